Context: an optimization exercise on an open-source flow, tuned for small area, a short achievable clock period and few clock cycles. The choices shown serve that exercise and are no tape-out recipe. RTL that was checked went through simulation tests only; none was proved equivalent to the original. The runs stand in the order in which they began. Some may have run side by side, so a run need not build on the results above it, and the first need not be the original design. The series may have gaps, and a smaller design here may also do less where the tests do not look. The RTL of runs 5, 6, 9 and 12 to 15 was laid out without a check of its function. Power and IR drop assume default switching activity.

$ cat design/flow/run.sh
#!/bin/bash
# synth_recipe.tcl (not shown) runs the flow's synth.tcl, then flattens the netlist and writes it again
# the make line also repeats each setting of config.mk as NAME=value (left out here)
make -C /OpenROAD-flow-scripts/flow DESIGN_CONFIG=/design/flow/config.mk WORK_HOME=/design/flow/orfs CLKGATE_MAP_FILE= SYNTH_SCRIPT=/design/flow/synth_recipe.tcl finish
$ cat design/flow/config.mk
export PLATFORM = sky130hd
export DESIGN_NAME = patch_encoder
export DESIGN_NICKNAME = patch_encoder
export VERILOG_FILES = /design/flow/design.v
export SDC_FILE = /design/flow/constraint.sdc
export NUM_CORES = 4
export LEC_CHECK = 0
export CAP_MARGIN = 20
export CORE_MARGIN = 2
export CORE_UTILIZATION = 40
export SLEW_MARGIN = 20
$ cat design/flow/constraint.sdc
create_clock -name core_clock -period 6.5 [get_ports {clk}]
set_input_delay 1.3000 -clock core_clock [delete_from_list [all_inputs] [get_ports {clk}]]
set_output_delay 1.3000 -clock core_clock [all_outputs]
set_load 0.01 [all_outputs]
$ cat design/flow/design.v
module patch_encoder (
    input             clk,
    input             rst,
    input             large_patch,
    input             in_valid,
    output            in_ready,
    input      [1:0]  in_kind,
    input      [31:0] in_coef,
    input      [15:0] in_stride,
    input      [7:0]  in_patch_size,
    input      [7:0]  in_layer_type,
    input      [7:0]  in_quant_wbits,
    input      [31:0] in_dc_offset,
    input      [15:0] in_range,
    input      [31:0] in_patch_ids,
    input      [15:0] in_postquant,
    output reg        out_valid,
    input             out_ready,
    output reg [7:0]  out_data,
    output reg        out_last
);
    localparam [1:0] C_GH = 2'd0, C_PH = 2'd1, C_COEF = 2'd2, C_END = 2'd3;
    localparam [7:0] END_OF_PATCHES = 8'h61;
    localparam       MAX_N = 64;
    localparam [3:0] S_CMD  = 4'd0,    
                     S_CIN  = 4'd1,    
                     S_H0   = 4'd2,    
                     S_H1   = 4'd3,    
                     S_H2   = 4'd4,    
                     S_H3   = 4'd5,    
                     S_C    = 4'd6,    
                     S_CM   = 4'd7,    
                     S_FL   = 4'd8,    
                     S_SEND = 4'd9;    
    reg [3:0]  state, ret;
    reg [31:0] mem [0:MAX_N-1];
    reg [7:0]  psize;
    reg [7:0]  q_in;
    reg [31:0] dc;
    reg [15:0] rng;
    reg [31:0] ids;
    reg [15:0] cutoff;
    reg [6:0]  cnt;           
    reg [6:0]  i0;            
    reg [6:0]  ci;            
    reg [4:0]  wrun;          
    reg [31:0] f_val;
    reg [5:0]  f_n;
    reg [5:0]  f_k;
    reg        ending;
    reg [7:0]  acc;
    reg [2:0]  acc_bits;
    wire [15:0] n_coefs = psize * psize;
    assign in_ready = (state == S_CMD) || (state == S_CIN);
    wire in_fire = in_valid && in_ready;
    wire [4:0]  base = {1'b0, q_in[3:0]} + 5'd2;
    wire [4:0]  minw = base >> 1;
    wire [4:0]  maxw = base + 5'd5;
    wire [31:0] in_abs = in_coef[31] ? (32'd0 - in_coef) : in_coef;
    reg  [4:0]  in_h;
    reg         in_hit;
    integer j;
    always @(*) begin
        in_h   = 5'd0;
        in_hit = 1'b0;
        for (j = 0; j < 23; j = j + 1) begin
            if (in_abs[j] && j >= minw && j <= maxw) begin
                in_h   = j;
                in_hit = 1'b1;
            end
        end
    end
    wire [4:0]  wbits   = wrun + 5'd1;
    wire [31:0] cv      = mem[ci[5:0]];
    wire [31:0] cv_abs  = cv[31] ? (32'd0 - cv) : cv;
    wire        clamp   = (cv_abs >> wbits) != 32'd0;
    wire [31:0] cv_mag  = clamp ? 32'd0 : cv_abs;
    wire [7:0]  q_out   = {q_in[7:4], wbits[3:0] - 4'd2};
    wire [2:0]  f_c      = f_k[5:3];
    wire [2:0]  f_last_c = (f_n - 6'd1) >> 3;
    wire [3:0]  f_d      = (f_c == f_last_c) ? (f_n - {f_c, 3'b000}) : 4'd8;
    wire [5:0]  f_idx    = {f_c, 3'b000} + f_d - 6'd1 - f_k[2:0];
    wire        f_bit    = f_val[f_idx];
    wire        f_done   = (f_k + 6'd1 == f_n);
    wire        slot_free = !out_valid || out_ready;
    wire        send_ok  = (acc_bits != 3'd7) || slot_free;
    task load(input [31:0] v, input [5:0] n, input [3:0] r);
        begin
            f_val <= v;
            f_n   <= n;
            f_k   <= 6'd0;
            ret   <= r;
            state <= S_SEND;
        end
    endtask
    always @(posedge clk) begin
        if (rst) begin
            state     <= S_CMD;
            ret       <= S_CMD;
            acc       <= 8'd0;
            acc_bits  <= 3'd0;
            out_valid <= 1'b0;
            out_last  <= 1'b0;
            ending    <= 1'b0;
            psize     <= 8'd0;
            cnt       <= 7'd0;
            ci        <= 7'd0;
            i0        <= 7'd0;
            wrun      <= 5'd0;
        end else begin
            if (out_valid && out_ready) out_valid <= 1'b0;
            case (state)
                S_CMD: if (in_valid) begin
                    case (in_kind)
                        C_GH: begin
                            psize <= in_patch_size;
                            load({in_layer_type, in_patch_size, in_stride}, 6'd32, S_CMD);
                        end
                        C_PH: begin
                            q_in   <= in_quant_wbits;
                            dc     <= in_dc_offset;
                            rng    <= in_range;
                            ids    <= in_patch_ids;
                            cutoff <= n_coefs - in_postquant;
                            cnt    <= 7'd0;
                            i0     <= 7'd0;
                            wrun   <= ({1'b0, in_quant_wbits[3:0]} + 5'd2) >> 1;
                            state  <= (n_coefs == 16'd0) ? S_H0 : S_CIN;
                        end
                        C_END: begin
                            ending <= 1'b1;
                            load({24'd0, END_OF_PATCHES}, 6'd8, S_FL);
                        end
                        default: ;    
                    endcase
                end
                S_CIN: if (in_valid) begin
                    mem[cnt[5:0]] <= in_coef;
                    if (in_hit && in_h > wrun) wrun <= in_h;
                    if (in_coef != 32'd0 && {9'd0, cnt} < cutoff) i0 <= cnt + 7'd1;
                    cnt <= cnt + 7'd1;
                    if ({9'd0, cnt} + 16'd1 == n_coefs) state <= S_H0;
                end
                S_H0: load({24'd0, q_out}, 6'd8, S_H1);
                S_H1: load(dc, 6'd32, S_H2);
                S_H2: load({16'd0, rng}, 6'd16, S_H3);
                S_H3: begin
                    ci <= 7'd0;
                    load(ids, large_patch ? 6'd32 : 6'd10, S_C);
                end
                S_C: begin
                    if (ci < i0) begin
                        if (cv == 32'd0) begin
                            ci <= ci + 7'd1;
                            load(32'd0, 6'd1, S_C);                
                        end else begin
                            load({29'd0, 2'b11, cv[31]}, 6'd3, S_CM);  
                        end
                    end else if ({9'd0, i0} < n_coefs) begin
                        load(32'd2, 6'd2, S_CMD);                 
                    end else begin
                        state <= S_CMD;
                    end
                end
                S_CM: begin
                    ci <= ci + 7'd1;
                    load(cv_mag, {1'b0, wbits}, S_C);
                end
                S_FL: begin
                    if (acc_bits == 3'd0) begin
                        ending <= 1'b0;
                        state  <= S_CMD;
                    end else if (slot_free) begin
                        out_valid <= 1'b1;
                        out_data  <= acc << (4'd8 - {1'b0, acc_bits});
                        out_last  <= 1'b1;
                        acc       <= 8'd0;
                        acc_bits  <= 3'd0;
                        ending    <= 1'b0;
                        state     <= S_CMD;
                    end
                end
                S_SEND: if (send_ok) begin
                    if (acc_bits == 3'd7) begin
                        out_valid <= 1'b1;
                        out_data  <= {acc[6:0], f_bit};
                        out_last  <= ending && f_done;
                        acc       <= 8'd0;
                        acc_bits  <= 3'd0;
                    end else begin
                        acc      <= {acc[6:0], f_bit};
                        acc_bits <= acc_bits + 3'd1;
                    end
                    f_k <= f_k + 6'd1;
                    if (f_done) state <= ret;
                end
                default: state <= S_CMD;
            endcase
        end
    end
endmodule
==> reports/summary.md, run 1 <==
Routability-driven placement finished with a final weighted congestion of 0.862. Type of the worst setup path: register to register. The number of buffer and inverter stages on the critical path was 4. The flow ran to the end and the layout has no timing, DRC or antenna violations. For the pin with the worst max-slew slack, the measured transition is 1180 ps. Synthesis handed over a netlist of 5604 instances. The floorplan step set the die height to 491 um. Insertion delay of the later-clocked pin in the worst-skew pair: 900 ps. The first detailed-routing pass ran for 6 iterations.

The run gives 0 as the number of max-cap violations. The routed wire length came out at 303 mm. On the critical path, the stage with the largest delay is an instance of dfxtp_4. The number of pins exceeding their max-slew limit in the final report is 0, and the hold violation total from the final report is 0.

The main combinational cell family by area after synthesis was multiplexers. The post-detailed-placement cell area is 0.103 sq mm. Counting along the longest clock path gives a buffer depth of 3. The largest stage delay on the critical path was 760 ps. In this run the worst path has a maximum fanout of 28. Among the stages of the critical path, the cell type that occurs most often is buf_4. The post-detailed-placement half-perimeter wirelength came out at 193 mm. The run gives 10 as the number of antenna violations at the first check in global routing. The tightest slew margin relative to the limit is 21.4%. Entering global routing, the biggest net connects 71 pins. Clock skew on the completed layout was measured at 53.6 ps. Counting cells, the worst reg-to-reg path comes to 21. Sequential fraction of the synthesis area: 70.9%. The clock root buffer master is clkbuf_16.

The number of port buffers was 185. Terminus of the critical flop-to-flop path: f_val[2]$_DFFE_PP_. The capturing element type of the critical path is a register. For the first-pass GRT wire length, the log shows 422 mm.

The path class of the tightest hold or removal check is register to register. Traced cell by cell, the critical path runs through nand2b_1 > o22ai_1 > o21ai_0 > nand4_1 > nor2_1 > buf_4 > ha_1 > and3_1 > nand4_1 > buf_4 > nor4_1 > mux2_2 > a211oi_1 > buf_4 > a32oi_1 > and2_1 > o31ai_1 > and3_1 > nand4_2 > buf_4 > o221ai_2. From left edge to right edge, the die measures 491 um. The post-synthesis sequential element count works out to 2266. For this run the aggregate overflow at the end of global routing stands at 0. The utilization after layout came out at 46.9%. For this run, the leading register cell type out of synthesis is edfxtp_1.

The setup slack of the worst register-to-register path is 230 ps, and the setup violation total in the final timing report is 0. The completed layout was analyzed and its total power is 30.9 mW. Summing the areas of all compound-gate instances in the mapped netlist gives 6.09% of the synthesized area. Number of nets in the synthesized netlist: 5901. Of the total synthesized cell area, the portion taken by XOR and XNOR cells is 1.10%. The routed via count divided by cell count works out to 6.00. The clock net in this run drives a total of 2266 sinks. For the arrival time of the worst setup path, the log shows 6970 ps. The number of unique standard cell types used by synthesis is 104, and the adder-cell share of the synthesized area is 1.81%. The detailed router's first-iteration violation count was 7864; the count of vias placed by the detailed router was 56.9k. The clock buffer count from CTS is 222, and the top-level I/O count is 186. The analysis attributes to cell leakage a power of 34.8 nW. The number of global-route vias before repair was 54.9k. The detail route stage leaves a number of antenna-violating nets equal to 0. Summing every instance area after synthesis gives 0.0951 sq mm. The core area was 0.236 sq mm. In the routed design, unresolved DRC markers number 0. The floorplan step defined a die boundary enclosing 0.242 sq mm. With fillers left out, the area of the finished cells amounts to 0.111 sq mm. After Yosys synthesis, and, or, nand and nor cells account for 5.27% of the synthesized area. STA puts the critical path data required time at 7200 ps. The floorplan has 178 rows.

Setup repair after global routing left no endpoint under its margin. The hold-critical path depth is 1. Grouping stages by cell kind, the critical path spends the most delay in simple AND/OR/NAND/NOR gates.

Averaged over all synthesized cells, the footprint is 17.0 sq um. The portion of netlist area occupied by mux cells works out to 12.4%. The run gives 1 as the yosys synthesis warning count. The worst hold path begins at ret[2]$_SDFFE_PP0P_.

The logs give 4 for the deepest level of the CTS H-tree and 24.5% for the total global-route track usage. After layout, the minimum clock period comes to 6270 ps. The final net count was 6443; the post-detailed-route wirelength per cell was 31.9 um.

In the synthesized netlist the async set-or-reset flop fraction comes to 0%. The end of the worst hold path is state[2]$_SDFFE_PP0P_. In the finished design, the share of the clock period the worst path needs comes to 96.5%. The initial utilization of the core area, before any placement, comes to 40.3%. The synthesized design contains 2204 enable-type register cells. The areal power density over the cells came out at 279 mW/mm^2. The share of post-route cells with drive strength above 1 is 19.1%, and the layout-stage area growth over the synthesis result is 16.5%.

The clock slew at the register clock pins of the worst setup and hold paths came out at 60 ps. TritonCTS built the clock tree. VDD sags by at most 0.000302 V. The worst setup path is launched from a register. Derived from the worst setup path, the maximum achievable clock frequency is 0.159 GHz.
==> where the power goes <==
part | internal, mW | switching, mW
Clock | 7.24 | 5.66
Combinational | 0.600 | 1.10
Sequential | 16.2 | 0.0890
Total | 24.0 | 6.85
==> synthesized netlist by cell type, types with 24 or more instances <==
cell,count,area (sq um)
clkbuf_1,115,432
mux4_2,266,5990
nor3_1,71,355
fa_1,26,521
nand4_1,45,282
a221oi_1,29,254
a22oi_1,253,1900
buf_4,48,360
xnor2_1,77,674
buf_1,26,97.6
dfxtp_1,62,1240
and3_1,28,175
mux2i_1,543,5440
ha_1,96,1200
o21ai_1,39,195
nand2b_1,25,156
xor2_1,42,368
o22ai_1,39,244
buf_6,45,507
edfxtp_1,2204,66200
a21oi_1,127,636
nor2_1,247,927
inv_1,134,503
nor2b_1,30,188
mux2_2,24,270
nand3_1,165,826
buf_2,64,320
nand2_1,206,773
and2_1,34,213
o21ai_0,95,475
==> per-layer routing <==
metal | routed length, um | GRT usage (%)
met1 | 123000 | 34.4
met2 | 138000 | 38.0
met3 | 32000 | 5.77
met4 | 10200 | 7.52
met5 | 58 | 0
==> layout make-up <==
cell class,count,area (sq um)
diodes,6,15.0
well taps,3150,3940
repair buffers,620,5640
clock buffers,268,5830
inverters,139,522
clock inverters,141,1420
fillers,19800,125000
multi-input cells,2897,25900
flip-flops and latches,2266,67400
==> sequential cells by signal, indices dropped and copies added (netlist names), 7 cells and up, named ones only <==
register	flops
dc	32
ids	32
cnt	7
out_data	8
psize	8
rng	16
i0	7
ci	7
acc	8
cutoff	16
mem	2048
q_in	8
f_val	32
==> worst register-to-register path, stage by stage (launching register included) <==
cell	delay (ps)
dfxtp_4	760
nand2b_1	610
o22ai_1	130
o21ai_0	590
nand4_1	170
nor2_1	280
buf_4	240
ha_1	180
and3_1	190
nand4_1	220
buf_4	270
nor4_1	300
mux2_2	360
a211oi_1	340
buf_4	180
a32oi_1	90
and2_1	220
o31ai_1	240
and3_1	210
nand4_2	190
buf_4	210
o221ai_2	140
==> worst max path at each step <==
| stage | to | slack, ps | depth (start not counted) |
|---|---|---|---|
| 2_1_floorplan | f_n[0]$_DFFE_PP_ | 360 | 25 |
| 3_3_place_gp | wrun[1]$_SDFFE_PP0P_ | -20 | 22 |
| 3_5_place_dp | wrun[1]$_SDFFE_PP0P_ | 90 | 22 |
| 4_1_cts | f_k[1]$_SDFFCE_PN0P_ | 160 | 22 |
| 5_1_grt | f_val[4]$_DFFE_PP_ | 10 | 24 |
| 6_report | f_val[2]$_DFFE_PP_ | 230 | 21 |
==> cell usage in the layout (no fill, tap or decap), types with 96 or more instances in the layout <==
cell,n
nand3_1,165
nand2_1,205
mux2i_1,543
clkbuf_16,226
a21oi_1,127
nor2_1,182
inv_1,134
buf_4,381
a22oi_1,253
mux4_2,266
ha_1,96
edfxtp_1,2204
clkdlybuf4s50_1,152
==> cells by family (layout without fill, tap and decap cells) <==
kind of cell,Yosys count,count (layout)
buffers and inverters,442,1168
adder cells (fa/ha/maj),122,122
multiplexers,836,836
AO/OA/AOI/OAI,830,830
AND/OR/NAND/NOR,989,990
XOR/XNOR,119,119
other,0,6
flip-flops,2266,2266
==> stage by stage <==
step | TNS [ps] | cells | setup WS (ps) | hold WS [ps]
after floorplan | 0 | 5604 | 362 | 447
after global placement | -21.7 | 9062 | -21.7 | 476
after detailed placement | 0 | 9064 | 89.8 | 482
after CTS | 0 | 9473 | 161 | 491
after global routing | 0 | 9481 | 12.6 | 514
final | 0 | 9487 | 230 | 494
==> what timing repair did <==
action | CTS | global route
setup buffers | 0 | 7
hold buffers | 0 | 0
gates resized for setup | 0 | 3
setup endpoints to repair | 0 | 69
Testbench counts, summed over its fixed seeds: cycles 105,380.
==> run 2: changes to the inputs <==
==> design/flow/design.v (replaced) <==
module patch_encoder (
    input             clk,
    input             rst,
    input             large_patch,
    input             in_valid,
    output            in_ready,
    input      [1:0]  in_kind,
    input      [31:0] in_coef,
    input      [15:0] in_stride,
    input      [7:0]  in_patch_size,
    input      [7:0]  in_layer_type,
    input      [7:0]  in_quant_wbits,
    input      [31:0] in_dc_offset,
    input      [15:0] in_range,
    input      [31:0] in_patch_ids,
    input      [15:0] in_postquant,
    output            out_valid,
    input             out_ready,
    output     [7:0]  out_data,
    output            out_last
);
    localparam [1:0] C_GH = 2'd0, C_PH = 2'd1, C_COEF = 2'd2, C_END = 2'd3;
    localparam [1:0] E_GH = 2'd0, E_PE = 2'd1, E_CF = 2'd2;    
    reg        in_ready_q;
    assign in_ready = in_ready_q;
    wire       fire = in_valid & in_ready_q;
    reg [1:0]  exp_k;
    reg [6:0]  n_cur;         
    reg [6:0]  coef_left;     
    reg [6:0]  pq_r;          
    wire       k_cf  = (exp_k == E_CF);
    wire       f_cf  = fire & k_cf;
    wire       f_gh  = fire & !k_cf & (in_kind == C_GH);
    wire       f_ph  = fire & !k_cf & (in_kind == C_PH);
    wire       f_end = fire & !k_cf & (in_kind == C_END);
    wire       f_job = f_gh | f_ph | f_end;
    reg [6:0]  n_lut;
    always @(*) begin
        case (in_patch_size[3:0])
            4'd0: n_lut = 7'd0;
            4'd1: n_lut = 7'd1;
            4'd2: n_lut = 7'd4;
            4'd3: n_lut = 7'd9;
            4'd4: n_lut = 7'd16;
            4'd5: n_lut = 7'd25;
            4'd6: n_lut = 7'd36;
            4'd7: n_lut = 7'd49;
            default: n_lut = 7'd64;
        endcase
    end
    reg [1:0]  jq_type [0:3];
    reg [3:0]  jq_done;
    reg [4:0]  jq_w    [0:3];
    reg        jq_eob  [0:3];
    reg [6:0]  jq_ntok [0:3];
    reg [1:0]  jq_wp, jq_rp;
    reg [2:0]  jq_cnt;
    reg [3:0]  ds_qh  [0:1];
    reg [31:0] ds_dc  [0:1];
    reg [15:0] ds_rng [0:1];
    reg [31:0] ds_ids [0:1];
    reg        ds_wp, ds_rp;
    reg [1:0]  ds_cnt;
    reg [31:0] gh_d;
    reg        gh_full;
    reg        c_cf, c_ph;
    reg [16:0] c_lo;
    reg        c_sg, c_up0, c_up1, c_last, c_beyond, c_n0;
    reg [3:0]  c_q;
    reg [1:0]  c_j;
    wire       jq_pop, ds_pop, gh_pop;
    reg [18:0] mem [0:63];
    reg [6:0]  wptr, rptr;
    wire [6:0] fifo_cnt = wptr - rptr;
    reg        t1_v, t1_end;
    reg [1:0]  t1_j;
    reg        wr_v, pend_v;
    reg [6:0]  zcnt;
    wire [2:0] pt_x = {2'b0, wr_v} + {2'b0, pend_v} + {2'b0, (zcnt != 7'd0)}
                    + {2'b0, t1_v} + {2'b0, c_cf};
    wire [7:0] pt   = {1'b0, fifo_cnt} + {5'b0, pt_x};
    reg [1:0]  exp_n;
    always @(*) begin
        exp_n = exp_k;
        if (f_cf)       exp_n = (coef_left == 7'd1) ? E_PE : E_CF;
        else if (f_gh)  exp_n = E_PE;
        else if (f_ph)  exp_n = (n_cur != 7'd0) ? E_CF : E_PE;
        else if (f_end) exp_n = E_GH;
    end
    wire [2:0] jq_cnt_n  = jq_cnt + {2'b0, f_job} - {2'b0, jq_pop};
    wire [1:0] ds_cnt_n  = ds_cnt + {1'b0, f_ph} - {1'b0, ds_pop};
    wire       gh_full_n = f_gh | (gh_full & !gh_pop);
    wire       room_cf   = f_cf ? (pt <= 8'd62) : (pt <= 8'd63);
    wire       ready_n   = (exp_n == E_CF) ? room_cf :
                           (exp_n == E_PE) ? (jq_cnt_n != 3'd4) && (ds_cnt_n != 2'd2) :
                                             (jq_cnt_n != 3'd4) && !gh_full_n;
    always @(posedge clk) begin
        c_cf     <= f_cf;
        c_ph     <= f_ph;
        c_lo     <= in_coef[16:0];
        c_sg     <= in_coef[31];
        c_up0    <= (in_coef[31:17] == 15'd0);
        c_up1    <= (in_coef[31:17] == 15'h7fff);
        c_last   <= (coef_left == 7'd1);
        c_beyond <= (coef_left <= pq_r);
        c_n0     <= (n_cur == 7'd0);
        c_q      <= in_quant_wbits[3:0];
        c_j      <= jq_wp;
        if (f_gh) begin
            n_cur <= n_lut;
            gh_d  <= {in_layer_type, in_patch_size, in_stride};
        end
        if (f_ph) begin
            coef_left    <= n_cur;
            pq_r         <= in_postquant[6:0];
            ds_qh[ds_wp]  <= in_quant_wbits[7:4];
            ds_dc[ds_wp]  <= in_dc_offset;
            ds_rng[ds_wp] <= in_range;
            ds_ids[ds_wp] <= in_patch_ids;
        end
        if (f_cf) coef_left <= coef_left - 7'd1;
        if (f_job) jq_type[jq_wp] <= in_kind;
        if (f_job)  jq_done[jq_wp] <= !f_ph;
        if (t1_end) jq_done[t1_j]  <= 1'b1;
        if (rst) begin
            in_ready_q <= 1'b1;
            exp_k      <= E_GH;
            jq_wp      <= 2'd0;
            jq_cnt     <= 3'd0;
            ds_wp      <= 1'b0;
            ds_cnt     <= 2'd0;
            gh_full    <= 1'b0;
            c_cf       <= 1'b0;
            c_ph       <= 1'b0;
        end else begin
            in_ready_q <= ready_n;
            exp_k      <= exp_n;
            jq_cnt     <= jq_cnt_n;
            ds_cnt     <= ds_cnt_n;
            gh_full    <= gh_full_n;
            if (f_job) jq_wp <= jq_wp + 2'd1;
            if (f_ph)  ds_wp <= !ds_wp;
        end
    end
    reg [3:0]  q_lo;
    reg [16:0] oracc;
    reg [1:0]  pj;
    reg        t1_eff, t1_sg;
    reg [16:0] t1_mag;
    wire [16:0] c_neg  = 17'd0 - c_lo;
    wire [16:0] c_mag  = c_sg ? c_neg : c_lo;
    wire        c_lo0  = (c_lo == 17'd0);
    wire        c_hi   = c_sg ? (!c_up1 | c_lo0) : !c_up0;
    wire        c_nz   = c_sg | !c_up0 | !c_lo0;
    wire [16:0] upmask;
    genvar gi;
    generate
        for (gi = 0; gi < 17; gi = gi + 1) begin : g_up
            if (gi <= 7) assign upmask[gi] = 1'b1;
            else         assign upmask[gi] = ({1'b0, q_lo} >= gi - 7);
        end
    endgenerate
    always @(posedge clk) begin
        t1_eff <= c_nz & !c_beyond;
        t1_sg  <= c_sg;
        t1_mag <= c_hi ? 17'd0 : c_mag;
        t1_j   <= c_ph ? c_j : pj;
        if (c_ph) begin
            q_lo  <= c_q;
            oracc <= 17'd0;
            pj    <= c_j;
        end
        if (c_cf) oracc <= oracc | (c_mag & upmask);
        if (rst) begin
            t1_v   <= 1'b0;
            t1_end <= 1'b0;
        end else begin
            t1_v   <= c_cf;
            t1_end <= (c_cf & c_last) | (c_ph & c_n0);
        end
    end
    reg [18:0] pend_tok;
    reg [18:0] wr_d;
    reg [6:0]  ntok;
    wire [18:0] t1_tok  = {1'b1, t1_sg, t1_mag};
    wire [18:0] run_tok = {12'd0, zcnt};
    wire        t1_nz   = t1_v & t1_eff;
    wire        z_any   = (zcnt != 7'd0);
    reg        wr_n_v, pend_n_v;
    reg [18:0] wr_n_d, pend_n_tok;
    always @(*) begin
        wr_n_v     = pend_v;
        wr_n_d     = pend_tok;
        pend_n_v   = 1'b0;
        pend_n_tok = t1_tok;
        if (t1_nz) begin
            if (z_any) begin
                wr_n_v = 1'b1; wr_n_d = run_tok; pend_n_v = 1'b1;
            end else if (pend_v) begin
                pend_n_v = 1'b1;
            end else begin
                wr_n_v = 1'b1; wr_n_d = t1_tok;
            end
        end
    end
    wire [6:0] ntok_add = ntok + {6'd0, t1_nz} + {6'd0, t1_nz & z_any};
    wire [3:0] minw = q_lo[3:1] + 4'd1;
    reg  [4:0] hb;
    integer hj;
    always @(*) begin
        hb = 5'd0;
        for (hj = 0; hj < 17; hj = hj + 1) if (oracc[hj]) hb = hj;
    end
    wire [4:0] wfin = ((hb > {1'b0, minw}) ? hb : {1'b0, minw}) + 5'd1;
    always @(posedge clk) begin
        wr_d     <= wr_n_d;
        pend_tok <= pend_n_tok;
        if (wr_v) mem[wptr[5:0]] <= wr_d;
        if (t1_end) begin
            jq_w[t1_j]    <= wfin;
            jq_eob[t1_j]  <= t1_v & !t1_eff;
            jq_ntok[t1_j] <= ntok_add;
        end
        if (rst) begin
            wr_v   <= 1'b0;
            pend_v <= 1'b0;
            zcnt   <= 7'd0;
            ntok   <= 7'd0;
            wptr   <= 7'd0;
        end else begin
            wr_v   <= wr_n_v;
            pend_v <= pend_n_v;
            if (t1_end)                zcnt <= 7'd0;
            else if (t1_v & !t1_eff)   zcnt <= zcnt + 7'd1;
            else if (t1_nz)            zcnt <= 7'd0;
            ntok <= t1_end ? 7'd0 : ntok_add;
            if (wr_v) wptr <= wptr + 7'd1;
        end
    end
    localparam [3:0] S_IDLE = 4'd0, S_GH1 = 4'd1, S_H1 = 4'd2, S_H2 = 4'd3,
                     S_H3 = 4'd4, S_H4 = 4'd5, S_H5 = 4'd6, S_TOK = 4'd7,
                     S_EOB = 4'd8;
    reg [3:0]  es;
    reg [6:0]  toks_left;
    reg        ceob;
    reg [4:0]  cw;
    reg [16:0] lowmask;       
    reg [2:0]  shA, shB;
    reg        cw_ge8;
    reg        tok_v;
    reg [18:0] tok_q;
    reg        u_v, u_end;
    reg [19:0] u_val;
    reg [5:0]  u_len;
    wire       u_acc;                 
    wire       u_rdy = !u_v | u_acc;
    wire [1:0] h_type = jq_type[jq_rp];
    wire       h_ok   = (jq_cnt != 3'd0) && jq_done[jq_rp];
    wire [4:0] h_w    = jq_w[jq_rp];
    wire [3:0] d_qh   = ds_qh[ds_rp];
    wire [31:0] d_dc  = ds_dc[ds_rp];
    wire [15:0] d_rng = ds_rng[ds_rp];
    wire [31:0] d_ids = ds_ids[ds_rp];
    wire [16:0] tm    = tok_q[16:0];
    wire        clamp = |(tm & ~lowmask);
    wire [16:0] mg    = clamp ? 17'd0 : tm;
    wire [7:0]  fa    = cw_ge8 ? mg[7:0] : (mg[7:0] << shA);
    wire [7:0]  fb    = mg[15:8] << shB;
    wire [19:0] t_val = tok_q[18] ? {2'b11, tok_q[17], fa, fb, mg[16]} : 20'd0;
    wire [5:0]  t_len = tok_q[18] ? ({1'b0, cw} + 6'd3) : tm[5:0];
    wire       tok_use = (es == S_TOK) & tok_v & u_rdy;
    wire       last_tok = (toks_left == 7'd1);
    reg        go;            
    reg [19:0] n_val;
    reg [5:0]  n_len;
    reg        n_end;
    reg [3:0]  es_n;
    reg        pop_j, pop_d, pop_g;
    always @(*) begin
        go = 1'b0; n_val = 20'd0; n_len = 6'd16; n_end = 1'b0;
        es_n = es; pop_j = 1'b0; pop_d = 1'b0; pop_g = 1'b0;
        case (es)
            S_IDLE: if (h_ok & u_rdy) begin
                go = 1'b1;
                case (h_type)
                    C_GH: begin
                        n_val = {gh_d[7:0], gh_d[15:8], 4'd0};
                        es_n  = S_GH1;
                    end
                    C_PH: begin
                        n_val = {d_qh, h_w[3:0] - 4'd2, d_dc[7:0], 4'd0};
                        es_n  = S_H1;
                    end
                    default: begin
                        n_val = {8'h61, 12'd0};
                        n_len = 6'd8;
                        n_end = 1'b1;
                        pop_j = 1'b1;
                    end
                endcase
            end
            S_GH1: if (u_rdy) begin
                go = 1'b1;
                n_val = {gh_d[23:16], gh_d[31:24], 4'd0};
                pop_j = 1'b1; pop_g = 1'b1;
                es_n = S_IDLE;
            end
            S_H1: if (u_rdy) begin
                go = 1'b1; n_val = {d_dc[15:8], d_dc[23:16], 4'd0}; es_n = S_H2;
            end
            S_H2: if (u_rdy) begin
                go = 1'b1; n_val = {d_dc[31:24], d_rng[7:0], 4'd0}; es_n = S_H3;
            end
            S_H3: if (u_rdy) begin
                go = 1'b1; n_val = {d_rng[15:8], d_ids[7:0], 4'd0}; es_n = S_H4;
            end
            S_H4: if (u_rdy) begin
                go = 1'b1;
                if (large_patch) begin
                    n_val = {d_ids[15:8], d_ids[23:16], 4'd0};
                    es_n  = S_H5;
                end else begin
                    n_val = {d_ids[9], d_ids[8], 18'd0};
                    n_len = 6'd2;
                    pop_d = 1'b1;
                    es_n  = (toks_left != 7'd0) ? S_TOK : ceob ? S_EOB : S_IDLE;
                    pop_j = (toks_left == 7'd0) & !ceob;
                end
            end
            S_H5: if (u_rdy) begin
                go = 1'b1; n_val = {d_ids[31:24], 12'd0}; n_len = 6'd8;
                pop_d = 1'b1;
                es_n  = (toks_left != 7'd0) ? S_TOK : ceob ? S_EOB : S_IDLE;
                pop_j = (toks_left == 7'd0) & !ceob;
            end
            S_TOK: if (tok_v & u_rdy) begin
                go = 1'b1; n_val = t_val; n_len = t_len;
                if (last_tok) begin
                    es_n  = ceob ? S_EOB : S_IDLE;
                    pop_j = !ceob;
                end
            end
            S_EOB: if (u_rdy) begin
                go = 1'b1; n_val = {2'b10, 18'd0}; n_len = 6'd2;
                pop_j = 1'b1; es_n = S_IDLE;
            end
            default: es_n = S_IDLE;
        endcase
    end
    assign jq_pop = pop_j;
    assign ds_pop = pop_d;
    assign gh_pop = pop_g;
    wire tok_load = (!tok_v | tok_use) & (wptr != rptr);
    always @(posedge clk) begin
        if (tok_load) tok_q <= mem[rptr[5:0]];
        if (es == S_IDLE && h_ok && u_rdy && h_type == C_PH) begin
            toks_left <= jq_ntok[jq_rp];
            ceob      <= jq_eob[jq_rp];
            cw        <= h_w;
            lowmask   <= (17'd1 << h_w) - 17'd1;
            shA       <= 3'd0 - h_w[2:0];           
            shB       <= (h_w >= 5'd16) ? 3'd0 : 3'd0 - h_w[2:0];    
            cw_ge8    <= (h_w >= 5'd8);
        end
        if (tok_use) toks_left <= toks_left - 7'd1;
        if (go) begin
            u_val <= n_val;
            u_len <= n_len;
            u_end <= n_end;
        end
        if (rst) begin
            es     <= S_IDLE;
            jq_rp  <= 2'd0;
            ds_rp  <= 1'b0;
            rptr   <= 7'd0;
            tok_v  <= 1'b0;
            u_v    <= 1'b0;
        end else begin
            es <= es_n;
            if (pop_j) jq_rp <= jq_rp + 2'd1;
            if (pop_d) ds_rp <= !ds_rp;
            if (tok_load) rptr <= rptr + 7'd1;
            if (tok_load)     tok_v <= 1'b1;
            else if (tok_use) tok_v <= 1'b0;
            if (go)         u_v <= 1'b1;
            else if (u_acc) u_v <= 1'b0;
        end
    end
    reg [31:0] acc;
    reg [6:0]  cnt;
    reg        ending;
    reg        ob0_v, ob1_v, ob0_l, ob1_l;
    reg [7:0]  ob0_d, ob1_d;
    wire       avail  = (cnt >= 7'd8) | (ending & (cnt != 7'd0));
    wire       do_out = avail & !ob1_v;
    wire       b_last = ending & (cnt <= 7'd8);
    wire [6:0] cnt1   = do_out ? (b_last ? 7'd0 : cnt - 7'd8) : cnt;
    wire [31:0] acc1  = do_out ? {acc[23:0], 8'd0} : acc;
    assign     u_acc  = u_v & !ending & (cnt1 <= 7'd12);
    wire [31:0] ins   = {u_val, 12'd0} >> cnt1[3:0];
    wire       pop    = ob0_v & out_ready;
    always @(posedge clk) begin
        if (rst) begin
            acc    <= 32'd0;
            cnt    <= 7'd0;
            ending <= 1'b0;
            ob0_v  <= 1'b0;
            ob1_v  <= 1'b0;
        end else begin
            acc    <= u_acc ? (acc1 | ins) : acc1;
            cnt    <= cnt1 + (u_acc ? {1'b0, u_len} : 7'd0);
            ending <= (u_acc & u_end) | (ending & !(do_out & b_last));
            if (pop) begin
                ob0_v <= ob1_v | do_out;
                ob0_d <= ob1_v ? ob1_d : acc[31:24];
                ob0_l <= ob1_v ? ob1_l : b_last;
                ob1_v <= ob1_v & do_out;
                ob1_d <= acc[31:24];
                ob1_l <= b_last;
            end else if (!ob0_v) begin
                ob0_v <= do_out;
                ob0_d <= acc[31:24];
                ob0_l <= b_last;
            end else if (do_out) begin
                ob1_v <= 1'b1;
                ob1_d <= acc[31:24];
                ob1_l <= b_last;
            end
        end
    end
    assign out_valid = ob0_v;
    assign out_data  = ob0_d;
    assign out_last  = ob0_l;
endmodule
==> run 2 against run 1 <==
Still clean on timing, DRC and antenna. Setup slack improved by 1400 ps. Synthesized cell count is 29% lower. Fmax increased by 29%. Sequential share of layout area rose by 1.6 points. Utilization fell by 0.48 points. Combinational power up 140%. Cell count fell by 29%. Critical path depth shrank 5. Non-clock buffer count is 359 lower. Via count is 34% lower. Total power shrank 8.3%.
==> reports/summary.md, run 2 <==
The run finished with no timing, DRC or antenna violations. Post-cts sizing count: 0. The synthesized design contains 1618 enable-type register cells. The cell-internal power is 21.3 mW, and the final global-route overflow total is 0. The worst register-to-register path ends at in_ready_q$_SDFF_PP1_. The yosys synthesis warning count is 1, and the clock buffer count from CTS is 182. The top cell type by area accounts for 67.1% of the synthesized area. Counting instances in the post-synthesis netlist gives the leading cell types as edfxtp_1 (1618), mux4_2 (420), nor2_1 (262).

The worst hold path passes through 0 cells. The highest net fanout along the worst path came out at 21. The portion of netlist area occupied by mux cells was 14.5%. Number of global-route vias before repair: 38.0k. The filler cells instantiated in the layout total 15.2k. Port buffering added 176 buffers.

Summed over all instances, the cell type with the most area after synthesis is edfxtp_1. The first global-routing pass estimated 259 mm of wire. The synthesized area was 0.0724 sq mm; the tightest slew margin relative to the limit was 27.2%. Depth of the worst register-to-register path: 16.

The tool flagged a number of max-cap violations equal to 0. The final period utilization is 75.0%. The number of pins exceeding their max-slew limit in the final report was 0; the initial core utilization was 40.2%.

For the insertion delay of the later-clocked pin in the worst-skew pair, the log shows 810 ps. STA classifies the critical path startpoint as a register. The worst voltage drop across the vdd grid came out at 0.000267 V. The floorplan step defined a core boundary enclosing 0.180 sq mm. Setup violations remaining at the end of the flow were counted as 0. The die covers 0.185 sq mm.

Using the TritonRoute via totals, the vias-per-cell ratio works out to 5.60. Timing analysis after detailed placement gives a worst setup slack of 1680 ps. The synthesized netlist devotes 0.883% of its cell area to XOR and XNOR gates. Sequential cells account for 47.3% of the total power.

The routed design has 177 mm of wire. The run gives 72.3% as the sequential fraction of the synthesis area. The number of nets handed over by synthesis was 4218. The register with the most flip-flops in the layout has 1216 of them. Dividing the detail-routed wire length by the instance count gives 26.2 um. In this run, the clock network consumes 38.5% of the power. Fraction of synthesis flops using an asynchronous set or reset pin: 0%. The combinational cell fraction of total power was 14.3%; the post-detailed-placement half-perimeter wirelength was 104 mm.

The tools report the final antenna-violating net count as 0. After layout, the worst setup slack is 1630 ps. Of the cells placed in the final design, the portion with a size suffix greater than 1 is 21.5%.

Summing all flip-flop and latch instances after layout gives 0.0524 sq mm. The compound-cell area share of the yosys netlist works out to 5.07%. The most used flip-flop cell after synthesis is edfxtp_1. The clock passes through at most 3 buffers. Setup repair after global routing left no endpoint under its margin.

The detailed router's first-iteration violation count is 3679. The type of the worst setup path was register to register. After technology mapping, the gate count stands at 3978. For hold timing, the worst endpoint is pend_tok[7]$_DFF_P_.

The time the final worst path needs with I/O delays and setup works out to 4870 ps. During I/O placement, the number of pins put on the boundary was 186. The most common cell in the synthesized netlist is edfxtp_1. After Yosys synthesis, full adders, half adders and majority gates account for 1.20% of the synthesized area. Hold repair after CTS inserted 0 buffers. For the global placer's final weighted congestion, the log shows 0.822.

Setup slack on the worst reg-to-reg path comes out at 1630 ps. In this run the number of H-tree levels came out at 4. Summed over all cells, the static leakage comes to 25.1 nW. After synthesis, the largest family of logic cells by area is multiplexers.

On the final layout, the worst clock skew is 24.6 ps. The timing-limited maximum frequency came out at 0.205 GHz. Data arrives at the worst endpoint at 5560 ps. For this run, design rule violations remaining after detail routing come to 0. In the layout the commonest cells are edfxtp_1 (1618), mux4_2 (420), nor2_1 (205). The areal power density over the cells was 338 mW/mm^2; the die extent in y was 430 um. After clock tree synthesis, the clock-pin slew on the worst setup and hold paths is 70 ps. For the final routed database, the setup TNS stands at 0 ps. Sorting the synthesized cells by area gives the leading types as edfxtp_1 (67%), mux4_2 (13%), dfxtp_1 (5.2%). For this design the total switching power over the nets is 7.04 mW. The area used by multi-input combinational logic is 0.0193 sq mm, and the number of unique standard cell types used by synthesis is 91.

STA classifies the critical path endpoint as a register. The post-synthesis sequential element count is 1807. The floorplan step set the die width to 430 um. The path class of the tightest hold or removal check is register to register. The worst register-to-register path begins at wptr[0]$_SDFFE_PP0P_.

The endpoint required time on the critical path came out at 7180 ps. The clock drives 1807 sinks. The number of post-CTS setup repair buffers is 0, and the number of standard-cell rows in the floorplan is 156.

The hold violation total from the final report was 0; the count of vias placed by the detailed router was 37.8k. Net switching share of the total power: 24.9%. The number of antenna violations at the first check in global routing came out at 12.

The net count of the finished layout is 4455. TritonCTS built the clock tree. The run gives 124 as the pin count of the biggest net entering global routing.

The tools report the total global-route track usage as 19.0%. The average instance area after synthesis came out at 18.2 sq um. The startpoint identified for the worst hold timing path is t1_mag[7]$_SDFF_PP0_. The most common cell after layout, fill and taps aside is edfxtp_1. The measured slew at the worst slew-check pin was 1090 ps; the basic-gate share of the synthesized area counting and, or, nand and nor cells was 4.39%. The area growth from synthesis to layout is 15.7%. The tree is rooted in a clkbuf_16.

Before antenna repair, the detailed router went through 7 iterations.
-- run 2: cell types whose count changed after synthesis, sizes merged, moves of 36 or more --
cell    delta
buf      -137
mux4     +152
clkbuf    +42
nand3    -129
edfxtp   -586
ha        -38
nand2     -57
xnor2     -38
o21ai     -36
dfxtp    +127
mux2i    -466
a22oi    -241
-- run 2: area by class of cell --
cell class / count / area share, %
antenna: 7 / 0.0209
clock buffer: 235 / 5.91
clock inverter: 106 / 1.54
inverter: 104 / 0.472
multi-input combinational: 1859 / 23.0
sequential: 1807 / 62.5
tap: 2370 / 3.54
timing repair buffer: 261 / 2.94
-- run 2: worst max path at each step --
stage / startpoint / end / cells after the start
3_5_place_dp: wptr[0]$_SDFFE_PP0P_ / in_ready_q$_SDFF_PP1_ / 16
4_1_cts: wptr[0]$_SDFFE_PP0P_ / in_ready_q$_SDFF_PP1_ / 16
6_report: wptr[0]$_SDFFE_PP0P_ / in_ready_q$_SDFF_PP1_ / 16
3_3_place_gp: wptr[0]$_SDFFE_PP0P_ / in_ready_q$_SDFF_PP1_ / 16
5_1_grt: wptr[0]$_SDFFE_PP0P_ / in_ready_q$_SDFF_PP1_ / 16
2_1_floorplan: in_valid / ds_dc[0][0]$_DFFE_PP_ / 4
-- run 2: power by group through the flow --
stage	Combinational [mW]	Sequential [mW]	Clock, mW
5_1_grt	4.41	13.4	11.5
6_report	4.04	13.4	10.9
3_3_place_gp	4.06	13.6	0
3_5_place_dp	4.09	13.6	0
4_1_cts	4.11	13.4	11.1
2_1_floorplan	3.05	13.4	0
-- run 2: layer usage --
layer	part of all wire [%]	up-vias	GRT usage, %
met5	0.012	-	0
met4	2.4	4	5.06
met3	6.2	238	3.20
met2	49	1169	31.4
met1	42	19800	26.2
li1	-	16600	-
-- run 2: cell families (layout without fill, tap and decap cells) --
logic type | Yosys count | count (layout)
mux | 523 | 523
compound gates | 523 | 523
flops | 1807 | 1807
xor+xnor | 73 | 73
simple gates | 675 | 675
fa+ha+maj | 65 | 65
buf+inv | 312 | 706
other cells | 0 | 7
-- run 2: worst max-delay path: stages (launching register included) --
cell and delay, ps:
dfxtp_1 910, inv_1 310, ha_1 410, inv_1 90
fa_1 500, inv_1 60, fa_1 490, inv_1 40
ha_1 200, fa_1 430, xnor2_1 140, or3_1 320
nor2_1 120, nor2_1 50, nor4_1 260, a211oi_1 120
a211o_1 300
-- run 2: metrics by stage --
step | util (%) | std cells | hold WS (ps) | power, mW | area (sq um)
final | 46.5 | 6749 | 350 | 28.3 | 83800
after global routing | 46.5 | 6745 | 360 | 29.4 | 83800
after CTS | 46.5 | 6742 | 353 | 28.6 | 83800
after detailed placement | 43.0 | 6401 | 339 | 17.7 | 77500
after global placement | 43.0 | 6399 | 341 | 17.7 | 77500
after floorplan | - | 3978 | 329 | 16.5 | 72400
Testbench counts for the RTL of run 2, summed over its fixed seeds: cycles 13,638.
==> run 3: changes to the inputs <==
--- a/design/flow/config.mk
+++ b/design/flow/config.mk
@@ -5,7 +5,9 @@
 export SDC_FILE = /design/flow/constraint.sdc
 export NUM_CORES = 4
 export LEC_CHECK = 0
+export ABC_CLOCK_PERIOD_IN_PS = 4000
 export CAP_MARGIN = 20
 export CORE_MARGIN = 2
 export CORE_UTILIZATION = 40
+export SETUP_SLACK_MARGIN = 2.5
 export SLEW_MARGIN = 20
==> run 3 against run 2 <==
First-iteration DRC count shrank 2.2%. Largest power group unchanged. Sequential power hardly changed. Utilization hardly changed. Combinational power is 5.2% higher. Cell count is essentially flat. Total power fell by 1.6%. Area after synthesis is the same. Critical path depth did not move. Via count rose by 0.73%. Clock power shrank 6%. Still clean. Fmax increased by 22%.
==> reports/summary.md, run 3 <==
The run finished with no timing, DRC or antenna violations. The count of vias placed by the detailed router was 38.1k. Yosys instantiated no cell more often than edfxtp_1. Measured along the x axis, the die boundary spans 430 um. The proportion of netlist area held by the largest area contributor came out at 67.1%. The run gives 38.4k as the number of global-route vias before repair. For this configuration, the core starts out at a cell density of 40.2%. The tools report the post-detailed-placement half-perimeter wirelength as 104 mm.

Of the cells placed in the final design, the portion with a size suffix greater than 1 is 22.0%. In the global route stage, met1 resource usage came out at 26.7%. The tools report the startpoint of the tightest hold check path as t1_mag[10]$_SDFF_PP0_. After the last flow step, the layout net total stands at 4460. The number of standard-cell rows in the floorplan came out at 156. The run gives 0 as the hold violation total from the final report. The layout-stage area growth over the synthesis result was 15.6%; the total global-route track usage was 19.0%.

Clock latency on the worst-skew pair, taken at its later pin, is 820 ps. The tools report the post-route setup TNS as 0 ps. Cell with the largest stage delay on the worst path: fa_2.

The measured slew at the worst slew-check pin came out at 1040 ps. The global routing's busiest layer was met2. For the number of fill cells, the log shows 15.2k. The die extent in y is 430 um, and the average instance area after synthesis is 18.2 sq um. The number of nets in the synthesized netlist is 4218. The run gives 0.0775 sq mm as the post-detailed-placement cell area. The cell accounting for the most synthesized area is edfxtp_1. The global placer's final weighted congestion came out at 0.846. After layout, the worst setup slack is 2490 ps. Cell family contributing the most delay on the critical path: adder cells. In this run the standard cell core region covers 0.180 sq mm. The timing-limited maximum frequency is 0.250 GHz, and the detailed router's first-iteration violation count is 3598.

The number of enable-type register cells in the synthesized netlist works out to 1618. The capturing element type of the critical path is a register. In the synthesized netlist, the cells that appear most often are edfxtp_1 (1618), mux4_2 (420), nor2_1 (262). After clock tree synthesis, the flow added hold-fix buffers numbering 0. The run gives 91 as the number of unique standard cell types used by synthesis. In the post-synthesis netlist, the biggest area contributors are edfxtp_1 (67%), mux4_2 (13%), dfxtp_1 (5.2%). Sequential elements use 72.3% of the synthesized area. For the number of antenna violations at the first check in global routing, the log shows 10. Worst hold-check path type: register to register. The tools report the utilization after layout as 46.4%. Beginning of the critical path: wptr[0]$_SDFFE_PP0P_. The time the final worst path needs with I/O delays and setup is 4010 ps, and the final antenna-violating net count is 0. Synthesis produced a netlist whose cell count is 3978. Leaving out fill and tap cells, the most frequent cell in the layout is edfxtp_1.

Entering global routing, the biggest net connects 116 pins. At the placement stage, the worst setup path has a slack of 1640 ps. The clock slew at the register clock pins of the worst setup and hold paths works out to 60 ps. Of all nets on the critical path, the largest fanout is 3. In this run the tightest slew margin relative to its limit is 30.8%.

For met3 alone, demand over resource in global routing was 3.24%. Setup violations remaining at the end of the flow were counted as 0. The clock passes through at most 3 buffers. Global routing consumed, on the met2 layer, 31.1% of the routing resources.

The first global-routing pass estimated 260 mm of wire. Walking the worst path, the cells encountered are clkinvlp_4 > ha_4 > inv_2 > fa_1 > inv_2 > fa_1 > inv_1 > ha_2 > fa_2 > nand2_1 > or3_4 > a21oi_2 > a211oi_1 > nor4_2 > a211oi_2 > a211o_1. The number of max-cap violations was 0. STA classifies the critical path startpoint as a register.

In this run the power density over the cells is 333 mW/mm^2. The largest stage delay on the critical path was 520 ps; the final period utilization was 61.6%. In the routed design, unresolved DRC markers number 0. The worst setup path is of the register to register kind. After detailed routing, the total wire length is 178 mm. After detailed routing, the number of vias per cell comes to 5.64. Counting flops with an async set or reset pin after synthesis yields a share of 0%. The run gives 1807 as the number of clock sinks seen by CTS. The worst register-to-register path begins at wptr[0]$_SDFFE_PP0P_.

VDD sags by at most 0.000224 V. For the yosys synthesis warning count, the log shows 1. The flip-flop count of the largest register after layout was 1216; the top-level I/O count was 186. Clock tree synthesis selected as its root buffer the cell clkbuf_16. Data on the critical path arrives at its endpoint at 4700 ps. TritonCTS built the clock tree. The worst-case clock skew was 58.3 ps; the post-synthesis sequential element count was 1807. In the layout the commonest cells are edfxtp_1 (1618), mux4_2 (420), nor2_1 (202).

Once layout is done, the placed cells without fillers occupy 0.0837 sq mm. The cell area that synthesis handed to floorplanning was 0.0724 sq mm. For the endpoint required time on the critical path, the log shows 7190 ps. TritonCTS created 185 clock buffers. The number of buffer and inverter stages on the critical path was 4. The H-tree generated during clock tree synthesis spans 4 levels. The die covers 0.185 sq mm. Setup repair after global routing could not meet its margin everywhere.

The number of pins exceeding their max-slew limit in the final report was 0; the detailed-routing iteration count for the pre-antenna-repair pass was 6. In this run the static leakage power is 25.0 nW. Dividing the detail-routed wire length by the instance count gives 26.4 um.

The final global-route overflow total was 0. The most used flip-flop cell after synthesis was edfxtp_1. Input and output buffers added on the ports amount to 176.
run 3: layout make-up:
type	instances	area (sq um)	area share (%)
Antenna cell	5	12.5	0.0149
Clock inverter	115	995	1.19
Tap cell	2370	2970	3.54
Clock buffer	232	4900	5.85
Timing Repair Buffer	263	2560	3.06
Multi-Input combinational cell	1859	19500	23.2
Inverter	104	402	0.480
Sequential cell	1807	52400	62.6
run 3: cell families after synthesis:
family | synth area share (%)
and+or+nand+nor | 4.39
adders and majority gates | 1.20
xor gates and xnor gates | 0.883
muxes | 14.5
DFF | 72.3
buffers and inverters | 1.63
AOI/OAI and AO/OA | 5.07
run 3: through the flow:
stage | cells | hold WS, ps | total power [mW]
2_1_floorplan | 3978 | 329 | 16.5
3_3_place_gp | 6389 | 339 | 17.7
3_5_place_dp | 6389 | 340 | 17.7
4_1_cts | 6738 | 353 | 28.0
5_1_grt | 6752 | 360 | 28.9
6_report | 6755 | 353 | 27.8
run 3: what timing repair did:
action                     CTS  global route
gates resized for setup     16            34
cloned                       0             2
pin swaps                    1             6
setup endpoints to repair   61            22
setup buffers                2            10
run 3: final timing paths:
check / endpoint / slack, ps / cells past startpoint
max: in_ready_q$_SDFF_PP1_ / 2490 / 16
min: pend_tok[10]$_DFF_P_ / 350 / 0
max reg2reg: in_ready_q$_SDFF_PP1_ / 2490 / 16
min reg2reg: pend_tok[10]$_DFF_P_ / 350 / 0
run 3: report_power, final:
| part | internal, mW | total, mW | switching (mW) |
|---|---|---|---|
| Clock | 5.74 | 10.3 | 4.52 |
| Combinational | 1.95 | 4.25 | 2.30 |
| Sequential | 13.0 | 13.3 | 0.344 |
run 3: per-layer routing:
metal  share of wire, %  up-vias
met5              0.039        -
met4                2.1       10
met3                5.8      236
met2                 49     1180
met1                 43    20100
li1                   -    16600
run 3: worst register-to-register path, delay by kind of cell, from the launching register on:
kind	cells	cell delay, ps
adders and majority gates	5	2020
AOI/OAI and AO/OA	4	530
buffers and inverters	4	310
and+or+nand+nor	3	670
DFF	1	370
==> run 4: changes to the inputs <==
==> design/flow/config.mk (replaced) <==
export PLATFORM = sky130hd
export DESIGN_NAME = patch_encoder
export DESIGN_NICKNAME = patch_encoder
export VERILOG_FILES = /design/flow/design.v
export SDC_FILE = /design/flow/constraint.sdc
export NUM_CORES = 4
export LEC_CHECK = 0
export ABC_CLOCK_PERIOD_IN_PS = 3000
export CAP_MARGIN = 20
export CORE_MARGIN = 2
export CORE_UTILIZATION = 40
export SETUP_SLACK_MARGIN = 3.5
export SLEW_MARGIN = 20
==> run 4 against run 3 <==
Still clean on timing, DRC and antenna. Via count increased by 3.6%. Total power is 4.5% higher. Utilization is 1.9 points higher. Hold slack worse by 3.3 ps. Count of clock-buffer cells in the layout increased by 5. Cell count up 2.8%. Clock skew decreased by 25 ps. Die area did not move. Highest routed layer unchanged.
==> reports/summary.md, run 4 <==
Across the VDD grid, the largest voltage drop is 0.000274 V. The most used flip-flop cell after synthesis was edfxtp_1. The run gives 0 as the hold violation total from the final report. The fraction of power consumed by sequential logic is 45.9%.

The first routing iteration left 3703 violations. Cell with the largest stage delay on the worst path: fa_2. For the number of global-route vias before repair, the log shows 38.7k. Combinational cell fraction of total power: 19.1%.

The clock period could shrink to 3940 ps. Final global-route overflow total: 0. In this run the worst setup path begins at wptr[0]$_SDFFE_PP0P_. Setup slack on the critical path of the routed design comes to 2560 ps. The tools report the detailed-routing iteration count for the pre-antenna-repair pass as 5. Yosys mapped a number of flops with a built-in enable equal to 1618. In this run the horizontal extent of the chip is 430 um. The congestion estimate from routability-driven global placement came to 0.828.

Worst-case clock skew: 32.8 ps. In this run the cell area measured after placement is 0.0776 sq mm. At the end of the flow, the number of nets in the layout was 4658. Before CTS, the worst setup slack after placement is 1770 ps.

The number of antenna violations at the first check in global routing was 11. The worst setup path is launched from a register. For the routed wire length, the log shows 189 mm. Post-detailed-route wirelength per cell: 27.2 um. In the routed design, unresolved DRC markers number 0.

The die extent in y came out at 430 um. Using the TritonRoute via totals, the vias-per-cell ratio works out to 5.69. Following the worst setup path forward leads to its endpoint at in_ready_q$_SDFF_PP1_. The number of pins exceeding their max-slew limit in the final report is 0, and the final antenna-violating net count is 0. The logs give 48.4% for the utilization after layout and 39.5k for the count of vias placed by the detailed router.

For this design, the CTS-stage hold fixing added 0 buffers. The capturing element type of the critical path was a register. The flip-flop count of the largest register after layout was 1216; the synthesized area was 0.0724 sq mm. Entering global routing, the biggest net connects 83 pins. Of all nets on the critical path, the largest fanout is 2.

Net switching is 26.0% of the power. Type of the worst setup path: register to register. In the synthesized netlist the async set-or-reset flop fraction comes to 0%. The library cell with the highest instance count after synthesis was edfxtp_1. The number of max-cap violations was 0.

For the post-detailed-placement half-perimeter wirelength, the log shows 105 mm. The deepest level of the CTS H-tree came out at 4. Of all cell types, the one taking the most synthesized area is edfxtp_1. The number of nets in the synthesized netlist came out at 4218.

After detailed placement, the design holds a cell count of 6388. The measured slew at the worst slew-check pin came out at 1020 ps. Sorting the synthesized cells by how often they occur yields edfxtp_1 (1618), mux4_2 (420), nor2_1 (262). The static leakage power was 26.4 nW.

After synthesis, the largest area contributor takes up 67.1% of total cell area. The clock slew at the register clock pins of the worst setup and hold paths is 60 ps. Sorting the synthesized cells by area gives the leading types as edfxtp_1 (67%), mux4_2 (13%), dfxtp_1 (5.2%).

In this run the tool buffered the top-level ports with 176 buffer cells. The run finished with no timing, DRC or antenna violations. In this run, the clock network consumes 35.0% of the power. The final period utilization came out at 60.6%. Clock buffer count from CTS: 181. The number of unique standard cell types used by synthesis was 91.

Setup repair after global routing could not meet its margin everywhere. Setup violations remaining at the end of the flow were counted as 0. For this design the ratio of total power to cell area is 334 mW/mm^2. The run gives 3978 as the number of standard cells after synthesis.

The number of cells on the worst reg-to-reg path is 16. Summing internal, switching and leakage power gives 29.1 mW. The worst hold-check path type was register to register. The tools report the first-pass GRT wire length as 270 mm. The yosys synthesis warning count was 1. After routing the design area is 0.0872 sq mm. The deepest clock path buffer count was 3. Traced cell by cell, the critical path runs through clkinvlp_4 > ha_4 > inv_4 > fa_1 > inv_1 > fa_1 > inv_1 > ha_2 > fa_2 > nand2_1 > or3_1 > nor2_1 > nor2_1 > nor4_2 > a211oi_2 > a211o_1. In this run the power spent charging and discharging nets is 7.57 mW. The top cell types in the final layout, fill and taps aside, are edfxtp_1 (1618), mux4_2 (420), nor2_1 (191).

The terminus of the critical flop-to-flop path was in_ready_q$_SDFF_PP1_. In this design, the stage delay of the slowest critical-path cell is 510 ps. Clock root buffer master: clkbuf_16. Once the floorplan was initialized, standard cells occupied 40.2% of the core.

The count of cells in the finished layout, fillers not included, comes to 6942. The internal portion of the total power is 21.5 mW. The post-route setup TNS came out at 0 ps. Leaving out fill and tap cells, the most frequent cell in the layout is edfxtp_1. TritonCTS built the clock tree. The post-synthesis sequential element count was 1807; the share of post-route cells with drive strength above 1 was 28.0%. Worst flop-to-flop path startpoint: wptr[0]$_SDFFE_PP0P_. Relative to the synthesized area, the layout overhead comes to 20.4%.

Clock latency on the worst-skew pair, taken at its later pin, is 800 ps. Number of standard-cell rows in the floorplan: 156. The final hold slack is 350 ps, and the average instance area after synthesis is 18.2 sq um. Endpoint required time on the critical path: 7180 ps.

The hold-critical path depth is 0, and the arrival time of the worst setup path is 4620 ps. The floorplan step defined a die boundary enclosing 0.185 sq mm. The number of clock sinks seen by CTS was 1807. For the total global-route track usage, the log shows 20.0%.

Setup slack on the worst reg-to-reg path comes out at 2560 ps. Measured against its own limit, the worst slew margin works out to 32.2%. For this run, the top clock speed supported by timing is 0.254 GHz.

Pin placement for this block handled 186 I/O pins. The run gives 14.8k as the number of fill cells. Sequential cells were found to cover 72.3% of the synthesized design area.

After floorplanning, the core was sized to cover 0.180 sq mm.
[run 4: changes by cell type in the layout (fill, tap and decap cells not counted), moves of 15 or more]
cell and delta:
buf_4 +98, buf_6 +37, buf_12 +26, buf_16 +17, ha_1 -15, ha_4 +15
[run 4: cell families after synthesis]
family | count (synthesis) | synth area share, %
compound gates | 523 | 5.07
simple gates | 675 | 4.39
flops | 1807 | 72.3
fa+ha+maj | 65 | 1.20
buf+inv | 312 | 1.63
xor+xnor | 73 | 0.883
mux | 523 | 14.5
[run 4: final cells by class]
type	instances	area (sq um)	share of cell area, %
inverters	104	439	0.504
repair inverters	1	8.76	0.0100
repair buffers	454	5000	5.73
well taps	2370	2970	3.40
flip-flops and latches	1807	52500	60.1
multi-input cells	1869	20600	23.6
diodes	6	15.0	0.0172
clock inverters	94	810	0.928
clock buffers	237	4960	5.69
[run 4: layer usage]
layer	vias up	global-route usage, %	wire (um)
li1	17000	-	-
met1	20800	27.8	79100
met2	1376	32.8	92500
met3	285	3.49	13000
met4	10	4.62	4250
met5	-	0	61
[run 4: worst min path at each step]
stage                               from  slack (ps)                  end
global placement    t1_mag[7]$_SDFF_PP0_         340  pend_tok[7]$_DFF_P_
floorplan                   c_sg$_DFF_P_         330        t1_sg$_DFF_P_
finish              t1_mag[6]$_SDFF_PP0_         350  pend_tok[6]$_DFF_P_
global route        t1_mag[1]$_SDFF_PP0_         360  pend_tok[1]$_DFF_P_
CTS                 t1_mag[6]$_SDFF_PP0_         350  pend_tok[6]$_DFF_P_
detailed placement  t1_mag[6]$_SDFF_PP0_         340  pend_tok[6]$_DFF_P_
[run 4: critical path, delay by kind of cell, from the launching register on]
kind,cells,cell delay [ps]
flops,1,360
buf+inv,4,290
compound gates,2,390
simple gates,5,780
fa+ha+maj,5,1990
[run 4: what timing repair did]
item	4_1_cts	5_1_grt
setup buffers	115	72
pin swaps	59	48
gates cloned	20	10
gates resized for setup	237	92
setup endpoints to repair	426	423
[run 4: power by group through the flow]
stage / combinational [mW] / sequential [mW] / clock, mW
detailed placement: 4.14 / 13.6 / 0
CTS: 5.18 / 13.4 / 10.4
global route: 5.94 / 13.4 / 10.8
floorplan: 3.16 / 13.4 / 0
finish: 5.56 / 13.4 / 10.2
global placement: 4.11 / 13.6 / 0
==> run 5: changes to the inputs <==
--- a/design/flow/design.v
+++ b/design/flow/design.v
@@ -90,7 +90,9 @@
     wire [2:0] jq_cnt_n  = jq_cnt + {2'b0, f_job} - {2'b0, jq_pop};
     wire [1:0] ds_cnt_n  = ds_cnt + {1'b0, f_ph} - {1'b0, ds_pop};
     wire       gh_full_n = f_gh | (gh_full & !gh_pop);
-    wire       room_cf   = f_cf ? (pt <= 8'd62) : (pt <= 8'd63);
+    reg  [7:0] pt_r;
+    wire [7:0] pt_b      = pt_r + {7'd0, c_cf};
+    wire       room_cf   = f_cf ? (pt_b <= 8'd62) : (pt_b <= 8'd63);
     wire       ready_n   = (exp_n == E_CF) ? room_cf :
                            (exp_n == E_PE) ? (jq_cnt_n != 3'd4) && (ds_cnt_n != 2'd2) :
                                              (jq_cnt_n != 3'd4) && !gh_full_n;
@@ -106,6 +108,7 @@
         c_n0     <= (n_cur == 7'd0);
         c_q      <= in_quant_wbits[3:0];
         c_j      <= jq_wp;
+        pt_r     <= pt;
         if (f_gh) begin
             n_cur <= n_lut;
             gh_d  <= {in_layer_type, in_patch_size, in_stride};
@@ -249,11 +252,11 @@
     reg        cw_ge8;
     reg        tok_v;
     reg [18:0] tok_q;
-    reg        u_v, u_end;
-    reg [19:0] u_val;
-    reg [5:0]  u_len;
+    reg        u_v, u_end, u1_v, u1_end;
+    reg [19:0] u_val, u1_val;
+    reg [5:0]  u_len, u1_len;
     wire       u_acc;                 
-    wire       u_rdy = !u_v | u_acc;
+    wire       u_rdy = !u1_v;
     wire [1:0] h_type = jq_type[jq_rp];
     wire       h_ok   = (jq_cnt != 3'd0) && jq_done[jq_rp];
     wire [4:0] h_w    = jq_w[jq_rp];
@@ -363,10 +366,15 @@
             cw_ge8    <= (h_w >= 5'd8);
         end
         if (tok_use) toks_left <= toks_left - 7'd1;
+        if (u_acc || !u_v) begin
+            u_val <= u1_v ? u1_val : n_val;
+            u_len <= u1_v ? u1_len : n_len;
+            u_end <= u1_v ? u1_end : n_end;
+        end
         if (go) begin
-            u_val <= n_val;
-            u_len <= n_len;
-            u_end <= n_end;
+            u1_val <= n_val;
+            u1_len <= n_len;
+            u1_end <= n_end;
         end
         if (rst) begin
             es     <= S_IDLE;
@@ -375,6 +383,7 @@
             rptr   <= 7'd0;
             tok_v  <= 1'b0;
             u_v    <= 1'b0;
+            u1_v   <= 1'b0;
         end else begin
             es <= es_n;
             if (pop_j) jq_rp <= jq_rp + 2'd1;
@@ -382,8 +391,12 @@
             if (tok_load) rptr <= rptr + 7'd1;
             if (tok_load)     tok_v <= 1'b1;
             else if (tok_use) tok_v <= 1'b0;
-            if (go)         u_v <= 1'b1;
-            else if (u_acc) u_v <= 1'b0;
+            if (u_acc || !u_v) begin
+                u_v  <= u1_v | go;
+                u1_v <= 1'b0;
+            end else begin
+                u1_v <= u1_v | go;
+            end
         end
     end
     reg [31:0] acc;
==> design/flow/config.mk (replaced) <==
export PLATFORM = sky130hd
export DESIGN_NAME = patch_encoder
export DESIGN_NICKNAME = patch_encoder
export VERILOG_FILES = /design/flow/design.v
export SDC_FILE = /design/flow/constraint.sdc
export NUM_CORES = 4
export LEC_CHECK = 0
export ABC_CLOCK_PERIOD_IN_PS = 2800
export CAP_MARGIN = 20
export CORE_MARGIN = 2
export CORE_UTILIZATION = 55
export SETUP_SLACK_MARGIN = 3.7
export SLEW_MARGIN = 20
==> run 5 against run 4 <==
Area after synthesis increased by 1.9%. Critical endpoint unchanged. Via count barely moved. Synthesized cell count up 1.5%. Utilization grew 17 points. Total power rose by 0.99%. Clock skew decreased by 6.2 ps. Still clean. Fmax grew 23%. Clock power is essentially flat. Cell area up 0.44%.
==> reports/summary.md, run 5 <==
The run finished with no timing, DRC or antenna violations. The number of standard-cell rows in the floorplan is 134. The topmost layer with routed signal wires was met5.

On the critical path, the stage with the largest delay is an instance of o32a_1. After detailed routing, the wire length on met1 is 75.7 mm. The number of nets in the synthesized netlist was 4282; the worst-case clock skew was 26.6 ps. Layout-stage area growth over the synthesis result: 18.7%. The tools report the startpoint of the tightest hold check path as t1_mag[15]$_SDFF_PP0_. In the post-synthesis netlist, the biggest area contributors are edfxtp_1 (67%), mux4_2 (13%), dfxtp_1 (5.4%). The areal power density over the cells is 336 mW/mm^2. Leaving out fill and tap cells, the most frequent cells in the layout are edfxtp_1 (1645), mux4_2 (417), clkbuf_16 (194). Routability-driven placement finished with a final weighted congestion of 0.856. The tools report the wire length on met2 as 95.3 mm. The tree built by TritonCTS fans out to 1843 sinks. STA classifies the critical path startpoint as an input pin. The routed wire length was 188 mm.

The worst hold path was traced through 0 stages. The post-synthesis sequential element count works out to 1843. The tools report the terminus of the critical flop-to-flop path as jq_w[0][2]$_DFFE_PP_. The total area inside the core boundary comes to 0.133 sq mm. For the sequential fraction of the synthesis area, the log shows 72.3%. The run gives 0 as the number of pins exceeding their max-slew limit in the final report. The logs give 55.4% for the initial core utilization and 0.0204 sq mm for the area used by multi-input combinational logic. The run gives 0 as the number of max-cap violations. In the global route stage, overall resource usage came out at 27.3%.

The H-tree was split into 4 levels. Detailed-routing iteration count for the pre-antenna-repair pass: 5. The post-cts hold buffer count was 0; the share of post-route cells with drive strength above 1 was 27.5%. TritonCTS built the clock tree. The final layout contains 4733 nets. The largest stage delay on the critical path works out to 350 ps. The arrival time of the worst setup path came out at 3910 ps. The commonest cells after synthesis are edfxtp_1 (1645), mux4_2 (415), nor2_1 (242).

In this run the vertical extent of the chip is 370 um. The worst voltage drop across the vdd grid was 0.000254 V; the detailed router's first-iteration violation count was 3493. The run gives 0 as the hold violation total from the final report. The average instance area after synthesis came out at 18.3 sq um. After detailed routing, the average wire length per cell comes to 29.2 um.

For the timing-limited maximum frequency, the log shows 0.312 GHz. The number of enable-type register cells in the synthesized netlist was 1645. Among all flip-flop cells after synthesis, the most frequent one is edfxtp_1. The die covers 0.137 sq mm.

The layout has 9158 filler cells. The netlist uses 96 different library cells. The register with the most flip-flops in the layout has 1216 of them. The tools report the capturing element type of the critical path as a register.

Time the final worst path needs with I/O delays and setup: 3210 ps. In this run the worst path has a maximum fanout of 6. The most common cell in the synthesized netlist is edfxtp_1.

The cell count after synthesis came out at 4039. Setup repair after global routing could not meet its margin everywhere. The tools report the clock root buffer master as clkbuf_16.

Pin placement for this block handled 186 I/O pins. In this design, the critical path's most frequently occurring cell is ha_1. The synthesized area is 0.0738 sq mm, and the measured slew at the worst slew-check pin is 967 ps. For the worst setup path, the data required time is 7200 ps. Traced cell by cell, the critical path runs through buf_2 > nor3b_4 > a21oi_2 > o32a_1 > o221ai_2 > ha_1 > inv_1 > ha_1 > inv_2 > fa_2 > xor2_1 > xnor2_1 > nor3b_2 > o31ai_1. The total overflow left after global routing is 0. The detailed-route DRC error count came out at 0. The detailed router placed 39.5k vias in this run. Power comes to 29.4 mW. The min-delay analysis places its worst path in the category register to register.

The worst register-to-register path has a setup slack of 3300 ps. The first-pass GRT wire length was 269 mm; the insertion delay of the later-clocked pin in the worst-skew pair was 800 ps. The tools report the number of antenna violations at the first check in global routing as 3. The floorplan step set the die width to 370 um. Summed over all nets, wire length on met3 after detailed routing comes to 10.9 mm. The routed via count divided by cell count is 6.15. Static leakage power: 27.3 nW. For the post-detailed-placement cell area, the log shows 0.0784 sq mm. The tools report the post-detailed-placement half-perimeter wirelength as 107 mm. Number of global-route vias before repair: 39.0k. In this run the tightest slew margin relative to its limit is 35.5%. The finished cells cover 0.0876 sq mm. For the pin count of the biggest net entering global routing, the log shows 85. End of the worst hold path: pend_tok[15]$_DFF_P_. The count of nets left with antenna violations once routing finished came out at 0. Clock-pin slew was measured on the worst setup and hold paths at 60 ps. Setup violations remaining at the end of the flow were counted as 0.

The number of port buffers was 176; the yosys synthesis warning count was 1. The clock passes through at most 3 buffers. The worst flop-to-flop path startpoint is oracc[11]$_SDFFCE_PN0P_. Across the whole layout, storage elements account for 0.0534 sq mm.

TritonCTS created 185 clock buffers. The worst path uses 49.4% of the clock period. The most common cell after layout, fill and taps aside was edfxtp_1. Summed over its instances, the top area cell type makes up 66.9% of the synthesized netlist area. The fraction of synthesis flops using an asynchronous set or reset pin works out to 0%. Summed over all instances, the cell type with the most area after synthesis is edfxtp_1. The post-route setup TNS is 0 ps, and the depth of the worst register-to-register path is 11. Type of the worst setup path: input pin to register.
## run 5: cells by family (layout without fill, tap and decap cells)
kind of cell             Yosys count  after routing  synth area share, %
AO/OA/AOI/OAI                    475            477                 4.31
XOR/XNOR                          80             80                0.949
adder cells (fa/ha/maj)           68             68                 1.22
buffers and inverters            291            894                 1.61
flip-flops                      1843           1843                 72.3
multiplexers                     570            571                 14.9
other                              0              3                    0
AND/OR/NAND/NOR                  712            715                 4.72
## run 5: worst max path at each step
stage,endpoint,from,cells after the start,slack [ps]
floorplan,ds_dc[0][0]$_DFFE_PP_,in_kind[1],4,2940
global placement,ds_dc[1][6]$_DFFE_PP_,in_kind[1],6,1990
detailed placement,in_ready_q$_SDFF_PP1_,large_patch,14,1990
CTS,jq_w[0][2]$_DFFE_PP_,oracc[10]$_SDFFCE_PN0P_,11,3320
global route,in_ready_q$_SDFF_PP1_,toks_left[2]$_DFFE_PP_,14,3170
finish,in_ready_q$_SDFF_PP1_,large_patch,14,3290
## run 5: where the power goes
part	leakage (nW)	switching, mW	internal, mW	total (mW)
Clock	2.95	4.48	6.03	10.5
Sequential	15.6	0.370	13.4	13.7
Combinational	8.73	2.69	2.45	5.14
## run 5: critical path, delay by kind of cell
| kind | cells | cell delay (ps) |
|---|---|---|
| buffers and inverters | 3 | 260 |
| and+or+nand+nor | 2 | 290 |
| adders and majority gates | 3 | 750 |
| xor gates and xnor gates | 2 | 420 |
| AOI/OAI and AO/OA | 4 | 880 |
## run 5: per-stage QoR
stage	utilization, %	setup slack, ps	hold slack [ps]	instances
after global placement	58.8	1990	336	5902
after CTS	65.0	3320	350	6363
after detailed placement	58.8	1990	339	5902
final	65.7	3290	351	6419
after global routing	65.7	3170	358	6416
after floorplan	-	2940	329	4039
## run 5: metal layers
layer	up-vias	track usage [%]
li1	17200	-
met1	20700	36.9
met2	1292	46.3
met3	267	4.21
met4	6	7.60
met5	-	0
## run 5: what timing repair did
action,in CTS,in global routing
pin swaps,43,38
setup endpoints to repair,425,304
setup buffers,85,47
gates cloned,31,6
gates resized for setup,191,69
## run 5: cell type report
class                           count  share of cell area, %
Clock inverter                     99                   1.05
Clock buffer                      246                   5.81
Multi-Input combinational cell   1911                   23.3
Timing Repair Buffer              454                   5.87
Tap cell                         1768                   2.53
Sequential cell                  1843                   61.0
Antenna cell                        3                0.00857
Inverter                           95                  0.461
==> run 6: changes to the inputs <==
==> design/flow/config.mk (replaced) <==
export PLATFORM = sky130hd
export DESIGN_NAME = patch_encoder
export DESIGN_NICKNAME = patch_encoder
export VERILOG_FILES = /design/flow/design.v
export SDC_FILE = /design/flow/constraint.sdc
export NUM_CORES = 4
export LEC_CHECK = 0
export ABC_CLOCK_PERIOD_IN_PS = 3000
export CAP_MARGIN = 20
export CORE_MARGIN = 2
export CORE_UTILIZATION = 40
export SETUP_SLACK_MARGIN = 3.5
export SLEW_MARGIN = 20
==> run 6 against run 5 <==
Critical endpoint unchanged. Setup slack improved by 1.8 ps. Area after synthesis did not move. Sequential share of layout area barely moved. Hold slack got worse by 3.1 ps. Clock skew rose by 12 ps. Wire length fell by 0.93%. Clock power barely moved. Register-to-register slack barely moved. Still clean.
==> reports/summary.md, run 6 <==
Summed over all instances, the cell type with the most area after synthesis is edfxtp_1. The synthesized area came out at 0.0738 sq mm. Once the floorplan was initialized, standard cells occupied 40.3% of the core.

Summed over all layers, the global routing overflow is 0. In this run the worst path has a maximum fanout of 6. The internal portion of the total power is 21.6 mW.

The tools report the pin count of the biggest net entering global routing as 85. The number of max-cap violations was 0; the number of global-route vias before repair was 38.6k. Yosys synthesis warning count: 1. For this run, the total global-route usage over all layers was measured as 19.3%. In the synthesized netlist the dominant register cell turns out to be edfxtp_1. In this run, CTS created clock tree buffers numbering 186.

The number of nets handed over by synthesis was 4282. The worst-case clock skew was 38.7 ps; the fraction of synthesis flops using an asynchronous set or reset pin was 0%. Flip-flop count of the largest register after layout: 1216. Sorting the synthesized cells by how often they occur yields edfxtp_1 (1645), mux4_2 (415), nor2_1 (242). Port buffering added 176 buffers.

Per report_power, the clock group accounts for 36.4% of the total. Counting the fill cells in the layout gives 15.2k. For the combinational cell fraction of total power, the log shows 16.1%. In this run switching power makes up 25.3% of total power. Traced cell by cell, the critical path runs through buf_2 > nor3b_4 > a21oi_2 > o32a_1 > o221ai_4 > ha_4 > inv_1 > ha_1 > inv_1 > fa_2 > xor2_2 > xnor2_2 > nor3b_1 > o31ai_1. The type of the worst setup path was input pin to register. The share of synthesized area in the top cell type comes to 66.9%. The final period utilization was 49.3%. The run gives 34.2% as the tightest slew margin relative to the limit. Static leakage power: 26.8 nW. The synthesized design contains 1843 register bits. Setup violations remaining at the end of the flow were counted as 0.

The time the final worst path needs with I/O delays and setup is 3210 ps. The sequential fraction of the synthesis area came out at 72.3%. The average instance area after synthesis was 18.3 sq um. STA classifies the critical path startpoint as an input pin.

The area growth from synthesis to layout is 18.7%. The cell with the largest stage delay on the worst path was o32a_1. At the worst endpoint, the arrival time is 3870 ps. In the layout the commonest cells are edfxtp_1 (1645), mux4_2 (417), clkbuf_16 (192). The die outline width works out to 434 um.

Summed over all nets, the half-perimeter wirelength after detailed placement is 106 mm. The initialized floorplan defines 157 standard-cell rows. Clock tree synthesis found a total of 1843 sinks. Most common cell after layout, fill and taps aside: edfxtp_1. The net count of the finished layout is 4666. In this design, the stage delay of the slowest critical-path cell is 370 ps. The final instance count without filler cells is 7047. Dividing the detail-routed via count by the number of cells gives 5.57. After detailed routing, the average wire length per cell comes to 26.4 um.

The number of antenna violations at the first check in global routing was 14. The number of unique standard cell types used by synthesis came out at 96. The logs give 0 for the number of pins exceeding their max-slew limit in the final report and 0 for the post-cts hold buffer count. The cell that appears most often on the critical path is inv_1. The first global-routing pass estimated 265 mm of wire. The total die area was 0.188 sq mm.

The measured slew at the worst slew-check pin was 976 ps. Global placer's final weighted congestion: 0.856. The insertion delay of the later-clocked pin in the worst-skew pair is 800 ps, and the share of post-route cells with drive strength above 1 is 25.6%. The clock root buffer master was clkbuf_16.

Total placed cells including tap cells: 6566. The worst voltage drop across the vdd grid was 0.000282 V; the switching component of the power was 7.33 mW. For the number of standard cells after synthesis, the log shows 4039. The routed wire length is 186 mm.

The tools report the core area as 0.183 sq mm. For this design the top-level I/O count stands at 186. The areal power density over the cells was 330 mW/mm^2; the count of vias placed by the detailed router was 39.3k.

The tightest min-delay check is of the register to register type. TritonCTS built the clock tree. The final antenna-violating net count was 0; the number of enable-type register cells in the synthesized netlist was 1645. Ranked by total cell area, the synthesized netlist is headed by edfxtp_1 (67%), mux4_2 (13%), dfxtp_1 (5.4%). Setup repair after global routing could not meet its margin everywhere. The detailed-routing iteration count for the pre-antenna-repair pass is 5, and the detailed router's first-iteration violation count is 3672. The run finished with no timing, DRC or antenna violations. In this run the number of H-tree levels came out at 4. The library cell with the highest instance count after synthesis is edfxtp_1. The tools report the hold violation total from the final report as 0. The clock slew at the register clock pins of the worst setup and hold paths came out at 60 ps. The run gives 0 ps as the post-route setup TNS. The die extent in y came out at 434 um.

Sequential cells account for 47.5% of the total power. In the routed design, unresolved DRC markers number 0. The capturing element type of the critical path was a register.

The deepest clock path buffer count is 3. Based on the critical path, the design can be clocked at up to 0.312 GHz. For the worst setup path, the data required time is 7160 ps.
[run 6: changes by cell type in the layout (fill, tap and decap cells not counted), sizes merged]
cell,delta
and2,-1
buf,-65
bufbuf,+1
bufinv,+1
clkdlybuf4s15,-5
clkdlybuf4s50,+2
clkinv,-10
clkinvlp,+5
diode,+1
dlygate4sd2,+2
dlymetal6s2s,+1
inv,+1
nand2b,-1
[run 6: worst max-delay path, delay by kind of cell]
kind	cells	cell delay, ps
buffers and inverters	3	250
and+or+nand+nor	2	440
AOI/OAI and AO/OA	4	810
adders and majority gates	3	750
xor gates and xnor gates	2	320
[run 6: what timing repair did]
action,CTS,global route
setup buffers,82,36
pin swaps,48,44
gates cloned,12,3
hold endpoints to repair,0,0
resized for setup,116,50
endpoints found under the setup margin,779,427
[run 6: final timing paths]
path / startpoint / end / slack, ps / cells past startpoint
worst min-delay path: t1_mag[0]$_SDFF_PP0_ / pend_tok[0]$_DFF_P_ / 350 / 0
worst max register to register: oracc[11]$_SDFFCE_PN0P_ / jq_w[3][3]$_DFFE_PP_ / 3300 / 11
worst max-delay path: large_patch / in_ready_q$_SDFF_PP1_ / 3290 / 14
worst min register to register: t1_mag[0]$_SDFF_PP0_ / pend_tok[0]$_DFF_P_ / 350 / 0
[run 6: layout make-up]
cell class,count,area [sq um],area share (%)
Antenna cell,4,10.0,0.0114
Tap cell,2464,3080,3.52
Timing Repair Buffer,388,4400,5.02
Clock inverter,96,927,1.06
Inverter,95,377,0.430
Sequential cell,1843,53500,61.0
Multi-Input combinational cell,1909,20300,23.2
Clock buffer,248,5070,5.79
[run 6: power by group through the flow]
stage,clock network [mW],registers [mW],logic [mW]
after detailed placement,0,14.0,4.07
after global placement,0,14.0,4.04
after floorplan,0,13.8,2.93
after CTS,10.8,13.7,4.53
final,10.5,13.7,4.65
after global routing,11.2,13.8,4.98
[run 6: kinds of logic after synthesis]
group / Yosys count / synth area share [%]
xor gates and xnor gates: 80 / 0.949
AOI/OAI and AO/OA: 475 / 4.31
and+or+nand+nor: 712 / 4.72
adders and majority gates: 68 / 1.22
muxes: 570 / 14.9
DFF: 1843 / 72.3
buffers and inverters: 291 / 1.61
[run 6: per-stage QoR]
stage / hold slack [ps] / setup slack [ps] / instance area (sq um) / utilization (%) / total power, mW
2_1_floorplan: 329 / 2940 / 74000 / - / 16.7
3_3_place_gp: 337 / 2000 / 79100 / 43.2 / 18.0
3_5_place_dp: 337 / 1990 / 79200 / 43.2 / 18.1
4_1_cts: 350 / 3310 / 86800 / 47.4 / 29.0
5_1_grt: 356 / 3210 / 87600 / 47.8 / 30.0
6_report: 348 / 3290 / 87600 / 47.8 / 28.9
[run 6: layer usage]
metal	GRT usage [%]	routed length, um	share of wire, %	up-vias
met4	4.87	4580	2.5	18
met1	26.7	78100	42	20700
li1	-	-	-	17100
met3	3.35	11800	6.4	268
met2	31.9	91100	49	1238
met5	0	123	0.066	-
==> run 7: changes to the inputs <==
--- a/design/flow/design.v
+++ b/design/flow/design.v
@@ -28,10 +28,14 @@
     reg [6:0]  n_cur;         
     reg [6:0]  coef_left;     
     reg [6:0]  pq_r;          
+    reg        lp_q;          
     wire       k_cf  = (exp_k == E_CF);
     wire       f_cf  = fire & k_cf;
     wire       f_gh  = fire & !k_cf & (in_kind == C_GH);
     wire       f_ph  = fire & !k_cf & (in_kind == C_PH);
+    reg  [1:0] ph_ok;         
+    wire       ph_we0 = in_valid & (in_kind == C_PH) & ph_ok[0];
+    wire       ph_we1 = in_valid & (in_kind == C_PH) & ph_ok[1];
     wire       f_end = fire & !k_cf & (in_kind == C_END);
     wire       f_job = f_gh | f_ph | f_end;
     reg [6:0]  n_lut;
@@ -72,6 +76,8 @@
     reg [18:0] mem [0:63];
     reg [6:0]  wptr, rptr;
     wire [6:0] fifo_cnt = wptr - rptr;
+    reg        e_v;
+    reg [1:0]  e_j;
     reg        t1_v, t1_end;
     reg [1:0]  t1_j;
     reg        wr_v, pend_v;
@@ -90,13 +96,21 @@
     wire [2:0] jq_cnt_n  = jq_cnt + {2'b0, f_job} - {2'b0, jq_pop};
     wire [1:0] ds_cnt_n  = ds_cnt + {1'b0, f_ph} - {1'b0, ds_pop};
     wire       gh_full_n = f_gh | (gh_full & !gh_pop);
+    wire       jq_room_n = !jq_cnt[2] & !(jq_cnt[1] & jq_cnt[0]) |
+                           (jq_cnt == 3'd3) & (!f_job | jq_pop) |
+                           jq_cnt[2] & jq_pop & !f_job;
+    wire       ds_room_n = !ds_cnt[1] & !ds_cnt[0] |
+                           ds_cnt[0] & (!f_ph | ds_pop) |
+                           ds_cnt[1] & ds_pop & !f_ph;
+    wire       gh_free_n = !f_gh & (!gh_full | gh_pop);
     reg  [7:0] pt_r;
     wire [7:0] pt_b      = pt_r + {7'd0, c_cf};
     wire       room_cf   = f_cf ? (pt_b <= 8'd62) : (pt_b <= 8'd63);
     wire       ready_n   = (exp_n == E_CF) ? room_cf :
-                           (exp_n == E_PE) ? (jq_cnt_n != 3'd4) && (ds_cnt_n != 2'd2) :
-                                             (jq_cnt_n != 3'd4) && !gh_full_n;
+                           (exp_n == E_PE) ? jq_room_n & ds_room_n :
+                                             jq_room_n & gh_free_n;
     always @(posedge clk) begin
+        lp_q     <= large_patch;
         c_cf     <= f_cf;
         c_ph     <= f_ph;
         c_lo     <= in_coef[16:0];
@@ -116,17 +130,26 @@
         if (f_ph) begin
             coef_left    <= n_cur;
             pq_r         <= in_postquant[6:0];
-            ds_qh[ds_wp]  <= in_quant_wbits[7:4];
-            ds_dc[ds_wp]  <= in_dc_offset;
-            ds_rng[ds_wp] <= in_range;
-            ds_ids[ds_wp] <= in_patch_ids;
+        end
+        if (ph_we0) begin
+            ds_qh[0]  <= in_quant_wbits[7:4];
+            ds_dc[0]  <= in_dc_offset;
+            ds_rng[0] <= in_range;
+            ds_ids[0] <= in_patch_ids;
+        end
+        if (ph_we1) begin
+            ds_qh[1]  <= in_quant_wbits[7:4];
+            ds_dc[1]  <= in_dc_offset;
+            ds_rng[1] <= in_range;
+            ds_ids[1] <= in_patch_ids;
         end
         if (f_cf) coef_left <= coef_left - 7'd1;
         if (f_job) jq_type[jq_wp] <= in_kind;
         if (f_job)  jq_done[jq_wp] <= !f_ph;
-        if (t1_end) jq_done[t1_j]  <= 1'b1;
+        if (e_v)    jq_done[e_j]   <= 1'b1;
         if (rst) begin
             in_ready_q <= 1'b1;
+            ph_ok      <= 2'b00;
             exp_k      <= E_GH;
             jq_wp      <= 2'd0;
             jq_cnt     <= 3'd0;
@@ -137,6 +160,8 @@
             c_ph       <= 1'b0;
         end else begin
             in_ready_q <= ready_n;
+            ph_ok[0]   <= ready_n & (exp_n != E_CF) & ((ds_wp ^ f_ph) == 1'b0);
+            ph_ok[1]   <= ready_n & (exp_n != E_CF) & ((ds_wp ^ f_ph) == 1'b1);
             exp_k      <= exp_n;
             jq_cnt     <= jq_cnt_n;
             ds_cnt     <= ds_cnt_n;
@@ -214,24 +239,35 @@
         hb = 5'd0;
         for (hj = 0; hj < 17; hj = hj + 1) if (oracc[hj]) hb = hj;
     end
-    wire [4:0] wfin = ((hb > {1'b0, minw}) ? hb : {1'b0, minw}) + 5'd1;
+    reg        e_eob;
+    reg [6:0]  e_ntok;
+    reg [3:0]  e_minw;
+    reg [4:0]  hb_r;
+    wire [4:0] wfin = ((hb_r > {1'b0, e_minw}) ? hb_r : {1'b0, e_minw}) + 5'd1;
     always @(posedge clk) begin
         wr_d     <= wr_n_d;
         pend_tok <= pend_n_tok;
         if (wr_v) mem[wptr[5:0]] <= wr_d;
-        if (t1_end) begin
-            jq_w[t1_j]    <= wfin;
-            jq_eob[t1_j]  <= t1_v & !t1_eff;
-            jq_ntok[t1_j] <= ntok_add;
+        hb_r   <= hb;
+        e_minw <= minw;
+        e_j    <= t1_j;
+        e_eob  <= t1_v & !t1_eff;
+        e_ntok <= ntok_add;
+        if (e_v) begin
+            jq_w[e_j]    <= wfin;
+            jq_eob[e_j]  <= e_eob;
+            jq_ntok[e_j] <= e_ntok;
         end
         if (rst) begin
             wr_v   <= 1'b0;
+            e_v    <= 1'b0;
             pend_v <= 1'b0;
             zcnt   <= 7'd0;
             ntok   <= 7'd0;
             wptr   <= 7'd0;
         end else begin
             wr_v   <= wr_n_v;
+            e_v    <= t1_end;
             pend_v <= pend_n_v;
             if (t1_end)                zcnt <= 7'd0;
             else if (t1_v & !t1_eff)   zcnt <= zcnt + 7'd1;
@@ -319,7 +355,7 @@
             end
             S_H4: if (u_rdy) begin
                 go = 1'b1;
-                if (large_patch) begin
+                if (lp_q) begin
                     n_val = {d_ids[15:8], d_ids[23:16], 4'd0};
                     es_n  = S_H5;
                 end else begin
@@ -404,13 +440,21 @@
     reg        ending;
     reg        ob0_v, ob1_v, ob0_l, ob1_l;
     reg [7:0]  ob0_d, ob1_d;
-    wire       avail  = (cnt >= 7'd8) | (ending & (cnt != 7'd0));
+    wire       c_ge8  = (cnt >= 7'd8);
+    wire       c_le8  = (cnt <= 7'd8);
+    wire       c_le12 = (cnt <= 7'd12);
+    wire       c_le20 = (cnt <= 7'd20);
+    wire       avail  = c_ge8 | (ending & (cnt != 7'd0));
     wire       do_out = avail & !ob1_v;
-    wire       b_last = ending & (cnt <= 7'd8);
-    wire [6:0] cnt1   = do_out ? (b_last ? 7'd0 : cnt - 7'd8) : cnt;
-    wire [31:0] acc1  = do_out ? {acc[23:0], 8'd0} : acc;
-    assign     u_acc  = u_v & !ending & (cnt1 <= 7'd12);
-    wire [31:0] ins   = {u_val, 12'd0} >> cnt1[3:0];
+    wire       b_last = ending & c_le8;
+    assign     u_acc  = u_v & !ending & (c_le12 | (do_out & c_le20));
+    wire [39:0] ins40 = {u_val, 20'd0} >> cnt[4:0];
+    wire [39:0] new40 = {acc, 8'd0} | (u_acc ? ins40 : 40'd0);
+    wire [31:0] acc_n = do_out ? new40[31:0] : new40[39:8];
+    wire [6:0]  sum0  = cnt + {1'b0, u_len};
+    wire [6:0]  sum8  = cnt + {1'b0, u_len} - 7'd8;
+    wire [6:0]  cnt_n = u_acc ? (do_out ? sum8 : sum0) :
+                        do_out ? (b_last ? 7'd0 : cnt - 7'd8) : cnt;
     wire       pop    = ob0_v & out_ready;
     always @(posedge clk) begin
         if (rst) begin
@@ -420,8 +464,8 @@
             ob0_v  <= 1'b0;
             ob1_v  <= 1'b0;
         end else begin
-            acc    <= u_acc ? (acc1 | ins) : acc1;
-            cnt    <= cnt1 + (u_acc ? {1'b0, u_len} : 7'd0);
+            acc    <= acc_n;
+            cnt    <= cnt_n;
             ending <= (u_acc & u_end) | (ending & !(do_out & b_last));
             if (pop) begin
                 ob0_v <= ob1_v | do_out;
==> design/flow/config.mk (replaced) <==
export PLATFORM = sky130hd
export DESIGN_NAME = patch_encoder
export DESIGN_NICKNAME = patch_encoder
export VERILOG_FILES = /design/flow/design.v
export SDC_FILE = /design/flow/constraint.sdc
export NUM_CORES = 4
export LEC_CHECK = 0
export ABC_CLOCK_PERIOD_IN_PS = 2700
export CAP_MARGIN = 20
export CORE_MARGIN = 2
export CORE_UTILIZATION = 40
export CTS_BUF_LIST = sky130_fd_sc_hd__clkbuf_4 sky130_fd_sc_hd__clkbuf_8
export CTS_CLUSTER_SIZE = 30
export SETUP_SLACK_MARGIN = 3.8
export SLEW_MARGIN = 20
==> run 7 against run 6 <==
Still clean. Non-clock buffer count grew 81. Area after synthesis grew 1.7%. Sequential share of layout area shrank 1.3 points. Utilization grew 0.44 points. Setup slack gained 230 ps. Total power grew 0.51%. Flip-flop and latch count grew 22. Count of clock-buffer cells in the layout grew 218. Fmax grew 7.9%. Cell area grew 3.1%. Via count grew 6.5%. Critical path type is now register to register.
==> reports/summary.md, run 7 <==
For the total chip power, the log shows 29.1 mW. Clock tree synthesis inserted a total of 325 buffers. In the final timing run, aggregate negative setup slack is 0 ps. Net switching share of the total power: 26.3%.

The die outline width was 437 um. The largest total area in the synthesized netlist belongs to edfxtp_1. After technology mapping, the gate count stands at 4176. For this design, the slowest cell found on the critical path is fa_2. After detailed routing, the total wire length is 197 mm.

Counting instances in the post-synthesis netlist gives the leading cell types as edfxtp_1 (1645), mux4_2 (418), nor2_1 (232). The routed layout has 41.8k vias. Dividing the synthesized area by the synthesized cell count gives 18.0 sq um. The tools report the pin count of the biggest net entering global routing as 72. TritonCTS built the clock tree. The logs give 34.9% for the share of total power in the clock network and 282 mm for the first-pass GRT wire length.

The kind of start point of the critical path was a register. Across the VDD grid, the largest voltage drop is 0.000245 V. The run finished with no timing, DRC or antenna violations. Data arrives at the worst endpoint at 3840 ps.

The logs give 0 for the number of max-cap violations and 0.0751 sq mm for the synthesized area. Across the whole layout, storage elements account for 0.0539 sq mm. The number of enable-type register cells in the synthesized netlist is 1645. The initial core utilization is 40.1%. The topmost layer with routed signal wires was met5. Global routing consumed, over all layers together, 20.1% of the routing resources. The time the final worst path needs with I/O delays and setup is 2970 ps.

The largest single stage delay on the critical path is 520 ps. The static leakage power is 27.4 nW. Type of the worst setup path: register to register. The hold violation total from the final report came out at 0. The run gives 5 as the deepest level of the CTS H-tree. The analysis attributes to net switching a power of 7.64 mW. Post-detailed-placement half-perimeter wirelength: 110 mm. In this run the worst hold path is classified as register to register. Dividing the detail-routed wire length by the instance count gives 26.4 um. The floorplan has 159 rows. The number of unique standard cell types used by synthesis was 92; the wire length on met2 was 97.5 mm. The run gives 17.3% as the combinational cell fraction of total power. The deepest clock path buffer count came out at 4.

Sorting the synthesized cells by area gives the leading types as edfxtp_1 (66%), mux4_2 (13%), dfxtp_1 (5.9%). Leaving out fill and tap cells, the most frequent cell in the layout is edfxtp_1. In this run, synthesis produced a sequential element count of 1865. The tools report the number of fill cells as 15.5k. The run gives 1050 ps as the insertion delay of the later-clocked pin in the worst-skew pair. The run gives 79.0 mm as the met1 layer wirelength in the final routing. Counting flops with an async set or reset pin after synthesis yields a share of 0%. In the layout the commonest cells are edfxtp_1 (1645), mux4_2 (419), clkbuf_8 (343). The congestion estimate from routability-driven global placement came to 0.863. Cell internal power was estimated by the tool at 21.4 mW.

The count of nets left with antenna violations once routing finished came out at 0. In the synthesized netlist the dominant register cell turns out to be edfxtp_1. The logs give 87.5 ps for the worst-case clock skew and 71.6% for the sequential fraction of the synthesis area. The detailed-routing iteration count for the pre-antenna-repair pass was 6. At the pin with the least slew margin, the transition time is 950 ps. The tools report the number of antenna violations at the first check in global routing as 11.

Dividing total power by cell area gives a power density of 322 mW/mm^2. The number of nets in the synthesized netlist was 4424; the detailed-route DRC error count was 0. Yosys instantiated no cell more often than edfxtp_1.

Wire length on met3: 14.3 mm. Total die area: 0.191 sq mm. The flip-flop count of the largest register after layout was 1216; the detailed router's first-iteration violation count was 4131. Setup repair after global routing could not meet its margin everywhere. The final period utilization is 45.7%. The top-level I/O count is 186, and the number of global-route vias before repair is 41.7k. Sequential cells burn 47.8% of the power. Clock-pin slew was measured on the worst setup and hold paths at 60 ps. For the timing-limited maximum frequency, the log shows 0.336 GHz. Headroom to the max-slew limit came out at 36.7%. The setup violation total in the final timing report is 0. The final net count was 5011. CTS placed an instance of clkbuf_8 at the clock tree root. After global routing the overflow that remains totals 0. Endpoint required time on the critical path: 7370 ps. For the number of pins exceeding their max-slew limit in the final report, the log shows 0.

The capturing element type of the critical path is a register. Of all nets on the critical path, the largest fanout is 3. The proportion of netlist area held by the largest area contributor works out to 65.8%. Walking the worst path, the cells encountered are buf_12 > ha_4 > inv_2 > fa_1 > inv_1 > fa_2 > inv_2 > ha_4 > buf_4 > buf_6 > a21o_1 > a21oi_2 > nor2_2 > and3_1. The layout-stage area growth over the synthesis result works out to 20.3%.

The tools report the setup slack of the worst register-to-register path as 3530 ps. The total area inside the core boundary comes to 0.187 sq mm. The number of port buffers is 176. The die extent in y was 437 um; the share of post-route cells with drive strength above 1 was 32.1%. The routed via count divided by cell count was 5.59; the number of clock sinks seen by CTS was 1865. The Yosys step of the flow raised 5 warnings.

The area used by multi-input combinational logic is 0.0213 sq mm.
-- run 7: changes by cell type after synthesis, moves of 14 or more --
| cell | before | now |
|---|---|---|
| a22oi_1 | 21 | 46 |
| dfxtp_1 | 198 | 220 |
| inv_1 | 92 | 111 |
| nor3_1 | 35 | 49 |
| o31ai_1 | 7 | 22 |
-- run 7: final cells by class --
| cell class | instances | share of cell area, % |
|---|---|---|
| flip-flops and latches | 1865 | 59.7 |
| clock buffers | 466 | 6.25 |
| multi-input cells | 1989 | 23.6 |
| well taps | 2495 | 3.46 |
| diodes | 9 | 0.0249 |
| inverters | 113 | 0.507 |
| clock inverters | 81 | 0.435 |
| repair buffers | 469 | 6.00 |
-- run 7: critical path: cells and delay by family (launching register included) --
kind	cells	cell delay (ps)
flip-flops	1	360
AND/OR/NAND/NOR	2	230
AO/OA/AOI/OAI	2	330
buffers and inverters	6	500
adder cells (fa/ha/maj)	4	1440
-- run 7: power groups by stage --
stage	Sequential, mW	Combinational (mW)	Clock [mW]
CTS	13.9	4.64	10.4
detailed placement	14.2	3.91	0
global route	13.9	5.38	10.9
floorplan	13.9	2.99	0
global placement	14.1	3.88	0
finish	13.9	5.03	10.1
-- run 7: path summary, 6_finish.rpt --
kind,cells past startpoint,startpoint,end
max reg2reg,14,rptr[0]$_SDFFE_PP0P_,pt_r[7]$_DFF_P_
max,14,rptr[0]$_SDFFE_PP0P_,pt_r[7]$_DFF_P_
min reg2reg,0,t1_mag[16]$_SDFF_PP0_,pend_tok[16]$_DFF_P_
min,0,t1_mag[16]$_SDFF_PP0_,pend_tok[16]$_DFF_P_
-- run 7: what timing repair did --
item / in CTS / in global routing
gates resized for setup: 251 / 103
setup buffers: 117 / 49
pin swaps: 65 / 47
endpoints found under the hold margin: 0 / 0
hold buffers: 0 / 0
gates cloned: 21 / 13
setup endpoints to repair: 761 / 529
-- run 7: per-stage QoR --
| stage | hold WS, ps | cell area (sq um) | setup WS, ps | utilization (%) | instances |
|---|---|---|---|---|---|
| 2_1_floorplan | 323 | 75400 | 3040 | - | 4176 |
| 3_3_place_gp | 324 | 80400 | 2230 | 43.0 | 6729 |
| 3_5_place_dp | 334 | 80500 | 2200 | 43.0 | 6731 |
| 4_1_cts | 324 | 89000 | 3560 | 47.6 | 7416 |
| 5_1_grt | 333 | 90300 | 3380 | 48.2 | 7480 |
| 6_report | 329 | 90300 | 3530 | 48.2 | 7487 |
-- run 7: per-layer routing --
metal  global-route usage [%]  vias up
met5                        0        -
met4                     6.97       14
met3                     4.19      361
met2                     33.3     1695
met1                     26.3    21700
li1                         -    18100
-- run 7: kinds of logic after synthesis --
logic type / Yosys count / share of synthesized area (%)
adders and majority gates: 73 / 1.29
buffers and inverters: 329 / 1.86
AOI/OAI and AO/OA: 527 / 4.85
muxes: 576 / 14.7
DFF: 1865 / 71.6
xor gates and xnor gates: 84 / 0.980
and+or+nand+nor: 722 / 4.66
Testbench counts for the RTL of run 7, summed over its fixed seeds: cycles 13,659.
==> run 8: changes to the inputs <==
--- a/design/flow/config.mk
+++ b/design/flow/config.mk
@@ -9,7 +9,5 @@
 export CAP_MARGIN = 20
 export CORE_MARGIN = 2
 export CORE_UTILIZATION = 40
-export CTS_BUF_LIST = sky130_fd_sc_hd__clkbuf_4 sky130_fd_sc_hd__clkbuf_8
-export CTS_CLUSTER_SIZE = 30
 export SETUP_SLACK_MARGIN = 3.8
 export SLEW_MARGIN = 20
==> run 8 against run 7 <==
Still clean on timing, DRC and antenna. Utilization grew 0.24 points. Synthesized cell count unchanged. Flip-flop and latch count stayed put. Total power increased by 2.1%. Hold slack better by 13 ps. Critical path depth is 1 lower. Clock power grew 6%. Cell count shrank 2.1%. Cell area grew 0.49%.
==> reports/summary.md, run 8 <==
The detailed-route DRC error count is 0, and the routed wire length is 196 mm. The final period utilization came out at 45.2%. For the number of standard cells after synthesis, the log shows 4176.

The clock network accounts for 35.9% of the total power. For this run, the register share of the synthesized area comes to 71.6%. The number of clock sinks seen by CTS came out at 1865. Clock-pin slew was measured on the worst setup and hold paths at 60 ps. Setup violations remaining at the end of the flow were counted as 0. The post-detailed-route wirelength per cell works out to 26.7 um. Switching component of the power: 7.72 mW. Between clock sinks in the finished design, the worst skew comes to 44.5 ps. The number of enable-type register cells in the synthesized netlist is 1645.

The logs give 0.191 sq mm for the total die area and 280 mm for the first-pass GRT wire length. Per report_power, the combinational group accounts for 17.3% of the total. The number of nets in the synthesized netlist is 4424, and the areal power density over the cells is 327 mW/mm^2.

Along the worst path, the maximum fanout reaches 3. OpenSTA, run right after detailed placement, puts the worst setup slack at 2200 ps. For this run, the number of standard cells in the final layout without fillers is 7327. Detailed routing inserted a total of 41.2k vias. STA puts the critical path data arrival time at 3690 ps. The routed via count divided by cell count was 5.62; the initial core utilization was 40.1%.

The depth of the worst register-to-register path is 13. The tools report the insertion delay of the later-clocked pin in the worst-skew pair as 840 ps. Setup repair after global routing could not meet its margin everywhere. The library cell used most frequently in the layout, excluding fill and tap cells, is edfxtp_1. The number of unique standard cell types used by synthesis is 92, and the yosys synthesis warning count is 5. Worst hold-check path type: register to register. Each instance of the synthesized netlist takes up on average 18.0 sq um. The root buffer cell chosen for the clock tree is clkbuf_16. Including well taps, the total number of placed cells is 6731. The total area inside the core boundary comes to 0.187 sq mm. The wire-length estimate of the detail-placed layout is 110 mm. TritonCTS built the clock tree. Final net count: 4910. The share of post-route cells with drive strength above 1 is 28.7%. Summing all non-filler instances in the final layout gives an area of 0.0908 sq mm.

For the utilization after layout, the log shows 48.5%. The tools report the end of the worst hold path as e_j[0]$_DFF_P_. The tools report the setup slack of the worst register-to-register path as 3560 ps. The largest total area in the synthesized netlist belongs to edfxtp_1. Buffers placed on the I/O ports in this run total 176.

Final hold slack: 342 ps. The number of antenna violations at the first check in global routing was 16; the global placer's final weighted congestion was 0.863. The startpoint identified for the worst register-to-register timing path is zcnt[0]$_SDFFE_PP0P_. The top-level I/O count was 186; the cell-internal power was 22.0 mW.

After floorplanning, the core was divided into 159 placement rows. Ranked by total cell area, the synthesized netlist is headed by edfxtp_1 (66%), mux4_2 (13%), dfxtp_1 (5.9%). The synthesized area was 0.0751 sq mm; the fraction of synthesis flops using an asynchronous set or reset pin was 0%. In the post-synthesis netlist, the cell with the most instances is edfxtp_1. In the layout the commonest cells are edfxtp_1 (1645), mux4_2 (418), clkbuf_16 (203). Overall power consumption after layout is estimated at 29.7 mW.

Summed over all cells, the static leakage comes to 27.3 nW. Of the post-synthesis cell area, the dominant cell type holds 65.8%. The measured slew at the worst slew-check pin works out to 930 ps. The hold-critical path depth works out to 0. After layout, the worst setup slack is 3560 ps.

The terminus of the critical flop-to-flop path is pt_r[6]$_DFF_P_. The die outline width came out at 437 um. The run gives 0 as the hold violation total from the final report.

The routed design could run at a clock period as short as 2940 ps. The number of hold buffers added after CTS was 0. Counting flops and latches in the post-synthesis netlist gives 1865. For the final global-route overflow total, the log shows 0. In this run the most critical hold path is launched from pj[0]$_DFFE_PP_. In the synthesized netlist the dominant register cell turns out to be edfxtp_1.

The detail route stage leaves a number of antenna-violating nets equal to 0. The tightest slew margin relative to the limit was 38.0%; the number of max-cap violations was 0. IR analysis of the VDD net gives a maximum drop of 0.000285 V. The total global-route track usage is 20.0%. Summing all placed instances gives a cell area of 0.0805 sq mm. Detailed-routing iteration count for the pre-antenna-repair pass: 6. From synthesis to final layout, the design area changed by 20.8%. The first routing iteration left 4416 violations. Sequential cells burn 46.7% of the power.

Derived from the worst setup path, the maximum achievable clock frequency is 0.340 GHz. In this run the number of H-tree levels came out at 4. Type of the worst setup path: register to register. The worst setup path is launched from a register. Counting instances in the post-synthesis netlist gives the leading cell types as edfxtp_1 (1645), mux4_2 (418), nor2_1 (232).

The clock passes through at most 3 buffers. The flip-flop count of the largest register after layout was 1216; the endpoint required time on the critical path was 7250 ps. The run gives 0 as the number of pins exceeding their max-slew limit in the final report.

The number of global-route vias before repair is 40.7k. The run finished with no timing, DRC or antenna violations. Capturing element type of the critical path: a register.

The die extent in y is 437 um, and the pin count of the biggest net entering global routing is 72. After routing, the total negative slack on setup checks comes to 0 ps. In this run the worst setup path begins at zcnt[0]$_SDFFE_PP0P_. The clock buffer count from CTS is 189, and the net switching share of the total power is 26.0%.
## run 8: cell counts after synthesis
No cell type changed its count.
## run 8: worst max-delay path, stage by stage, from the launching register on
cell	delay, ps
dfxtp_4	360
inv_4	60
ha_4	110
or4b_4	480
nor3_4	320
fa_2	500
inv_2	80
ha_4	140
inv_2	40
fa_2	350
inv_2	60
a21oi_2	60
a211oi_2	160
xor2_1	150
## run 8: metal layers
| layer | wire [um] | GRT usage [%] | vias up |
|---|---|---|---|
| met5 | 112 | 0 | - |
| met1 | 79800 | 26.5 | 21500 |
| li1 | - | - | 17800 |
| met2 | 96400 | 33.2 | 1524 |
| met4 | 6210 | 6.16 | 18 |
| met3 | 13400 | 3.80 | 321 |
## run 8: what timing repair did
action / CTS / global route
endpoints found under the setup margin: 929 / 589
setup buffers: 126 / 72
resized for setup: 262 / 102
cloned: 24 / 13
pin swaps: 73 / 46
## run 8: logic make-up after synthesis
logic type      share of synthesized area [%]
flops                                    71.6
simple gates                             4.66
mux                                      14.7
compound gates                           4.85
buf+inv                                  1.86
xor+xnor                                0.980
fa+ha+maj                                1.29
## run 8: worst max-delay path by stage
stage | depth (start not counted) | slack (ps) | endpoint
3_3_place_gp | 4 | 2230 | ds_ids[0][12]$_DFFE_PP_
5_1_grt | 13 | 3410 | pt_r[6]$_DFF_P_
4_1_cts | 14 | 3530 | pt_r[6]$_DFF_P_
2_1_floorplan | 6 | 3040 | in_ready_q$_SDFF_PP1_
6_report | 13 | 3560 | pt_r[6]$_DFF_P_
3_5_place_dp | 4 | 2200 | ds_ids[1][12]$_DFFE_PP_
## run 8: cell type report
cell class	count	area, sq um
Timing Repair Buffer	504	5860
Clock buffer	246	5100
Inverter	113	460
Tap cell	2495	3120
Antenna cell	5	12.5
Sequential cell	1865	53900
Clock inverter	110	1000
Fill cell	15300	96500
Multi-Input combinational cell	1989	21300
## run 8: power by group through the flow
stage	Combinational, mW	Clock, mW	Sequential (mW)
after floorplan	2.99	0	13.9
after global placement	3.88	0	14.1
after detailed placement	3.91	0	14.2
after CTS	4.71	10.9	13.9
after global routing	5.50	11.3	13.9
final	5.14	10.7	13.9
==> run 9: changes to the inputs <==
--- a/design/flow/design.v
+++ b/design/flow/design.v
@@ -75,16 +75,18 @@
     wire       jq_pop, ds_pop, gh_pop;
     reg [18:0] mem [0:63];
     reg [6:0]  wptr, rptr;
-    wire [6:0] fifo_cnt = wptr - rptr;
+    reg  [6:0] fcnt;          
+    wire       tok_load;
     reg        e_v;
     reg [1:0]  e_j;
     reg        t1_v, t1_end;
     reg [1:0]  t1_j;
     reg        wr_v, pend_v;
     reg [6:0]  zcnt;
-    wire [2:0] pt_x = {2'b0, wr_v} + {2'b0, pend_v} + {2'b0, (zcnt != 7'd0)}
+    reg        z_any;         
+    wire [2:0] pt_x = {2'b0, wr_v} + {2'b0, pend_v} + {2'b0, z_any}
                     + {2'b0, t1_v} + {2'b0, c_cf};
-    wire [7:0] pt   = {1'b0, fifo_cnt} + {5'b0, pt_x};
+    wire [7:0] pt   = {1'b0, fcnt} + {5'b0, pt_x};
     reg [1:0]  exp_n;
     always @(*) begin
         exp_n = exp_k;
@@ -93,8 +95,6 @@
         else if (f_ph)  exp_n = (n_cur != 7'd0) ? E_CF : E_PE;
         else if (f_end) exp_n = E_GH;
     end
-    wire [2:0] jq_cnt_n  = jq_cnt + {2'b0, f_job} - {2'b0, jq_pop};
-    wire [1:0] ds_cnt_n  = ds_cnt + {1'b0, f_ph} - {1'b0, ds_pop};
     wire       gh_full_n = f_gh | (gh_full & !gh_pop);
     wire       jq_room_n = !jq_cnt[2] & !(jq_cnt[1] & jq_cnt[0]) |
                            (jq_cnt == 3'd3) & (!f_job | jq_pop) |
@@ -163,8 +163,10 @@
             ph_ok[0]   <= ready_n & (exp_n != E_CF) & ((ds_wp ^ f_ph) == 1'b0);
             ph_ok[1]   <= ready_n & (exp_n != E_CF) & ((ds_wp ^ f_ph) == 1'b1);
             exp_k      <= exp_n;
-            jq_cnt     <= jq_cnt_n;
-            ds_cnt     <= ds_cnt_n;
+            if (f_job & !jq_pop)      jq_cnt <= jq_cnt + 3'd1;
+            else if (!f_job & jq_pop) jq_cnt <= jq_cnt - 3'd1;
+            if (f_ph & !ds_pop)       ds_cnt <= ds_cnt + 2'd1;
+            else if (!f_ph & ds_pop)  ds_cnt <= ds_cnt - 2'd1;
             gh_full    <= gh_full_n;
             if (f_job) jq_wp <= jq_wp + 2'd1;
             if (f_ph)  ds_wp <= !ds_wp;
@@ -213,7 +215,6 @@
     wire [18:0] t1_tok  = {1'b1, t1_sg, t1_mag};
     wire [18:0] run_tok = {12'd0, zcnt};
     wire        t1_nz   = t1_v & t1_eff;
-    wire        z_any   = (zcnt != 7'd0);
     reg        wr_n_v, pend_n_v;
     reg [18:0] wr_n_d, pend_n_tok;
     always @(*) begin
@@ -231,7 +232,7 @@
             end
         end
     end
-    wire [6:0] ntok_add = ntok + {6'd0, t1_nz} + {6'd0, t1_nz & z_any};
+    wire [6:0] ntok_add = !t1_nz ? ntok : z_any ? ntok + 7'd2 : ntok + 7'd1;
     wire [3:0] minw = q_lo[3:1] + 4'd1;
     reg  [4:0] hb;
     integer hj;
@@ -263,8 +264,10 @@
             e_v    <= 1'b0;
             pend_v <= 1'b0;
             zcnt   <= 7'd0;
+            z_any  <= 1'b0;
             ntok   <= 7'd0;
             wptr   <= 7'd0;
+            fcnt   <= 7'd0;
         end else begin
             wr_v   <= wr_n_v;
             e_v    <= t1_end;
@@ -272,8 +275,13 @@
             if (t1_end)                zcnt <= 7'd0;
             else if (t1_v & !t1_eff)   zcnt <= zcnt + 7'd1;
             else if (t1_nz)            zcnt <= 7'd0;
+            if (t1_end)                z_any <= 1'b0;
+            else if (t1_v & !t1_eff)   z_any <= 1'b1;
+            else if (t1_nz)            z_any <= 1'b0;
             ntok <= t1_end ? 7'd0 : ntok_add;
             if (wr_v) wptr <= wptr + 7'd1;
+            if (wr_v & !tok_load)      fcnt <= fcnt + 7'd1;
+            else if (!wr_v & tok_load) fcnt <= fcnt - 7'd1;
         end
     end
     localparam [3:0] S_IDLE = 4'd0, S_GH1 = 4'd1, S_H1 = 4'd2, S_H2 = 4'd3,
@@ -389,18 +397,18 @@
     assign jq_pop = pop_j;
     assign ds_pop = pop_d;
     assign gh_pop = pop_g;
-    wire tok_load = (!tok_v | tok_use) & (wptr != rptr);
+    assign tok_load = (!tok_v | tok_use) & (fcnt != 7'd0);
     always @(posedge clk) begin
         if (tok_load) tok_q <= mem[rptr[5:0]];
         if (es == S_IDLE && h_ok && u_rdy && h_type == C_PH) begin
             toks_left <= jq_ntok[jq_rp];
             ceob      <= jq_eob[jq_rp];
             cw        <= h_w;
-            lowmask   <= (17'd1 << h_w) - 17'd1;
-            shA       <= 3'd0 - h_w[2:0];           
-            shB       <= (h_w >= 5'd16) ? 3'd0 : 3'd0 - h_w[2:0];    
-            cw_ge8    <= (h_w >= 5'd8);
         end
+        lowmask <= (17'd1 << cw) - 17'd1;
+        shA     <= 3'd0 - cw[2:0];                           
+        shB     <= (cw >= 5'd16) ? 3'd0 : 3'd0 - cw[2:0];    
+        cw_ge8  <= (cw >= 5'd8);
         if (tok_use) toks_left <= toks_left - 7'd1;
         if (u_acc || !u_v) begin
             u_val <= u1_v ? u1_val : n_val;
==> run 9 against run 8 <==
Sequential share of layout area rose by 0.65 points. Hold slack improved by 2.3 ps. Combinational power rose by 43%. Via count fell by 0.61%. Highest routed layer unchanged. Cell count fell by 0.29%. Total power rose by 8.0%. Flip-flop and latch count rose by 7. Utilization fell by 0.61 points. Count of clock-buffer cells in the layout fell by 1.
==> reports/summary.md, run 9 <==
Worst hold-check path type: register to register. The number of pins exceeding their max-slew limit in the final report is 0, and the tightest slew margin relative to the limit is 32.3%. The die extent in y was 437 um; the total die area was 0.191 sq mm. Detailed-route DRC error count: 0. By area the synthesized netlist is led by edfxtp_1 (65%), mux4_2 (12%), dfxtp_1 (6.7%).

The tools report the number of antenna violations at the first check in global routing as 5. After synthesis, the share of flip-flops with an asynchronous set or reset is 0%. After the first detailed-routing iteration, the DRC count stood at 3970. STA classifies the critical path endpoint as a register. The run gives 40.1% as the initial core utilization. The die is 437 um wide. Kind of start point of the critical path: a register. Detailed placement finished with a half-perimeter wire length of 107 mm.

Across the run, the number of max-cap violations was 0. The commonest cells after synthesis are edfxtp_1 (1622), mux4_2 (415), dfxtp_1 (250). Among all flip-flop cells after synthesis, the most frequent one is edfxtp_1. The tree is rooted in a clkbuf_16.

For this design, the CTS-stage hold fixing added 0 buffers. In this run, placement finished with an instance count of 6793. The final period utilization is 46.2%, and the highest net fanout along the worst path is 3.

The tools report the worst voltage drop across the vdd grid as 0.000249 V. The timing-limited maximum frequency was 0.333 GHz. Clock-pin slew was measured on the worst setup and hold paths at 60 ps. The critical path is of the register to register type. The first global-routing pass estimated 275 mm of wire. In this design, the stage delay of the slowest critical-path cell is 530 ps.

Counting distinct cell types in the post-synthesis netlist gives 84. In the post-synthesis netlist, the cell with the most instances is edfxtp_1. The top-level I/O count was 186. The top cell types in the final layout, fill and taps aside, are edfxtp_1 (1622), mux4_2 (415), dfxtp_1 (208). Cell with the largest stage delay on the worst path: a2111o_1. The cell family contributing the most delay on the critical path is simple AND/OR/NAND/NOR gates.

The tools report the final global-route overflow total as 0. The sequential fraction of the synthesis area was 71.5%; the deepest clock path buffer count was 3. Using the TritonRoute via totals, the vias-per-cell ratio works out to 5.61. TritonCTS created 190 clock buffers.

The detailed-routing iteration count for the pre-antenna-repair pass is 5. The setup slack of the worst register-to-register path was 3500 ps; the hold violation total from the final report was 0. After technology mapping, the gate count stands at 4246. The count of vias placed by the detailed router is 41.0k, and the proportion of netlist area held by the largest area contributor is 64.9%. In this run the power density over the cells is 358 mW/mm^2. The number of global-route vias before repair was 40.7k; the post-detailed-route wirelength per cell was 26.1 um.

Entering global routing, the biggest net connects 83 pins. The routed wire length was 190 mm; the deepest level of the CTS H-tree was 4. In this run the tool buffered the top-level ports with 176 buffer cells. The number of standard-cell rows in the floorplan is 159, and the flip-flop count of the largest register after layout is 1216.

From synthesis to final layout, the design area changed by 19.4%. Counting flops and latches in the post-synthesis netlist gives 1872. Static leakage power: 28.1 nW.

TritonCTS built the clock tree. For the finished layout, the period the worst path requires is 3000 ps. Setup repair after global routing could not meet its margin everywhere. Clock skew on the completed layout was measured at 39.6 ps.

Leaving out fill and tap cells, the most frequent cell in the layout is edfxtp_1. Averaged over all synthesized cells, the footprint is 17.7 sq um. The number of clock sinks seen by CTS came out at 1872. The layout has 15.5k filler cells. After the flow finishes, the layout carries non-filler instances totaling 7306. Counting flops with a built-in enable in the synthesized netlist gives 1622.

At the worst endpoint, the arrival time is 3750 ps. In the final design database the tool counted 4895 nets. The Yosys step of the flow raised 5 warnings. In the global route stage, overall resource usage came out at 19.5%. STA puts the critical path data required time at 7240 ps. The detail route stage leaves a number of antenna-violating nets equal to 0.

Together, buffers and inverters on the worst path number 0. In the final layout, the share of cells above drive strength 1 is 26.0%. Walking the worst path, the cells encountered are or3b_4 > a2111o_1 > or3_4 > and3_4 > ha_4 > fa_2 > xnor2_1 > or3_1 > a21oi_2. The run finished with no timing, DRC or antenna violations. At the later pin of the worst-skew pair, clock insertion delay measures 830 ps. The number of nets in the synthesized netlist is 4493. The synthesized netlist occupies a cell area of 0.0751 sq mm. The global placer's final weighted congestion was 0.863. Setup violations remaining at the end of the flow were counted as 0. The largest total area in the synthesized netlist belongs to edfxtp_1. After routing, the total negative slack on setup checks comes to 0 ps.

For the pin with the worst max-slew slack, the measured transition is 1010 ps. The floorplan step defined a core boundary enclosing 0.187 sq mm.
## run 9: changes by cell type after synthesis, moves of 12 or more
| cell | previous run | this run |
|---|---|---|
| edfxtp_1 | 1645 | 1622 |
| o22ai_1 | 31 | 43 |
| nand2_1 | 185 | 206 |
| a21oi_1 | 87 | 127 |
| dfxtp_1 | 220 | 250 |
| xnor2_1 | 43 | 31 |
| nor3b_1 | 10 | 30 |
| inv_1 | 111 | 95 |
| buf_1 | 18 | 31 |
| clkbuf_1 | 129 | 149 |
## run 9: what timing repair did
item	4_1_cts	5_1_grt
resized for setup	208	62
setup buffers	78	42
setup endpoints to repair	490	322
gates cloned	28	10
pin swaps	46	39
endpoints found under the hold margin	0	0
## run 9: cell families (layout without fill, tap and decap cells)
family	after synthesis	after routing	synth area share [%]
other	0	6	0
multiplexers	564	565	14.5
AO/OA/AOI/OAI	571	572	5.08
buffers and inverters	321	878	1.71
adder cells (fa/ha/maj)	72	72	1.26
flip-flops	1872	1872	71.5
XOR/XNOR	79	79	0.922
AND/OR/NAND/NOR	767	767	4.98
## run 9: path summary, 6_finish.rpt
check	cells after the start	start	endpoint
worst max-delay path	9	es[0]$_SDFFE_PP0P_	jq_cnt[2]$_SDFFE_PP0P_
worst min-delay path	0	pj[0]$_DFFE_PP_	e_j[0]$_DFF_P_
worst max register to register	9	es[0]$_SDFFE_PP0P_	jq_cnt[2]$_SDFFE_PP0P_
worst min register to register	0	pj[0]$_DFFE_PP_	e_j[0]$_DFF_P_
## run 9: worst register-to-register path, delay by kind of cell (launching register included)
family / cells / cell delay (ps)
AO/OA/AOI/OAI: 2 / 650
XOR/XNOR: 1 / 140
adder cells (fa/ha/maj): 2 / 490
flip-flops: 1 / 370
AND/OR/NAND/NOR: 4 / 1280
## run 9: layout make-up
class                      instances  area [sq um]  share of cell area, %
clock inverter                   104           880                  0.982
inverter                          95           369                  0.412
antenna                            6          15.0                 0.0168
clock buffer                     245          5160                   5.75
sequential                      1872         53800                   60.1
tap                             2495          3120                   3.48
multi-input combinational       2055         21100                   23.6
timing repair buffer             434          5110                   5.71
## run 9: per-stage QoR
stage / utilization [%] / area, sq um / power [mW] / hold slack [ps] / worst slack, ps
2_1_floorplan: - / 75300 / 18.6 / 323 / 3490
3_3_place_gp: 43.0 / 80400 / 20.3 / 328 / 2390
3_5_place_dp: 43.0 / 80500 / 20.3 / 333 / 2420
4_1_cts: 47.3 / 88600 / 32.0 / 346 / 3520
5_1_grt: 47.9 / 89600 / 33.3 / 351 / 3420
6_report: 47.9 / 89600 / 32.0 / 344 / 3500
## run 9: report_power, final
part | internal [mW] | total, mW | switching, mW
clock | 6.01 | 10.6 | 4.61
sequential | 13.6 | 14.1 | 0.495
combinational | 3.61 | 7.33 | 3.72
total | 23.2 | 32.0 | 8.83
## run 9: metal layers
layer | GRT usage, % | vias up | share of wire [%]
met2 | 32.0 | 1408 | 49
li1 | - | 17900 | -
met5 | 0 | - | 0.0079
met3 | 3.66 | 299 | 6.5
met4 | 6.38 | 4 | 3.2
met1 | 26.3 | 21300 | 42
==> run 10: changes to the inputs <==
--- a/design/flow/design.v
+++ b/design/flow/design.v
@@ -74,7 +74,9 @@
     reg [1:0]  c_j;
     wire       jq_pop, ds_pop, gh_pop;
     reg [18:0] mem [0:63];
-    reg [6:0]  wptr, rptr;
+    reg [6:0]  wptr;
+    reg [63:0] rp_oh;         
+    reg        fne;           
     reg  [6:0] fcnt;          
     wire       tok_load;
     reg        e_v;
@@ -268,6 +270,7 @@
             ntok   <= 7'd0;
             wptr   <= 7'd0;
             fcnt   <= 7'd0;
+            fne    <= 1'b0;
         end else begin
             wr_v   <= wr_n_v;
             e_v    <= t1_end;
@@ -280,6 +283,7 @@
             else if (t1_nz)            z_any <= 1'b0;
             ntok <= t1_end ? 7'd0 : ntok_add;
             if (wr_v) wptr <= wptr + 7'd1;
+            fne  <= (fcnt >= 7'd2) | (fcnt == 7'd1) & (wr_v | !tok_load) | wr_v;
             if (wr_v & !tok_load)      fcnt <= fcnt + 7'd1;
             else if (!wr_v & tok_load) fcnt <= fcnt - 7'd1;
         end
@@ -316,7 +320,8 @@
     wire [19:0] t_val = tok_q[18] ? {2'b11, tok_q[17], fa, fb, mg[16]} : 20'd0;
     wire [5:0]  t_len = tok_q[18] ? ({1'b0, cw} + 6'd3) : tm[5:0];
     wire       tok_use = (es == S_TOK) & tok_v & u_rdy;
-    wire       last_tok = (toks_left == 7'd1);
+    reg        tl0, tl1;      
+    wire       last_tok = tl1;
     reg        go;            
     reg [19:0] n_val;
     reg [5:0]  n_len;
@@ -370,15 +375,15 @@
                     n_val = {d_ids[9], d_ids[8], 18'd0};
                     n_len = 6'd2;
                     pop_d = 1'b1;
-                    es_n  = (toks_left != 7'd0) ? S_TOK : ceob ? S_EOB : S_IDLE;
-                    pop_j = (toks_left == 7'd0) & !ceob;
+                    es_n  = !tl0 ? S_TOK : ceob ? S_EOB : S_IDLE;
+                    pop_j = tl0 & !ceob;
                 end
             end
             S_H5: if (u_rdy) begin
                 go = 1'b1; n_val = {d_ids[31:24], 12'd0}; n_len = 6'd8;
                 pop_d = 1'b1;
-                es_n  = (toks_left != 7'd0) ? S_TOK : ceob ? S_EOB : S_IDLE;
-                pop_j = (toks_left == 7'd0) & !ceob;
+                es_n  = !tl0 ? S_TOK : ceob ? S_EOB : S_IDLE;
+                pop_j = tl0 & !ceob;
             end
             S_TOK: if (tok_v & u_rdy) begin
                 go = 1'b1; n_val = t_val; n_len = t_len;
@@ -397,11 +402,20 @@
     assign jq_pop = pop_j;
     assign ds_pop = pop_d;
     assign gh_pop = pop_g;
-    assign tok_load = (!tok_v | tok_use) & (fcnt != 7'd0);
+    assign tok_load = (!tok_v | tok_use) & fne;
+    reg [18:0] rd_tok;
+    integer ri;
+    always @(*) begin
+        rd_tok = 19'd0;
+        for (ri = 0; ri < 64; ri = ri + 1)
+            rd_tok = rd_tok | ({19{rp_oh[ri]}} & mem[ri]);
+    end
     always @(posedge clk) begin
-        if (tok_load) tok_q <= mem[rptr[5:0]];
+        if (tok_load) tok_q <= rd_tok;
         if (es == S_IDLE && h_ok && u_rdy && h_type == C_PH) begin
             toks_left <= jq_ntok[jq_rp];
+            tl0       <= (jq_ntok[jq_rp] == 7'd0);
+            tl1       <= (jq_ntok[jq_rp] == 7'd1);
             ceob      <= jq_eob[jq_rp];
             cw        <= h_w;
         end
@@ -409,7 +423,11 @@
         shA     <= 3'd0 - cw[2:0];                           
         shB     <= (cw >= 5'd16) ? 3'd0 : 3'd0 - cw[2:0];    
         cw_ge8  <= (cw >= 5'd8);
-        if (tok_use) toks_left <= toks_left - 7'd1;
+        if (tok_use) begin
+            toks_left <= toks_left - 7'd1;
+            tl0       <= tl1;
+            tl1       <= (toks_left == 7'd2);
+        end
         if (u_acc || !u_v) begin
             u_val <= u1_v ? u1_val : n_val;
             u_len <= u1_v ? u1_len : n_len;
@@ -424,7 +442,7 @@
             es     <= S_IDLE;
             jq_rp  <= 2'd0;
             ds_rp  <= 1'b0;
-            rptr   <= 7'd0;
+            rp_oh  <= 64'd1;
             tok_v  <= 1'b0;
             u_v    <= 1'b0;
             u1_v   <= 1'b0;
@@ -432,7 +450,7 @@
             es <= es_n;
             if (pop_j) jq_rp <= jq_rp + 2'd1;
             if (pop_d) ds_rp <= !ds_rp;
-            if (tok_load) rptr <= rptr + 7'd1;
+            if (tok_load) rp_oh <= {rp_oh[62:0], rp_oh[63]};
             if (tok_load)     tok_v <= 1'b1;
             else if (tok_use) tok_v <= 1'b0;
             if (u_acc || !u_v) begin
==> run 10 against run 9 <==
Area after synthesis is 1.3% lower. Wire length is 38% higher. Still clean. First-iteration DRC count is 91% higher.
==> reports/summary.md, run 10 <==
The flow ran to the end and the layout has no timing, DRC or antenna violations. Main combinational cell family by area after synthesis: compound AO/OA/AOI/OAI gates. The worst hold-check path type was register to register.

The worst voltage drop across the vdd grid was 0.000263 V; the deepest level of the CTS H-tree was 4. The worst hold path begins at pj[1]$_DFFE_PP_. The time the final worst path needs with I/O delays and setup works out to 2780 ps. Clock slew at the register clock pins of the worst setup and hold paths: 60 ps. The tools report the number of antenna violations at the first check in global routing as 13. The die covers 0.189 sq mm. The number of pins exceeding their max-slew limit in the final report is 0, and the number of nets in the synthesized netlist is 5021. In the final timing run, aggregate negative setup slack is 0 ps. Of all cell types, the one taking the most synthesized area is edfxtp_1. The synthesized design contains 1932 register bits. Pin count of the biggest net entering global routing: 97. The post-synthesis share of cell area spent on xor and xnor gates is 0.910%. Sorting the synthesized cells by area gives the leading types as edfxtp_1 (66%), dfxtp_1 (8.3%), a221oi_1 (3.7%). TritonCTS built the clock tree.

The largest stage delay on the critical path is 810 ps, and the worst-case clock skew is 58.0 ps. The tool flagged a number of max-cap violations equal to 0. Dividing the detail-routed wire length by the instance count gives 33.9 um. The cell area after layout was 0.0877 sq mm. For the post-cts hold buffer count, the log shows 0. For the timing-limited maximum frequency, the log shows 0.360 GHz.

For the routed wire length, the log shows 264 mm. The pre-antenna-repair detailed-routing pass consisted of 7 iterations. Summing the areas of all fa, ha and maj instances in the mapped netlist gives 1.20% of the synthesized area.

The areal power density over the cells is 338 mW/mm^2, and the endpoint required time on the critical path is 7000 ps. The detailed router finished its first iteration with 7592 violations. Summing all flip-flop and latch instances after layout gives 0.0551 sq mm. In the synthesized netlist, the cells that appear most often are edfxtp_1 (1624), a221oi_1 (314), dfxtp_1 (308). The critical path in this run is classified as register to register. Traced cell by cell, the critical path runs through buf_4 > a22o_1 > a221oi_1 > nand4_1 > or4_1.

The deepest clock path buffer count is 3, and the first-pass GRT wire length is 359 mm. Once detail routing completed, the nets flagged for antenna violations numbered 0. At the end of routability-driven placement, the weighted congestion stood at 0.878.

The flip-flop count of the largest register after layout is 1216, and the layout-stage area growth over the synthesis result is 18.3%. The final layout contains 5388 nets. The tightest slew margin relative to the limit was 20.2%; the top-level I/O count was 186. The startpoint identified for the worst register-to-register timing path is rp_oh[42]$_SDFFE_PP0P_. Once the floorplan was initialized, standard cells occupied 40.4% of the core. In the routed design, unresolved DRC markers number 0.

The highest net fanout along the worst path came out at 14. Summing the areas of all and, or, nand and nor instances in the mapped netlist gives 6.21% of the synthesized area. The most common cell in the synthesized netlist is edfxtp_1.

The most used flip-flop cell after synthesis is edfxtp_1. The synthesized netlist occupies a cell area of 0.0741 sq mm. Number of fill cells: 15.7k.

The tools report the beginning of the critical path as rp_oh[42]$_SDFFE_PP0P_. Once detailed placement completed, the half-perimeter wirelength came to 150 mm. The sequential fraction of the synthesis area came out at 74.2%. The kind of start point of the critical path was a register. The routed via count divided by cell count was 6.29; the total global-route track usage was 27.3%. The proportion of netlist area held by the largest area contributor works out to 65.8%. The logs give 88 for the number of unique standard cell types used by synthesis and 0.0795 sq mm for the post-detailed-placement cell area. The portion of synthesized area spent on multiplexers is 3.22%. Data arrives at the worst endpoint at 3270 ps. Most common cell after layout, fill and taps aside: edfxtp_1. Measured along the x axis, the die boundary spans 434 um. The measured slew at the worst slew-check pin was 1200 ps. Buffers placed on the I/O ports in this run total 176. The yosys synthesis warning count is 5. The static leakage power is 28.0 nW. The tools report the clock root buffer master as clkbuf_16.

Summed over all layers, the global routing overflow is 0. Leaving out fill and tap cells, the most frequent cells in the layout are edfxtp_1 (1624), a221oi_1 (307), a22o_1 (306). The die is 434 um tall. Counting flops with a built-in enable in the synthesized netlist gives 1624. The hold violation total from the final report is 0. Of the cells placed in the final design, the portion with a size suffix greater than 1 is 17.1%.

Summing the areas of all compound-gate instances in the mapped netlist gives 12.3% of the synthesized area. The number of global-route vias before repair was 45.4k; the number of standard cells after synthesis was 4778. The final period utilization came out at 42.7%. After floorplanning, the core was sized to cover 0.183 sq mm.

The floorplan has 157 rows. The tools report the clock buffer count from CTS as 190. Averaged over all synthesized cells, the footprint is 15.5 sq um. On the critical path, the stage with the largest delay is an instance of or4_1. The worst setup path is captured at a register.

Power comes to 29.6 mW. The insertion delay of the later-clocked pin in the worst-skew pair is 870 ps. For this run, asynchronously set or reset flops after synthesis account for 0%.

Clock tree synthesis found a total of 1932 sinks. The area used by multi-input combinational logic was 0.0187 sq mm. The setup violation total in the final timing report was 0. The run gives 48.9k as the count of vias placed by the detailed router. Setup repair after global routing could not meet its margin everywhere.
[run 10: cells by family (layout without fill, tap and decap cells)]
kind of cell / count (synthesis) / after routing
xor+xnor: 77 / 77
flops: 1932 / 1932
simple gates: 940 / 944
fa+ha+maj: 68 / 68
buf+inv: 388 / 913
compound gates: 1189 / 1189
other cells: 0 / 5
mux: 184 / 185
[run 10: cell type report]
| class | instances | area share (%) |
|---|---|---|
| antenna | 5 | 0.0143 |
| clock buffer | 262 | 6.06 |
| timing repair buffer | 453 | 4.77 |
| timing repair inverter | 1 | 0.00571 |
| inverter | 104 | 0.478 |
| tap | 2464 | 3.52 |
| clock inverter | 93 | 1.03 |
| sequential | 1932 | 62.8 |
| multi-input combinational | 2463 | 21.3 |
[run 10: repair_timing]
item,CTS,global route
gates cloned,10,1
endpoints found under the setup margin,878,199
gates resized for setup,193,56
setup buffers,56,49
pin swaps,31,24
[run 10: path summary, 6_finish.rpt]
check / endpoint / slack (ps) / cells past startpoint
max: tok_q[18]$_DFFE_PP_ / 3720 / 5
min: e_j[1]$_DFF_P_ / 340 / 0
max reg2reg: tok_q[18]$_DFFE_PP_ / 3720 / 5
min reg2reg: e_j[1]$_DFF_P_ / 340 / 0
[run 10: power by group]
group / switching, mW / leakage (nW) / internal (mW)
sequential: 0.464 / 16.6 / 13.9
clock: 4.83 / 3.05 / 6.18
combinational: 2.51 / 8.31 / 1.72
total: 7.80 / 28.0 / 21.8
[run 10: stage by stage]
stage | setup slack [ps] | utilization (%) | hold WS, ps | std cells
5_1_grt | 3700 | 47.8 | 351 | 7773
6_report | 3720 | 47.8 | 337 | 7777
4_1_cts | 3720 | 47.4 | 340 | 7720
3_3_place_gp | 2460 | 43.3 | 325 | 7298
3_5_place_dp | 2410 | 43.4 | 330 | 7299
2_1_floorplan | 3470 | - | 323 | 4778
[run 10: per-layer routing]
| metal | wire length [um] | global-route usage, % | up-vias |
|---|---|---|---|
| met5 | 125 | 0 | - |
| met2 | 118000 | 41.9 | 3432 |
| met1 | 96200 | 35.9 | 24800 |
| met4 | 15900 | 13.7 | 20 |
| li1 | - | - | 19900 |
| met3 | 33700 | 6.98 | 765 |
[run 10: worst max-delay path: cells and delay by family, from the launching register on]
family                 cells  cell delay, ps
flip-flops                 1             520
AO/OA/AOI/OAI              2             510
buffers and inverters      1             360
AND/OR/NAND/NOR            2            1010
Testbench counts for the RTL of run 10, summed over its fixed seeds: cycles 13,659.
==> run 11: changes to the inputs <==
--- a/design/flow/config.mk
+++ b/design/flow/config.mk
@@ -9,5 +9,7 @@
 export CAP_MARGIN = 20
 export CORE_MARGIN = 2
 export CORE_UTILIZATION = 40
+export CTS_CLUSTER_DIAMETER = 80
+export CTS_CLUSTER_SIZE = 24
 export SETUP_SLACK_MARGIN = 3.8
 export SLEW_MARGIN = 20
==> run 11 against run 10 <==
Highest routed layer unchanged. Still clean. Non-clock buffer count is 11 lower. Setup slack better by 17 ps. Hold slack better by 10 ps. Wire length is 0.96% lower. Register-to-register slack better by 20 ps. Sequential share of layout area is 2.4 points higher.
==> reports/summary.md, run 11 <==
The flow ran to the end and the layout has no timing, DRC or antenna violations. The routed layout has 48.2k vias. The final antenna-violating net count is 0. edfxtp_1 is the most common cell in the netlist.

In the final timing run, aggregate negative setup slack is 0 ps. The average instance area after synthesis was 15.5 sq um. For this run, the leading register cell type out of synthesis is edfxtp_1.

Cells with a size suffix above 1 make up 14.7% of the layout. The run gives 5021 as the number of nets in the synthesized netlist. The library cells used most frequently in the layout, excluding fill and tap cells, are edfxtp_1 (1624), a221oi_1 (307), a22o_1 (306). The tools report the worst-case clock skew as 44.3 ps. The area growth from synthesis to layout is 14.0%. The flip-flop count of the largest register after layout was 1216. Yosys attributes the largest share of cell area to edfxtp_1 (66%), dfxtp_1 (8.3%), a221oi_1 (3.7%). Yosys printed 5 warnings. The worst voltage drop across the vdd grid is 0.000262 V, and the time the final worst path needs with I/O delays and setup is 2760 ps.

The post-detailed-route wirelength per cell is 34.4 um. The root buffer cell chosen for the clock tree is clkbuf_16. Summed over all nets, the half-perimeter wirelength after detailed placement is 150 mm.

The insertion delay of the later-clocked pin in the worst-skew pair is 780 ps, and the clock slew at the register clock pins of the worst setup and hold paths is 100 ps. The synthesized netlist devotes 1.20% of its cell area to adder and majority cells. The multi-input combinational cells in the finished layout cover a total of 0.0187 sq mm. Entering global routing, the biggest net connects 97 pins. The number of antenna violations at the first check in global routing was 16. The tightest min-delay check is of the register to register type. The floorplan step set the die height to 434 um. The worst setup path is launched from a register.

The logs give 25.8 mW for the total chip power and 20.2% for the tightest slew margin relative to the limit. Summed over all instances, the cell type with the most area after synthesis is edfxtp_1. The main combinational cell family by area after synthesis is compound AO/OA/AOI/OAI gates.

Setup repair after global routing could not meet its margin everywhere. For the post-cts hold buffer count, the log shows 0. The deepest level of the CTS H-tree came out at 3. Most common cell after layout, fill and taps aside: edfxtp_1.

The congestion estimate from routability-driven global placement came to 0.878. The type of the worst setup path is register to register. The first global-routing pass estimated 354 mm of wire. The proportion of netlist area held by the largest area contributor came out at 65.8%.

In this run the tool buffered the top-level ports with 176 buffer cells. In this run the power density over the cells is 305 mW/mm^2. Setup violations remaining at the end of the flow were counted as 0. The capturing element type of the critical path is a register. In this run, the number of DRC markers left after iteration 0 of detailed routing was 8244. Summing the areas of all and, or, nand and nor instances in the mapped netlist gives 6.21% of the synthesized area. After synthesis, the most frequently instantiated cells are edfxtp_1 (1624), a221oi_1 (314), dfxtp_1 (308). Measured along the x axis, the die boundary spans 434 um. Number of enable-type register cells in the synthesized netlist: 1624. The number of global-route vias before repair was 44.2k; the synthesized area was 0.0741 sq mm. The hold-critical path depth came out at 0.

For the pin with the worst max-slew slack, the measured transition is 1200 ps. After detailed routing, the number of remaining DRC violations is 0. Of all nets on the critical path, the largest fanout is 15.

The top-level I/O count is 186, and the final period utilization is 42.5%. The routed wire length is 261 mm, and the portion of netlist area occupied by mux cells is 3.22%. The detailed-routing iteration count for the pre-antenna-repair pass was 5. TritonCTS built the clock tree. Hold violation total from the final report: 0.

In this run, CTS created clock tree buffers numbering 98. After global routing the overflow that remains totals 0. Max-cap violations in this run came to 0. Sequential elements use 74.2% of the synthesized area. The compound-cell area share of the yosys netlist is 12.3%. After synthesis, the netlist uses 88 different library cells.

Based on the critical path, the design can be clocked at up to 0.362 GHz. Summed over all cells, the static leakage comes to 26.3 nW. The number of cells on the worst reg-to-reg path is 5. The synthesized netlist devotes 0.910% of its cell area to XOR and XNOR gates. The total global-route track usage is 26.9%, and the number of pins exceeding their max-slew limit in the final report is 0. The deepest clock path buffer count came out at 3.

The routed via count divided by cell count works out to 6.36. The fraction of synthesis flops using an asynchronous set or reset pin was 0%. The arrival time of the worst setup path was 3230 ps; the number of clock sinks seen by CTS was 1932. The storage element area is 0.0551 sq mm, and the post-synthesis sequential element count is 1932.

The final net count was 5285; the core area was 0.183 sq mm. The tools report the number of standard cells after synthesis as 4778. For this configuration, the core starts out at a cell density of 40.4%.

The floorplan has 157 rows. Total die area: 0.189 sq mm. For the number of fill cells, the log shows 15.9k. The tools report the endpoint required time on the critical path as 6970 ps.
## run 11: cell counts after synthesis
No cell type changed its count.
## run 11: worst max-delay path: stages, from the launching register on
cell and delay [ps]:
dfxtp_1 520, buf_4 410, a22o_1 270, a221oi_1 240, nand4_1 250, or4_1 730
## run 11: report_power, final
part | internal, mW | total [mW] | switching (mW)
Sequential | 13.9 | 14.4 | 0.457
Clock | 3.08 | 7.17 | 4.10
Combinational | 1.71 | 4.22 | 2.51
## run 11: area by class of cell
type                    count  area share (%)
clock buffers             141            3.23
diodes                      8          0.0237
well taps                2464            3.65
repair buffers            442            4.81
multi-input cells        2463            22.1
clock inverters            27           0.416
flip-flops and latches   1932            65.2
repair inverters            1         0.00593
inverters                 104           0.495
## run 11: cell families (layout without fill, tap and decap cells)
| group | Yosys count | in the layout |
|---|---|---|
| XOR/XNOR | 77 | 77 |
| flip-flops | 1932 | 1932 |
| AO/OA/AOI/OAI | 1189 | 1189 |
| other | 0 | 8 |
| adder cells (fa/ha/maj) | 68 | 68 |
| buffers and inverters | 388 | 715 |
| AND/OR/NAND/NOR | 940 | 944 |
| multiplexers | 184 | 185 |
## run 11: path summary, 6_finish.rpt
check / start / to / slack, ps
min: pj[0]$_DFFE_PP_ / e_j[0]$_DFF_P_ / 350
max reg2reg: rp_oh[60]$_SDFFE_PP0P_ / tok_q[16]$_DFFE_PP_ / 3740
max: rp_oh[60]$_SDFFE_PP0P_ / tok_q[16]$_DFFE_PP_ / 3740
min reg2reg: pj[0]$_DFFE_PP_ / e_j[0]$_DFF_P_ / 350
## run 11: through the flow
step           setup slack (ps)  cell area, sq um  hold WS (ps)  std cells  util, %
6_report                   3740             84400           347       7582     46.0
5_1_grt                    3740             84400           352       7575     46.0
4_1_cts                    3730             83800           348       7537     45.7
3_5_place_dp               2410             79500           330       7299     43.4
3_3_place_gp               2460             79500           325       7298     43.3
2_1_floorplan              3470             74200           323       4778        -
## run 11: routing by layer
layer | GRT usage (%) | vias up | share of wire, % | wire length [um]
met1 | 35.9 | 24600 | 37 | 96200
li1 | - | 19600 | - | -
met3 | 6.24 | 636 | 12 | 32500
met5 | 0 | - | 0.057 | 149
met4 | 12.6 | 22 | 5.5 | 14300
met2 | 41.8 | 3337 | 45 | 118000
## run 11: timing repair
action	in CTS	in global routing
hold endpoints to repair	0	0
pin swaps	27	22
setup buffers	61	34
resized for setup	169	69
setup endpoints to repair	894	283
cloned	9	2
==> run 12: changes to the inputs <==
--- a/design/flow/design.v
+++ b/design/flow/design.v
@@ -36,6 +36,8 @@
     reg  [1:0] ph_ok;         
     wire       ph_we0 = in_valid & (in_kind == C_PH) & ph_ok[0];
     wire       ph_we1 = in_valid & (in_kind == C_PH) & ph_ok[1];
+    reg        gh_ok;         
+    wire       gh_we  = in_valid & (in_kind == C_GH) & gh_ok;
     wire       f_end = fire & !k_cf & (in_kind == C_END);
     wire       f_job = f_gh | f_ph | f_end;
     reg [6:0]  n_lut;
@@ -125,7 +127,7 @@
         c_q      <= in_quant_wbits[3:0];
         c_j      <= jq_wp;
         pt_r     <= pt;
-        if (f_gh) begin
+        if (gh_we) begin
             n_cur <= n_lut;
             gh_d  <= {in_layer_type, in_patch_size, in_stride};
         end
@@ -152,6 +154,7 @@
         if (rst) begin
             in_ready_q <= 1'b1;
             ph_ok      <= 2'b00;
+            gh_ok      <= 1'b1;
             exp_k      <= E_GH;
             jq_wp      <= 2'd0;
             jq_cnt     <= 3'd0;
@@ -162,6 +165,7 @@
             c_ph       <= 1'b0;
         end else begin
             in_ready_q <= ready_n;
+            gh_ok      <= ready_n & (exp_n != E_CF);
             ph_ok[0]   <= ready_n & (exp_n != E_CF) & ((ds_wp ^ f_ph) == 1'b0);
             ph_ok[1]   <= ready_n & (exp_n != E_CF) & ((ds_wp ^ f_ph) == 1'b1);
             exp_k      <= exp_n;
==> run 12 against run 11 <==
Die area grew 0.34%. Global-route usage shrank 0.61 points. Highest routed layer unchanged. Largest power group unchanged. Count of clock-buffer cells in the layout is 3 lower. Cell area barely moved. Sequential share of layout area about the same. Hold slack lost 7.8 ps. Clock power about the same. Critical endpoint is now jq_cnt[2]$_SDFFE_PP0P_. Cell count fell by 0.24%. Clock skew grew 36 ps. Synthesized cell count is 0.23% lower. Critical path type is now input pin to register. Area after synthesis is 0.34% higher.
==> reports/summary.md, run 12 <==
The number of antenna violations at the first check in global routing was 12. By count the netlist is led by edfxtp_1 (1624), a221oi_1 (315), dfxtp_1 (309). Data arrives at the worst endpoint at 3510 ps. For this design the top-level I/O count stands at 186.

The number of nets in the synthesized netlist was 5010; the detailed-route DRC error count was 0. Pin count of the biggest net entering global routing: 77. The tightest slew margin relative to the limit was 23.2%. The hold violation total from the final report is 0, and the detailed router's first-iteration violation count is 7350. In the synthesized netlist the dominant register cell turns out to be edfxtp_1. For the final global-route overflow total, the log shows 0. The routed wire length came out at 258 mm. After clock tree synthesis, the clock-pin slew on the worst setup and hold paths is 100 ps.

Proportion of netlist area held by the largest area contributor: 65.6%. The number of standard-cell rows in the floorplan is 158, and the global-route track usage on met3 is 6.77%. Timing would allow up to 0.355 GHz. The final instance count without filler cells was 7564. The first global-routing pass estimated 351 mm of wire.

The number of hold buffers added after CTS was 0. The share of post-route cells with drive strength above 1 was 15.0%. The die is 435 um wide. The pre-CTS setup slack came out at 2030 ps. The final worst setup slack came out at 3680 ps. The final antenna-violating net count was 0. The register with the most flip-flops in the layout has 1216 of them. Areal power density over the cells: 306 mW/mm^2. The area growth from synthesis to layout is 13.6%. Global routing used 41.1% of the available met2 tracks. The total global-route track usage was 26.3%.

Hold is met by 340 ps. In this run the cell area measured after placement is 0.0797 sq mm. The global routing stage identified its most utilized layer as met2.

For the initial core utilization, the log shows 40.2%. TritonCTS built the clock tree. The highest net fanout along the worst path works out to 14. The core area was 0.185 sq mm; the number of pins exceeding their max-slew limit in the final report was 0. After layout, the minimum clock period comes to 2820 ps.

The die extent in y was 435 um. For the worst setup path, the data required time is 7190 ps. Counting flops and latches in the post-synthesis netlist gives 1933. The tools report the post-route setup TNS as 0 ps. Summed over all cells, the static leakage comes to 26.1 nW. Utilization after layout: 45.6%. Across the VDD grid, the largest voltage drop is 0.000247 V. The routed via count divided by cell count is 6.33. Summed over all instances, the cell type with the most area after synthesis is edfxtp_1. The filler cells instantiated in the layout total 16.1k. The tool flagged a number of max-cap violations equal to 0. Leaving out fill and tap cells, the most frequent cells in the layout are edfxtp_1 (1624), a221oi_1 (307), a22o_1 (306). The number of enable-type register cells in the synthesized netlist came out at 1624.

For this run, the number of Yosys warnings is 5. Port buffering added 176 buffers. The share of the Yosys chip area taken by registers is 73.9%.

By area the synthesized netlist is led by edfxtp_1 (66%), dfxtp_1 (8.3%), a221oi_1 (3.7%). The count of vias placed by the detailed router is 47.9k. The synthesized netlist occupies a cell area of 0.0743 sq mm. For this run, global-route usage on met1 was measured as 34.5%. Across the routed clock network, the largest skew measured is 80.7 ps. For the global placer's final weighted congestion, the log shows 0.907.

The total placed cells including tap cells came out at 7299. Of all flip-flops after synthesis, the portion carrying an async set or reset was 0%. Setup repair after global routing could not meet its margin everywhere. After synthesis, the mean cell area works out to 15.6 sq um. The deepest clock path buffer count was 3. The post-detailed-route wirelength per cell was 34.2 um; the final net count was 5252. STA classifies the critical path startpoint as an input pin. The flow ran to the end and the layout has no timing, DRC or antenna violations. The later pin in the worst-skew pair is clocked with a latency of 810 ps.

Setup violations remaining at the end of the flow were counted as 0. After routing the design area is 0.0844 sq mm. The clock buffer count from CTS was 97. Dividing the final minimum period by the clock period gives 43.3%. Leaving out fill and tap cells, the most frequent cell in the layout is edfxtp_1.

The die covers 0.189 sq mm. The HPWL after detailed placement is 151 mm. The total chip power was 25.8 mW. The library cell with the highest instance count after synthesis is edfxtp_1. The measured slew at the worst slew-check pin works out to 1150 ps. The tree is rooted in a clkbuf_16.

After synthesis, the netlist uses 96 different library cells. The number of clock sinks seen by CTS was 1933; the detailed-routing iteration count for the pre-antenna-repair pass was 8. For the number of standard cells after synthesis, the log shows 4767.

The critical path is of the input pin to register type. The worst hold-check path type is register to register. The number of global-route vias before repair was 43.9k; the deepest level of the CTS H-tree was 3. The capturing element type of the critical path is a register.
run 12: cell count changes after synthesis, sizes merged, moves of 8 or more:
| cell | before | now |
|---|---|---|
| o21ai | 131 | 110 |
| nor2 | 241 | 218 |
| nand3 | 24 | 39 |
| nand2 | 297 | 283 |
| buf | 38 | 51 |
| a21oi | 178 | 191 |
| a31oi | 19 | 11 |
| clkbuf | 246 | 229 |
| inv | 102 | 86 |
run 12: path summary, 6_finish.rpt:
kind / cells after the start / slack (ps) / start / end
min: 0 / 340 / pj[0]$_DFFE_PP_ / e_j[0]$_DFF_P_
max: 9 / 3680 / in_kind[0] / jq_cnt[2]$_SDFFE_PP0P_
min reg2reg: 0 / 340 / pj[0]$_DFFE_PP_ / e_j[0]$_DFF_P_
max reg2reg: 4 / 3700 / rp_oh[27]$_SDFFE_PP0P_ / tok_q[13]$_DFFE_PP_
run 12: timing repair:
item	4_1_cts	5_1_grt
pin swaps	27	24
gates cloned	5	4
setup buffers	36	45
endpoints found under the setup margin	1115	591
resized for setup	206	71
run 12: worst max-delay path, cell delays in order:
cell and delay (ps):
clkdlybuf4s15_2 540, inv_4 90, a211oi_4 330, ha_2 260, inv_2 40, fa_2 340
xor2_1 170, or3_1 300, a21oi_1 120
run 12: layer usage:
metal	up-vias	share of wire [%]	routed length, um
li1	19500	-	-
met1	24400	37	94400
met2	3292	45	117000
met3	626	12	32300
met4	20	5.5	14200
met5	-	0.046	118
run 12: where the power goes:
| part | leakage [nW] | internal [mW] | total, mW | switching, mW |
|---|---|---|---|---|
| logic | 8.22 | 1.72 | 4.27 | 2.55 |
| clock network | 1.49 | 3.08 | 7.16 | 4.09 |
| registers | 16.4 | 13.9 | 14.4 | 0.514 |
| total | 26.1 | 18.7 | 25.8 | 7.16 |
run 12: layout make-up:
class	count	area, sq um	area share (%)
Sequential cell	1933	55100	65.3
Multi-Input combinational cell	2470	18900	22.3
Timing Repair Buffer	418	3890	4.61
Tap cell	2480	3100	3.67
Clock buffer	138	2700	3.20
Clock inverter	28	385	0.456
Inverter	89	368	0.436
Antenna cell	8	20.0	0.0237
run 12: logic make-up after synthesis:
family / count (synthesis) / synth area share [%]
muxes: 189 / 3.28
and+or+nand+nor: 937 / 6.34
xor gates and xnor gates: 76 / 0.895
DFF: 1933 / 73.9
adders and majority gates: 68 / 1.20
AOI/OAI and AO/OA: 1195 / 12.4
buffers and inverters: 369 / 1.98
==> run 13: changes to the inputs <==
--- a/design/flow/design.v
+++ b/design/flow/design.v
@@ -40,6 +40,14 @@
     wire       gh_we  = in_valid & (in_kind == C_GH) & gh_ok;
     wire       f_end = fire & !k_cf & (in_kind == C_END);
     wire       f_job = f_gh | f_ph | f_end;
+    wire       jq_pop, ds_pop, gh_pop;      
+    reg [1:0]  jq_wp, jq_rp;
+    reg [2:0]  jq_cnt;
+    wire [1:0] jq_tail = jq_wp - 2'd1;
+    wire       tail_ok = (jq_cnt >= 3'd2) | (jq_cnt == 3'd1) & !jq_pop;
+    wire       att_end = f_end & tail_ok & !jq_ghf[jq_tail];
+    wire       att_gh  = f_gh & tail_ok;
+    wire       f_push  = f_job & !att_end & !att_gh;
     reg [6:0]  n_lut;
     always @(*) begin
         case (in_patch_size[3:0])
@@ -56,11 +64,12 @@
     end
     reg [1:0]  jq_type [0:3];
     reg [3:0]  jq_done;
+    reg [3:0]  jq_endf;       
+    reg [3:0]  jq_ghf;        
+    wire       jq_clr_e, jq_clr_g;
     reg [4:0]  jq_w    [0:3];
     reg        jq_eob  [0:3];
     reg [6:0]  jq_ntok [0:3];
-    reg [1:0]  jq_wp, jq_rp;
-    reg [2:0]  jq_cnt;
     reg [3:0]  ds_qh  [0:1];
     reg [31:0] ds_dc  [0:1];
     reg [15:0] ds_rng [0:1];
@@ -74,9 +83,8 @@
     reg        c_sg, c_up0, c_up1, c_last, c_beyond, c_n0;
     reg [3:0]  c_q;
     reg [1:0]  c_j;
-    wire       jq_pop, ds_pop, gh_pop;
-    reg [18:0] mem [0:63];
-    reg [6:0]  wptr;
+    reg [64*19-1:0] mem;      
+    reg [63:0] wp_oh;         
     reg [63:0] rp_oh;         
     reg        fne;           
     reg  [6:0] fcnt;          
@@ -148,8 +156,16 @@
             ds_ids[1] <= in_patch_ids;
         end
         if (f_cf) coef_left <= coef_left - 7'd1;
-        if (f_job) jq_type[jq_wp] <= in_kind;
-        if (f_job)  jq_done[jq_wp] <= !f_ph;
+        if (f_push) jq_type[jq_wp] <= in_kind;
+        if (f_push) jq_done[jq_wp] <= !f_ph;
+        if (jq_clr_e) jq_endf[jq_rp] <= 1'b0;
+        if (jq_clr_g) jq_ghf[jq_rp]  <= 1'b0;
+        if (f_push) begin
+            jq_endf[jq_wp] <= 1'b0;
+            jq_ghf[jq_wp]  <= 1'b0;
+        end
+        if (att_end) jq_endf[jq_tail] <= 1'b1;
+        if (att_gh)  jq_ghf[jq_tail]  <= 1'b1;
         if (e_v)    jq_done[e_j]   <= 1'b1;
         if (rst) begin
             in_ready_q <= 1'b1;
@@ -169,12 +185,12 @@
             ph_ok[0]   <= ready_n & (exp_n != E_CF) & ((ds_wp ^ f_ph) == 1'b0);
             ph_ok[1]   <= ready_n & (exp_n != E_CF) & ((ds_wp ^ f_ph) == 1'b1);
             exp_k      <= exp_n;
-            if (f_job & !jq_pop)      jq_cnt <= jq_cnt + 3'd1;
-            else if (!f_job & jq_pop) jq_cnt <= jq_cnt - 3'd1;
+            if (f_push & !jq_pop)      jq_cnt <= jq_cnt + 3'd1;
+            else if (!f_push & jq_pop) jq_cnt <= jq_cnt - 3'd1;
             if (f_ph & !ds_pop)       ds_cnt <= ds_cnt + 2'd1;
             else if (!f_ph & ds_pop)  ds_cnt <= ds_cnt - 2'd1;
             gh_full    <= gh_full_n;
-            if (f_job) jq_wp <= jq_wp + 2'd1;
+            if (f_push) jq_wp <= jq_wp + 2'd1;
             if (f_ph)  ds_wp <= !ds_wp;
         end
     end
@@ -218,6 +234,7 @@
     reg [18:0] pend_tok;
     reg [18:0] wr_d;
     reg [6:0]  ntok;
+    integer     wi;
     wire [18:0] t1_tok  = {1'b1, t1_sg, t1_mag};
     wire [18:0] run_tok = {12'd0, zcnt};
     wire        t1_nz   = t1_v & t1_eff;
@@ -254,7 +271,8 @@
     always @(posedge clk) begin
         wr_d     <= wr_n_d;
         pend_tok <= pend_n_tok;
-        if (wr_v) mem[wptr[5:0]] <= wr_d;
+        for (wi = 0; wi < 64; wi = wi + 1)
+            if (wr_v & wp_oh[wi]) mem[wi*19 +: 19] <= wr_d;
         hb_r   <= hb;
         e_minw <= minw;
         e_j    <= t1_j;
@@ -272,7 +290,7 @@
             zcnt   <= 7'd0;
             z_any  <= 1'b0;
             ntok   <= 7'd0;
-            wptr   <= 7'd0;
+            wp_oh  <= 64'd1;
             fcnt   <= 7'd0;
             fne    <= 1'b0;
         end else begin
@@ -286,7 +304,7 @@
             else if (t1_v & !t1_eff)   z_any <= 1'b1;
             else if (t1_nz)            z_any <= 1'b0;
             ntok <= t1_end ? 7'd0 : ntok_add;
-            if (wr_v) wptr <= wptr + 7'd1;
+            if (wr_v) wp_oh <= {wp_oh[62:0], wp_oh[63]};
             fne  <= (fcnt >= 7'd2) | (fcnt == 7'd1) & (wr_v | !tok_load) | wr_v;
             if (wr_v & !tok_load)      fcnt <= fcnt + 7'd1;
             else if (!wr_v & tok_load) fcnt <= fcnt - 7'd1;
@@ -294,7 +312,7 @@
     end
     localparam [3:0] S_IDLE = 4'd0, S_GH1 = 4'd1, S_H1 = 4'd2, S_H2 = 4'd3,
                      S_H3 = 4'd4, S_H4 = 4'd5, S_H5 = 4'd6, S_TOK = 4'd7,
-                     S_EOB = 4'd8;
+                     S_EOB = 4'd8, S_POST = 4'd9;
     reg [3:0]  es;
     reg [6:0]  toks_left;
     reg        ceob;
@@ -331,10 +349,13 @@
     reg [5:0]  n_len;
     reg        n_end;
     reg [3:0]  es_n;
-    reg        pop_j, pop_d, pop_g;
+    reg        pop_j, pop_d, pop_g, fin, clr_e, clr_g;
+    wire       endf_h = jq_endf[jq_rp];
+    wire       ghf_h  = jq_ghf[jq_rp];
     always @(*) begin
         go = 1'b0; n_val = 20'd0; n_len = 6'd16; n_end = 1'b0;
         es_n = es; pop_j = 1'b0; pop_d = 1'b0; pop_g = 1'b0;
+        fin = 1'b0; clr_e = 1'b0; clr_g = 1'b0;
         case (es)
             S_IDLE: if (h_ok & u_rdy) begin
                 go = 1'b1;
@@ -351,15 +372,16 @@
                         n_val = {8'h61, 12'd0};
                         n_len = 6'd8;
                         n_end = 1'b1;
-                        pop_j = 1'b1;
+                        fin   = 1'b1;
                     end
                 endcase
             end
             S_GH1: if (u_rdy) begin
                 go = 1'b1;
                 n_val = {gh_d[23:16], gh_d[31:24], 4'd0};
-                pop_j = 1'b1; pop_g = 1'b1;
-                es_n = S_IDLE;
+                pop_g = 1'b1; clr_g = 1'b1;
+                if (endf_h) es_n = S_POST;
+                else begin es_n = S_IDLE; pop_j = 1'b1; end
             end
             S_H1: if (u_rdy) begin
                 go = 1'b1; n_val = {d_dc[15:8], d_dc[23:16], 4'd0}; es_n = S_H2;
@@ -380,29 +402,48 @@
                     n_len = 6'd2;
                     pop_d = 1'b1;
                     es_n  = !tl0 ? S_TOK : ceob ? S_EOB : S_IDLE;
-                    pop_j = tl0 & !ceob;
+                    fin   = tl0 & !ceob;
                 end
             end
             S_H5: if (u_rdy) begin
                 go = 1'b1; n_val = {d_ids[31:24], 12'd0}; n_len = 6'd8;
                 pop_d = 1'b1;
                 es_n  = !tl0 ? S_TOK : ceob ? S_EOB : S_IDLE;
-                pop_j = tl0 & !ceob;
+                fin   = tl0 & !ceob;
             end
             S_TOK: if (tok_v & u_rdy) begin
                 go = 1'b1; n_val = t_val; n_len = t_len;
                 if (last_tok) begin
                     es_n  = ceob ? S_EOB : S_IDLE;
-                    pop_j = !ceob;
+                    fin   = !ceob;
                 end
             end
             S_EOB: if (u_rdy) begin
                 go = 1'b1; n_val = {2'b10, 18'd0}; n_len = 6'd2;
-                pop_j = 1'b1; es_n = S_IDLE;
+                fin = 1'b1; es_n = S_IDLE;
+            end
+            S_POST: if (u_rdy) begin
+                go = 1'b1;
+                if (endf_h) begin
+                    n_val = {8'h61, 12'd0};
+                    n_len = 6'd8;
+                    n_end = 1'b1;
+                    clr_e = 1'b1;
+                    if (!ghf_h) begin es_n = S_IDLE; pop_j = 1'b1; end
+                end else begin
+                    n_val = {gh_d[7:0], gh_d[15:8], 4'd0};
+                    es_n  = S_GH1;
+                end
             end
             default: es_n = S_IDLE;
         endcase
+        if (fin) begin
+            if (endf_h | ghf_h) es_n = S_POST;
+            else                pop_j = 1'b1;
+        end
     end
+    assign jq_clr_e = clr_e;
+    assign jq_clr_g = clr_g;
     assign jq_pop = pop_j;
     assign ds_pop = pop_d;
     assign gh_pop = pop_g;
@@ -412,7 +453,7 @@
     always @(*) begin
         rd_tok = 19'd0;
         for (ri = 0; ri < 64; ri = ri + 1)
-            rd_tok = rd_tok | ({19{rp_oh[ri]}} & mem[ri]);
+            rd_tok = rd_tok | ({19{rp_oh[ri]}} & mem[ri*19 +: 19]);
     end
     always @(posedge clk) begin
         if (tok_load) tok_q <= rd_tok;
==> run 13 against run 12 <==
Clock skew is 16 ps lower. Global-route usage up 0.33 points. Combinational power is 15% lower. First-iteration DRC count rose by 6.0%. Wire length is 2.9% higher. Synthesized cell count rose by 4.9%. Count of clock-buffer cells in the layout is 20 higher. Highest routed layer unchanged. Clock power is 2% higher. Still clean. Via count up 3.6%. Largest cell class unchanged. Area after synthesis rose by 2.5%. Critical path type is now register to register. Die area is 2.5% higher. Critical path depth shrank 5.
==> reports/summary.md, run 13 <==
The flow ran to the end and the layout has no timing, DRC or antenna violations. The share of post-route cells with drive strength above 1 came out at 12.9%. Entering global routing, the biggest net connects 130 pins. Hold is met by 350 ps.

Summing every instance area after synthesis gives 0.0762 sq mm. Counting every net in the synthesized netlist gives 5250. The number of buffer and inverter stages on the critical path is 1. Counting flops with an async set or reset pin after synthesis yields a share of 0%.

The first global-routing pass estimated 362 mm of wire. In this run the biggest area consumer among cell types represents 64.0% of the synthesized area. The areal power density over the cells is 298 mW/mm^2. The detailed-route DRC error count is 0. Cell with the largest stage delay on the worst path: or4_4. The die covers 0.194 sq mm. Depth of the worst register-to-register path: 4. The core region is 0.190 sq mm. The global placer's final weighted congestion is 0.885, and the number of antenna violations at the first check in global routing is 11.

The number of standard-cell rows in the floorplan is 160, and the cell area after layout is 0.0862 sq mm. TritonCTS built the clock tree. The register with the most flip-flops in the layout has 1216 of them.

A synthesized cell averages 15.2 sq um. The yosys synthesis warning count was 5. Ranked by total cell area, the synthesized netlist is headed by edfxtp_1 (64%), dfxtp_1 (9.9%), a221oi_1 (3.7%).

The highest net fanout along the worst path was 13. The logs give 0.0565 sq mm for the storage element area and 150 mm for the post-detailed-placement half-perimeter wirelength. Clock-pin slew was measured on the worst setup and hold paths at 100 ps. The most common cell after layout, fill and taps aside was edfxtp_1. The most used flip-flop cell after synthesis is edfxtp_1. The setup violation total in the final timing report was 0. The post-synthesis sequential element count is 2000. The kind of start point of the critical path is a register.

The initial core utilization was 40.2%; the top-level I/O count was 186. The die extent in y is 440 um. The largest stage delay on the critical path was 740 ps; the number of enable-type register cells in the synthesized netlist was 1624. The final net count was 5482; the setup slack of the worst register-to-register path was 3710 ps. Yosys instantiated no cell more often than edfxtp_1. The run gives 0 as the final antenna-violating net count. The netlist uses 86 different library cells. The post-detailed-route wirelength per cell works out to 34.0 um. Detailed routing inserted a total of 49.6k vias. The tools report the number of pins exceeding their max-slew limit in the final report as 0. Compared with the post-synthesis result, the final layout area differs by 13.1%.

Hold violation total from the final report: 0. Setup repair after global routing could not meet its margin everywhere. For the worst setup path, the data arrival time is 3260 ps. The critical path goes through buf_6 > a221oi_1 > nand4_1 > or4_4.

At the pin with the least slew margin, the transition time is 1180 ps. The insertion delay of the later-clocked pin in the worst-skew pair was 810 ps. The cell family contributing the most delay on the critical path was simple AND/OR/NAND/NOR gates. The tools report the number of clock sinks seen by CTS as 2000. The root buffer cell chosen for the clock tree is clkbuf_16. For the final routed database, the setup TNS stands at 0 ps. The die outline width was 440 um. The smallest clock period supported by the final layout is computed as 2790 ps.

For the worst setup path, the data required time is 6970 ps. Counting every instance in the synthesized netlist gives 5000. In this run the static leakage power is 26.9 nW. The number of global-route vias before repair is 45.7k. Summing all placed instances gives a cell area of 0.0814 sq mm. In the synthesized netlist, the cells that appear most often are edfxtp_1 (1624), dfxtp_1 (376), a221oi_1 (325). The tools report the detailed router's first-iteration violation count as 7791.

The logs give 0 for the post-cts hold buffer count and 73.9% for the sequential fraction of the synthesis area. The logs give 0.358 GHz for the timing-limited maximum frequency and 100 for the clock buffer count from CTS. The worst hold path was traced through 0 stages. The critical path crosses 4 cells after its start point.

The final period utilization was 43.0%; the number of fill cells was 16.5k. STA classifies the critical path endpoint as a register. VDD sags by at most 0.000223 V. The final global-route overflow total is 0.

The logs give 3 for the deepest level of the CTS H-tree and 26.6% for the total global-route track usage. The first detailed-routing pass took 6 iterations. The tools report the area used by multi-input combinational logic as 0.0192 sq mm. Summed over all instances, the cell type with the most area after synthesis is edfxtp_1. In the layout the commonest cells are edfxtp_1 (1624), a22o_1 (310), a221oi_1 (310). Routed via count divided by cell count: 6.34. For the routed wire length, the log shows 266 mm. The number of max-cap violations came out at 0. The tightest min-delay check is of the register to register type. The type of the worst setup path was register to register.

Across the routed clock network, the largest skew measured is 65.2 ps. The number of port buffers is 176. The tightest slew margin relative to the limit is 21.4%, and the deepest clock path buffer count is 3.
## run 13: changes by cell type in the layout (fill, tap and decap cells not counted), sizes merged, moves of 10 or more
cell and delta:
o221ai -11, and2 +58, nand2 +16, nor2 +50, a21oi +65, a211oi -11
a2111oi +11, o21ai +10, dfxtp +67, mux2i -16, clkbuf +19
## run 13: layer usage
metal,share of wire (%),vias up,GRT usage [%]
li1,-,20200,-
met3,13,678,5.96
met2,45,3586,41.3
met4,6.1,12,13.2
met5,0.030,-,0
met1,37,25100,35.3
## run 13: final cells by class
type,instances,area share [%]
Inverter,96,0.457
Timing Repair Buffer,416,4.52
Clock buffer,158,3.18
Multi-Input combinational cell,2618,22.2
Sequential cell,2000,65.5
Tap cell,2511,3.64
Antenna cell,4,0.0116
Clock inverter,27,0.440
## run 13: worst paths after layout
kind | from | end
min reg2reg | t1_mag[14]$_SDFF_PP0_ | pend_tok[14]$_DFF_P_
max | rp_oh[62]$_SDFFE_PP0P_ | tok_q[10]$_DFFE_PP_
max reg2reg | rp_oh[62]$_SDFFE_PP0P_ | tok_q[10]$_DFFE_PP_
min | t1_mag[14]$_SDFF_PP0_ | pend_tok[14]$_DFF_P_
## run 13: kinds of logic after synthesis
logic type                 count (synthesis)  share of synthesized area [%]
muxes                                    177                           3.04
buffers and inverters                    388                           1.98
xor gates and xnor gates                  74                          0.850
adders and majority gates                 75                           1.27
and+or+nand+nor                         1023                           6.60
DFF                                     2000                           73.9
AOI/OAI and AO/OA                       1263                           12.4
## run 13: power breakdown
| part | leakage [nW] | switching, mW | internal [mW] |
|---|---|---|---|
| Clock | 1.48 | 4.23 | 3.09 |
| Combinational | 8.69 | 2.22 | 1.41 |
| Sequential | 16.7 | 0.407 | 14.3 |
## run 13: through the flow
step	power (mW)	worst slack, ps	utilization [%]	std cells
after detailed placement	18.1	2110	42.9	7551
after floorplan	16.9	3550	-	5000
final	25.7	3710	45.4	7830
after CTS	25.5	3730	45.1	7798
after global placement	18.0	2150	42.9	7550
after global routing	26.4	3670	45.4	7827
## run 13: what timing repair did
| action | 4_1_cts | 5_1_grt |
|---|---|---|
| endpoints found under the hold margin | 0 | 0 |
| setup buffers | 52 | 27 |
| gates resized for setup | 185 | 76 |
| setup endpoints to repair | 470 | 117 |
| pin swaps | 16 | 15 |
| cloned | 10 | 1 |
==> run 14: changes to the inputs <==
--- a/design/flow/design.v
+++ b/design/flow/design.v
@@ -41,8 +41,10 @@
     wire       f_end = fire & !k_cf & (in_kind == C_END);
     wire       f_job = f_gh | f_ph | f_end;
     wire       jq_pop, ds_pop, gh_pop;      
-    reg [1:0]  jq_wp, jq_rp;
-    reg [2:0]  jq_cnt;
+    reg [2:0]  jq_wx, jq_rx;    
+    wire [1:0] jq_wp  = jq_wx[1:0];
+    wire [1:0] jq_rp  = jq_rx[1:0];
+    wire [2:0] jq_cnt = jq_wx - jq_rx;
     wire [1:0] jq_tail = jq_wp - 2'd1;
     wire       tail_ok = (jq_cnt >= 3'd2) | (jq_cnt == 3'd1) & !jq_pop;
     wire       att_end = f_end & tail_ok & !jq_ghf[jq_tail];
@@ -83,8 +85,8 @@
     reg        c_sg, c_up0, c_up1, c_last, c_beyond, c_n0;
     reg [3:0]  c_q;
     reg [1:0]  c_j;
-    reg [64*19-1:0] mem;      
-    reg [63:0] wp_oh;         
+    reg [18:0] mem [0:63];
+    reg [6:0]  wptr;
     reg [63:0] rp_oh;         
     reg        fne;           
     reg  [6:0] fcnt;          
@@ -172,8 +174,7 @@
             ph_ok      <= 2'b00;
             gh_ok      <= 1'b1;
             exp_k      <= E_GH;
-            jq_wp      <= 2'd0;
-            jq_cnt     <= 3'd0;
+            jq_wx      <= 3'd0;
             ds_wp      <= 1'b0;
             ds_cnt     <= 2'd0;
             gh_full    <= 1'b0;
@@ -185,12 +186,10 @@
             ph_ok[0]   <= ready_n & (exp_n != E_CF) & ((ds_wp ^ f_ph) == 1'b0);
             ph_ok[1]   <= ready_n & (exp_n != E_CF) & ((ds_wp ^ f_ph) == 1'b1);
             exp_k      <= exp_n;
-            if (f_push & !jq_pop)      jq_cnt <= jq_cnt + 3'd1;
-            else if (!f_push & jq_pop) jq_cnt <= jq_cnt - 3'd1;
             if (f_ph & !ds_pop)       ds_cnt <= ds_cnt + 2'd1;
             else if (!f_ph & ds_pop)  ds_cnt <= ds_cnt - 2'd1;
             gh_full    <= gh_full_n;
-            if (f_push) jq_wp <= jq_wp + 2'd1;
+            if (f_push) jq_wx <= jq_wx + 3'd1;
             if (f_ph)  ds_wp <= !ds_wp;
         end
     end
@@ -234,7 +233,6 @@
     reg [18:0] pend_tok;
     reg [18:0] wr_d;
     reg [6:0]  ntok;
-    integer     wi;
     wire [18:0] t1_tok  = {1'b1, t1_sg, t1_mag};
     wire [18:0] run_tok = {12'd0, zcnt};
     wire        t1_nz   = t1_v & t1_eff;
@@ -271,8 +269,7 @@
     always @(posedge clk) begin
         wr_d     <= wr_n_d;
         pend_tok <= pend_n_tok;
-        for (wi = 0; wi < 64; wi = wi + 1)
-            if (wr_v & wp_oh[wi]) mem[wi*19 +: 19] <= wr_d;
+        if (wr_v) mem[wptr[5:0]] <= wr_d;
         hb_r   <= hb;
         e_minw <= minw;
         e_j    <= t1_j;
@@ -290,7 +287,7 @@
             zcnt   <= 7'd0;
             z_any  <= 1'b0;
             ntok   <= 7'd0;
-            wp_oh  <= 64'd1;
+            wptr   <= 7'd0;
             fcnt   <= 7'd0;
             fne    <= 1'b0;
         end else begin
@@ -304,7 +301,7 @@
             else if (t1_v & !t1_eff)   z_any <= 1'b1;
             else if (t1_nz)            z_any <= 1'b0;
             ntok <= t1_end ? 7'd0 : ntok_add;
-            if (wr_v) wp_oh <= {wp_oh[62:0], wp_oh[63]};
+            if (wr_v) wptr <= wptr + 7'd1;
             fne  <= (fcnt >= 7'd2) | (fcnt == 7'd1) & (wr_v | !tok_load) | wr_v;
             if (wr_v & !tok_load)      fcnt <= fcnt + 7'd1;
             else if (!wr_v & tok_load) fcnt <= fcnt - 7'd1;
@@ -453,7 +450,7 @@
     always @(*) begin
         rd_tok = 19'd0;
         for (ri = 0; ri < 64; ri = ri + 1)
-            rd_tok = rd_tok | ({19{rp_oh[ri]}} & mem[ri*19 +: 19]);
+            rd_tok = rd_tok | ({19{rp_oh[ri]}} & mem[ri]);
     end
     always @(posedge clk) begin
         if (tok_load) tok_q <= rd_tok;
@@ -485,7 +482,7 @@
         end
         if (rst) begin
             es     <= S_IDLE;
-            jq_rp  <= 2'd0;
+            jq_rx  <= 3'd0;
             ds_rp  <= 1'b0;
             rp_oh  <= 64'd1;
             tok_v  <= 1'b0;
@@ -493,7 +490,7 @@
             u1_v   <= 1'b0;
         end else begin
             es <= es_n;
-            if (pop_j) jq_rp <= jq_rp + 2'd1;
+            if (pop_j) jq_rx <= jq_rx + 3'd1;
             if (pop_d) ds_rp <= !ds_rp;
             if (tok_load) rp_oh <= {rp_oh[62:0], rp_oh[63]};
             if (tok_load)     tok_v <= 1'b1;
==> run 14 against run 13 <==
Critical path depth did not move. Setup slack lost 33 ps. Count of clock-buffer cells in the layout down 15. Critical endpoint is now ds_rng[0][12]$_DFFE_PP_. Largest power group unchanged.
==> reports/summary.md, run 14 <==
TritonCTS built the clock tree. The tools report the number of global-route vias before repair as 45.0k. The number of clock buffers added by TritonCTS is 96.

In the final design database the tool counted 5397 nets. The flow ran to the end and the layout has no timing, DRC or antenna violations. The synthesized area is 0.0745 sq mm.

The count of vias placed by the detailed router was 48.7k; the routed wire length was 261 mm. The setup path with the least slack is of type input pin to register. The share of synthesized area in the top cell type comes to 65.5%. Derived from the worst setup path, the maximum achievable clock frequency is 0.354 GHz. After detailed routing, the average wire length per cell comes to 33.9 um. The number of antenna violations at the first check in global routing came out at 16.

In the global route stage, overall resource usage came out at 26.6%. The die outline width is 435 um. The synthesized design contains 1624 enable-type register cells. The tools report the post-detailed-placement half-perimeter wirelength as 152 mm.

Startpoint of the tightest hold check path: t1_mag[7]$_SDFF_PP0_. The min-delay analysis places its worst path in the category register to register. Global routing's busiest layer: met2. Power spread over the standard cell area amounts to 299 mW/mm^2. The initialized floorplan defines 158 standard-cell rows.

Global routing used 41.3% of the available met2 tracks. The initial core utilization was 40.2%. In the final layout, the multi-input gates occupy 0.0192 sq mm.

The number of standard cells after synthesis came out at 4856. In this run the critical register-to-register path is launched from jq_wx[0]$_SDFFE_PP0P_. The logs give 0.190 sq mm for the total die area and 0 for the post-cts hold buffer count. The fraction of synthesis flops using an asynchronous set or reset pin works out to 0%.

The number of port buffers was 176; the post-synthesis sequential element count was 1941. Setup violations remaining at the end of the flow were counted as 0. For this design the static power due to leakage is 26.8 nW. Beginning of the critical path: in_kind[1]. The highest net fanout along the worst path is 24, and the number of pins exceeding their max-slew limit in the final report is 0.

The number of fill cells was 16.0k; the pre-CTS setup slack was 2450 ps. Clock latency on the worst-skew pair, taken at its later pin, is 790 ps. The detailed-route DRC error count is 0.

The worst setup path is launched from an input pin. The first-pass GRT wire length is 356 mm. For the pin with the worst max-slew slack, the measured transition is 1140 ps. For the cell area after layout, the log shows 0.0854 sq mm. Clock-pin slew was measured on the worst setup and hold paths at 90 ps. The number of unique standard cell types used by synthesis came out at 86. Entering global routing, the biggest net connects 65 pins.

Across the run, the number of max-cap violations was 0. The worst setup path is captured at a register. Global routing used 35.8% of the available met1 tracks. After layout, the worst setup slack is 3670 ps. The run gives 0 as the final antenna-violating net count. The most common cell after layout, fill and taps aside is edfxtp_1. The time the final worst path needs with I/O delays and setup is 2830 ps, and the die extent in y is 435 um. The number of nets in the synthesized netlist is 5104, and the arrival time of the worst setup path is 3230 ps. After global routing the overflow that remains totals 0.

The cell accounting for the most synthesized area is edfxtp_1. The detailed-routing iteration count for the pre-antenna-repair pass was 6. For the final routed database, the setup TNS stands at 0 ps.

The worst pin sits at a relative slew slack of 24.3%. The routed via count divided by cell count is 6.33, and the yosys synthesis warning count is 5. At the end of routability-driven placement, the weighted congestion stood at 0.901.

Summing all placed instances gives a cell area of 0.0798 sq mm. Yosys attributes the largest share of cell area to edfxtp_1 (66%), dfxtp_1 (8.5%), a221oi_1 (3.7%). Sorting the synthesized cells by how often they occur yields edfxtp_1 (1624), nand2_1 (326), dfxtp_1 (317).

The clock passes through at most 3 buffers. CTS built an H-tree with a depth of 3. The sequential cells in the finished layout cover a total of 0.0553 sq mm. For the core area, the log shows 0.185 sq mm.

The worst voltage drop across the vdd grid was 0.000271 V. After synthesis, flip-flops and latches occupy 74.0% of the total area. In the layout the commonest cells are edfxtp_1 (1624), a22o_1 (313), nand2_1 (307). For this run, the leading register cell type out of synthesis is edfxtp_1. The register with the most flip-flops in the layout has 1216 of them. Cells with a size suffix above 1 make up 16.2% of the layout.

edfxtp_1 is the most common cell in the netlist. For this run, global-route usage on met3 was measured as 6.58%. For this design, the sink count on the clock tree is 1941. In this run the clock root is driven by a clkbuf_16.

The tools report the worst-case clock skew as 55.4 ps. Setup repair after global routing could not meet its margin everywhere. From synthesis to final layout, the design area changed by 14.7%.

The run gives 0 as the hold violation total from the final report. Final period utilization: 43.5%. Top-level I/O count: 186. The average instance area after synthesis was 15.3 sq um. The logs give 6910 ps for the endpoint required time on the critical path and 7743 for the detailed router's first-iteration violation count.
==> run 14: cell types whose count changed in the layout (fill, tap and decap cells not counted), moves of 14 or more <==
cell      previous run  this run
and2_1              64         6
dfxtp_1            298       240
a222oi_1             3        17
clkbuf_1            57        41
a21oi_1            251       203
nand2_1            285       307
nor2_4               4        41
buf_4              206       255
nor2_1             259       189
nor2_2               5        33
==> run 14: worst paths after layout <==
path,endpoint,slack (ps),depth (start not counted)
worst max-delay path,ds_rng[0][12]$_DFFE_PP_,3670,4
worst min register to register,pend_tok[7]$_DFF_P_,340,0
worst max register to register,jq_type[3][1]$_DFFE_PP_,3700,14
worst min-delay path,pend_tok[7]$_DFF_P_,340,0
==> run 14: logic make-up after synthesis <==
family | Yosys count | synth area share (%)
simple gates | 980 | 6.27
mux | 167 | 3.02
compound gates | 1226 | 12.4
buf+inv | 390 | 2.03
fa+ha+maj | 73 | 1.28
xor+xnor | 79 | 0.949
flops | 1941 | 74.0
==> run 14: final cells by class <==
class | count | share of cell area (%)
Antenna cell | 3 | 0.00879
Clock buffer | 143 | 3.12
Clock inverter | 23 | 0.383
Inverter | 100 | 0.476
Multi-Input combinational cell | 2532 | 22.5
Sequential cell | 1941 | 64.8
Tap cell | 2480 | 3.64
Timing Repair Buffer | 478 | 5.13
==> run 14: power breakdown <==
| group | total [mW] | leakage [nW] | internal [mW] | switching [mW] |
|---|---|---|---|---|
| Sequential | 14.4 | 16.5 | 14.0 | 0.444 |
| Clock | 7.07 | 1.43 | 3.02 | 4.05 |
| Combinational | 4.03 | 8.83 | 1.64 | 2.39 |
==> run 14: per-layer routing <==
| layer | routed length [um] | vias to the layer above |
|---|---|---|
| li1 | - | 19900 |
| met1 | 97700 | 24800 |
| met2 | 117000 | 3347 |
| met3 | 33000 | 656 |
| met4 | 13300 | 16 |
| met5 | 99 | - |
==> run 14: what timing repair did <==
action	in CTS	in global routing
resized for setup	266	110
endpoints found under the setup margin	1426	315
setup buffers	80	55
pin swaps	71	38
gates cloned	7	4
==> run 14: worst max-delay path: stages <==
cell,delay [ps]
clkdlybuf4s15_1,550
nor2b_4,460
and3_4,460
buf_4,410
==> run 14: metrics by stage <==
stage                     utilization [%]  hold slack (ps)  total power [mW]  instances
after floorplan                         -              323              16.7       4856
after global placement               43.1              327              17.9       7383
after detailed placement             43.1              331              17.9       7385
after CTS                            45.6              339              25.3       7638
after global routing                 46.1              349              26.3       7699
final                                46.1              337              25.5       7700
==> run 15: changes to the inputs <==
--- a/design/flow/design.v
+++ b/design/flow/design.v
@@ -85,8 +85,8 @@
     reg        c_sg, c_up0, c_up1, c_last, c_beyond, c_n0;
     reg [3:0]  c_q;
     reg [1:0]  c_j;
-    reg [18:0] mem [0:63];
-    reg [6:0]  wptr;
+    reg [64*19-1:0] mem;      
+    reg [63:0] wp_oh;         
     reg [63:0] rp_oh;         
     reg        fne;           
     reg  [6:0] fcnt;          
@@ -233,6 +233,7 @@
     reg [18:0] pend_tok;
     reg [18:0] wr_d;
     reg [6:0]  ntok;
+    integer     wi;
     wire [18:0] t1_tok  = {1'b1, t1_sg, t1_mag};
     wire [18:0] run_tok = {12'd0, zcnt};
     wire        t1_nz   = t1_v & t1_eff;
@@ -269,7 +270,8 @@
     always @(posedge clk) begin
         wr_d     <= wr_n_d;
         pend_tok <= pend_n_tok;
-        if (wr_v) mem[wptr[5:0]] <= wr_d;
+        for (wi = 0; wi < 64; wi = wi + 1)
+            if (wr_v & wp_oh[wi]) mem[wi*19 +: 19] <= wr_d;
         hb_r   <= hb;
         e_minw <= minw;
         e_j    <= t1_j;
@@ -287,7 +289,7 @@
             zcnt   <= 7'd0;
             z_any  <= 1'b0;
             ntok   <= 7'd0;
-            wptr   <= 7'd0;
+            wp_oh  <= 64'd1;
             fcnt   <= 7'd0;
             fne    <= 1'b0;
         end else begin
@@ -301,7 +303,7 @@
             else if (t1_v & !t1_eff)   z_any <= 1'b1;
             else if (t1_nz)            z_any <= 1'b0;
             ntok <= t1_end ? 7'd0 : ntok_add;
-            if (wr_v) wptr <= wptr + 7'd1;
+            if (wr_v) wp_oh <= {wp_oh[62:0], wp_oh[63]};
             fne  <= (fcnt >= 7'd2) | (fcnt == 7'd1) & (wr_v | !tok_load) | wr_v;
             if (wr_v & !tok_load)      fcnt <= fcnt + 7'd1;
             else if (!wr_v & tok_load) fcnt <= fcnt - 7'd1;
@@ -450,7 +452,7 @@
     always @(*) begin
         rd_tok = 19'd0;
         for (ri = 0; ri < 64; ri = ri + 1)
-            rd_tok = rd_tok | ({19{rp_oh[ri]}} & mem[ri]);
+            rd_tok = rd_tok | ({19{rp_oh[ri]}} & mem[ri*19 +: 19]);
     end
     always @(posedge clk) begin
         if (tok_load) tok_q <= rd_tok;
==> run 15 against run 14 <==
Cell area is 2.4% higher. Combinational power increased by 1%. Flip-flop and latch count is 58 higher. Area after synthesis grew 2.4%. Still clean on timing, DRC and antenna. Clock skew is 5.5 ps higher. Die area grew 2.4%. First-iteration DRC count increased by 5.0%.
==> reports/summary.md, run 15 <==
The final antenna-violating net count is 0, and the fraction of synthesis flops using an asynchronous set or reset pin is 0%. The run gives 152 mm as the post-detailed-placement half-perimeter wirelength. By instance count, the leading cell after synthesis is edfxtp_1. Detailed-routing iteration count for the pre-antenna-repair pass: 7. The pin count of the biggest net entering global routing is 73, and the top-level I/O count is 186.

The first routing iteration left 8127 violations. Cell-internal power: 19.4 mW. The post-detailed-route wirelength per cell was 34.2 um. For this design the total switching power over the nets is 7.15 mW. Die extent in y: 441 um. Clock-pin slew was measured on the worst setup and hold paths at 90 ps.

The run gives 45.6k as the number of global-route vias before repair. In this run the biggest area consumer among cell types represents 63.9% of the synthesized area. The most used flip-flop cell after synthesis was edfxtp_1. TritonCTS built the clock tree. The run gives 0.0197 sq mm as the area used by multi-input combinational logic. Summing the areas of all compound-gate instances in the mapped netlist gives 12.4% of the synthesized area. For the static leakage power, the log shows 27.4 nW. In this design, the stage delay of the slowest critical-path cell is 550 ps. The setup violation total in the final timing report is 0.

The root buffer cell chosen for the clock tree is clkbuf_16. The run finished with no timing, DRC or antenna violations. The tools report the count of vias placed by the detailed router as 49.5k. On the critical path, the stage with the largest delay is an instance of clkdlybuf4s15_1. For the fraction of power consumed by sequential logic, the log shows 55.5%. The post-synthesis sequential element count was 1999; the number of port buffers was 176. For this run, the total global-route usage over all layers was measured as 26.7%. The first-pass GRT wire length is 363 mm, and the number of nets in the synthesized netlist is 5207.

The total overflow left after global routing is 0. Setup repair after global routing could not meet its margin everywhere. Counting flops with a built-in enable in the synthesized netlist gives 1624.

In this run the horizontal extent of the chip is 441 um. Between clock sinks in the finished design, the worst skew comes to 60.9 ps. The run gives 820 ps as the insertion delay of the later-clocked pin in the worst-skew pair. The combinational cell fraction of total power came out at 15.4%.

Per report_power, the clock group accounts for 29.1% of the total. Of the available clock period, the critical path in the final layout requires 45.1%. The die covers 0.194 sq mm. Row generation in the floorplan step produced 160 rows. The average instance area after synthesis is 15.4 sq um. After synthesis, the largest family of logic cells by area is compound AO/OA/AOI/OAI gates. The most common cell after layout, fill and taps aside is edfxtp_1. Headroom to the max-slew limit came out at 18.5%.

The clock buffer count from CTS was 105. For this configuration, the core starts out at a cell density of 40.2%. CTS built an H-tree with a depth of 3. The flip-flop count of the largest register after layout came out at 1216. Counting distinct cell types in the post-synthesis netlist gives 98.

The tools report the final worst setup slack as 3570 ps. Of the total synthesized cell area, the portion taken by full adders, half adders and majority gates is 1.23%. Traced cell by cell, the critical path runs through clkdlybuf4s15_1 > nand3b_1 > o21ai_1 > or4b_4 > o21a_4 > buf_12 > and3_4 > a221o_1. Relative to the synthesized area, the layout overhead comes to 14.6%. The number of max-cap violations is 0. The portion of synthesized area spent on multiplexers is 3.25%.

Net switching is 27.0% of the power. The share of post-route cells with drive strength above 1 is 15.2%. STA classifies the critical path startpoint as an input pin. The type of the worst setup path is input pin to register.

The clock drives 1999 sinks. For the final routed database, the setup TNS stands at 0 ps. At the worst endpoint, the arrival time is 3590 ps.

The Yosys step of the flow raised 5 warnings. For this run, the post-layout net count is 5486. Of the total synthesized cell area, the portion taken by XOR and XNOR cells is 0.879%. The cell accounting for the most synthesized area is edfxtp_1. By area the synthesized netlist is led by edfxtp_1 (64%), dfxtp_1 (9.8%), a221oi_1 (3.7%). The logs give 0 for the detailed-route DRC error count and 2480 ps for the pre-CTS setup slack.

Wires add up to 268 mm. The number of antenna violations at the first check in global routing was 11; the number of fill cells was 16.4k. The hold violation total from the final report was 0; the synthesized area was 0.0763 sq mm.

For the pin with the worst max-slew slack, the measured transition is 1210 ps. The global placer's final weighted congestion is 0.874. The worst setup path is captured at a register. VDD sags by at most 0.000230 V. In the final layout, flip-flops and latches occupy 0.0565 sq mm. The routed via count divided by cell count is 6.31, and the basic-gate share of the synthesized area counting and, or, nand and nor cells is 6.45%.

Power spread over the standard cell area amounts to 303 mW/mm^2. The core region is 0.190 sq mm. The tools report the number of pins exceeding their max-slew limit in the final report as 0. No sink is reached through more buffers than the 3 on the longest clock path.

Leaving out fill and tap cells, the most frequent cells in the layout are edfxtp_1 (1624), a22o_1 (309), a221oi_1 (308). Hold repair after CTS inserted 0 buffers. The tightest min-delay check is of the register to register type.

The routed design could run at a clock period as short as 2930 ps. Of all nets on the critical path, the largest fanout is 13. The number of standard cells after synthesis is 4960. For the worst setup path, the data required time is 7160 ps.

Derived from the worst setup path, the maximum achievable clock frequency is 0.341 GHz. By count the netlist is led by edfxtp_1 (1624), dfxtp_1 (375), a221oi_1 (319). For the sequential fraction of the synthesis area, the log shows 73.8%.
run 15: cells by family after synthesis:
logic type               Yosys count
buffers and inverters            389
adder cells (fa/ha/maj)           72
multiplexers                     190
AND/OR/NAND/NOR                  976
AO/OA/AOI/OAI                   1259
XOR/XNOR                          75
flip-flops                      1999
run 15: area by class of cell:
type / count / share of cell area (%)
clock buffer: 160 / 3.35
clock inverter: 39 / 0.608
multi-input combinational: 2584 / 22.5
sequential: 1999 / 64.6
antenna: 5 / 0.0143
timing repair inverter: 1 / 0.00573
timing repair buffer: 456 / 4.90
inverter: 92 / 0.432
tap: 2511 / 3.59
run 15: power by group through the flow:
stage | Combinational [mW] | Sequential (mW) | Clock, mW
floorplan | 2.16 | 14.8 | 0
global placement | 3.02 | 15.0 | 0
detailed placement | 3.06 | 15.0 | 0
CTS | 3.57 | 14.7 | 7.78
global route | 4.34 | 14.8 | 8.19
finish | 4.07 | 14.7 | 7.72
run 15: worst max-delay path, delay by kind of cell:
family | cells | cell delay (ps)
AOI/OAI and AO/OA | 3 | 710
and+or+nand+nor | 3 | 870
buffers and inverters | 2 | 690
run 15: per-stage QoR:
stage | instances | utilization [%] | total power [mW] | area, sq um | hold WS (ps)
detailed placement | 7510 | 42.9 | 18.1 | 81500 | 333
floorplan | 4960 | - | 17.0 | 76500 | 323
global placement | 7510 | 42.9 | 18.0 | 81500 | 328
finish | 7847 | 46.1 | 26.5 | 87400 | 349
global route | 7845 | 46.1 | 27.3 | 87400 | 348
CTS | 7781 | 45.4 | 26.1 | 86200 | 346
run 15: worst paths after layout:
| kind | startpoint | to | slack (ps) | cells past startpoint |
|---|---|---|---|---|
| hold reg to reg | t1_mag[0]$_SDFF_PP0_ | pend_tok[0]$_DFF_P_ | 350 | 0 |
| hold / removal | t1_mag[0]$_SDFF_PP0_ | pend_tok[0]$_DFF_P_ | 350 | 0 |
| setup reg to reg | jq_wx[0]$_SDFFE_PP0P_ | u_val[4]$_DFFE_PP_ | 3590 | 12 |
| setup / recovery | in_kind[1] | jq_done[1]$_DFF_P_ | 3570 | 8 |
run 15: layer usage:
layer  wire length (um)  up-vias  global-route usage, %
met5                 68        -                      0
met3              34800      681                   6.33
met1              98600    25200                   36.0
met4              16300       10                   13.0
li1                   -    20200                      -
met2             119000     3375                   40.8
run 15: what timing repair did:
item                       CTS  global route
pin swaps                   28            55
gates cloned                12             5
gates resized for setup    202           160
setup endpoints to repair  461           229
setup buffers               60            55
hold endpoints to repair     0             0
==> run 16: changes to the inputs <==
--- a/design/flow/design.v
+++ b/design/flow/design.v
@@ -41,10 +41,8 @@
     wire       f_end = fire & !k_cf & (in_kind == C_END);
     wire       f_job = f_gh | f_ph | f_end;
     wire       jq_pop, ds_pop, gh_pop;      
-    reg [2:0]  jq_wx, jq_rx;    
-    wire [1:0] jq_wp  = jq_wx[1:0];
-    wire [1:0] jq_rp  = jq_rx[1:0];
-    wire [2:0] jq_cnt = jq_wx - jq_rx;
+    reg [1:0]  jq_wp, jq_rp;
+    reg [2:0]  jq_cnt;
     wire [1:0] jq_tail = jq_wp - 2'd1;
     wire       tail_ok = (jq_cnt >= 3'd2) | (jq_cnt == 3'd1) & !jq_pop;
     wire       att_end = f_end & tail_ok & !jq_ghf[jq_tail];
@@ -85,8 +83,8 @@
     reg        c_sg, c_up0, c_up1, c_last, c_beyond, c_n0;
     reg [3:0]  c_q;
     reg [1:0]  c_j;
-    reg [64*19-1:0] mem;      
-    reg [63:0] wp_oh;         
+    reg [18:0] mem [0:63];
+    reg [6:0]  wptr;
     reg [63:0] rp_oh;         
     reg        fne;           
     reg  [6:0] fcnt;          
@@ -174,7 +172,8 @@
             ph_ok      <= 2'b00;
             gh_ok      <= 1'b1;
             exp_k      <= E_GH;
-            jq_wx      <= 3'd0;
+            jq_wp      <= 2'd0;
+            jq_cnt     <= 3'd0;
             ds_wp      <= 1'b0;
             ds_cnt     <= 2'd0;
             gh_full    <= 1'b0;
@@ -186,10 +185,12 @@
             ph_ok[0]   <= ready_n & (exp_n != E_CF) & ((ds_wp ^ f_ph) == 1'b0);
             ph_ok[1]   <= ready_n & (exp_n != E_CF) & ((ds_wp ^ f_ph) == 1'b1);
             exp_k      <= exp_n;
+            if (f_push & !jq_pop)      jq_cnt <= jq_cnt + 3'd1;
+            else if (!f_push & jq_pop) jq_cnt <= jq_cnt - 3'd1;
             if (f_ph & !ds_pop)       ds_cnt <= ds_cnt + 2'd1;
             else if (!f_ph & ds_pop)  ds_cnt <= ds_cnt - 2'd1;
             gh_full    <= gh_full_n;
-            if (f_push) jq_wx <= jq_wx + 3'd1;
+            if (f_push) jq_wp <= jq_wp + 2'd1;
             if (f_ph)  ds_wp <= !ds_wp;
         end
     end
@@ -233,7 +234,6 @@
     reg [18:0] pend_tok;
     reg [18:0] wr_d;
     reg [6:0]  ntok;
-    integer     wi;
     wire [18:0] t1_tok  = {1'b1, t1_sg, t1_mag};
     wire [18:0] run_tok = {12'd0, zcnt};
     wire        t1_nz   = t1_v & t1_eff;
@@ -270,8 +270,7 @@
     always @(posedge clk) begin
         wr_d     <= wr_n_d;
         pend_tok <= pend_n_tok;
-        for (wi = 0; wi < 64; wi = wi + 1)
-            if (wr_v & wp_oh[wi]) mem[wi*19 +: 19] <= wr_d;
+        if (wr_v) mem[wptr[5:0]] <= wr_d;
         hb_r   <= hb;
         e_minw <= minw;
         e_j    <= t1_j;
@@ -289,7 +288,7 @@
             zcnt   <= 7'd0;
             z_any  <= 1'b0;
             ntok   <= 7'd0;
-            wp_oh  <= 64'd1;
+            wptr   <= 7'd0;
             fcnt   <= 7'd0;
             fne    <= 1'b0;
         end else begin
@@ -303,7 +302,7 @@
             else if (t1_v & !t1_eff)   z_any <= 1'b1;
             else if (t1_nz)            z_any <= 1'b0;
             ntok <= t1_end ? 7'd0 : ntok_add;
-            if (wr_v) wp_oh <= {wp_oh[62:0], wp_oh[63]};
+            if (wr_v) wptr <= wptr + 7'd1;
             fne  <= (fcnt >= 7'd2) | (fcnt == 7'd1) & (wr_v | !tok_load) | wr_v;
             if (wr_v & !tok_load)      fcnt <= fcnt + 7'd1;
             else if (!wr_v & tok_load) fcnt <= fcnt - 7'd1;
@@ -452,7 +451,7 @@
     always @(*) begin
         rd_tok = 19'd0;
         for (ri = 0; ri < 64; ri = ri + 1)
-            rd_tok = rd_tok | ({19{rp_oh[ri]}} & mem[ri*19 +: 19]);
+            rd_tok = rd_tok | ({19{rp_oh[ri]}} & mem[ri]);
     end
     always @(posedge clk) begin
         if (tok_load) tok_q <= rd_tok;
@@ -484,7 +483,7 @@
         end
         if (rst) begin
             es     <= S_IDLE;
-            jq_rx  <= 3'd0;
+            jq_rp  <= 2'd0;
             ds_rp  <= 1'b0;
             rp_oh  <= 64'd1;
             tok_v  <= 1'b0;
@@ -492,7 +491,7 @@
             u1_v   <= 1'b0;
         end else begin
             es <= es_n;
-            if (pop_j) jq_rx <= jq_rx + 3'd1;
+            if (pop_j) jq_rp <= jq_rp + 2'd1;
             if (pop_d) ds_rp <= !ds_rp;
             if (tok_load) rp_oh <= {rp_oh[62:0], rp_oh[63]};
             if (tok_load)     tok_v <= 1'b1;
==> run 16 against run 15 <==
Combinational power shrank 9.3%. Non-clock buffer count down 4. Sequential share of layout area rose by 0.37 points. Largest cell class unchanged. Register-to-register slack better by 140 ps. Global-route usage decreased by 0.37 points. Setup slack gained 160 ps. Wire length decreased by 3.3%. Synthesized cell count is 2.5% lower. Count of clock-buffer cells in the layout decreased by 18.
==> reports/summary.md, run 16 <==
Along the worst hold path, the cell count comes to 0. The core region is 0.185 sq mm. In the layout the commonest cells are edfxtp_1 (1624), a22o_1 (307), a221oi_1 (306). Averaged over all synthesized cells, the footprint is 15.4 sq um. The library cell used most frequently in the layout, excluding fill and tap cells, is edfxtp_1. The flip-flop count of the largest register after layout is 1216, and the final global-route overflow total is 0.

The insertion delay of the later-clocked pin in the worst-skew pair was 790 ps. The areal power density over the cells works out to 295 mW/mm^2. The hold violation total from the final report is 0, and the number of unique standard cell types used by synthesis is 92.

The clock arrives with 55.6 ps of skew. The final net count came out at 5370. Yosys instantiated no cell more often than edfxtp_1. Setup violations remaining at the end of the flow were counted as 0.

The worst register-to-register path has a depth of 5. Adding up every negative setup slack in the final design gives 0 ps. Detailed placement ended at an HPWL of 150 mm. The share of post-route cells with drive strength above 1 is 15.2%, and the static leakage power is 26.9 nW.

Among all flip-flop cells after synthesis, the most frequent one is edfxtp_1. For this design, the slowest cell found on the critical path is or4_4. TritonCTS built the clock tree.

No sink is reached through more buffers than the 3 on the longest clock path. The endpoint identified for the worst register-to-register timing path is tok_q[0]$_DFFE_PP_. For the pin with the worst max-slew slack, the measured transition is 1200 ps.

In this run the remaining antenna-violating nets after routing total 0. The proportion of netlist area held by the largest area contributor is 65.4%, and the post-synthesis sequential element count is 1941. The run gives 0.0746 sq mm as the synthesized area. Routed wire length: 259 mm. Hold is met by 341 ps.

For this run, the top clock speed supported by timing is 0.362 GHz. The clock slew at the register clock pins of the worst setup and hold paths works out to 100 ps. CTS placed an instance of clkbuf_16 at the clock tree root.

The fraction of synthesis flops using an asynchronous set or reset pin is 0%. The path class of the tightest hold or removal check is register to register. The tools report the number of pins exceeding their max-slew limit in the final report as 0. Sorting the synthesized cells by area gives the leading types as edfxtp_1 (65%), dfxtp_1 (8.5%), a221oi_1 (3.7%).

The run gives 1941 as the number of clock sinks seen by CTS. The count of vias placed by the detailed router is 48.5k. The filler cells instantiated in the layout total 16.1k. Headroom to the max-slew limit came out at 20.2%.

The first-pass GRT wire length came out at 355 mm. Across the run, the number of max-cap violations was 0. The worst flop-to-flop path startpoint is rp_oh[26]$_SDFFE_PP0P_.

The logs give 7370 for the total placed cells including tap cells and 186 for the top-level I/O count. The tools report the kind of start point of the critical path as a register. In the global route stage, met2 resource usage came out at 41.0%. The worst-case IR drop observed on VDD is 0.000215 V.

The met1 routing resource usage after global routing was 35.1%; the die outline width was 436 um. The number of global-route vias before repair is 45.2k. The capturing element type of the critical path was a register. The biggest area contributor in the post-synthesis netlist is edfxtp_1.

The detailed-routing iteration count for the pre-antenna-repair pass came out at 9. Buffers placed on the I/O ports in this run total 176. The setup slack of the worst register-to-register path is 3730 ps, and the endpoint required time on the critical path is 6980 ps. The H-tree was split into 3 levels. In this design, the stage delay of the slowest critical-path cell is 630 ps. Sequential elements use 73.9% of the synthesized area.

The congestion estimate from routability-driven global placement came to 0.895. In the synthesized netlist, the cells that appear most often are edfxtp_1 (1624), dfxtp_1 (317), a221oi_1 (312). The critical path is of the register to register type. In this run the most used layer during global routing was met2.

After detailed routing, the number of vias per cell comes to 6.32. Compared with the post-synthesis result, the final layout area differs by 14.1%. The time the final worst path needs with I/O delays and setup works out to 2770 ps.

The logs give 45.9% for the utilization after layout and 6 for the number of antenna violations at the first check in global routing. The tools report the arrival time of the worst setup path as 3250 ps. The flow ran to the end and the layout has no timing, DRC or antenna violations.

The destination of the critical timing path was tok_q[0]$_DFFE_PP_. Highest net fanout along the worst path: 21. Entering global routing, the biggest net connects 68 pins. For this block, the initial DRC count from the detailed router was 7593. For this run, design rule violations remaining after detail routing come to 0. The clock buffer count from CTS was 97; the number of enable-type register cells in the synthesized netlist was 1624. The tools report the pre-CTS setup slack as 2210 ps. Global-route track usage on met3: 5.89%.

The number of standard cells after synthesis is 4837. The die extent in y was 436 um. The tools report the beginning of the critical path as rp_oh[26]$_SDFFE_PP0P_.

Excluding fillers, the count of instances in the completed layout stands at 7671. The total die area came out at 0.190 sq mm. For this configuration, the core starts out at a cell density of 40.2%. The run gives 5 as the yosys synthesis warning count.

Setup repair after global routing could not meet its margin everywhere. The number of nets in the synthesized netlist is 5090, and the post-detailed-route wirelength per cell is 33.8 um. The tools report the final worst setup slack as 3730 ps. After layout, the worst path uses 42.6% of the clock period. In the global route stage, overall resource usage came out at 26.4%. The signal on the critical path passes through buf_4 > a22o_1 > a221oi_1 > nand4_1 > or4_4. The number of standard-cell rows in the floorplan was 158.
-- run 16: cell types whose count changed in the layout (fill, tap and decap cells not counted), moves of 22 or more --
cell / before / now
nor2_1: 223 / 188
nor2_4: 5 / 38
a211oi_1: 24 / 46
dfxtp_1: 295 / 237
and2_1: 67 / 16
a21oi_1: 231 / 182
-- run 16: what timing repair did --
| item | CTS | global route |
|---|---|---|
| pin swaps | 32 | 42 |
| setup endpoints to repair | 1115 | 378 |
| setup buffers | 48 | 70 |
| gates cloned | 6 | 4 |
| gates resized for setup | 207 | 100 |
| hold buffers | 0 | 0 |
-- run 16: cell families after synthesis --
logic type | count (synthesis) | share of synthesized area [%]
multiplexers | 185 | 3.22
XOR/XNOR | 81 | 0.951
flip-flops | 1941 | 73.9
adder cells (fa/ha/maj) | 78 | 1.35
AO/OA/AOI/OAI | 1208 | 12.3
buffers and inverters | 377 | 1.96
AND/OR/NAND/NOR | 967 | 6.33
-- run 16: layer usage --
layer,part of all wire (%),vias up
met1,37,24800
li1,-,19800
met2,45,3243
met3,12,723
met4,6.0,5
met5,0.021,-
-- run 16: per-stage QoR --
stage | power (mW) | instance area, sq um
after detailed placement | 17.8 | 80000
after global placement | 17.8 | 80000
after floorplan | 16.6 | 74800
after CTS | 24.8 | 84000
after global routing | 25.9 | 85100
final | 25.1 | 85100
-- run 16: final cells by class --
class | instances | area [sq um] | area share, %
clock buffers | 142 | 2650 | 3.11
multi-input cells | 2524 | 19300 | 22.6
flip-flops and latches | 1941 | 55300 | 65.0
clock inverters | 24 | 269 | 0.316
diodes | 7 | 17.5 | 0.0206
repair inverters | 2 | 10.0 | 0.0118
repair buffers | 452 | 4130 | 4.85
inverters | 99 | 389 | 0.457
well taps | 2480 | 3100 | 3.65
-- run 16: critical path, delay by kind of cell, from the launching register on --
| family | cells | cell delay [ps] |
|---|---|---|
| AOI/OAI and AO/OA | 2 | 740 |
| buffers and inverters | 1 | 300 |
| DFF | 1 | 320 |
| and+or+nand+nor | 2 | 1070 |
-- run 16: how the worst min path moves through the flow --
stage                           end                   from
2_1_floorplan   pend_tok[0]$_DFF_P_   t1_mag[0]$_SDFF_PP0_
3_3_place_gp         e_j[0]$_DFF_P_        pj[0]$_DFFE_PP_
3_5_place_dp         e_j[0]$_DFF_P_        pj[0]$_DFFE_PP_
4_1_cts        pend_tok[10]$_DFF_P_  t1_mag[10]$_SDFF_PP0_
5_1_grt        pend_tok[10]$_DFF_P_  t1_mag[10]$_SDFF_PP0_
6_report       pend_tok[10]$_DFF_P_  t1_mag[10]$_SDFF_PP0_
-- run 16: report_power, final --
group / leakage (nW) / switching (mW) / total (mW) / internal [mW]
combinational: 8.64 / 2.22 / 3.69 / 1.47
clock: 1.41 / 4.08 / 7.01 / 2.93
sequential: 16.8 / 0.465 / 14.4 / 13.9
Testbench counts for the RTL of run 16, summed over its fixed seeds: cycles 13,490.
==> run 17: changes to the inputs <==
--- a/design/flow/config.mk
+++ b/design/flow/config.mk
@@ -10,6 +10,6 @@
 export CORE_MARGIN = 2
 export CORE_UTILIZATION = 40
 export CTS_CLUSTER_DIAMETER = 80
-export CTS_CLUSTER_SIZE = 24
+export CTS_CLUSTER_SIZE = 30
 export SETUP_SLACK_MARGIN = 3.8
 export SLEW_MARGIN = 20
==> run 17 against run 16 <==
Wire length decreased by 0.17%. Setup slack got worse by 35 ps. First-iteration DRC count increased by 1.1%. Still clean. Largest power group unchanged. Register-to-register slack got worse by 40 ps. Total power increased by 0.26%. Global-route usage about the same.
==> reports/summary.md, run 17 <==
The run finished with no timing, DRC or antenna violations. At the pin with the least slew margin, the transition time is 1260 ps. The die covers 0.190 sq mm. TritonCTS built the clock tree.

The post-detailed-route wirelength per cell came out at 33.9 um. Max-cap violations in this run came to 0. VDD sags by at most 0.000243 V. Entering global routing, the biggest net connects 68 pins. In this run the vertical extent of the chip is 436 um. Yosys printed 5 warnings.

The run gives 3700 ps as the setup slack of the worst register-to-register path. The setup path with the least slack is of type register to register. The most used flip-flop cell after synthesis was edfxtp_1. The clock period could shrink to 2800 ps. Timing analysis after detailed placement gives a worst setup slack of 2210 ps. The number of enable-type register cells in the synthesized netlist came out at 1624. In the global route stage, overall resource usage came out at 26.3%.

Setup slack on the critical path of the routed design comes to 3700 ps. In the routed layout, each cell is associated on average with a via count of 6.35. The worst pin sits at a relative slew slack of 15.8%.

The worst-case clock skew is 42.9 ps. The commonest cells after synthesis are edfxtp_1 (1624), dfxtp_1 (317), a221oi_1 (312). The tools report the number of pins exceeding their max-slew limit in the final report as 0. In this run the worst path has a maximum fanout of 12. The die outline width was 436 um; the proportion of netlist area held by the largest area contributor was 65.4%.

The register with the most flip-flops in the layout has 1216 of them. Yosys attributes the largest share of cell area to edfxtp_1 (65%), dfxtp_1 (8.5%), a221oi_1 (3.7%). Leaving out fill and tap cells, the most frequent cell in the layout is edfxtp_1.

The kind of start point of the critical path was a register. The hold-critical path depth was 0. The layout-stage area growth over the synthesis result is 13.9%, and the fraction of power consumed by sequential logic is 57.2%. The share of the Yosys chip area taken by registers is 73.9%. For the global placer's final weighted congestion, the log shows 0.895.

The average instance area after synthesis came out at 15.4 sq um. Post-detailed-placement cell area: 0.0800 sq mm. The number of antenna violations at the first check in global routing is 14, and the net switching share of the total power is 27.5%. CTS built an H-tree with a depth of 3. Of all cell types, the one taking the most synthesized area is edfxtp_1. The final net count was 5343. The top-level I/O count is 186.

Input and output buffers added on the ports amount to 176. For this run, asynchronously set or reset flops after synthesis account for 0%. The routed wire length came out at 259 mm. The hold violation total from the final report is 0, and the number of nets in the synthesized netlist is 5090.

After filler insertion, the fill cell instance count of the layout stands at 16.2k. The first TritonRoute pass finished after 6 iterations. The endpoint required time on the critical path is 6930 ps.

Setup repair after global routing could not meet its margin everywhere. Tracing the worst setup path back leads to its startpoint at wptr[3]$_SDFFE_PP0P_. The static leakage power came out at 26.8 nW.

The number of unique standard cell types used by synthesis is 92. The final hold slack is 338 ps, and the number of clock sinks seen by CTS is 1941. The number of global-route vias before repair is 45.2k. Leaving out fill and tap cells, the most frequent cells in the layout are edfxtp_1 (1624), a22o_1 (307), a221oi_1 (306). The clock root buffer master was clkbuf_16. In this run, post-CTS hold repair placed 0 buffers.

Of the total power, the clock network draws 28.2%. Excluding fillers, the count of instances in the completed layout stands at 7641. The first-pass GRT wire length is 354 mm, and the detailed-route DRC error count is 0. The cell count after synthesis came out at 4837. After routing the design area is 0.0850 sq mm.

For this configuration, the core starts out at a cell density of 40.2%. The areal power density over the cells is 296 mW/mm^2. Summed over all nets, the half-perimeter wirelength after detailed placement is 150 mm. The logs give 0 ps for the post-route setup TNS and 158 for the number of standard-cell rows in the floorplan. The most critical setup path has its endpoint at mem[57][16]$_DFFE_PP_. Worst flop-to-flop path startpoint: wptr[3]$_SDFFE_PP0P_.

For the total chip power, the log shows 25.2 mW. The combinational cell fraction of total power came out at 14.5%. The core region is 0.185 sq mm. The final route contains 48.5k vias.

Of the cells placed in the final design, the portion with a size suffix greater than 1 is 15.1%. Summed over all nets, the switching power comes to 6.92 mW. Cell-internal power: 18.2 mW. The count of nets left with antenna violations once routing finished came out at 0. The min-delay analysis places its worst path in the category register to register. Counting flops and latches in the post-synthesis netlist gives 1941. Setup violations remaining at the end of the flow were counted as 0. Clock tree synthesis inserted a total of 90 buffers.

The worst setup path is captured at a register. For the deepest clock path buffer count, the log shows 3. The final critical path takes up 43.1% of the cycle.

The most common cell in the synthesized netlist is edfxtp_1. Clock-pin slew was measured on the worst setup and hold paths at 100 ps. Global routing finished with a remaining overflow of 0.

The depth of the worst register-to-register path was 3. The detailed router's first-iteration violation count was 7680. Summing every instance area after synthesis gives 0.0746 sq mm. At the later pin of the worst-skew pair, clock insertion delay measures 800 ps. Data on the critical path arrives at its endpoint at 3230 ps.

For the total placed cells including tap cells, the log shows 7370. Cells fill 45.8% of the core in the end. For this run, the top clock speed supported by timing is 0.357 GHz.

The endpoint identified for the worst register-to-register timing path is mem[57][16]$_DFFE_PP_.
run 17: logic make-up (layout without fill, tap and decap cells):
logic type	Yosys count	after routing	share of synthesized area [%]
DFF	1941	1941	73.9
AOI/OAI and AO/OA	1208	1210	12.3
and+or+nand+nor	967	969	6.33
buffers and inverters	377	693	1.96
muxes	185	186	3.22
xor gates and xnor gates	81	81	0.951
adders and majority gates	78	78	1.35
other	0	3	0
run 17: worst min path at each step:
stage / startpoint / endpoint / slack [ps]
2_1_floorplan: t1_mag[0]$_SDFF_PP0_ / pend_tok[0]$_DFF_P_ / 320
3_5_place_dp: pj[0]$_DFFE_PP_ / e_j[0]$_DFF_P_ / 330
5_1_grt: t1_mag[10]$_SDFF_PP0_ / pend_tok[10]$_DFF_P_ / 330
3_3_place_gp: pj[0]$_DFFE_PP_ / e_j[0]$_DFF_P_ / 330
6_report: t1_mag[10]$_SDFF_PP0_ / pend_tok[10]$_DFF_P_ / 340
4_1_cts: t1_mag[10]$_SDFF_PP0_ / pend_tok[10]$_DFF_P_ / 340
run 17: what timing repair did:
| action | 4_1_cts | 5_1_grt |
|---|---|---|
| cloned | 6 | 3 |
| resized for setup | 208 | 80 |
| setup buffers | 50 | 48 |
| hold endpoints to repair | 0 | 0 |
| pin swaps | 36 | 28 |
| setup endpoints to repair | 1109 | 306 |
run 17: power groups by stage:
| stage | Sequential (mW) | Clock [mW] | Combinational (mW) |
|---|---|---|---|
| global route | 14.5 | 7.57 | 3.92 |
| finish | 14.4 | 7.10 | 3.66 |
| global placement | 14.7 | 0 | 3.10 |
| floorplan | 14.4 | 0 | 2.13 |
| CTS | 14.4 | 7.16 | 3.39 |
| detailed placement | 14.7 | 0 | 3.13 |
run 17: cell type report:
class / count / area, sq um / share of cell area, %
clock buffer: 106 / 2350 / 2.77
inverter: 99 / 389 / 0.458
timing repair buffer: 432 / 3910 / 4.60
tap: 2480 / 3100 / 3.65
antenna: 3 / 7.51 / 0.00884
timing repair inverter: 2 / 10.0 / 0.0118
clock inverter: 54 / 699 / 0.823
sequential: 1941 / 55300 / 65.1
multi-input combinational: 2524 / 19200 / 22.6
run 17: per-layer routing:
metal  track usage, %  wire [um]  up-vias
met3             6.05      31300      767
met4             12.6      16100       15
met1             34.7      95200    24700
met5                0        112        -
li1                 -          -    19700
met2             41.2     116000     3260
run 17: worst max-delay path, stage by stage (launching register included):
cell     delay [ps]
dfxtp_1         550
nand3_1         560
nor2_2          800
buf_4           530
==> run 18: changes to the inputs <==
--- a/design/flow/config.mk
+++ b/design/flow/config.mk
@@ -5,11 +5,12 @@
 export SDC_FILE = /design/flow/constraint.sdc
 export NUM_CORES = 4
 export LEC_CHECK = 0
+export ABC_AREA = 1
 export ABC_CLOCK_PERIOD_IN_PS = 2700
 export CAP_MARGIN = 20
 export CORE_MARGIN = 2
 export CORE_UTILIZATION = 40
 export CTS_CLUSTER_DIAMETER = 80
-export CTS_CLUSTER_SIZE = 30
+export CTS_CLUSTER_SIZE = 24
 export SETUP_SLACK_MARGIN = 3.8
 export SLEW_MARGIN = 20
==> run 18 against run 17 <==
Still clean. Via count is 7.7% higher. Global-route usage decreased by 1.6 points. First-iteration DRC count fell by 11%. Wire length decreased by 4.6%. Fmax decreased by 3.0%. Flip-flop and latch count unchanged. Clock skew grew 7.6 ps. Non-clock buffer count up 6. Combinational power rose to 2.5 times the previous value. Critical path type unchanged. Largest cell class unchanged.
==> reports/summary.md, run 18 <==
The flow ran to the end and the layout has no timing, DRC or antenna violations. Detailed-routing iteration count for the pre-antenna-repair pass: 6. The final net count is 7011, and the proportion of netlist area held by the largest area contributor is 63.9%.

The clock root buffer master was clkbuf_16. In the final timing run, aggregate negative setup slack is 0 ps. The post-cts hold buffer count is 0. Counting flops with an async set or reset pin after synthesis yields a share of 0%. The setup slack of the worst register-to-register path was 3610 ps.

The path class of the tightest hold or removal check is register to register. Global placer's final weighted congestion: 0.918. The routed design has 247 mm of wire. For this run, the number of Yosys warnings is 5.

Leaving out fill and tap cells, the most frequent cell in the layout is nand2_1. The time the final worst path needs with I/O delays and setup was 2890 ps. The logs give 19.9% for the tightest slew margin relative to the limit and 3 for the deepest clock path buffer count. Yosys instantiated no cell more often than nand2_1.

On the worst path, the slowest cell contributes a delay of 970 ps. TritonCTS built the clock tree. The tools report the initial core utilization as 40.2%.

The number of clock sinks seen by CTS was 1941; the post-synthesis sequential element count was 1941. In the layout the commonest cells are nand2_1 (1849), edfxtp_1 (1624), nor2_1 (401). 186 I/O pins were placed. The final global-route overflow total is 0.

The run gives 6805 as the detailed router's first-iteration violation count. Worst flop-to-flop path startpoint: rp_oh[33]$_SDFFE_PP0P_. Once routing completed, OpenROAD measured the worst setup slack at 3610 ps. The routed via count divided by cell count came out at 5.59. The final instance count without filler cells was 9355.

Together, buffers and inverters on the worst path number 3. Beginning of the critical path: rp_oh[33]$_SDFFE_PP0P_. Yosys mapped a number of flops with a built-in enable equal to 1624. The pre-CTS setup slack was 2350 ps. Measured along the y axis, the die boundary spans 441 um.

The endpoint required time on the critical path was 6880 ps; the clock buffer count from CTS was 104. Global routing used 24.7% of the available tracks. For the number of max-cap violations, the log shows 0.

The worst setup path is captured at a register. The most used flip-flop cell after synthesis is edfxtp_1. The clock tree synthesis step divided the H-tree into 3 levels. For the worst-skew pair, the clock arrives at the later sink with an insertion delay of 790 ps. The worst path uses 44.4% of the clock period.

Detailed placement finished with a half-perimeter wire length of 146 mm. The tools report the number of standard cells after synthesis as 6462. The measured slew at the worst slew-check pin was 1190 ps; the number of unique standard cell types used by synthesis was 64. The layout-stage area growth over the synthesis result is 15.4%. Total placed cells including tap cells: 9022. The worst register-to-register path ends at tok_q[3]$_DFFE_PP_. The flip-flop count of the largest register after layout was 1216; the number of pins exceeding their max-slew limit in the final report was 0. The cell accounting for the most synthesized area is edfxtp_1. The basic-gate share of the synthesized area counting and, or, nand and nor cells was 17.0%; the total die area was 0.194 sq mm. The detailed-route DRC error count was 0.

Walking the worst path, the cells encountered are buf_12 > buf_4 > buf_4 > nand2_1 > nand4_1 > nor4_1 > nand4_1. The number of global-route vias before repair is 48.2k. Clock-pin slew was measured on the worst setup and hold paths at 100 ps. Summing every instance area after synthesis gives 0.0763 sq mm.

The compound-cell area share of the yosys netlist is 5.29%, and the count of vias placed by the detailed router is 52.3k. The floorplan has 160 rows. By count the netlist is led by nand2_1 (1870), edfxtp_1 (1624), nor2_1 (477). The number of antenna violations at the first check in global routing was 11. Input and output buffers added on the ports amount to 176.

Setup repair after global routing could not meet its margin everywhere. Measured against the total synthesized area, the mux share comes to 0.249%. In this design, the largest share of critical-path delay is due to simple AND/OR/NAND/NOR gates.

For this design the static power due to leakage is 30.4 nW. For this design, the slowest cell found on the critical path is nor4_1. In this run the mean area of a mapped cell was 11.8 sq um. Sequential cells were found to cover 72.3% of the synthesized design area.

Worst voltage drop across the vdd grid: 0.000248 V. STA puts the critical path data arrival time at 3270 ps. For the worst-case clock skew, the log shows 50.5 ps. Ranked by total cell area, the synthesized netlist is headed by edfxtp_1 (64%), nand2_1 (9.2%), dfxtp_1 (8.3%). The logic depth of the worst path, buffers included was 7; the setup violation total in the final timing report was 0.

The run gives 0.190 sq mm as the core area. The first global-routing pass estimated 344 mm of wire. Entering global routing, the biggest net connects 85 pins. By area, the combinational part of the netlist is dominated by simple AND/OR/NAND/NOR gates.

In this run the worst setup path terminates at tok_q[3]$_DFFE_PP_. The die outline width came out at 441 um. The areal power density over the cells is 360 mW/mm^2. The depth of the worst register-to-register path was 7; the share of post-route cells with drive strength above 1 was 10.9%.

The final antenna-violating net count was 0; the adder-cell share of the synthesized area was 1.32%. The tools report the hold violation total from the final report as 0. Timing would allow up to 0.346 GHz. The number of nets in the synthesized netlist is 6715, and the post-synthesis share of cell area spent on xor and xnor gates is 0.655%. Dividing the detail-routed wire length by the instance count gives 26.4 um. The critical path is of the register to register type. The worst setup path is launched from a register.

Along the worst path, the maximum fanout reaches 9.
## run 18: changes by cell type in the layout (fill, tap and decap cells not counted), moves of 169 or more
cell and delta:
nand3_1 +169, a22o_1 -263, a221oi_1 -294, nand2_1 +1551, inv_1 +249, nand4_1 +200
nor2_1 +213
## run 18: cell type report
class	count	area [sq um]
Clock inverter	43	568
Fill cell	17000	102000
Inverter	372	1480
Antenna cell	6	15.0
Clock buffer	143	2840
Sequential cell	1941	55300
Multi-Input combinational cell	3901	19900
Timing Repair Buffer	438	4850
Tap cell	2511	3140
## run 18: report_power, final
| part | total, mW | switching (mW) | leakage [nW] | internal, mW |
|---|---|---|---|---|
| clock network | 7.57 | 4.24 | 1.65 | 3.33 |
| registers | 14.9 | 0.696 | 16.9 | 14.2 |
| logic | 9.21 | 6.44 | 11.8 | 2.78 |
| total | 31.7 | 11.4 | 30.4 | 20.3 |
## run 18: how the worst min path moves through the flow
stage	startpoint	endpoint	depth (start not counted)
final	pj[1]$_DFFE_PP_	e_j[1]$_DFF_P_	0
after global routing	pj[1]$_DFFE_PP_	e_j[1]$_DFF_P_	0
after CTS	t1_mag[14]$_SDFF_PP0_	pend_tok[14]$_DFF_P_	0
after detailed placement	pj[1]$_DFFE_PP_	e_j[1]$_DFF_P_	0
after global placement	pj[1]$_DFFE_PP_	e_j[1]$_DFF_P_	0
after floorplan	pj[0]$_DFFE_PP_	e_j[0]$_DFF_P_	0
## run 18: per-stage QoR
stage	total power, mW	hold WS (ps)	area (sq um)	util, %
after floorplan	19.6	323	76300	-
after global placement	23.2	329	81800	43.1
after detailed placement	23.3	329	81800	43.1
after CTS	31.2	352	86800	45.8
after global routing	32.9	357	88000	46.4
final	31.7	351	88000	46.4
## run 18: metal layers
layer	share of wire, %	global-route usage [%]	wire (um)
met1	39	33.2	95700
met3	11	4.62	26500
met5	0.015	0	37
met4	5.1	10.4	12500
met2	45	39.3	112000
## run 18: repair_timing
action,in CTS,in global routing
gates cloned,7,4
resized for setup,185,82
endpoints found under the hold margin,0,0
setup buffers,72,57
pin swaps,45,38
endpoints found under the setup margin,1420,521
## run 18: cells by family after synthesis
| group | Yosys count |
|---|---|
| buffers and inverters | 625 |
| XOR/XNOR | 57 |
| multiplexers | 19 |
| AND/OR/NAND/NOR | 3050 |
| AO/OA/AOI/OAI | 692 |
| flip-flops | 1941 |
| adder cells (fa/ha/maj) | 78 |
==> run 19: changes to the inputs <==
==> design/flow/config.mk (replaced) <==
export PLATFORM = sky130hd
export DESIGN_NAME = patch_encoder
export DESIGN_NICKNAME = patch_encoder
export VERILOG_FILES = /design/flow/design.v
export SDC_FILE = /design/flow/constraint.sdc
export NUM_CORES = 4
export LEC_CHECK = 0
export ABC_CLOCK_PERIOD_IN_PS = 2500
export CAP_MARGIN = 20
export CORE_MARGIN = 2
export CORE_UTILIZATION = 40
export CTS_CLUSTER_DIAMETER = 80
export CTS_CLUSTER_SIZE = 24
export SETUP_SLACK_MARGIN = 4.2
export SLEW_MARGIN = 20
==> run 19 against run 18 <==
Total power is 15% lower. Still clean on timing, DRC and antenna. Clock power shrank 3.7%. Cell count fell by 15%. Non-clock buffer count rose by 281. Die area shrank 2.1%. Cell area is 4.1% higher. Fmax grew 11%. Clock skew down 14 ps.
==> reports/summary.md, run 19 <==
The highest net fanout along the worst path was 1. The run gives 0 as the final antenna-violating net count. For this block, the initial DRC count from the detailed router was 8012.

Cell family contributing the most delay on the critical path: flip-flops. The number of pins exceeding their max-slew limit in the final report was 0; the flip-flop count of the largest register after layout was 1216. The final route contains 50.8k vias. The filler cells instantiated in the layout total 15.5k. Sequential cells were found to cover 73.9% of the synthesized design area. The timing-limited maximum frequency came out at 0.385 GHz. Cells with a size suffix above 1 make up 26.0% of the layout.

The routed wire length was 275 mm; the number of unique standard cell types used by synthesis was 92. In this run the critical register-to-register path is launched from rp_oh[60]$_SDFFE_PP0P_. Sequential cells burn 53.8% of the power. The flow ran to the end and the layout has no timing, DRC or antenna violations. Combinational cells account for 18.9% of the total power. For this run, design rule violations remaining after detail routing come to 0. The signal on the critical path passes through buf_6. The most common cell after layout, fill and taps aside was edfxtp_1. The number of standard cells after synthesis is 4837. Storage element area: 0.0554 sq mm. The pin count of the biggest net entering global routing was 65; the hold violation total from the final report was 0. The total global-route track usage is 27.8%. The insertion delay of the later-clocked pin in the worst-skew pair was 790 ps; the final period utilization was 40.0%. In this run the power density over the cells is 292 mW/mm^2. The arrival time of the worst setup path was 1300 ps. Summing all multi-input logic gate instances after layout gives 0.0217 sq mm.

Setup repair after global routing could not meet its margin everywhere. For the worst voltage drop across the vdd grid, the log shows 0.000222 V. STA classifies the critical path endpoint as an output port. The run gives 0.0917 sq mm as the cell area after layout. Largest stage delay on the critical path: 390 ps. The time the final worst path needs with I/O delays and setup came out at 2600 ps. Most used flip-flop cell after synthesis: edfxtp_1. The global placer's final weighted congestion is 0.896, and the layout-stage area growth over the synthesis result is 22.8%. The kind of start point of the critical path was a register. The mapped netlist covers 0.0746 sq mm. Of all flip-flops after synthesis, the portion carrying an async set or reset was 0%. For the setup violation total in the final timing report, the log shows 0. Synthesis inferred 1941 register bits.

The number of port buffers is 176, and the utilization after layout is 49.4%. The clock buffer count from CTS was 98. The tools report the clock root buffer master as clkbuf_16. After detailed routing, the average wire length per cell comes to 34.6 um. Measured against its own limit, the worst slew margin works out to 22.3%.

In this run the most critical hold path is launched from t1_mag[1]$_SDFF_PP0_. The switching component of the power came out at 7.36 mW. Beginning of the critical path: ob0_l$_DFFE_PP_. The biggest area contributor in the post-synthesis netlist is edfxtp_1. The proportion of netlist area held by the largest area contributor was 65.4%. Number of max-cap violations: 0. The post-detailed-placement half-perimeter wirelength is 150 mm, and the deepest clock path buffer count is 3.

The share of total power dissipated in the clock network is 27.2%. The run gives 186 as the top-level I/O count. Leaving out fill and tap cells, the most frequent cells in the layout are edfxtp_1 (1624), a22o_1 (307), buf_4 (289). The first detailed-routing pass took 6 iterations. The worst-case clock skew came out at 36.1 ps. By startpoint and endpoint, the worst setup path is classified as register to output port. Once the floorplan was initialized, standard cells occupied 40.2% of the core.

In the post-synthesis netlist, the biggest area contributors are edfxtp_1 (65%), dfxtp_1 (8.5%), a221oi_1 (3.7%). The library cell with the highest instance count after synthesis is edfxtp_1. The first-pass GRT wire length came out at 373 mm.

Ranked by instance count, the synthesized netlist is headed by edfxtp_1 (1624), dfxtp_1 (317), a221oi_1 (312). Number of antenna violations at the first check in global routing: 12. The largest individual stage delay along the critical path comes from the cell edfxtp_1. Summed over all layers, the global routing overflow is 0.

TritonCTS built the clock tree. The cell-internal power was 19.4 mW; the net switching share of the total power was 27.5%. After the flow finishes, the layout carries non-filler instances totaling 7946. Row generation in the floorplan step produced 158 rows. Yosys mapped a number of flops with a built-in enable equal to 1624. The run gives 0 as the post-cts hold buffer count. The core region is 0.185 sq mm.

For the worst setup path, the data required time is 5200 ps. At the pin with the least slew margin, the transition time is 1170 ps. Summed over all cells, the static leakage comes to 29.5 nW.

After the last flow step, the layout net total stands at 5641. Routed via count divided by cell count: 6.39. The average instance area after synthesis came out at 15.4 sq um. The floorplan step set the die height to 436 um. Including well taps, the total number of placed cells is 7368.

The number of buffer and inverter stages on the critical path works out to 1. When the netlist entered floorplanning its net count stood at 5090. The H-tree was split into 3 levels.

The number of global-route vias before repair came out at 47.1k. The die outline width came out at 436 um. In this run the worst hold path is classified as register to register. The logs give 5 for the yosys synthesis warning count and 1941 for the number of clock sinks seen by CTS.

For the post-route setup TNS, the log shows 0 ps. The tools report the total die area as 0.190 sq mm. After clock tree synthesis, the clock-pin slew on the worst setup and hold paths is 90 ps. For the post-detailed-placement cell area, the log shows 0.0804 sq mm.
==> run 19: final cells by class <==
cell class / instances / area share, %
inverters: 99 / 0.459
flip-flops and latches: 1941 / 60.5
repair inverters: 1 / 0.00819
repair buffers: 719 / 8.62
clock buffers: 141 / 3.01
well taps: 2480 / 3.39
clock inverters: 26 / 0.405
multi-input cells: 2528 / 23.6
diodes: 11 / 0.0300
==> run 19: kinds of logic (layout without fill, tap and decap cells) <==
| logic type | count (synthesis) | in the layout | share of synthesized area [%] |
|---|---|---|---|
| adders and majority gates | 78 | 78 | 1.35 |
| other | 0 | 11 | 0 |
| and+or+nand+nor | 967 | 973 | 6.33 |
| buffers and inverters | 377 | 986 | 1.96 |
| muxes | 185 | 186 | 3.22 |
| AOI/OAI and AO/OA | 1208 | 1210 | 12.3 |
| xor gates and xnor gates | 81 | 81 | 0.951 |
| DFF | 1941 | 1941 | 73.9 |
==> run 19: per-layer routing <==
layer	routed length, um	vias to the layer above	global-route usage, %	part of all wire, %
met5	211	-	0	0.077
met4	19200	14	14.5	7.0
met3	35400	884	6.82	13
met2	122000	3614	43.2	44
met1	98000	25900	36.3	36
li1	-	20400	-	-
==> run 19: path summary, 6_finish.rpt <==
check	endpoint	slack, ps	cells after the start
worst max-delay path	out_last	3900	1
worst min-delay path	pend_tok[1]$_DFF_P_	350	0
worst max register to register	tok_q[0]$_DFFE_PP_	3910	4
worst min register to register	pend_tok[1]$_DFF_P_	350	0
==> run 19: power groups by stage <==
| stage | clock, mW | combinational, mW | sequential [mW] |
|---|---|---|---|
| after global routing | 7.72 | 5.36 | 14.5 |
| after floorplan | 0 | 2.31 | 14.4 |
| after CTS | 7.33 | 4.34 | 14.4 |
| after detailed placement | 0 | 3.27 | 14.7 |
| final | 7.29 | 5.07 | 14.4 |
| after global placement | 0 | 3.22 | 14.7 |
==> run 19: what timing repair did <==
action	in CTS	in global routing
setup buffers	278	95
gates cloned	20	7
pin swaps	178	165
setup endpoints to repair	1757	1081
gates resized for setup	714	333
==> run 19: stage by stage <==
step	power, mW	setup WS [ps]	hold slack [ps]
4_1_cts	26.1	3840	346
5_1_grt	27.6	3840	356
3_5_place_dp	18.0	2310	327
2_1_floorplan	16.7	3540	323
3_3_place_gp	17.9	2320	327
6_report	26.8	3900	347
==> run 20: changes to the inputs <==
==> design/flow/config.mk (replaced) <==
export PLATFORM = sky130hd
export DESIGN_NAME = patch_encoder
export DESIGN_NICKNAME = patch_encoder
export VERILOG_FILES = /design/flow/design.v
export SDC_FILE = /design/flow/constraint.sdc
export NUM_CORES = 4
export LEC_CHECK = 0
export ABC_CLOCK_PERIOD_IN_PS = 2600
export CAP_MARGIN = 20
export CORE_MARGIN = 2
export CORE_UTILIZATION = 40
export CTS_CLUSTER_DIAMETER = 80
export CTS_CLUSTER_SIZE = 24
export SETUP_SLACK_MARGIN = 4.0
export SLEW_MARGIN = 20
==> run 20 against run 19 <==
Still clean. Count of clock-buffer cells in the layout shrank 5. Combinational power down 15%. Die area stayed put. Largest power group unchanged.
==> reports/summary.md, run 20 <==
For this run, the top clock speed supported by timing is 0.378 GHz. The detail route stage leaves a number of antenna-violating nets equal to 0. A synthesized cell averages 15.4 sq um. The endpoint required time on the critical path was 7030 ps; the number of standard-cell rows in the floorplan was 158.

After the flow finishes, the layout carries non-filler instances totaling 7778. The depth of the worst register-to-register path is 9. Number of max-cap violations: 0. The cell accounting for the most synthesized area was edfxtp_1. Entering global routing, the biggest net connects 70 pins. In the synthesized netlist, the cells that appear most often are edfxtp_1 (1624), dfxtp_1 (317), a221oi_1 (312).

The worst-case clock skew came out at 44.0 ps. Portion of netlist area occupied by mux cells: 3.22%. The time the final worst path needs with I/O delays and setup came out at 2650 ps. At the end of the flow the core is filled with cells to 47.3%. The synthesized netlist devotes 1.35% of its cell area to adder and majority cells. The synthesized netlist occupies a cell area of 0.0746 sq mm.

In this run the tool buffered the top-level ports with 176 buffer cells. The top-level I/O count was 186; the core area was 0.185 sq mm. In this run, the number of DRC markers left after iteration 0 of detailed routing was 8284. The first-pass GRT wire length came out at 360 mm.

Post-synthesis sequential element count: 1941. The fraction of synthesis flops using an asynchronous set or reset pin came out at 0%. edfxtp_1 is the most common cell in the netlist. STA classifies the critical path startpoint as a register. The tools report the number of pins exceeding their max-slew limit in the final report as 0. In this run the vertical extent of the chip is 436 um. The first detailed-routing pass ran for 7 iterations. The register with the most flip-flops in the layout has 1216 of them. Data on the critical path arrives at its endpoint at 3170 ps. For the initial core utilization, the log shows 40.2%. Clock tree synthesis found a total of 1941 sinks.

The top cell types in the final layout, fill and taps aside, are edfxtp_1 (1624), a22o_1 (307), nand2_1 (292). For the number of antenna violations at the first check in global routing, the log shows 8. Detailed placement finished with a half-perimeter wire length of 149 mm. For the routed wire length, the log shows 263 mm. Final hold analysis gives a worst-case slack of 350 ps.

The total overflow left after global routing is 0. The number of global-route vias before repair came out at 45.9k. After detailed routing, the average wire length per cell comes to 33.8 um. The share of the Yosys chip area taken by registers is 73.9%.

For this run, design rule violations remaining after detail routing come to 0. Setup repair after global routing could not meet its margin everywhere. In this run the horizontal extent of the chip is 436 um. After synthesis, the netlist uses 92 different library cells.

The tools report the cell area after layout as 0.0877 sq mm. The hold violation total from the final report was 0. The later pin in the worst-skew pair is clocked with a latency of 790 ps.

The post-route netlist has 20.0% of its cells at a drive strength greater than 1. The main combinational cell family by area after synthesis is compound AO/OA/AOI/OAI gates. The flow ran to the end and the layout has no timing, DRC or antenna violations. The synthesized design contains 1624 enable-type register cells. The logs give 0.869 for the global placer's final weighted congestion and 101 for the clock buffer count from CTS. By area the synthesized netlist is led by edfxtp_1 (65%), dfxtp_1 (8.5%), a221oi_1 (3.7%).

VDD sags by at most 0.000222 V. The final net count came out at 5481. The setup violation total in the final timing report was 0; the post-synthesis share of cell area spent on xor and xnor gates was 0.951%.

The cell with the largest stage delay on the worst path was a2111oi_4. In the post-route analysis, the smallest setup slack over all paths is 3850 ps. In this run the worst hold path is classified as register to register. Areal power density over the cells: 297 mW/mm^2. Number of standard cells after synthesis: 4837.

The compound-cell area share of the yosys netlist is 12.3%. Most common cell after layout, fill and taps aside: edfxtp_1. The deepest level of the CTS H-tree was 3.

Using the TritonRoute via totals, the vias-per-cell ratio works out to 6.35. The final period utilization is 40.7%. Largest stage delay on the critical path: 460 ps. The cell repeated most along the worst path was buf_6. In this run the worst path has a maximum fanout of 3.

The pre-CTS setup slack was 2320 ps. Type of the worst setup path: register to register. The post-route setup TNS is 0 ps, and the static leakage power is 28.0 nW. For this run, the number of Yosys warnings is 5. Global routing used 26.8% of the available tracks.

The number of nets in the synthesized netlist is 5090. For the deepest clock path buffer count, the log shows 3. The critical path goes through buf_6 > mux4_2 > nor2_4 > buf_6 > buf_6 > a2111oi_4 > nor2_1 > a221o_1 > mux2_4. The synthesized design devotes to its leading area cell type 65.4% of total area. For the pin with the worst max-slew slack, the measured transition is 1150 ps. Once placement finished, the instance area stood at 0.0802 sq mm.

After clock tree synthesis, the clock-pin slew on the worst setup and hold paths is 100 ps. Summing over every cut layer, the via total after detailed routing is 49.4k. The worst pin sits at a relative slew slack of 23.6%. Along the worst hold path, the cell count comes to 0. TritonCTS built the clock tree. The root buffer cell chosen for the clock tree is clkbuf_16. The capturing element type of the critical path was a register. Post-cts hold buffer count: 0. Including well taps, the total number of placed cells is 7378. The total die area was 0.190 sq mm; the layout-stage area growth over the synthesis result was 17.6%. Among all flip-flop cells after synthesis, the most frequent one is edfxtp_1.

Summing the areas of all and, or, nand and nor instances in the mapped netlist gives 6.33% of the synthesized area. Summing internal, switching and leakage power gives 26.0 mW.
-- run 20: cell counts after synthesis --
Identical to the previous run, type by type.
-- run 20: area by class of cell --
type	instances	area (sq um)
multi-input combinational	2524	20400
sequential	1941	55300
clock inverter	31	375
tap	2480	3100
antenna	6	15.0
fill	15900	97700
timing repair buffer	560	5330
clock buffer	136	2820
timing repair inverter	1	5.00
inverter	99	404
-- run 20: cells by family after synthesis --
logic type	Yosys count
xor gates and xnor gates	81
DFF	1941
AOI/OAI and AO/OA	1208
and+or+nand+nor	967
muxes	185
buffers and inverters	377
adders and majority gates	78
-- run 20: worst paths after layout --
path	start	endpoint	slack, ps
setup / recovery	jq_rp[0]$_SDFFE_PP0N_	u_val[5]$_DFFE_PP_	3850
hold / removal	pj[1]$_DFFE_PP_	e_j[1]$_DFF_P_	350
setup reg to reg	jq_rp[0]$_SDFFE_PP0N_	u_val[5]$_DFFE_PP_	3850
hold reg to reg	pj[1]$_DFFE_PP_	e_j[1]$_DFF_P_	350
-- run 20: worst max-delay path, delay by kind of cell, from the launching register on --
kind,cells,cell delay (ps)
DFF,1,380
AOI/OAI and AO/OA,2,760
and+or+nand+nor,2,180
muxes,2,700
buffers and inverters,3,390
-- run 20: routing by layer --
layer | GRT usage, % | part of all wire, %
met5 | 0 | 0.0084
met4 | 13.2 | 6.0
met3 | 5.60 | 12
met2 | 41.8 | 45
met1 | 35.7 | 37
-- run 20: repair_timing --
item / CTS / global route
setup buffers: 141 / 76
resized for setup: 386 / 227
setup endpoints to repair: 1471 / 348
cloned: 8 / 2
pin swaps: 92 / 86
endpoints found under the hold margin: 0 / 0
-- run 20: power by group --
part / internal [mW] / switching [mW]
sequential: 13.9 / 0.448
combinational: 1.84 / 2.47
clock: 3.19 / 4.14
total: 19.0 / 7.06
==> run 21: changes to the inputs <==
--- a/design/flow/config.mk
+++ b/design/flow/config.mk
@@ -5,7 +5,7 @@
 export SDC_FILE = /design/flow/constraint.sdc
 export NUM_CORES = 4
 export LEC_CHECK = 0
-export ABC_CLOCK_PERIOD_IN_PS = 2600
+export ABC_CLOCK_PERIOD_IN_PS = 2700
 export CAP_MARGIN = 20
 export CORE_MARGIN = 2
 export CORE_UTILIZATION = 40
==> run 21 against run 20 <==
Clock skew unchanged. Die area unchanged. First-iteration DRC count unchanged. Flip-flop and latch count unchanged. Fmax unchanged. Global-route usage unchanged. Critical endpoint unchanged. Largest cell class unchanged.
==> reports/summary.md, run 21 <==
The logs give 0 for the detailed-route DRC error count and 1941 for the number of clock sinks seen by CTS. The total placed cells including tap cells was 7378; the worst voltage drop across the vdd grid was 0.000222 V. The logs give 8 for the number of antenna violations at the first check in global routing and 3 for the deepest clock path buffer count.

Setup violations remaining at the end of the flow were counted as 0. The most common cell in the synthesized netlist is edfxtp_1. Final antenna-violating net count: 0.

Power spread over the standard cell area amounts to 297 mW/mm^2. The flow ran to the end and the layout has no timing, DRC or antenna violations. The net switching share of the total power came out at 27.1%. After synthesis, the share of flip-flops with an asynchronous set or reset is 0%. The run gives 45.9k as the number of global-route vias before repair.

TritonCTS built the clock tree. Setup slack on the worst reg-to-reg path comes out at 3850 ps. Yosys mapped a number of flops with a built-in enable equal to 1624.

The number of standard cells after synthesis is 4837, and the first-pass GRT wire length is 360 mm. On the final layout, the worst clock skew is 44.0 ps. In this run the worst path has a maximum fanout of 3. The detailed router placed 49.4k vias in this run.

Global routing used 26.8% of the available tracks across all layers. From synthesis to final layout, the design area changed by 17.6%. The detailed router's first-iteration violation count is 8284, and the number of port buffers is 176.

From bottom edge to top edge, the die measures 436 um. For the fraction of power consumed by sequential logic, the log shows 55.3%. Kind of start point of the critical path: a register. The final instance count without filler cells is 7778, and the number of standard-cell rows in the floorplan is 158. For the pin with the worst max-slew slack, the measured transition is 1150 ps. Synthesized area: 0.0746 sq mm. The total die area is 0.190 sq mm, and the post-synthesis sequential element count is 1941. The flip-flop count of the largest register after layout was 1216; the detailed-routing iteration count for the pre-antenna-repair pass was 7. For this design the static power due to leakage is 28.0 nW. Global-route met2 utilization: 41.8%. Clock-pin slew was measured on the worst setup and hold paths at 100 ps. For the worst-skew pair, the clock arrives at the later sink with an insertion delay of 790 ps. After global routing, the most crowded layer is met2. The path class of the tightest hold or removal check is register to register.

The run gives 35.7% as the met1 routing resource usage after global routing. The cell accounting for the most synthesized area was edfxtp_1. The total chip power was 26.0 mW; the clock buffer count from CTS was 101. Summed over all nets, the switching power comes to 7.06 mW.

The cell-internal power was 19.0 mW; the arrival time of the worst setup path was 3170 ps. After synthesis, the most frequently instantiated cells are edfxtp_1 (1624), dfxtp_1 (317), a221oi_1 (312). By area the synthesized netlist is led by edfxtp_1 (65%), dfxtp_1 (8.5%), a221oi_1 (3.7%). The critical path in this run is classified as register to register. The utilization after layout was 47.3%; the routed wire length was 263 mm. For the worst setup path, the data required time is 7030 ps. In this run the horizontal extent of the chip is 436 um.

The share of post-route cells with drive strength above 1 is 20.0%. Entering global routing, the biggest net connects 70 pins. The final period utilization was 40.7%. The run gives 5481 as the final net count.

Dividing the detail-routed wire length by the instance count gives 33.8 um. The most used flip-flop cell after synthesis is edfxtp_1. Most common cell after layout, fill and taps aside: edfxtp_1.

Timing would allow up to 0.378 GHz. The number of nets in the synthesized netlist was 5090; the combinational cell fraction of total power was 16.6%. Sequential fraction of the synthesis area: 73.9%.

Dividing the detail-routed via count by the number of cells gives 6.35. Counting the fill cells in the layout gives 15.9k. The library cells used most frequently in the layout, excluding fill and tap cells, are edfxtp_1 (1624), a22o_1 (307), nand2_1 (292). The number of max-cap violations is 0, and the post-route setup TNS is 0 ps. The clock root buffer master was clkbuf_16.

The number of unique standard cell types used by synthesis is 92, and the core area is 0.185 sq mm. The Yosys step of the flow raised 5 warnings. Global routing finished with a remaining overflow of 0.

The worst path needs 2650 ps of the cycle, external delays included. Once the floorplan was initialized, standard cells occupied 40.2% of the core. The global placer's final weighted congestion was 0.869. The proportion of netlist area held by the largest area contributor is 65.4%. The logs give 23.6% for the tightest slew margin relative to the limit and 0 for the number of pins exceeding their max-slew limit in the final report. The share of total power in the clock network was 28.2%. Setup repair after global routing could not meet its margin everywhere.

The hold violation total from the final report is 0, and the top-level I/O count is 186. The post-cts hold buffer count came out at 0. A synthesized cell averages 15.4 sq um. The run gives 3 as the deepest level of the CTS H-tree. The worst setup path is captured at a register. Summed over all nets, the half-perimeter wirelength after detailed placement is 149 mm. In the global route stage, met3 resource usage came out at 5.60%.
run 21: cell counts in the layout (fill, tap and decap cells not counted):
No cell type changed its count.
run 21: timing repair:
action | CTS | global route
setup buffers | 141 | 76
setup endpoints to repair | 1471 | 348
pin swaps | 92 | 86
cloned | 8 | 2
gates resized for setup | 386 | 227
run 21: layout make-up:
cell class / instances / area (sq um) / area share (%)
tap: 2480 / 3100 / 3.54
clock inverter: 31 / 375 / 0.428
timing repair buffer: 560 / 5330 / 6.08
clock buffer: 136 / 2820 / 3.21
antenna: 6 / 15.0 / 0.0171
multi-input combinational: 2524 / 20400 / 23.2
sequential: 1941 / 55300 / 63.1
timing repair inverter: 1 / 5.00 / 0.00570
inverter: 99 / 404 / 0.461
run 21: path summary, 6_finish.rpt:
| check | startpoint | to | cells after the start |
|---|---|---|---|
| hold reg to reg | pj[1]$_DFFE_PP_ | e_j[1]$_DFF_P_ | 0 |
| hold / removal | pj[1]$_DFFE_PP_ | e_j[1]$_DFF_P_ | 0 |
| setup / recovery | jq_rp[0]$_SDFFE_PP0N_ | u_val[5]$_DFFE_PP_ | 9 |
| setup reg to reg | jq_rp[0]$_SDFFE_PP0N_ | u_val[5]$_DFFE_PP_ | 9 |
run 21: per-layer routing:
| layer | wire [um] | up-vias | share of wire [%] |
|---|---|---|---|
| met4 | 15700 | 4 | 6.0 |
| li1 | - | 20000 | - |
| met2 | 119000 | 3383 | 45 |
| met3 | 32100 | 722 | 12 |
| met5 | 22 | - | 0.0084 |
| met1 | 96100 | 25300 | 37 |
run 21: critical path, stage by stage, from the launching register on:
cell	delay, ps
dfxtp_4	380
buf_6	120
mux4_2	440
nor2_4	80
buf_6	140
buf_6	130
a2111oi_4	460
nor2_1	100
a221o_1	300
mux2_4	260
run 21: kinds of logic (layout without fill, tap and decap cells):
family	count (synthesis)	count (layout)	share of synthesized area (%)
compound gates	1208	1210	12.3
xor+xnor	81	81	0.951
fa+ha+maj	78	78	1.35
buf+inv	377	827	1.96
flops	1941	1941	73.9
mux	185	186	3.22
other cells	0	6	0
simple gates	967	969	6.33
run 21: power by group through the flow:
stage                     Sequential [mW]  Combinational, mW  Clock, mW
after detailed placement             14.7               3.18          0
after floorplan                      14.4               2.22          0
after CTS                            14.4               3.87       7.39
after global placement               14.7               3.13          0
after global routing                 14.5               4.59       7.79
final                                14.4               4.31       7.33
run 21: stage by stage:
step	hold slack, ps	area [sq um]	setup WS, ps
after floorplan	323	75000	3540
after detailed placement	331	80200	2320
after CTS	351	86000	3760
after global routing	366	87700	3780
final	350	87700	3850
after global placement	326	80200	2370

-- afterwards: timing with drivers on the ports --
How much do the figures lean on ideal ports? The routed layouts below were timed once more, with nothing changed but the port constraints. Step 1 assumes that a clkbuf_16 drives the clock port and a buf_2 every other input. Step 2 adds t to the input delays and takes it off the output delays; t is the mean of the earliest and latest rising clock arrival at the registers after step 1. Input paths then give back, and output paths get back, about the clock's delay inside the block. Three values: ideal ports, drivers, drivers and shift; two values: the first two.
run	shift t [ns]	setup WS [ns]	hold WS [ns]	slew at the worst register clock pin (ns)	cell pins on the clock port's net
run 1	0.968	0.230 / 0.230 / -0.070	0.494 / 0.494 / 0.494	0.07 / 0.07	1
run 2	0.881	1.625 / 1.625 / 1.625	0.350 / 0.350 / 0.350	0.07 / 0.07	1
run 3	0.879	2.494 / 2.494 / 1.778	0.353 / 0.353 / 0.353	0.07 / 0.07	1
run 4	0.875	2.561 / 2.561 / 2.116	0.350 / 0.350 / 0.350	0.07 / 0.07	1
run 5	0.867	3.292 / 3.301 / 2.458	0.351 / 0.351 / 0.351	0.07 / 0.07	1
run 6	0.857	3.294 / 3.299 / 2.455	0.348 / 0.348 / 0.348	0.07 / 0.07	1
run 7	1.079	3.528 / 3.528 / 2.699	0.329 / 0.329 / 0.329	0.07 / 0.07	1
run 8	0.904	3.563 / 3.563 / 2.931	0.342 / 0.342 / 0.342	0.07 / 0.07	1
run 9	0.885	3.497 / 3.497 / 2.982	0.344 / 0.344 / 0.344	0.07 / 0.07	1
run 10	0.922	3.724 / 3.724 / 2.926	0.337 / 0.337 / 0.337	0.07 / 0.07	1
run 11	0.843	3.741 / 3.741 / 2.983	0.347 / 0.347 / 0.347	0.10 / 0.10	1
run 12	0.847	3.683 / 3.696 / 2.886	0.340 / 0.340 / 0.340	0.10 / 0.10	1
run 13	0.845	3.705 / 3.705 / 3.094	0.350 / 0.350 / 0.350	0.11 / 0.11	1
run 14	0.847	3.672 / 3.698 / 2.879	0.337 / 0.337 / 0.337	0.11 / 0.11	1
run 15	0.866	3.571 / 3.586 / 2.749	0.349 / 0.349 / 0.349	0.10 / 0.10	1
run 16	0.851	3.734 / 3.734 / 3.117	0.341 / 0.341 / 0.341	0.11 / 0.11	1
run 17	0.855	3.698 / 3.698 / 3.145	0.338 / 0.338 / 0.338	0.12 / 0.12	1
run 18	0.852	3.611 / 3.611 / 3.132	0.351 / 0.351 / 0.351	0.10 / 0.10	1
run 19	0.851	3.902 / 3.813 / 3.185	0.347 / 0.347 / 0.347	0.11 / 0.11	1
run 20	0.861	3.853 / 3.762 / 3.154	0.350 / 0.350 / 0.350	0.10 / 0.10	1
run 21	0.861	3.853 / 3.762 / 3.154	0.350 / 0.350 / 0.350	0.10 / 0.10	1
Met with ideal ports but missed after step 2: setup timing in run 1. The setup slack of run 6, which loses most, moves by +0.005 ns with the drivers and by -0.839 ns with both steps.
